What follows belongs to an exercise in optimizing a design on an open flow for small area, a short achievable clock period and few clock cycles; a production flow would make more cautious choices. Where RTL was checked, it was by simulation tests only, not by an equivalence proof against the original. The runs stand in the order in which they began. Some may have run side by side, so a run need not build on the results above it, and the first need not be the original design. The series may have gaps, and a smaller design here may also do less where the tests do not look. Function not checked in runs 1, 2 and 4: the RTL went through the layout flow alone.

===== flow/run.sh =====
#!/bin/bash
# synth_recipe.tcl (not shown) runs the flow's synth.tcl, then flattens the netlist and writes it again
# the make line also repeats each setting of config.mk as NAME=value (left out here)
make -C /OpenROAD-flow-scripts/flow DESIGN_CONFIG=/design/flow/config.mk WORK_HOME=/design/flow/orfs CLKGATE_MAP_FILE= SYNTH_SCRIPT=/design/flow/synth_recipe.tcl finish

===== flow/config.mk =====
export PLATFORM = sky130hd
export DESIGN_NAME = ccore
export DESIGN_NICKNAME = ccore
export VERILOG_FILES = /design/flow/design.v
export SDC_FILE = /design/flow/constraint.sdc
export NUM_CORES = 8
export LEC_CHECK = 0
export CAP_MARGIN = 20
export CORE_MARGIN = 2
export CORE_UTILIZATION = 40
export SLEW_MARGIN = 20

===== flow/constraint.sdc =====
create_clock -name core_clock -period 12.0 [get_ports {clk}]
set_input_delay 2.4000 -clock core_clock [delete_from_list [all_inputs] [get_ports {clk}]]
set_output_delay 2.4000 -clock core_clock [all_outputs]
set_load 0.01 [all_outputs]

===== flow/design.v =====
module ccore (
    input  wire        clk,
    input  wire        rst,       
    input  wire        we,        
    input  wire [9:0]  addr,      
    input  wire [31:0] wdata,     
    output reg  [31:0] rdata      
);
    localparam W = 32;
    localparam [9:0] A_VAL  = 10'h000, A_LEN = 10'h001, B_VAL = 10'h002,
                     B_LEN  = 10'h003, N_REG = 10'h004, I_REG = 10'h005,
                     CMD    = 10'h008, STAT  = 10'h009, CFG   = 10'h00A,
                     Q_REG  = 10'h010, R_REG = 10'h011, CW_VAL = 10'h012,
                     CW_LEN = 10'h013, T_LEN = 10'h014;
    localparam [3:0] OP_NOP = 4'd0, OP_BLEN = 4'd1, OP_SLEN = 4'd2, OP_DIV = 4'd3,
                     OP_ENC = 4'd4, OP_ANLZ = 4'd5, OP_POPC = 4'd6, OP_BINOM = 4'd7;
    localparam [2:0] F_INVALID_DIVISOR = 3'd1, F_INVARIANT = 3'd2, F_OVERFLOW = 3'd3,
                     F_BAD_OPERAND = 3'd4, F_ILLEGAL_CMD = 3'd5;
    localparam [3:0] S_IDLE     = 4'd0,
                     S_EXEC     = 4'd1,    
                     S_GDIV     = 4'd2,    
                     S_AN_START = 4'd3,    
                     S_AN_ENUM  = 4'd4,    
                     S_AN_TAB   = 4'd5,    
                     S_AN_CO    = 4'd6,    
                     S_AN_NEXTC = 4'd7,    
                     S_BN_LOOP  = 4'd8,    
                     S_BN_WAIT  = 4'd9;    
    function [5:0] bitlen;
        input [31:0] v;
        integer k;
        begin
            bitlen = 6'd0;
            for (k = 0; k < 32; k = k + 1)
                if (v[k]) bitlen = k + 1;
        end
    endfunction
    function [5:0] popcount;
        input [31:0] v;
        integer k;
        begin
            popcount = 6'd0;
            for (k = 0; k < 32; k = k + 1)
                popcount = popcount + {5'd0, v[k]};
        end
    endfunction
    reg [31:0] a_val, b_val;
    reg [5:0]  a_len, b_len, n_r, i_r;
    reg [7:0]  cmd;
    reg        st_done, st_err, st_wrerr;
    reg [2:0]  st_code;
    reg [31:0] q_r, r_r, cw_val;
    reg [5:0]  cw_len;
    reg [6:0]  t_len;
    reg [33*32-1:0] t_comb;
    reg [33*32-1:0] t_no;
    reg [33*14-1:0] t_co;
    reg [3:0]  state;
    wire       busy = (state != S_IDLE);
    reg [31:0] dv_a, dv_b, win, qsh;
    reg [5:0]  dv_lb, cnt;
    reg [31:0] ev;           
    reg [5:0]  tj;           
    reg [31:0] bc;           
    reg [47:0] sd_quo;
    reg [31:0] sd_rem, sd_den;
    reg [5:0]  sd_cnt;
    wire [7:0] status = {1'b0, st_code, st_wrerr, st_err, st_done, busy};
    wire [5:0] t_idx = addr[7:2];
    always @* begin
        rdata = 32'd0;
        if (addr[9:8] == 2'b01) begin
            if (addr[7:2] <= 6'd32) begin
                case (addr[1:0])
                    2'd0: rdata = t_comb[t_idx*32 +: 32];
                    2'd1: rdata = t_no[t_idx*32 +: 32];
                    2'd2: rdata = {18'd0, t_co[t_idx*14 +: 14]};
                    default: rdata = 32'd0;
                endcase
            end
        end else begin
            case (addr)
                A_VAL:  rdata = a_val;
                A_LEN:  rdata = {26'd0, a_len};
                B_VAL:  rdata = b_val;
                B_LEN:  rdata = {26'd0, b_len};
                N_REG:  rdata = {26'd0, n_r};
                I_REG:  rdata = {26'd0, i_r};
                CMD:    rdata = {24'd0, cmd};
                STAT:   rdata = {24'd0, status};
                CFG:    rdata = W;
                Q_REG:  rdata = q_r;
                R_REG:  rdata = r_r;
                CW_VAL: rdata = cw_val;
                CW_LEN: rdata = {26'd0, cw_len};
                T_LEN:  rdata = {25'd0, t_len};
                default: rdata = 32'd0;
            endcase
        end
    end
    wire [3:0] op      = cmd[3:0];
    wire       illegal = (cmd[7:4] != 4'd0) || cmd[3];
    wire a_wf = (a_len <= 6'd32) && ((a_len == 6'd32) || ((a_val >> a_len) == 32'd0));
    wire b_wf = (b_len <= 6'd32) && ((b_len == 6'd32) || ((b_val >> b_len) == 32'd0));
    wire [6:0] enc_n = {1'b0, a_len} + {1'b0, b_len} - 7'd1;
    wire [31:0] enc_shifted = a_val << (b_len - 6'd1);
    reg [31:0] ld_x, ld_y;
    reg [31:0] ld_win;
    reg [5:0]  ld_lb, ld_cnt;
    reg [5:0]  ld_la;
    reg [6:0]  ld_i;
    always @* begin
        ld_la = bitlen(ld_x);
        ld_lb = bitlen(ld_y);
        ld_i  = {1'b0, ld_la} - {1'b0, ld_lb} + 7'd1;
        if (ld_la < ld_lb) begin
            ld_win = ld_x;
            ld_cnt = 6'd0;
        end else begin
            ld_win = (ld_i >= 7'd32) ? 32'd0 : (ld_x >> ld_i);
            ld_cnt = ld_i[5:0];
        end
    end
    always @* begin
        ld_x = a_val;
        ld_y = b_val;
        if (state == S_EXEC && op == OP_ENC)
            ld_x = enc_shifted;
        else if (state == S_AN_START)
            ld_x = a_val ^ 32'd1;
        else if (state == S_AN_ENUM)
            ld_x = a_val ^ (ev + 32'd1);
    end
    wire [5:0]  cnt_m1  = cnt - 6'd1;
    wire [31:0] dv_w    = {win[30:0], dv_a[cnt_m1[4:0]]};
    wire [5:0]  lb_m1   = dv_lb - 6'd1;
    wire        dv_hit  = dv_w[lb_m1[4:0]];
    wire [31:0] ev_last = (n_r >= 6'd32) ? 32'hFFFF_FFFF : ((32'd1 << n_r) - 32'd1);
    wire [32:0] sd_sh   = {sd_rem, sd_quo[47]};
    wire [33:0] sd_diff = {1'b0, sd_sh} - {2'b0, sd_den};
    wire [31:0] no_sel   = t_no[tj*32 +: 32];
    wire [45:0] co_num   = no_sel * 46'd10000;
    wire [37:0] bc_num   = bc * (n_r - tj);
    wire [5:0]  tj_p1    = tj + 6'd1;
    integer k;
    always @(posedge clk) begin
        if (rst) begin
            a_val <= 32'd0; b_val <= 32'd0;
            a_len <= 6'd0;  b_len <= 6'd0; n_r <= 6'd0; i_r <= 6'd0;
            cmd <= 8'd0;
            st_done <= 1'b0; st_err <= 1'b0; st_wrerr <= 1'b0; st_code <= 3'd0;
            q_r <= 32'd0; r_r <= 32'd0; cw_val <= 32'd0; cw_len <= 6'd0;
            t_len <= 7'd0;
            t_comb <= {33*32{1'b0}};
            t_no   <= {33*32{1'b0}};
            t_co   <= {33*14{1'b0}};
            state <= S_IDLE;
            dv_a <= 32'd0; dv_b <= 32'd0; win <= 32'd0; qsh <= 32'd0;
            dv_lb <= 6'd0; cnt <= 6'd0;
            ev <= 32'd0; tj <= 6'd0; bc <= 32'd0;
            sd_quo <= 48'd0; sd_rem <= 32'd0; sd_den <= 32'd0; sd_cnt <= 6'd0;
        end else begin
            if (we) begin
                if (busy) begin
                    st_wrerr <= 1'b1;
                end else begin
                    case (addr)
                        A_VAL: a_val <= wdata;
                        B_VAL: b_val <= wdata;
                        A_LEN: if (wdata < 32'd64) a_len <= wdata[5:0]; else st_wrerr <= 1'b1;
                        B_LEN: if (wdata < 32'd64) b_len <= wdata[5:0]; else st_wrerr <= 1'b1;
                        N_REG: if (wdata < 32'd64) n_r   <= wdata[5:0]; else st_wrerr <= 1'b1;
                        I_REG: if (wdata < 32'd64) i_r   <= wdata[5:0]; else st_wrerr <= 1'b1;
                        CMD: begin
                            if (wdata < 32'd256) begin
                                cmd      <= wdata[7:0];
                                st_done  <= 1'b0;
                                st_err   <= 1'b0;
                                st_code  <= 3'd0;
                                st_wrerr <= 1'b0;
                                state    <= S_EXEC;
                            end else begin
                                st_wrerr <= 1'b1;
                            end
                        end
                        default: st_wrerr <= 1'b1;
                    endcase
                end
            end
            if (sd_cnt != 6'd0) begin
                if (!sd_diff[33]) begin
                    sd_rem <= sd_diff[31:0];
                    sd_quo <= {sd_quo[46:0], 1'b1};
                end else begin
                    sd_rem <= sd_sh[31:0];
                    sd_quo <= {sd_quo[46:0], 1'b0};
                end
                sd_cnt <= sd_cnt - 6'd1;
            end
            case (state)
                S_IDLE: ;
                S_EXEC: begin
                    if (illegal) begin
                        fault(F_ILLEGAL_CMD);
                    end else begin
                        case (op)
                            OP_NOP:  complete();
                            OP_BLEN: begin r_r <= {26'd0, bitlen(a_val)}; complete(); end
                            OP_POPC: begin r_r <= {26'd0, popcount(a_val)}; complete(); end
                            OP_SLEN: begin
                                if (!a_wf) fault(F_BAD_OPERAND);
                                else begin r_r <= {26'd0, a_len}; complete(); end
                            end
                            OP_DIV: begin
                                if (b_val == 32'd0) fault(F_INVALID_DIVISOR);
                                else begin gdiv_load(); state <= S_GDIV; end
                            end
                            OP_ENC: begin
                                if (b_val == 32'd0)
                                    fault(F_INVALID_DIVISOR);
                                else if (!a_wf || !b_wf)
                                    fault(F_BAD_OPERAND);
                                else if (b_len < 6'd2 || !b_val[b_len[4:0] - 5'd1])
                                    fault(F_BAD_OPERAND);
                                else if (enc_n > 7'd32)
                                    fault(F_BAD_OPERAND);
                                else begin gdiv_load(); state <= S_GDIV; end
                            end
                            OP_ANLZ: begin
                                if (b_val == 32'd0)      fault(F_INVALID_DIVISOR);
                                else if (n_r > 6'd32)    fault(F_OVERFLOW);
                                else begin gdiv_load(); state <= S_GDIV; end
                            end
                            default: begin  
                                if (i_r > n_r)           fault(F_BAD_OPERAND);
                                else if (n_r > 6'd32)    fault(F_OVERFLOW);
                                else begin
                                    bc    <= 32'd1;
                                    tj    <= 6'd0;
                                    state <= S_BN_LOOP;
                                end
                            end
                        endcase
                    end
                end
                S_GDIV: begin
                    if (cnt != 6'd0) begin
                        gdiv_step();
                    end else begin
                        case (op)
                            OP_DIV: begin
                                q_r <= qsh;
                                r_r <= win;
                                complete();
                            end
                            OP_ENC: begin
                                q_r    <= qsh;
                                r_r    <= win;
                                cw_val <= dv_a | win;
                                cw_len <= enc_n[5:0];
                                complete();
                            end
                            default: begin  
                                if (win != 32'd0) fault(F_INVARIANT);
                                else state <= S_AN_START;
                            end
                        endcase
                    end
                end
                S_AN_START: begin
                    t_no <= {33*32{1'b0}};
                    ev   <= 32'd1;
                    tj   <= 6'd0;
                    bc   <= 32'd1;
                    if (n_r == 6'd0) begin
                        state <= S_AN_TAB;
                    end else begin
                        gdiv_load();
                        state <= S_AN_ENUM;
                    end
                end
                S_AN_ENUM: begin
                    if (cnt != 6'd0) begin
                        gdiv_step();
                    end else begin
                        if (win != 32'd0)
                            t_no[popcount(ev)*32 +: 32] <= t_no[popcount(ev)*32 +: 32] + 32'd1;
                        if (ev == ev_last) begin
                            state <= S_AN_TAB;
                        end else begin
                            ev <= ev + 32'd1;
                            gdiv_load();
                        end
                    end
                end
                S_AN_TAB: begin
                    if (tj > n_r) begin
                        t_comb[tj*32 +: 32] <= 32'd0;
                        t_co[tj*14 +: 14]   <= 14'd0;
                        if (tj == 6'd32) begin
                            t_len <= {1'b0, n_r} + 7'd1;
                            complete();
                        end else begin
                            tj <= tj_p1;
                        end
                    end else begin
                        t_comb[tj*32 +: 32] <= bc;
                        sd_start({2'b0, co_num}, bc);
                        state <= S_AN_CO;
                    end
                end
                S_AN_CO: begin
                    if (sd_cnt == 6'd0) begin
                        t_co[tj*14 +: 14] <= sd_quo[13:0];
                        if (tj < n_r) begin
                            sd_start({10'd0, bc_num}, {26'd0, tj_p1});
                            state <= S_AN_NEXTC;
                        end else if (tj == 6'd32) begin
                            t_len <= {1'b0, n_r} + 7'd1;
                            complete();
                        end else begin
                            tj    <= tj_p1;
                            state <= S_AN_TAB;
                        end
                    end
                end
                S_AN_NEXTC: begin
                    if (sd_cnt == 6'd0) begin
                        bc    <= sd_quo[31:0];
                        tj    <= tj_p1;
                        state <= S_AN_TAB;
                    end
                end
                S_BN_LOOP: begin
                    if (tj == i_r) begin
                        r_r <= bc;
                        complete();
                    end else begin
                        sd_start({10'd0, bc_num}, {26'd0, tj_p1});
                        state <= S_BN_WAIT;
                    end
                end
                S_BN_WAIT: begin
                    if (sd_cnt == 6'd0) begin
                        bc    <= sd_quo[31:0];
                        tj    <= tj_p1;
                        state <= S_BN_LOOP;
                    end
                end
                default: state <= S_IDLE;
            endcase
        end
    end
    task complete;
        begin
            st_done <= 1'b1;
            state   <= S_IDLE;
        end
    endtask
    task fault;
        input [2:0] code;
        begin
            st_done <= 1'b1;
            st_err  <= 1'b1;
            st_code <= code;
            state   <= S_IDLE;
        end
    endtask
    task gdiv_load;
        begin
            dv_a  <= ld_x;
            dv_b  <= ld_y;
            dv_lb <= ld_lb;
            win   <= ld_win;
            cnt   <= ld_cnt;
            qsh   <= 32'd0;
        end
    endtask
    task gdiv_step;
        begin
            if (dv_hit) begin
                qsh <= {qsh[30:0], 1'b1};
                win <= dv_w ^ dv_b;
            end else begin
                qsh <= {qsh[30:0], 1'b0};
                win <= dv_w;
            end
            cnt <= cnt_m1;
        end
    endtask
    task sd_start;
        input [47:0] num;
        input [31:0] den;
        begin
            sd_quo <= num;
            sd_rem <= 32'd0;
            sd_den <= den;
            sd_cnt <= 6'd48;
        end
    endtask
endmodule

==> impl_metrics.py, run 1 <==
metrics = {
    "global_routing": {
        "globalRouteOverflowTotal": 0,
        "grtUsageTotal_pct": 39.1,
        "grt_pass1_vias": 167000,
        "grt_start_max_net_pins": 219,
        "first_pass_grt_wire_length_um": 1320000,
        "antenna_found_initial": 77,
    },
    "route": {
        "met2_wirelength_um": 377000,
        "wirelength_um": 950000,
        "maxUsedRoutingLayer": "met5",
        "drc": 0,
        "drtAntennaViolNets": 0,
        "drt_iter0_drc": 31100,
        "routed-via-count": 182000,
        "wl_met1_um": 336000,
        "dr_wl_met3_um": 141000,
        "routed_via_density": 6.78,
        "drt_pass1_iterations": 10,
        "wire_per_inst_um": 35.4,
    },
    "synth": {
        "synth_sequential_area_ratio_pct": 33.7,
        "yosysUniqueCellTypes": 104,
        "syn_nets": 22000,
        "postSynthCellCount": 21100,
        "async_reset_ff_share_pct": 0,
        "number_of_enable_type_register_cells_in_the_synthesized_netlist": 0,
        "ys.warnings.count": 1,
        "ys.flop_type": "dfxtp_1",
        "synth.ff_latch_count": 3116,
        "synth.cell_area_um2": 185000,
        "synth.avg_cell_area_um2": 8.75,
    },
    "worst_setup_path": {
        "critical_path_peak_fanout": 24,
        "worst_setup_start_kind": "flip-flop",
        "worst_endpoint_required_time_ns": 12.93,
        "critical_path_arrival_ns": 12.03,
        "worst_setup_path_end_kind": "flip-flop",
        "crit_path_max_incr_delay_ns": 0.66,
        "r2r_cells": 31,
        "path_class": "reg -> reg",
        "worst_path_most_repeated_cell": "fa_1",
        "crit_path_top_delay_cell": "dfxtp_1",
    },
    "placed_design": {
        "hpwlAfterDp_um": 618000,
        "port-buffer-count": 76,
        "place.gp.congestion": 1.07,
    },
    "timing": {
        "period_share_pct": 92.5,
        "final-max-slew-violation-count": 0,
        "achievable-frequency_ghz": 0.0901,
        "timing.final.crit_period_ns": 11.10,
        "grt_setup_unrepaired": "no",
        "totalNegativeSetupSlack_ns": 0,
        "tightest_slew_ns": 1.37,
        "setup_viol": 0,
        "max-slew-margin-rel_pct": 7.59,
        "finalHoldViolations": 0,
        "final_clock_skew_ns": 0.0802,
    },
    "floorplanning": {
        "initial_core_util_pct": 40.2,
        "dieWidth_um": 684,
        "die_area_um2": 468000,
        "design.core.area_um2": 460000,
        "ios": 77,
        "row_count": 249,
        "die_height_um": 684,
    },
    "final_layout": {
        "area_delta_synth_final_pct": 11.3,
        "num-fill-cells": 44700,
        "fin_nets": 21200,
        "drive_gt1_share_pct": 13.7,
        "multi_input_area_um2": 114000,
        "final-seq-area_um2": 62400,
    },
    "run_status": {
        "run_status": "finished clean",
    },
    "cts": {
        "cts_post_setup_buffers_inserted": 0,
        "ctsHtreeMaxLevel": 5,
        "cts_buffers": 356,
        "cts_root_buffer": "clkbuf_16",
        "cts.sink_count": 3116,
        "clkLatencyLatePin_ns": 1.07,
        "cts.repair.resized": 0,
        "tritoncts": "built",
        "clockBufferDepth": 4,
        "path_clk_slew_ns": 0.06,
        "cts.hold.buffers_added": 0,
    },
    "hold_path": {
        "worstHoldPathCells": 2,
        "worstHoldPathType": "reg -> reg",
    },
    "flow_run": {
        "timing.max_cap.violations": 0,
    },
}
## critical path: cells and delay by family (launching register included)
kind                       cells  cell delay (ns)
DFF                            1             0.66
AOI/OAI and AO/OA             11             2.74
and+or+nand+nor                3             1.23
buffers and inverters          7             1.37
adders and majority gates     10             4.97
## placed cells by master (no fill, tap or decap), types with 175 or more instances in the layout
cell | netlist | layout
clkbuf_16 | 0 | 358
fa_1 | 465 | 464
buf_4 | 18 | 664
o21ai_0 | 906 | 863
ha_1 | 363 | 361
inv_1 | 742 | 740
nor3_1 | 237 | 217
nand2_1 | 4359 | 4311
a22oi_1 | 685 | 685
dfxtp_1 | 3116 | 3111
a21oi_1 | 1751 | 1745
mux2i_1 | 571 | 570
o2bb2ai_1 | 433 | 433
xnor2_1 | 193 | 175
nor2_1 | 1477 | 1411
nand3_1 | 414 | 413
mux4_2 | 1128 | 1128
## area by class of cell
cell class	count	share of cell area, %
antenna	89	0.108
clock buffer	503	4.99
clock inverter	138	0.891
inverter	745	1.36
multi-input combinational	15300	55.3
sequential	3116	30.3
tap	6149	3.74
timing repair buffer	791	3.28
## cell families after synthesis
group / after synthesis / synth area share [%]
flip-flops: 3116 / 33.7
XOR/XNOR: 290 / 1.40
multiplexers: 1713 / 16.9
adder cells (fa/ha/maj): 829 / 7.49
buffers and inverters: 2669 / 5.62
AND/OR/NAND/NOR: 7270 / 16.4
AO/OA/AOI/OAI: 5245 / 18.4
## path summary, 6_finish.rpt
| path | from | end | slack [ns] |
|---|---|---|---|
| min reg2reg | t_comb[889] | t_comb[889] | 0.45 |
| max | tj[3] | sd_quo[36] | 0.90 |
| min | t_comb[889] | t_comb[889] | 0.45 |
| max reg2reg | tj[3] | sd_quo[36] | 0.90 |
## sequential cells by signal (all words and copies together), names as in the netlist, 48 cells and up
name    flops
t_comb   1056
t_no     1056
sd_quo     48
t_co      462
## cell usage after synthesis, types with 144 or more instances
master	instances	area, um2
nand2_1	4359	16400
dfxtp_1	3116	62400
a21oi_1	1751	8760
clkbuf_1	1609	6040
nor2_1	1477	5540
mux4_2	1128	25400
o21ai_0	906	4530
inv_1	742	2790
a22oi_1	685	5140
mux2i_1	571	5720
fa_1	465	9310
o2bb2ai_1	433	3790
nand3_1	414	2070
ha_1	363	4540
nor3_1	237	1190
xnor2_1	193	1690
and2_1	175	1090
buf_1	165	619
a31oi_1	153	957
a211oi_1	150	1130
a221oi_1	144	1260
## metrics by stage
step	area, um2	hold WS (ns)	util [%]	std cells	worst slack (ns)
final	206000	0.450	44.7	26900	0.897
after global routing	206000	0.467	44.7	26800	0.200
after CTS	205000	0.453	44.7	26800	0.931
after detailed placement	193000	0.445	42.0	26100	1.05
after global placement	193000	0.437	42.0	26100	1.05
after floorplan	185000	0.420	-	21100	0.507
## metal layers
metal	up-vias	track usage [%]
li1	74200	-
met1	89000	47.8
met2	14900	54.0
met3	4043	15.1
met4	50	31.7
met5	-	1.83
Power of run 1 is not shown: the default activity estimate is doubtful for this run.
==> run 2, diff against run 1 <==
==> flow/design.v (replaced) <==
module ccore (
    input  wire        clk,
    input  wire        rst,       
    input  wire        we,        
    input  wire [9:0]  addr,      
    input  wire [31:0] wdata,     
    output reg  [31:0] rdata      
);
    localparam W = 32;
    localparam [9:0] A_VAL  = 10'h000, A_LEN = 10'h001, B_VAL = 10'h002,
                     B_LEN  = 10'h003, N_REG = 10'h004, I_REG = 10'h005,
                     CMD    = 10'h008, STAT  = 10'h009, CFG   = 10'h00A,
                     Q_REG  = 10'h010, R_REG = 10'h011, CW_VAL = 10'h012,
                     CW_LEN = 10'h013, T_LEN = 10'h014;
    localparam [2:0] OP_NOP = 3'd0, OP_BLEN = 3'd1, OP_SLEN = 3'd2, OP_DIV = 3'd3,
                     OP_ENC = 3'd4, OP_ANLZ = 3'd5, OP_POPC = 3'd6, OP_BINOM = 3'd7;
    localparam [2:0] F_INVALID_DIVISOR = 3'd1, F_INVARIANT = 3'd2, F_OVERFLOW = 3'd3,
                     F_BAD_OPERAND = 3'd4, F_ILLEGAL_CMD = 3'd5;
    localparam [2:0] S_IDLE  = 3'd0,
                     S_GDIV  = 3'd1,    
                     S_CLR   = 3'd2,    
                     S_ENUM  = 3'd3,    
                     S_DRAIN = 3'd4,    
                     S_FA    = 3'd5,    
                     S_FB    = 3'd6,    
                     S_FC    = 3'd7;    
    localparam KSTEP = 4;    
    function [5:0] bitlen;
        input [31:0] v;
        integer k;
        begin
            bitlen = 6'd0;
            for (k = 0; k < 32; k = k + 1)
                if (v[k]) bitlen = k + 1;
        end
    endfunction
    function [5:0] popcount;
        input [31:0] v;
        integer k;
        begin
            popcount = 6'd0;
            for (k = 0; k < 32; k = k + 1)
                popcount = popcount + {5'd0, v[k]};
        end
    endfunction
    function [4:0] tzcount;
        input [31:0] v;
        integer k;
        begin
            tzcount = 5'd0;
            for (k = 31; k >= 0; k = k - 1)
                if (v[k]) tzcount = k;
        end
    endfunction
    reg [31:0] a_val, b_val;
    reg [5:0]  a_len, b_len, n_r, i_r;
    reg [7:0]  cmd;
    reg        st_done, st_err, st_wrerr;
    reg [2:0]  st_code;
    reg [31:0] q_r, r_r, cw_val;
    reg [5:0]  cw_len;
    reg        tv;           
    reg [5:0]  tn;           
    reg [5:0] no_1;
    reg [8:0] no_2;
    reg [12:0] no_3;
    reg [15:0] no_4;
    reg [17:0] no_5;
    reg [19:0] no_6;
    reg [21:0] no_7;
    reg [23:0] no_8;
    reg [24:0] no_9;
    reg [25:0] no_10;
    reg [26:0] no_11;
    reg [27:0] no_12;
    reg [28:0] no_13;
    reg [28:0] no_14;
    reg [29:0] no_15;
    reg [29:0] no_16;
    reg [29:0] no_17;
    reg [28:0] no_18;
    reg [28:0] no_19;
    reg [27:0] no_20;
    reg [26:0] no_21;
    reg [25:0] no_22;
    reg [24:0] no_23;
    reg [23:0] no_24;
    reg [21:0] no_25;
    reg [19:0] no_26;
    reg [17:0] no_27;
    reg [15:0] no_28;
    reg [12:0] no_29;
    reg [8:0] no_30;
    reg [5:0] no_31;
    reg [0:0] no_32;
    reg [13:0] co_1;
    reg [13:0] co_2;
    reg [13:0] co_3;
    reg [13:0] co_4;
    reg [13:0] co_5;
    reg [13:0] co_6;
    reg [13:0] co_7;
    reg [13:0] co_8;
    reg [13:0] co_9;
    reg [13:0] co_10;
    reg [13:0] co_11;
    reg [13:0] co_12;
    reg [13:0] co_13;
    reg [13:0] co_14;
    reg [13:0] co_15;
    reg [13:0] co_16;
    reg [13:0] co_17;
    reg [13:0] co_18;
    reg [13:0] co_19;
    reg [13:0] co_20;
    reg [13:0] co_21;
    reg [13:0] co_22;
    reg [13:0] co_23;
    reg [13:0] co_24;
    reg [13:0] co_25;
    reg [13:0] co_26;
    reg [13:0] co_27;
    reg [13:0] co_28;
    reg [13:0] co_29;
    reg [13:0] co_30;
    reg [13:0] co_31;
    reg co_32;
    reg [2:0]  state;
    wire       busy = (state != S_IDLE);
    wire       anlz_tab = state[2] | (state == S_CLR) | (state == S_ENUM);
    reg [31:0] gr;           
    reg [31:0] gq;           
    reg [31:0] gx;           
    reg [2:0]  gcnt;         
    reg [5:0]  fi;           
    reg [5:0]  pc;           
    reg        v1, pv;       
    wire [5:0] tidx = anlz_tab ? ((state == S_ENUM || state == S_DRAIN) ? pc : fi) : addr[7:2];
    reg  [29:0] tab_no;
    reg  [13:0] tab_co;
    always @* begin
        tab_no = 30'd0; tab_co = 14'd0;
        case (tidx)
            6'd1: begin tab_no = no_1; tab_co = co_1; end
            6'd2: begin tab_no = no_2; tab_co = co_2; end
            6'd3: begin tab_no = no_3; tab_co = co_3; end
            6'd4: begin tab_no = no_4; tab_co = co_4; end
            6'd5: begin tab_no = no_5; tab_co = co_5; end
            6'd6: begin tab_no = no_6; tab_co = co_6; end
            6'd7: begin tab_no = no_7; tab_co = co_7; end
            6'd8: begin tab_no = no_8; tab_co = co_8; end
            6'd9: begin tab_no = no_9; tab_co = co_9; end
            6'd10: begin tab_no = no_10; tab_co = co_10; end
            6'd11: begin tab_no = no_11; tab_co = co_11; end
            6'd12: begin tab_no = no_12; tab_co = co_12; end
            6'd13: begin tab_no = no_13; tab_co = co_13; end
            6'd14: begin tab_no = no_14; tab_co = co_14; end
            6'd15: begin tab_no = no_15; tab_co = co_15; end
            6'd16: begin tab_no = no_16; tab_co = co_16; end
            6'd17: begin tab_no = no_17; tab_co = co_17; end
            6'd18: begin tab_no = no_18; tab_co = co_18; end
            6'd19: begin tab_no = no_19; tab_co = co_19; end
            6'd20: begin tab_no = no_20; tab_co = co_20; end
            6'd21: begin tab_no = no_21; tab_co = co_21; end
            6'd22: begin tab_no = no_22; tab_co = co_22; end
            6'd23: begin tab_no = no_23; tab_co = co_23; end
            6'd24: begin tab_no = no_24; tab_co = co_24; end
            6'd25: begin tab_no = no_25; tab_co = co_25; end
            6'd26: begin tab_no = no_26; tab_co = co_26; end
            6'd27: begin tab_no = no_27; tab_co = co_27; end
            6'd28: begin tab_no = no_28; tab_co = co_28; end
            6'd29: begin tab_no = no_29; tab_co = co_29; end
            6'd30: begin tab_no = no_30; tab_co = co_30; end
            6'd31: begin tab_no = no_31; tab_co = co_31; end
            6'd32: begin tab_no = no_32; tab_co = ({14{co_32}} & 14'd10000); end
            default: ;
        endcase
    end
    wire [5:0] rom_n = anlz_tab ? n_r : (addr[8] ? tn : n_r);
    wire [5:0] rom_i = anlz_tab ? fi  : (addr[8] ? addr[7:2] : i_r);
    reg  [29:0] rom_c;
    always @* begin
        rom_c = 30'd0;
        case ({rom_n, rom_i})
            12'd0: rom_c = 30'd1;
            12'd64: rom_c = 30'd1;
            12'd65: rom_c = 30'd1;
            12'd128: rom_c = 30'd1;
            12'd129: rom_c = 30'd2;
            12'd130: rom_c = 30'd1;
            12'd192: rom_c = 30'd1;
            12'd193: rom_c = 30'd3;
            12'd194: rom_c = 30'd3;
            12'd195: rom_c = 30'd1;
            12'd256: rom_c = 30'd1;
            12'd257: rom_c = 30'd4;
            12'd258: rom_c = 30'd6;
            12'd259: rom_c = 30'd4;
            12'd260: rom_c = 30'd1;
            12'd320: rom_c = 30'd1;
            12'd321: rom_c = 30'd5;
            12'd322: rom_c = 30'd10;
            12'd323: rom_c = 30'd10;
            12'd324: rom_c = 30'd5;
            12'd325: rom_c = 30'd1;
            12'd384: rom_c = 30'd1;
            12'd385: rom_c = 30'd6;
            12'd386: rom_c = 30'd15;
            12'd387: rom_c = 30'd20;
            12'd388: rom_c = 30'd15;
            12'd389: rom_c = 30'd6;
            12'd390: rom_c = 30'd1;
            12'd448: rom_c = 30'd1;
            12'd449: rom_c = 30'd7;
            12'd450: rom_c = 30'd21;
            12'd451: rom_c = 30'd35;
            12'd452: rom_c = 30'd35;
            12'd453: rom_c = 30'd21;
            12'd454: rom_c = 30'd7;
            12'd455: rom_c = 30'd1;
            12'd512: rom_c = 30'd1;
            12'd513: rom_c = 30'd8;
            12'd514: rom_c = 30'd28;
            12'd515: rom_c = 30'd56;
            12'd516: rom_c = 30'd70;
            12'd517: rom_c = 30'd56;
            12'd518: rom_c = 30'd28;
            12'd519: rom_c = 30'd8;
            12'd520: rom_c = 30'd1;
            12'd576: rom_c = 30'd1;
            12'd577: rom_c = 30'd9;
            12'd578: rom_c = 30'd36;
            12'd579: rom_c = 30'd84;
            12'd580: rom_c = 30'd126;
            12'd581: rom_c = 30'd126;
            12'd582: rom_c = 30'd84;
            12'd583: rom_c = 30'd36;
            12'd584: rom_c = 30'd9;
            12'd585: rom_c = 30'd1;
            12'd640: rom_c = 30'd1;
            12'd641: rom_c = 30'd10;
            12'd642: rom_c = 30'd45;
            12'd643: rom_c = 30'd120;
            12'd644: rom_c = 30'd210;
            12'd645: rom_c = 30'd252;
            12'd646: rom_c = 30'd210;
            12'd647: rom_c = 30'd120;
            12'd648: rom_c = 30'd45;
            12'd649: rom_c = 30'd10;
            12'd650: rom_c = 30'd1;
            12'd704: rom_c = 30'd1;
            12'd705: rom_c = 30'd11;
            12'd706: rom_c = 30'd55;
            12'd707: rom_c = 30'd165;
            12'd708: rom_c = 30'd330;
            12'd709: rom_c = 30'd462;
            12'd710: rom_c = 30'd462;
            12'd711: rom_c = 30'd330;
            12'd712: rom_c = 30'd165;
            12'd713: rom_c = 30'd55;
            12'd714: rom_c = 30'd11;
            12'd715: rom_c = 30'd1;
            12'd768: rom_c = 30'd1;
            12'd769: rom_c = 30'd12;
            12'd770: rom_c = 30'd66;
            12'd771: rom_c = 30'd220;
            12'd772: rom_c = 30'd495;
            12'd773: rom_c = 30'd792;
            12'd774: rom_c = 30'd924;
            12'd775: rom_c = 30'd792;
            12'd776: rom_c = 30'd495;
            12'd777: rom_c = 30'd220;
            12'd778: rom_c = 30'd66;
            12'd779: rom_c = 30'd12;
            12'd780: rom_c = 30'd1;
            12'd832: rom_c = 30'd1;
            12'd833: rom_c = 30'd13;
            12'd834: rom_c = 30'd78;
            12'd835: rom_c = 30'd286;
            12'd836: rom_c = 30'd715;
            12'd837: rom_c = 30'd1287;
            12'd838: rom_c = 30'd1716;
            12'd839: rom_c = 30'd1716;
            12'd840: rom_c = 30'd1287;
            12'd841: rom_c = 30'd715;
            12'd842: rom_c = 30'd286;
            12'd843: rom_c = 30'd78;
            12'd844: rom_c = 30'd13;
            12'd845: rom_c = 30'd1;
            12'd896: rom_c = 30'd1;
            12'd897: rom_c = 30'd14;
            12'd898: rom_c = 30'd91;
            12'd899: rom_c = 30'd364;
            12'd900: rom_c = 30'd1001;
            12'd901: rom_c = 30'd2002;
            12'd902: rom_c = 30'd3003;
            12'd903: rom_c = 30'd3432;
            12'd904: rom_c = 30'd3003;
            12'd905: rom_c = 30'd2002;
            12'd906: rom_c = 30'd1001;
            12'd907: rom_c = 30'd364;
            12'd908: rom_c = 30'd91;
            12'd909: rom_c = 30'd14;
            12'd910: rom_c = 30'd1;
            12'd960: rom_c = 30'd1;
            12'd961: rom_c = 30'd15;
            12'd962: rom_c = 30'd105;
            12'd963: rom_c = 30'd455;
            12'd964: rom_c = 30'd1365;
            12'd965: rom_c = 30'd3003;
            12'd966: rom_c = 30'd5005;
            12'd967: rom_c = 30'd6435;
            12'd968: rom_c = 30'd6435;
            12'd969: rom_c = 30'd5005;
            12'd970: rom_c = 30'd3003;
            12'd971: rom_c = 30'd1365;
            12'd972: rom_c = 30'd455;
            12'd973: rom_c = 30'd105;
            12'd974: rom_c = 30'd15;
            12'd975: rom_c = 30'd1;
            12'd1024: rom_c = 30'd1;
            12'd1025: rom_c = 30'd16;
            12'd1026: rom_c = 30'd120;
            12'd1027: rom_c = 30'd560;
            12'd1028: rom_c = 30'd1820;
            12'd1029: rom_c = 30'd4368;
            12'd1030: rom_c = 30'd8008;
            12'd1031: rom_c = 30'd11440;
            12'd1032: rom_c = 30'd12870;
            12'd1033: rom_c = 30'd11440;
            12'd1034: rom_c = 30'd8008;
            12'd1035: rom_c = 30'd4368;
            12'd1036: rom_c = 30'd1820;
            12'd1037: rom_c = 30'd560;
            12'd1038: rom_c = 30'd120;
            12'd1039: rom_c = 30'd16;
            12'd1040: rom_c = 30'd1;
            12'd1088: rom_c = 30'd1;
            12'd1089: rom_c = 30'd17;
            12'd1090: rom_c = 30'd136;
            12'd1091: rom_c = 30'd680;
            12'd1092: rom_c = 30'd2380;
            12'd1093: rom_c = 30'd6188;
            12'd1094: rom_c = 30'd12376;
            12'd1095: rom_c = 30'd19448;
            12'd1096: rom_c = 30'd24310;
            12'd1097: rom_c = 30'd24310;
            12'd1098: rom_c = 30'd19448;
            12'd1099: rom_c = 30'd12376;
            12'd1100: rom_c = 30'd6188;
            12'd1101: rom_c = 30'd2380;
            12'd1102: rom_c = 30'd680;
            12'd1103: rom_c = 30'd136;
            12'd1104: rom_c = 30'd17;
            12'd1105: rom_c = 30'd1;
            12'd1152: rom_c = 30'd1;
            12'd1153: rom_c = 30'd18;
            12'd1154: rom_c = 30'd153;
            12'd1155: rom_c = 30'd816;
            12'd1156: rom_c = 30'd3060;
            12'd1157: rom_c = 30'd8568;
            12'd1158: rom_c = 30'd18564;
            12'd1159: rom_c = 30'd31824;
            12'd1160: rom_c = 30'd43758;
            12'd1161: rom_c = 30'd48620;
            12'd1162: rom_c = 30'd43758;
            12'd1163: rom_c = 30'd31824;
            12'd1164: rom_c = 30'd18564;
            12'd1165: rom_c = 30'd8568;
            12'd1166: rom_c = 30'd3060;
            12'd1167: rom_c = 30'd816;
            12'd1168: rom_c = 30'd153;
            12'd1169: rom_c = 30'd18;
            12'd1170: rom_c = 30'd1;
            12'd1216: rom_c = 30'd1;
            12'd1217: rom_c = 30'd19;
            12'd1218: rom_c = 30'd171;
            12'd1219: rom_c = 30'd969;
            12'd1220: rom_c = 30'd3876;
            12'd1221: rom_c = 30'd11628;
            12'd1222: rom_c = 30'd27132;
            12'd1223: rom_c = 30'd50388;
            12'd1224: rom_c = 30'd75582;
            12'd1225: rom_c = 30'd92378;
            12'd1226: rom_c = 30'd92378;
            12'd1227: rom_c = 30'd75582;
            12'd1228: rom_c = 30'd50388;
            12'd1229: rom_c = 30'd27132;
            12'd1230: rom_c = 30'd11628;
            12'd1231: rom_c = 30'd3876;
            12'd1232: rom_c = 30'd969;
            12'd1233: rom_c = 30'd171;
            12'd1234: rom_c = 30'd19;
            12'd1235: rom_c = 30'd1;
            12'd1280: rom_c = 30'd1;
            12'd1281: rom_c = 30'd20;
            12'd1282: rom_c = 30'd190;
            12'd1283: rom_c = 30'd1140;
            12'd1284: rom_c = 30'd4845;
            12'd1285: rom_c = 30'd15504;
            12'd1286: rom_c = 30'd38760;
            12'd1287: rom_c = 30'd77520;
            12'd1288: rom_c = 30'd125970;
            12'd1289: rom_c = 30'd167960;
            12'd1290: rom_c = 30'd184756;
            12'd1291: rom_c = 30'd167960;
            12'd1292: rom_c = 30'd125970;
            12'd1293: rom_c = 30'd77520;
            12'd1294: rom_c = 30'd38760;
            12'd1295: rom_c = 30'd15504;
            12'd1296: rom_c = 30'd4845;
            12'd1297: rom_c = 30'd1140;
            12'd1298: rom_c = 30'd190;
            12'd1299: rom_c = 30'd20;
            12'd1300: rom_c = 30'd1;
            12'd1344: rom_c = 30'd1;
            12'd1345: rom_c = 30'd21;
            12'd1346: rom_c = 30'd210;
            12'd1347: rom_c = 30'd1330;
            12'd1348: rom_c = 30'd5985;
            12'd1349: rom_c = 30'd20349;
            12'd1350: rom_c = 30'd54264;
            12'd1351: rom_c = 30'd116280;
            12'd1352: rom_c = 30'd203490;
            12'd1353: rom_c = 30'd293930;
            12'd1354: rom_c = 30'd352716;
            12'd1355: rom_c = 30'd352716;
            12'd1356: rom_c = 30'd293930;
            12'd1357: rom_c = 30'd203490;
            12'd1358: rom_c = 30'd116280;
            12'd1359: rom_c = 30'd54264;
            12'd1360: rom_c = 30'd20349;
            12'd1361: rom_c = 30'd5985;
            12'd1362: rom_c = 30'd1330;
            12'd1363: rom_c = 30'd210;
            12'd1364: rom_c = 30'd21;
            12'd1365: rom_c = 30'd1;
            12'd1408: rom_c = 30'd1;
            12'd1409: rom_c = 30'd22;
            12'd1410: rom_c = 30'd231;
            12'd1411: rom_c = 30'd1540;
            12'd1412: rom_c = 30'd7315;
            12'd1413: rom_c = 30'd26334;
            12'd1414: rom_c = 30'd74613;
            12'd1415: rom_c = 30'd170544;
            12'd1416: rom_c = 30'd319770;
            12'd1417: rom_c = 30'd497420;
            12'd1418: rom_c = 30'd646646;
            12'd1419: rom_c = 30'd705432;
            12'd1420: rom_c = 30'd646646;
            12'd1421: rom_c = 30'd497420;
            12'd1422: rom_c = 30'd319770;
            12'd1423: rom_c = 30'd170544;
            12'd1424: rom_c = 30'd74613;
            12'd1425: rom_c = 30'd26334;
            12'd1426: rom_c = 30'd7315;
            12'd1427: rom_c = 30'd1540;
            12'd1428: rom_c = 30'd231;
            12'd1429: rom_c = 30'd22;
            12'd1430: rom_c = 30'd1;
            12'd1472: rom_c = 30'd1;
            12'd1473: rom_c = 30'd23;
            12'd1474: rom_c = 30'd253;
            12'd1475: rom_c = 30'd1771;
            12'd1476: rom_c = 30'd8855;
            12'd1477: rom_c = 30'd33649;
            12'd1478: rom_c = 30'd100947;
            12'd1479: rom_c = 30'd245157;
            12'd1480: rom_c = 30'd490314;
            12'd1481: rom_c = 30'd817190;
            12'd1482: rom_c = 30'd1144066;
            12'd1483: rom_c = 30'd1352078;
            12'd1484: rom_c = 30'd1352078;
            12'd1485: rom_c = 30'd1144066;
            12'd1486: rom_c = 30'd817190;
            12'd1487: rom_c = 30'd490314;
            12'd1488: rom_c = 30'd245157;
            12'd1489: rom_c = 30'd100947;
            12'd1490: rom_c = 30'd33649;
            12'd1491: rom_c = 30'd8855;
            12'd1492: rom_c = 30'd1771;
            12'd1493: rom_c = 30'd253;
            12'd1494: rom_c = 30'd23;
            12'd1495: rom_c = 30'd1;
            12'd1536: rom_c = 30'd1;
            12'd1537: rom_c = 30'd24;
            12'd1538: rom_c = 30'd276;
            12'd1539: rom_c = 30'd2024;
            12'd1540: rom_c = 30'd10626;
            12'd1541: rom_c = 30'd42504;
            12'd1542: rom_c = 30'd134596;
            12'd1543: rom_c = 30'd346104;
            12'd1544: rom_c = 30'd735471;
            12'd1545: rom_c = 30'd1307504;
            12'd1546: rom_c = 30'd1961256;
            12'd1547: rom_c = 30'd2496144;
            12'd1548: rom_c = 30'd2704156;
            12'd1549: rom_c = 30'd2496144;
            12'd1550: rom_c = 30'd1961256;
            12'd1551: rom_c = 30'd1307504;
            12'd1552: rom_c = 30'd735471;
            12'd1553: rom_c = 30'd346104;
            12'd1554: rom_c = 30'd134596;
            12'd1555: rom_c = 30'd42504;
            12'd1556: rom_c = 30'd10626;
            12'd1557: rom_c = 30'd2024;
            12'd1558: rom_c = 30'd276;
            12'd1559: rom_c = 30'd24;
            12'd1560: rom_c = 30'd1;
            12'd1600: rom_c = 30'd1;
            12'd1601: rom_c = 30'd25;
            12'd1602: rom_c = 30'd300;
            12'd1603: rom_c = 30'd2300;
            12'd1604: rom_c = 30'd12650;
            12'd1605: rom_c = 30'd53130;
            12'd1606: rom_c = 30'd177100;
            12'd1607: rom_c = 30'd480700;
            12'd1608: rom_c = 30'd1081575;
            12'd1609: rom_c = 30'd2042975;
            12'd1610: rom_c = 30'd3268760;
            12'd1611: rom_c = 30'd4457400;
            12'd1612: rom_c = 30'd5200300;
            12'd1613: rom_c = 30'd5200300;
            12'd1614: rom_c = 30'd4457400;
            12'd1615: rom_c = 30'd3268760;
            12'd1616: rom_c = 30'd2042975;
            12'd1617: rom_c = 30'd1081575;
            12'd1618: rom_c = 30'd480700;
            12'd1619: rom_c = 30'd177100;
            12'd1620: rom_c = 30'd53130;
            12'd1621: rom_c = 30'd12650;
            12'd1622: rom_c = 30'd2300;
            12'd1623: rom_c = 30'd300;
            12'd1624: rom_c = 30'd25;
            12'd1625: rom_c = 30'd1;
            12'd1664: rom_c = 30'd1;
            12'd1665: rom_c = 30'd26;
            12'd1666: rom_c = 30'd325;
            12'd1667: rom_c = 30'd2600;
            12'd1668: rom_c = 30'd14950;
            12'd1669: rom_c = 30'd65780;
            12'd1670: rom_c = 30'd230230;
            12'd1671: rom_c = 30'd657800;
            12'd1672: rom_c = 30'd1562275;
            12'd1673: rom_c = 30'd3124550;
            12'd1674: rom_c = 30'd5311735;
            12'd1675: rom_c = 30'd7726160;
            12'd1676: rom_c = 30'd9657700;
            12'd1677: rom_c = 30'd10400600;
            12'd1678: rom_c = 30'd9657700;
            12'd1679: rom_c = 30'd7726160;
            12'd1680: rom_c = 30'd5311735;
            12'd1681: rom_c = 30'd3124550;
            12'd1682: rom_c = 30'd1562275;
            12'd1683: rom_c = 30'd657800;
            12'd1684: rom_c = 30'd230230;
            12'd1685: rom_c = 30'd65780;
            12'd1686: rom_c = 30'd14950;
            12'd1687: rom_c = 30'd2600;
            12'd1688: rom_c = 30'd325;
            12'd1689: rom_c = 30'd26;
            12'd1690: rom_c = 30'd1;
            12'd1728: rom_c = 30'd1;
            12'd1729: rom_c = 30'd27;
            12'd1730: rom_c = 30'd351;
            12'd1731: rom_c = 30'd2925;
            12'd1732: rom_c = 30'd17550;
            12'd1733: rom_c = 30'd80730;
            12'd1734: rom_c = 30'd296010;
            12'd1735: rom_c = 30'd888030;
            12'd1736: rom_c = 30'd2220075;
            12'd1737: rom_c = 30'd4686825;
            12'd1738: rom_c = 30'd8436285;
            12'd1739: rom_c = 30'd13037895;
            12'd1740: rom_c = 30'd17383860;
            12'd1741: rom_c = 30'd20058300;
            12'd1742: rom_c = 30'd20058300;
            12'd1743: rom_c = 30'd17383860;
            12'd1744: rom_c = 30'd13037895;
            12'd1745: rom_c = 30'd8436285;
            12'd1746: rom_c = 30'd4686825;
            12'd1747: rom_c = 30'd2220075;
            12'd1748: rom_c = 30'd888030;
            12'd1749: rom_c = 30'd296010;
            12'd1750: rom_c = 30'd80730;
            12'd1751: rom_c = 30'd17550;
            12'd1752: rom_c = 30'd2925;
            12'd1753: rom_c = 30'd351;
            12'd1754: rom_c = 30'd27;
            12'd1755: rom_c = 30'd1;
            12'd1792: rom_c = 30'd1;
            12'd1793: rom_c = 30'd28;
            12'd1794: rom_c = 30'd378;
            12'd1795: rom_c = 30'd3276;
            12'd1796: rom_c = 30'd20475;
            12'd1797: rom_c = 30'd98280;
            12'd1798: rom_c = 30'd376740;
            12'd1799: rom_c = 30'd1184040;
            12'd1800: rom_c = 30'd3108105;
            12'd1801: rom_c = 30'd6906900;
            12'd1802: rom_c = 30'd13123110;
            12'd1803: rom_c = 30'd21474180;
            12'd1804: rom_c = 30'd30421755;
            12'd1805: rom_c = 30'd37442160;
            12'd1806: rom_c = 30'd40116600;
            12'd1807: rom_c = 30'd37442160;
            12'd1808: rom_c = 30'd30421755;
            12'd1809: rom_c = 30'd21474180;
            12'd1810: rom_c = 30'd13123110;
            12'd1811: rom_c = 30'd6906900;
            12'd1812: rom_c = 30'd3108105;
            12'd1813: rom_c = 30'd1184040;
            12'd1814: rom_c = 30'd376740;
            12'd1815: rom_c = 30'd98280;
            12'd1816: rom_c = 30'd20475;
            12'd1817: rom_c = 30'd3276;
            12'd1818: rom_c = 30'd378;
            12'd1819: rom_c = 30'd28;
            12'd1820: rom_c = 30'd1;
            12'd1856: rom_c = 30'd1;
            12'd1857: rom_c = 30'd29;
            12'd1858: rom_c = 30'd406;
            12'd1859: rom_c = 30'd3654;
            12'd1860: rom_c = 30'd23751;
            12'd1861: rom_c = 30'd118755;
            12'd1862: rom_c = 30'd475020;
            12'd1863: rom_c = 30'd1560780;
            12'd1864: rom_c = 30'd4292145;
            12'd1865: rom_c = 30'd10015005;
            12'd1866: rom_c = 30'd20030010;
            12'd1867: rom_c = 30'd34597290;
            12'd1868: rom_c = 30'd51895935;
            12'd1869: rom_c = 30'd67863915;
            12'd1870: rom_c = 30'd77558760;
            12'd1871: rom_c = 30'd77558760;
            12'd1872: rom_c = 30'd67863915;
            12'd1873: rom_c = 30'd51895935;
            12'd1874: rom_c = 30'd34597290;
            12'd1875: rom_c = 30'd20030010;
            12'd1876: rom_c = 30'd10015005;
            12'd1877: rom_c = 30'd4292145;
            12'd1878: rom_c = 30'd1560780;
            12'd1879: rom_c = 30'd475020;
            12'd1880: rom_c = 30'd118755;
            12'd1881: rom_c = 30'd23751;
            12'd1882: rom_c = 30'd3654;
            12'd1883: rom_c = 30'd406;
            12'd1884: rom_c = 30'd29;
            12'd1885: rom_c = 30'd1;
            12'd1920: rom_c = 30'd1;
            12'd1921: rom_c = 30'd30;
            12'd1922: rom_c = 30'd435;
            12'd1923: rom_c = 30'd4060;
            12'd1924: rom_c = 30'd27405;
            12'd1925: rom_c = 30'd142506;
            12'd1926: rom_c = 30'd593775;
            12'd1927: rom_c = 30'd2035800;
            12'd1928: rom_c = 30'd5852925;
            12'd1929: rom_c = 30'd14307150;
            12'd1930: rom_c = 30'd30045015;
            12'd1931: rom_c = 30'd54627300;
            12'd1932: rom_c = 30'd86493225;
            12'd1933: rom_c = 30'd119759850;
            12'd1934: rom_c = 30'd145422675;
            12'd1935: rom_c = 30'd155117520;
            12'd1936: rom_c = 30'd145422675;
            12'd1937: rom_c = 30'd119759850;
            12'd1938: rom_c = 30'd86493225;
            12'd1939: rom_c = 30'd54627300;
            12'd1940: rom_c = 30'd30045015;
            12'd1941: rom_c = 30'd14307150;
            12'd1942: rom_c = 30'd5852925;
            12'd1943: rom_c = 30'd2035800;
            12'd1944: rom_c = 30'd593775;
            12'd1945: rom_c = 30'd142506;
            12'd1946: rom_c = 30'd27405;
            12'd1947: rom_c = 30'd4060;
            12'd1948: rom_c = 30'd435;
            12'd1949: rom_c = 30'd30;
            12'd1950: rom_c = 30'd1;
            12'd1984: rom_c = 30'd1;
            12'd1985: rom_c = 30'd31;
            12'd1986: rom_c = 30'd465;
            12'd1987: rom_c = 30'd4495;
            12'd1988: rom_c = 30'd31465;
            12'd1989: rom_c = 30'd169911;
            12'd1990: rom_c = 30'd736281;
            12'd1991: rom_c = 30'd2629575;
            12'd1992: rom_c = 30'd7888725;
            12'd1993: rom_c = 30'd20160075;
            12'd1994: rom_c = 30'd44352165;
            12'd1995: rom_c = 30'd84672315;
            12'd1996: rom_c = 30'd141120525;
            12'd1997: rom_c = 30'd206253075;
            12'd1998: rom_c = 30'd265182525;
            12'd1999: rom_c = 30'd300540195;
            12'd2000: rom_c = 30'd300540195;
            12'd2001: rom_c = 30'd265182525;
            12'd2002: rom_c = 30'd206253075;
            12'd2003: rom_c = 30'd141120525;
            12'd2004: rom_c = 30'd84672315;
            12'd2005: rom_c = 30'd44352165;
            12'd2006: rom_c = 30'd20160075;
            12'd2007: rom_c = 30'd7888725;
            12'd2008: rom_c = 30'd2629575;
            12'd2009: rom_c = 30'd736281;
            12'd2010: rom_c = 30'd169911;
            12'd2011: rom_c = 30'd31465;
            12'd2012: rom_c = 30'd4495;
            12'd2013: rom_c = 30'd465;
            12'd2014: rom_c = 30'd31;
            12'd2015: rom_c = 30'd1;
            12'd2048: rom_c = 30'd1;
            12'd2049: rom_c = 30'd32;
            12'd2050: rom_c = 30'd496;
            12'd2051: rom_c = 30'd4960;
            12'd2052: rom_c = 30'd35960;
            12'd2053: rom_c = 30'd201376;
            12'd2054: rom_c = 30'd906192;
            12'd2055: rom_c = 30'd3365856;
            12'd2056: rom_c = 30'd10518300;
            12'd2057: rom_c = 30'd28048800;
            12'd2058: rom_c = 30'd64512240;
            12'd2059: rom_c = 30'd129024480;
            12'd2060: rom_c = 30'd225792840;
            12'd2061: rom_c = 30'd347373600;
            12'd2062: rom_c = 30'd471435600;
            12'd2063: rom_c = 30'd565722720;
            12'd2064: rom_c = 30'd601080390;
            12'd2065: rom_c = 30'd565722720;
            12'd2066: rom_c = 30'd471435600;
            12'd2067: rom_c = 30'd347373600;
            12'd2068: rom_c = 30'd225792840;
            12'd2069: rom_c = 30'd129024480;
            12'd2070: rom_c = 30'd64512240;
            12'd2071: rom_c = 30'd28048800;
            12'd2072: rom_c = 30'd10518300;
            12'd2073: rom_c = 30'd3365856;
            12'd2074: rom_c = 30'd906192;
            12'd2075: rom_c = 30'd201376;
            12'd2076: rom_c = 30'd35960;
            12'd2077: rom_c = 30'd4960;
            12'd2078: rom_c = 30'd496;
            12'd2079: rom_c = 30'd32;
            12'd2080: rom_c = 30'd1;
            default: rom_c = 30'd0;
        endcase
    end
    wire [7:0] status = {1'b0, st_code, st_wrerr, st_err, st_done, busy};
    wire tab_ok = tv && (addr[7:2] <= tn);
    always @* begin
        rdata = 32'd0;
        if (addr[9:8] == 2'b01) begin
            if (tab_ok) begin
                case (addr[1:0])
                    2'd0: rdata = {2'd0, rom_c};
                    2'd1: rdata = {2'd0, tab_no};
                    2'd2: rdata = {18'd0, tab_co};
                    default: rdata = 32'd0;
                endcase
            end
        end else begin
            case (addr)
                A_VAL:  rdata = a_val;
                A_LEN:  rdata = {26'd0, a_len};
                B_VAL:  rdata = b_val;
                B_LEN:  rdata = {26'd0, b_len};
                N_REG:  rdata = {26'd0, n_r};
                I_REG:  rdata = {26'd0, i_r};
                CMD:    rdata = {24'd0, cmd};
                STAT:   rdata = {24'd0, status};
                CFG:    rdata = W;
                Q_REG:  rdata = q_r;
                R_REG:  rdata = r_r;
                CW_VAL: rdata = cw_val;
                CW_LEN: rdata = {26'd0, cw_len};
                T_LEN:  rdata = tv ? {25'd0, {1'b0, tn} + 7'd1} : 32'd0;
                default: rdata = 32'd0;
            endcase
        end
    end
    wire [5:0] a_bl = bitlen(a_val);
    wire [5:0] b_bl = bitlen(b_val);
    wire [5:0] b_r  = b_bl - 6'd1;                  
    wire a_wf = (a_len <= 6'd32) && (a_bl <= a_len);
    wire b_wf = (b_len <= 6'd32) && (b_bl <= b_len);
    wire [6:0] enc_n = {1'b0, a_len} + {1'b0, b_len} - 7'd1;
    wire [31:0] b_top;
    genvar gj;
    generate
        for (gj = 0; gj < 32; gj = gj + 1) begin : g_top
            if (gj == 31) begin : g_t31
                assign b_top[gj] = b_val[gj];
            end else begin : g_tn
                assign b_top[gj] = b_val[gj] & ~(|b_val[31:gj+1]);
            end
        end
    endgenerate
    wire [5:0] a_lz = 6'd32 - a_bl;
    wire [5:0] enc_r = b_len - 6'd1;
    wire [5:0] enc_lz = a_lz - enc_r;                       
    wire [2:0] div_skip = (a_lz[5:2] >= 4'd8) ? 3'd7 : a_lz[4:2];
    wire [2:0] enc_skip = (enc_lz[5:2] >= 4'd8) ? 3'd7 : enc_lz[4:2];
    wire       acc_enc = (wdata[2:0] == OP_ENC);
    wire [4:0] acc_amt = acc_enc ? (enc_r[4:0] + {enc_skip, 2'b00}) : {div_skip, 2'b00};
    wire [4:0] g_tz = tzcount(gx);
    wire       sh_enum = (state == S_ENUM);
    wire [31:0] sh_in  = sh_enum ? b_val : a_val;
    wire [4:0]  sh_amt = sh_enum ? g_tz : acc_amt;
    wire [31:0] sh_out = sh_in << sh_amt;
    reg [31:0] gd_r, gd_t;
    reg [31:0] gd_q;
    reg        gd_d;
    integer s;
    always @* begin
        gd_r = gr;
        gd_q = gq;
        for (s = 0; s < KSTEP; s = s + 1) begin
            gd_t = {gd_r[30:0], gx[31 - s]};
            gd_d = |(gd_t & b_top);
            gd_r = gd_d ? (gd_t ^ b_val) : gd_t;
            gd_q = {gd_q[30:0], gd_d};
        end
    end
    wire [31:0] gd_x = {gx[31-KSTEP:0], gx[31:32-KSTEP]};    
    wire [6:0]  kk = {1'b0, n_r} - {1'b0, b_r};           
    wire        kk_pos = !kk[6] && (kk != 7'd0);
    wire [31:0] u_last = (kk[5]) ? 32'hFFFF_FFFF : ((32'd1 << kk[4:0]) - 32'd1);
    wire [31:0] e_next = gr ^ sh_out;
    wire        e_last = (gx == u_last);
    wire [29:0] fz      = tab_no;                          
    wire [30:0] fa_no   = {1'b0, rom_c} - {1'b0, fz};
    wire [43:0] fb_d    = {14'd0, fz} * 44'd10000;
    wire [30:0] fc_t1   = {gr[29:0], gq[13]};
    wire [31:0] fc_s1   = {1'b0, fc_t1} - {2'b0, rom_c};
    wire        fc_q1   = !fc_s1[31];
    wire [29:0] fc_r1   = fc_q1 ? fc_s1[29:0] : fc_t1[29:0];
    wire [30:0] fc_t2   = {fc_r1, gq[12]};
    wire [31:0] fc_s2   = {1'b0, fc_t2} - {2'b0, rom_c};
    wire        fc_q2   = !fc_s2[31];
    wire [29:0] fc_r2   = fc_q2 ? fc_s2[29:0] : fc_t2[29:0];
    wire [13:0] fc_q    = {gq[11:0], fc_q1, fc_q2};
    reg [32:0] no_we, co_we;
    reg [29:0] no_wd;
    reg [13:0] co_wd;
    always @* begin
        no_we = 33'd0; co_we = 33'd0;
        no_wd = 30'd0; co_wd = 14'd0;
        case (state)
            S_CLR: begin
                no_we = {33{1'b1}};
                no_wd = 30'd0;
            end
            S_ENUM, S_DRAIN: begin
                no_we[pc] = pv;
                no_wd = tab_no + 30'd1;
            end
            S_FA: begin
                no_we[fi] = 1'b1;
                no_wd = fa_no[29:0];
                co_we[fi] = (fz == 30'd0) || (fa_no == 31'd0);
                co_wd = (fz == 30'd0) ? 14'd10000 : 14'd0;
            end
            S_FC: begin
                co_we[fi] = (gcnt == 3'd0);
                co_wd = fc_q;
            end
            default: ;
        endcase
    end
    always @(posedge clk) begin
        if (no_we[1]) no_1 <= no_wd[5:0];
        if (no_we[2]) no_2 <= no_wd[8:0];
        if (no_we[3]) no_3 <= no_wd[12:0];
        if (no_we[4]) no_4 <= no_wd[15:0];
        if (no_we[5]) no_5 <= no_wd[17:0];
        if (no_we[6]) no_6 <= no_wd[19:0];
        if (no_we[7]) no_7 <= no_wd[21:0];
        if (no_we[8]) no_8 <= no_wd[23:0];
        if (no_we[9]) no_9 <= no_wd[24:0];
        if (no_we[10]) no_10 <= no_wd[25:0];
        if (no_we[11]) no_11 <= no_wd[26:0];
        if (no_we[12]) no_12 <= no_wd[27:0];
        if (no_we[13]) no_13 <= no_wd[28:0];
        if (no_we[14]) no_14 <= no_wd[28:0];
        if (no_we[15]) no_15 <= no_wd[29:0];
        if (no_we[16]) no_16 <= no_wd[29:0];
        if (no_we[17]) no_17 <= no_wd[29:0];
        if (no_we[18]) no_18 <= no_wd[28:0];
        if (no_we[19]) no_19 <= no_wd[28:0];
        if (no_we[20]) no_20 <= no_wd[27:0];
        if (no_we[21]) no_21 <= no_wd[26:0];
        if (no_we[22]) no_22 <= no_wd[25:0];
        if (no_we[23]) no_23 <= no_wd[24:0];
        if (no_we[24]) no_24 <= no_wd[23:0];
        if (no_we[25]) no_25 <= no_wd[21:0];
        if (no_we[26]) no_26 <= no_wd[19:0];
        if (no_we[27]) no_27 <= no_wd[17:0];
        if (no_we[28]) no_28 <= no_wd[15:0];
        if (no_we[29]) no_29 <= no_wd[12:0];
        if (no_we[30]) no_30 <= no_wd[8:0];
        if (no_we[31]) no_31 <= no_wd[5:0];
        if (no_we[32]) no_32 <= no_wd[0:0];
        if (co_we[1]) co_1 <= co_wd;
        if (co_we[2]) co_2 <= co_wd;
        if (co_we[3]) co_3 <= co_wd;
        if (co_we[4]) co_4 <= co_wd;
        if (co_we[5]) co_5 <= co_wd;
        if (co_we[6]) co_6 <= co_wd;
        if (co_we[7]) co_7 <= co_wd;
        if (co_we[8]) co_8 <= co_wd;
        if (co_we[9]) co_9 <= co_wd;
        if (co_we[10]) co_10 <= co_wd;
        if (co_we[11]) co_11 <= co_wd;
        if (co_we[12]) co_12 <= co_wd;
        if (co_we[13]) co_13 <= co_wd;
        if (co_we[14]) co_14 <= co_wd;
        if (co_we[15]) co_15 <= co_wd;
        if (co_we[16]) co_16 <= co_wd;
        if (co_we[17]) co_17 <= co_wd;
        if (co_we[18]) co_18 <= co_wd;
        if (co_we[19]) co_19 <= co_wd;
        if (co_we[20]) co_20 <= co_wd;
        if (co_we[21]) co_21 <= co_wd;
        if (co_we[22]) co_22 <= co_wd;
        if (co_we[23]) co_23 <= co_wd;
        if (co_we[24]) co_24 <= co_wd;
        if (co_we[25]) co_25 <= co_wd;
        if (co_we[26]) co_26 <= co_wd;
        if (co_we[27]) co_27 <= co_wd;
        if (co_we[28]) co_28 <= co_wd;
        if (co_we[29]) co_29 <= co_wd;
        if (co_we[30]) co_30 <= co_wd;
        if (co_we[31]) co_31 <= co_wd;
        if (co_we[32]) co_32 <= co_wd[13];
    end
    always @(posedge clk) begin
        if (rst) begin
            a_val <= 32'd0; b_val <= 32'd0;
            a_len <= 6'd0;  b_len <= 6'd0; n_r <= 6'd0; i_r <= 6'd0;
            cmd <= 8'd0;
            st_done <= 1'b0; st_err <= 1'b0; st_wrerr <= 1'b0; st_code <= 3'd0;
            q_r <= 32'd0; r_r <= 32'd0; cw_val <= 32'd0; cw_len <= 6'd0;
            tv <= 1'b0; tn <= 6'd0;
            state <= S_IDLE;
        end else begin
            if (we) begin
                if (busy) begin
                    st_wrerr <= 1'b1;
                end else begin
                    case (addr)
                        A_VAL: a_val <= wdata;
                        B_VAL: b_val <= wdata;
                        A_LEN: if (wdata < 32'd64) a_len <= wdata[5:0]; else st_wrerr <= 1'b1;
                        B_LEN: if (wdata < 32'd64) b_len <= wdata[5:0]; else st_wrerr <= 1'b1;
                        N_REG: if (wdata < 32'd64) n_r   <= wdata[5:0]; else st_wrerr <= 1'b1;
                        I_REG: if (wdata < 32'd64) i_r   <= wdata[5:0]; else st_wrerr <= 1'b1;
                        CMD: begin
                            if (wdata < 32'd256) begin
                                cmd      <= wdata[7:0];
                                st_wrerr <= 1'b0;
                                st_done  <= 1'b1;
                                st_err   <= 1'b0;
                                st_code  <= 3'd0;
                                if (wdata[7:3] != 5'd0) begin
                                    fault(F_ILLEGAL_CMD);
                                end else begin
                                    case (wdata[2:0])
                                        OP_NOP: ;
                                        OP_BLEN: r_r <= {26'd0, a_bl};
                                        OP_POPC: r_r <= {26'd0, popcount(a_val)};
                                        OP_SLEN: begin
                                            if (!a_wf) fault(F_BAD_OPERAND);
                                            else r_r <= {26'd0, a_len};
                                        end
                                        OP_BINOM: begin
                                            if (i_r > n_r)        fault(F_BAD_OPERAND);
                                            else if (n_r > 6'd32) fault(F_OVERFLOW);
                                            else r_r <= {2'd0, rom_c};
                                        end
                                        OP_DIV: begin
                                            if (b_val == 32'd0) fault(F_INVALID_DIVISOR);
                                            else gdiv_start(div_skip);
                                        end
                                        OP_ENC: begin
                                            if (b_val == 32'd0)
                                                fault(F_INVALID_DIVISOR);
                                            else if (!a_wf || !b_wf)
                                                fault(F_BAD_OPERAND);
                                            else if (b_len < 6'd2 || !b_val[b_len[4:0] - 5'd1])
                                                fault(F_BAD_OPERAND);
                                            else if (enc_n > 7'd32)
                                                fault(F_BAD_OPERAND);
                                            else gdiv_start(enc_skip);
                                        end
                                        default: begin  
                                            if (b_val == 32'd0)   fault(F_INVALID_DIVISOR);
                                            else if (n_r > 6'd32) fault(F_OVERFLOW);
                                            else gdiv_start(div_skip);
                                        end
                                    endcase
                                end
                            end else begin
                                st_wrerr <= 1'b1;
                            end
                        end
                        default: st_wrerr <= 1'b1;
                    endcase
                end
            end
            case (state)
                S_GDIV: begin
                    gr <= gd_r;
                    gq <= gd_q;
                    gx <= gd_x;
                    gcnt <= gcnt - 3'd1;
                    if (gcnt == 3'd0) begin
                        case (cmd[2:0])
                            OP_DIV: begin
                                q_r <= gd_q;
                                r_r <= gd_r;
                                complete();
                            end
                            OP_ENC: begin
                                q_r    <= gd_q;
                                r_r    <= gd_r;
                                cw_val <= gd_x | gd_r;
                                cw_len <= enc_n[5:0];
                                complete();
                            end
                            default: begin  
                                if (gd_r != 32'd0) fault(F_INVARIANT);
                                else state <= S_CLR;
                            end
                        endcase
                    end
                end
                S_CLR: begin
                    gr <= 32'd0;
                    gx <= 32'd1;
                    fi <= 6'd1;
                    v1 <= 1'b0;
                    pv <= 1'b0;
                    if (kk_pos) state <= S_ENUM;
                    else if (n_r == 6'd0) finish_anlz();
                    else state <= S_FA;
                end
                S_ENUM: begin
                    gr <= e_next;
                    gx <= gx + 32'd1;
                    v1 <= 1'b1;
                    pc <= popcount(gr);
                    pv <= v1;
                    if (e_last) begin
                        gcnt <= 3'd1;
                        state <= S_DRAIN;
                    end
                end
                S_DRAIN: begin
                    v1 <= 1'b0;
                    pc <= popcount(gr);
                    pv <= v1;
                    gcnt <= gcnt - 3'd1;
                    if (gcnt == 3'd0) state <= S_FA;
                end
                S_FA: begin
                    if (fz == 30'd0 || fa_no == 31'd0) begin
                        next_entry();
                    end else begin
                        state <= S_FB;
                    end
                end
                S_FB: begin
                    gr <= {2'd0, fb_d[43:14]};
                    gq <= {18'd0, fb_d[13:0]};
                    gcnt <= 3'd6;
                    state <= S_FC;
                end
                S_FC: begin
                    gr <= {2'd0, fc_r2};
                    gq <= {18'd0, fc_q};
                    gcnt <= gcnt - 3'd1;
                    if (gcnt == 3'd0) next_entry();
                end
                default: ;
            endcase
        end
    end
    task complete;
        begin
            st_done <= 1'b1;
            state   <= S_IDLE;
        end
    endtask
    task fault;
        input [2:0] code;
        begin
            st_done <= 1'b1;
            st_err  <= 1'b1;
            st_code <= code;
            state   <= S_IDLE;
        end
    endtask
    task gdiv_start;
        input [2:0] skip;
        begin
            st_done <= 1'b0;
            gr    <= 32'd0;
            gq    <= 32'd0;
            gx    <= sh_out;
            gcnt  <= 3'd7 - skip;
            state <= S_GDIV;
        end
    endtask
    task finish_anlz;
        begin
            tv <= 1'b1;
            tn <= n_r;
            complete();
        end
    endtask
    task next_entry;
        begin
            if (fi == n_r) begin
                finish_anlz();
            end else begin
                fi    <= fi + 6'd1;
                state <= S_FA;
            end
        end
    endtask
endmodule
==> impl_metrics.py, run 2 <==
metrics = {
    "worst_setup_path": {
        "worst_setup_path_end_kind": "flip-flop",
        "worst_endpoint_required_time_ns": 12.62,
        "rrSetupSlack_ns": 0.05,
        "path_class": "in -> reg",
        "crit_path_top_delay_cell": "o41ai_4",
        "worst_setup_start_kind": "input port",
        "crit_path_max_incr_delay_ns": 0.42,
        "critical-path-top-delay-family": "buffers and inverters",
        "r2r-end": "gr[5]",
        "critical_path.reg2reg.startpoint": "tn[0]",
        "critical_path_peak_fanout": 8,
        "critical_path_arrival_ns": 13.67,
        "r2r_cells": 71,
        "worst_path_most_repeated_cell": "buf_4",
        "critical_path_buf_inv_count": 37,
    },
    "cts": {
        "cts.sink_count": 1433,
        "ctsHtreeMaxLevel": 4,
        "path_clk_slew_ns": 0.07,
        "cts_root_buffer": "clkbuf_16",
        "cts.hold.buffers_added": 0,
        "tritoncts": "built",
        "clockBufferDepth": 3,
        "clkLatencyLatePin_ns": 0.86,
        "cts_buffers": 153,
    },
    "placed_design": {
        "place.gp.congestion": 1.10,
        "place.detailed.instances": 13200,
        "hpwlAfterDp_um": 378000,
        "port-buffer-count": 76,
    },
    "hold_path": {
        "worstHoldPathCells": 2,
        "worst_hold_path.endpoint": "cw_len[4]",
        "hold_path_startpoint": "cw_len[4]",
        "worstHoldPathType": "reg -> reg",
    },
    "final_layout": {
        "fin_nets": 11200,
        "finish.cell_count_without_fillers": 13700,
        "final_common_cell": "buf_4",
        "final_cell_mix": "buf_4, edfxtp_1, nand2_1",
        "drive_gt1_share_pct": 26.0,
        "area_delta_synth_final_pct": 31.0,
    },
    "run_status": {
        "check-failures": "setup timing",
        "run_status": "complete, but fails checks",
    },
    "synth": {
        "synth.ff_latch_count": 1433,
        "postSynthCellCount": 8904,
        "netlist.area_leader.share_pct": 41.9,
        "ys.flop_type": "edfxtp_1",
        "ys.warnings.count": 1,
        "syn_nets": 9400,
        "synthMostInstantiatedCell": "edfxtp_1",
        "yosysUniqueCellTypes": 98,
        "async_reset_ff_share_pct": 0,
        "number_of_enable_type_register_cells_in_the_synthesized_netlist": 1219,
        "cell_types_occupying_the_most_area_after_synthesis": "edfxtp_1, dfxtp_1, ha_1",
        "synth.cell_area_um2": 87400,
        "synth.avg_cell_area_um2": 9.82,
        "synth_top_area_cell": "edfxtp_1",
        "synth_top_cells_by_count": "edfxtp_1, nand2_1, nor2_1",
        "synth_sequential_area_ratio_pct": 46.8,
    },
    "timing": {
        "timing.final.crit_period_ns": 13.05,
        "final-max-slew-violation-count": 0,
        "max-slew-margin-rel_pct": 15.9,
        "finalHoldViolations": 0,
        "grt_setup_unrepaired": "yes",
        "period_share_pct": 109,
        "achievable-frequency_ghz": 0.0766,
        "tightest_slew_ns": 1.26,
        "final_clock_skew_ns": 0.0919,
        "setup_viol": 62,
        "postLayoutSetupSlackWorst_ns": -1.05,
    },
    "route": {
        "routed-via-count": 89900,
        "drtAntennaViolNets": 0,
        "routed_via_density": 6.56,
        "wirelength_um": 501000,
        "drc": 0,
        "drt_iter0_drc": 15300,
        "drt_pass1_iterations": 10,
        "wire_per_inst_um": 36.5,
    },
    "global_routing": {
        "first_pass_grt_wire_length_um": 680000,
        "grt_start_max_net_pins": 98,
        "antenna_found_initial": 39,
        "grtUsageTotal_pct": 43.7,
        "grt_pass1_vias": 84900,
        "globalRouteOverflowTotal": 0,
    },
    "floorplanning": {
        "ios": 77,
        "initial_core_util_pct": 40.2,
        "die_height_um": 471,
        "die_area_um2": 222000,
        "dieWidth_um": 471,
        "design.core.area_um2": 217000,
        "row_count": 171,
    },
    "flow_run": {
        "timing.max_cap.violations": 0,
    },
}
-- run 2: cell count changes in the layout (fill, tap and decap cells not counted), sizes merged, moves of 687 or more --
cell	delta
buf	+1389
dfxtp	-2902
edfxtp	+1219
nor2	-687
mux4	-1118
nand2	-3403
a21oi	-1210
-- run 2: kinds of logic after synthesis --
kind of cell	share of synthesized area (%)
fa+ha+maj	7.62
simple gates	16.8
mux	2.63
flops	46.8
compound gates	17.8
buf+inv	4.46
xor+xnor	3.87
-- run 2: what timing repair did --
action	CTS	global route
cloned	2	2
setup endpoints to repair	62	62
gates resized for setup	227	148
pin swaps	80	47
setup buffers	114	38
-- run 2: routing by layer --
| layer | track usage [%] | vias up | routed length, um |
|---|---|---|---|
| li1 | - | 37000 | - |
| met3 | 10.7 | 1720 | 59900 |
| met5 | 0 | - | 168 |
| met4 | 32.4 | 26 | 46600 |
| met2 | 63.8 | 6950 | 209000 |
| met1 | 56.0 | 44300 | 185000 |
-- run 2: through the flow --
step	setup WS, ns	instance area [um2]	hold slack, ns	setup TNS, ns	util (%)
5_1_grt	-1.37	114000	0.474	-76.29	52.7
4_1_cts	-1.06	114000	0.456	-59.98	52.3
2_1_floorplan	-0.605	88000	0.431	-28.68	-
6_report	-1.05	115000	0.455	-53.86	52.7
3_5_place_dp	-3.20	107000	0.448	-381.93	49.0
3_3_place_gp	-3.48	106000	0.441	-334.61	49.0
-- run 2: worst max path at each step --
stage	start	endpoint	slack, ns	cells after the start
after detailed placement	addr[8]	gr[6]	-3.20	63
after floorplan	addr[8]	gr[6]	-0.60	62
final	addr[8]	gr[5]	-1.05	78
after CTS	addr[8]	gr[6]	-1.06	63
after global routing	addr[8]	gr[5]	-1.37	77
after global placement	addr[8]	gr[6]	-3.48	64
-- run 2: layout make-up --
class                      count  area, um2
fill                       19600     103000
clock buffer                 193       4090
inverter                     459       1730
timing repair buffer        2182      18300
multi-input combinational   6470      44800
sequential                  1433      40900
clock inverter                85       1140
antenna                       25       62.6
tap                         2854       3570
-- run 2: worst reg2reg max path, delay by kind of cell (launching register included) --
| kind | cells | cell delay [ns] |
|---|---|---|
| AOI/OAI and AO/OA | 21 | 3.76 |
| adders and majority gates | 2 | 0.50 |
| buffers and inverters | 33 | 4.32 |
| DFF | 1 | 0.58 |
| muxes | 2 | 0.42 |
| and+or+nand+nor | 13 | 2.21 |
Power of run 2 is not shown: the default activity estimate is doubtful for this run.
==> run 3, diff against run 2 <==
--- a/flow/design.v
+++ b/flow/design.v
@@ -16,14 +16,15 @@
                      OP_ENC = 3'd4, OP_ANLZ = 3'd5, OP_POPC = 3'd6, OP_BINOM = 3'd7;
     localparam [2:0] F_INVALID_DIVISOR = 3'd1, F_INVARIANT = 3'd2, F_OVERFLOW = 3'd3,
                      F_BAD_OPERAND = 3'd4, F_ILLEGAL_CMD = 3'd5;
-    localparam [2:0] S_IDLE  = 3'd0,
-                     S_GDIV  = 3'd1,    
-                     S_CLR   = 3'd2,    
-                     S_ENUM  = 3'd3,    
-                     S_DRAIN = 3'd4,    
-                     S_FA    = 3'd5,    
-                     S_FB    = 3'd6,    
-                     S_FC    = 3'd7;    
+    localparam [3:0] S_IDLE  = 4'd0,
+                     S_GDIV  = 4'd1,    
+                     S_CLR   = 4'd2,    
+                     S_ENUM  = 4'd3,    
+                     S_DRAIN = 4'd4,    
+                     S_FA    = 4'd5,    
+                     S_FB    = 4'd6,    
+                     S_FM    = 4'd7,    
+                     S_FC    = 4'd8;    
     localparam KSTEP = 4;    
     function [5:0] bitlen;
         input [31:0] v;
@@ -125,9 +126,9 @@
     reg [13:0] co_30;
     reg [13:0] co_31;
     reg co_32;
-    reg [2:0]  state;
+    reg [3:0]  state;
     wire       busy = (state != S_IDLE);
-    wire       anlz_tab = state[2] | (state == S_CLR) | (state == S_ENUM);
+    wire       anlz_tab = (state != S_IDLE) && (state != S_GDIV);
     reg [31:0] gr;           
     reg [31:0] gq;           
     reg [31:0] gx;           
@@ -828,15 +829,14 @@
     wire [31:0] u_last = (kk[5]) ? 32'hFFFF_FFFF : ((32'd1 << kk[4:0]) - 32'd1);
     wire [31:0] e_next = gr ^ sh_out;
     wire        e_last = (gx == u_last);
-    wire [29:0] fz      = tab_no;                          
-    wire [30:0] fa_no   = {1'b0, rom_c} - {1'b0, fz};
-    wire [43:0] fb_d    = {14'd0, fz} * 44'd10000;
+    wire [30:0] fb_no   = {1'b0, gx[29:0]} - {1'b0, gr[29:0]};
+    wire [43:0] fm_d    = {14'd0, gr[29:0]} * 44'd10000;
     wire [30:0] fc_t1   = {gr[29:0], gq[13]};
-    wire [31:0] fc_s1   = {1'b0, fc_t1} - {2'b0, rom_c};
+    wire [31:0] fc_s1   = {1'b0, fc_t1} - {2'b0, gx[29:0]};
     wire        fc_q1   = !fc_s1[31];
     wire [29:0] fc_r1   = fc_q1 ? fc_s1[29:0] : fc_t1[29:0];
     wire [30:0] fc_t2   = {fc_r1, gq[12]};
-    wire [31:0] fc_s2   = {1'b0, fc_t2} - {2'b0, rom_c};
+    wire [31:0] fc_s2   = {1'b0, fc_t2} - {2'b0, gx[29:0]};
     wire        fc_q2   = !fc_s2[31];
     wire [29:0] fc_r2   = fc_q2 ? fc_s2[29:0] : fc_t2[29:0];
     wire [13:0] fc_q    = {gq[11:0], fc_q1, fc_q2};
@@ -856,10 +856,16 @@
                 no_wd = tab_no + 30'd1;
             end
             S_FA: begin
+                no_we[fi] = (tab_no == 30'd0);
+                no_wd = rom_c;
+                co_we[fi] = (tab_no == 30'd0);
+                co_wd = 14'd10000;
+            end
+            S_FB: begin
                 no_we[fi] = 1'b1;
-                no_wd = fa_no[29:0];
-                co_we[fi] = (fz == 30'd0) || (fa_no == 31'd0);
-                co_wd = (fz == 30'd0) ? 14'd10000 : 14'd0;
+                no_wd = fb_no[29:0];
+                co_we[fi] = (fb_no == 31'd0);
+                co_wd = 14'd0;
             end
             S_FC: begin
                 co_we[fi] = (gcnt == 3'd0);
@@ -1064,15 +1070,19 @@
                     if (gcnt == 3'd0) state <= S_FA;
                 end
                 S_FA: begin
-                    if (fz == 30'd0 || fa_no == 31'd0) begin
-                        next_entry();
-                    end else begin
-                        state <= S_FB;
-                    end
+                    gx <= {2'd0, rom_c};
+                    gr <= {2'd0, tab_no};
+                    if (tab_no == 30'd0) next_entry();
+                    else state <= S_FB;
                 end
                 S_FB: begin
-                    gr <= {2'd0, fb_d[43:14]};
-                    gq <= {18'd0, fb_d[13:0]};
+                    gr <= {1'b0, fb_no};
+                    if (fb_no == 31'd0) next_entry();
+                    else state <= S_FM;
+                end
+                S_FM: begin
+                    gr <= {2'd0, fm_d[43:14]};
+                    gq <= {18'd0, fm_d[13:0]};
                     gcnt <= 3'd6;
                     state <= S_FC;
                 end
--- a/flow/config.mk
+++ b/flow/config.mk
@@ -5,7 +5,10 @@
 export SDC_FILE = /design/flow/constraint.sdc
 export NUM_CORES = 8
 export LEC_CHECK = 0
+export ABC_CLOCK_PERIOD_IN_PS = 5000
 export CAP_MARGIN = 20
 export CORE_MARGIN = 2
 export CORE_UTILIZATION = 40
+export SETUP_SLACK_MARGIN = 5
 export SLEW_MARGIN = 20
+export TNS_END_PERCENT = 100
==> impl_metrics.py, run 3 <==
metrics = {
    "timing": {
        "achievable-frequency_ghz": 0.108,
        "grt_setup_unrepaired": "yes",
        "timing.final.crit_period_ns": 9.27,
        "max-slew-margin-rel_pct": 17.2,
        "final_clock_skew_ns": 0.0927,
        "finalHoldViolations": 0,
        "totalNegativeSetupSlack_ns": 0,
        "setup_viol": 0,
        "final-max-slew-violation-count": 0,
        "tightest_slew_ns": 1.24,
        "period_share_pct": 77.2,
    },
    "route": {
        "drc": 0,
        "wirelength_um": 567000,
        "wire_per_inst_um": 42.5,
        "drt_pass1_iterations": 10,
        "drtAntennaViolNets": 0,
        "drt_iter0_drc": 17700,
        "routed-via-count": 93900,
        "routed_via_density": 7.04,
    },
    "floorplanning": {
        "design.core.area_um2": 219000,
        "row_count": 172,
        "die_height_um": 473,
        "ios": 77,
        "dieWidth_um": 473,
        "initial_core_util_pct": 40.1,
        "die_area_um2": 224000,
    },
    "worst_setup_path": {
        "critical_path.reg2reg.startpoint": "gr[9]",
        "rrSetupSlack_ns": 3.18,
        "r2r_cells": 40,
        "path_class": "in -> out",
        "worst_setup_path_end_kind": "output pin",
        "r2r-end": "gr[21]",
        "critical_path_arrival_ns": 6.87,
        "worst_setup_start_kind": "input port",
        "critical_path_peak_fanout": 5,
        "worst_endpoint_required_time_ns": 9.60,
    },
    "global_routing": {
        "globalRouteOverflowTotal": 0,
        "grt_start_max_net_pins": 85,
        "grtUsageTotal_pct": 47.8,
        "grt_pass1_vias": 85400,
        "first_pass_grt_wire_length_um": 737000,
        "antenna_found_initial": 40,
    },
    "final_layout": {
        "finished_layout_cell_area_um2": 121000,
        "area_delta_synth_final_pct": 38.0,
        "num-fill-cells": 18600,
        "drive_gt1_share_pct": 30.7,
        "fin_nets": 10800,
        "finish.utilization_pct": 55.4,
        "final_cell_mix": "edfxtp_1, buf_4, nand2_1",
        "final_common_cell": "edfxtp_1",
    },
    "cts": {
        "clockBufferDepth": 3,
        "ctsHtreeMaxLevel": 4,
        "clkLatencyLatePin_ns": 0.85,
        "cts_buffers": 155,
        "cts_root_buffer": "clkbuf_16",
        "cts.hold.buffers_added": 0,
        "tritoncts": "built",
        "cts.sink_count": 1434,
        "path_clk_slew_ns": 0.06,
    },
    "synth": {
        "number_of_enable_type_register_cells_in_the_synthesized_netlist": 1219,
        "synth.avg_cell_area_um2": 9.81,
        "synthMostInstantiatedCell": "edfxtp_1",
        "synth_sequential_area_ratio_pct": 46.5,
        "async_reset_ff_share_pct": 0,
        "ys.warnings.count": 1,
        "netlist.area_leader.share_pct": 41.6,
        "ys.flop_type": "edfxtp_1",
        "synth.cell_area_um2": 88000,
        "synth.ff_latch_count": 1434,
        "syn_nets": 9429,
        "synth_top_area_cell": "edfxtp_1",
        "postSynthCellCount": 8972,
        "synth_top_cells_by_count": "edfxtp_1, nand2_1, nor2_1",
        "yosysUniqueCellTypes": 102,
        "cell_types_occupying_the_most_area_after_synthesis": "edfxtp_1, dfxtp_1, nand2_1",
    },
    "placed_design": {
        "placed_cell_area_um2": 98600,
        "hpwlAfterDp_um": 393000,
        "place.gp.congestion": 1.09,
        "port-buffer-count": 76,
    },
    "hold_path": {
        "worstHoldPathCells": 2,
        "worstHoldPathType": "reg -> reg",
        "hold_path_startpoint": "q_r[21]",
        "worst_hold_path.endpoint": "q_r[21]",
    },
    "run_status": {
        "run_status": "finished clean",
    },
    "flow_run": {
        "timing.max_cap.violations": 0,
    },
}
## run 3: cell count changes in the layout (fill, tap and decap cells not counted), sizes merged, moves of 25 or more
cell           before   now
buf              2111  1678
inv               458   372
clkbuf            196   239
ha                320   281
o221ai             23    62
nor4              103   138
a221oi            169   201
a211oi             44    73
clkdlybuf4s50      66    39
and3               52    77
## run 3: logic make-up (layout without fill, tap and decap cells)
family	Yosys count	after routing	share of synthesized area, %
and+or+nand+nor	3154	3161	17.0
AOI/OAI and AO/OA	2407	2407	18.8
DFF	1434	1434	46.5
buffers and inverters	950	2423	4.14
adders and majority gates	412	412	6.97
xor gates and xnor gates	393	393	3.94
muxes	222	222	2.73
other	0	26	0
## run 3: per-layer routing
metal / track usage (%) / part of all wire (%) / vias to the layer above
met2: 68.1 / 40 / 8680
met4: 29.9 / 9.1 / 24
met1: 61.1 / 36 / 46100
li1: - / - / 36800
met5: 0.303 / 0.056 / -
met3: 17.8 / 15 / 2372
## run 3: what timing repair did
| action | 4_1_cts | 5_1_grt |
|---|---|---|
| cloned | 33 | 52 |
| setup endpoints to repair | 2090 | 1566 |
| setup buffers | 645 | 194 |
| gates resized for setup | 1459 | 543 |
| pin swaps | 382 | 268 |
## run 3: how the worst max path moves through the flow
stage	start	to	slack (ns)	depth (start not counted)
2_1_floorplan	gx[1]	gr[26]	3.87	47
3_3_place_gp	addr[8]	rdata[6]	0.04	17
3_5_place_dp	addr[8]	rdata[6]	0.13	17
4_1_cts	addr[8]	rdata[13]	2.90	23
5_1_grt	addr[8]	rdata[3]	2.77	23
6_report	addr[8]	rdata[13]	2.73	23
## run 3: cell type report
| type | instances | area, um2 | area share (%) |
|---|---|---|---|
| Timing Repair Buffer | 1763 | 18400 | 15.1 |
| Clock buffer | 196 | 4070 | 3.35 |
| Antenna cell | 26 | 65.1 | 0.0536 |
| Clock inverter | 84 | 1010 | 0.832 |
| Timing Repair inverter | 1 | 7.51 | 0.00618 |
| Inverter | 379 | 1470 | 1.21 |
| Tap cell | 2871 | 3590 | 2.96 |
| Multi-Input combinational cell | 6595 | 51900 | 42.7 |
| Sequential cell | 1434 | 41000 | 33.7 |
## run 3: worst max-delay path: stages
cell	delay, ns
buf_12	0.12
buf_12	0.14
mux2i_4	0.26
a21oi_4	0.15
buf_6	0.16
nand2_4	0.06
buf_6	0.14
nor2_4	0.05
o211ai_1	0.62
buf_4	0.28
nand2_4	0.06
buf_6	0.14
or4_4	0.42
buf_6	0.16
buf_6	0.12
nor4_4	0.23
buf_4	0.18
mux2_4	0.16
o22ai_4	0.09
buf_6	0.17
a221o_2	0.45
buf_6	0.15
buf_6	0.11
## run 3: stage by stage
stage | setup WS [ns] | instances | hold slack (ns)
after detailed placement | 0.130 | 12100 | 0.446
after global placement | 0.0431 | 12100 | 0.440
after global routing | 2.77 | 13300 | 0.461
final | 2.73 | 13300 | 0.459
after floorplan | 3.87 | 8972 | 0.432
after CTS | 2.90 | 13100 | 0.454
Testbench counts for the RTL of run 3, summed over its fixed seeds: cycles 23,977.
Power of run 3 is not shown: the default activity estimate is doubtful for this run.
==> run 4, diff against run 3 <==
--- a/flow/design.v
+++ b/flow/design.v
@@ -23,7 +23,6 @@
                      S_DRAIN = 4'd4,    
                      S_FA    = 4'd5,    
                      S_FB    = 4'd6,    
-                     S_FM    = 4'd7,    
                      S_FC    = 4'd8;    
     localparam KSTEP = 4;    
     function [5:0] bitlen;
@@ -134,9 +133,10 @@
     reg [31:0] gx;           
     reg [2:0]  gcnt;         
     reg [5:0]  fi;           
-    reg [5:0]  pc;           
-    reg        v1, pv;       
-    wire [5:0] tidx = anlz_tab ? ((state == S_ENUM || state == S_DRAIN) ? pc : fi) : addr[7:2];
+    reg [5:0]  lp0, lp1, lp2, lp3;    
+    reg [3:0]  lv;           
+    reg [31:1] pend;         
+    wire [5:0] tidx = anlz_tab ? ((state == S_ENUM || state == S_DRAIN) ? {1'b0, sel} : fi) : addr[7:2];
     reg  [29:0] tab_no;
     reg  [13:0] tab_co;
     always @* begin
@@ -807,7 +807,7 @@
     wire [4:0] g_tz = tzcount(gx);
     wire       sh_enum = (state == S_ENUM);
     wire [31:0] sh_in  = sh_enum ? b_val : a_val;
-    wire [4:0]  sh_amt = sh_enum ? g_tz : acc_amt;
+    wire [4:0]  sh_amt = sh_enum ? g_tz + 5'd2 : acc_amt;
     wire [31:0] sh_out = sh_in << sh_amt;
     reg [31:0] gd_r, gd_t;
     reg [31:0] gd_q;
@@ -826,20 +826,42 @@
     wire [31:0] gd_x = {gx[31-KSTEP:0], gx[31:32-KSTEP]};    
     wire [6:0]  kk = {1'b0, n_r} - {1'b0, b_r};           
     wire        kk_pos = !kk[6] && (kk != 7'd0);
-    wire [31:0] u_last = (kk[5]) ? 32'hFFFF_FFFF : ((32'd1 << kk[4:0]) - 32'd1);
+    wire [31:0] g_end  = (kk[5:1] == 5'd0) ? 32'd1 : (32'd1 << (kk[4:0] - 5'd2));
     wire [31:0] e_next = gr ^ sh_out;
-    wire        e_last = (gx == u_last);
+    wire        e_last = (gx == g_end);
+    wire        kk1    = (kk[5:0] == 6'd1);
+    wire [31:0] b_sh1  = {b_val[30:0], 1'b0};
+    wire [31:0] ln1    = gr ^ b_val;
+    wire [31:0] ln2    = gr ^ b_sh1;
+    wire [31:0] ln3    = gr ^ b_val ^ b_sh1;
+    wire [3:0]  ln_v   = {~kk1, ~kk1, 1'b1, gx != 32'd1};
+    wire        enum_ph = (state == S_ENUM) || (state == S_DRAIN);
+    reg  [4:0]  sel;
+    integer si;
+    always @* begin
+        sel = 5'd0;
+        for (si = 31; si >= 1; si = si - 1)
+            if (pend[si]) sel = si;
+    end
+    wire [31:1] svc = pend & ~(pend - 31'd1);
+    wire [25:0] hi_wd = tab_no[29:4] + 26'd1;
     wire [30:0] fb_no   = {1'b0, gx[29:0]} - {1'b0, gr[29:0]};
-    wire [43:0] fm_d    = {14'd0, gr[29:0]} * 44'd10000;
-    wire [30:0] fc_t1   = {gr[29:0], gq[13]};
+    wire [43:0] fm_d    = {14'd0, fb_no[29:0]} * 44'd10000;
+    wire [30:0] fc_t1   = {gr[29:0], gq[14]};
     wire [31:0] fc_s1   = {1'b0, fc_t1} - {2'b0, gx[29:0]};
     wire        fc_q1   = !fc_s1[31];
     wire [29:0] fc_r1   = fc_q1 ? fc_s1[29:0] : fc_t1[29:0];
-    wire [30:0] fc_t2   = {fc_r1, gq[12]};
+    wire [30:0] fc_t2   = {fc_r1, gq[13]};
     wire [31:0] fc_s2   = {1'b0, fc_t2} - {2'b0, gx[29:0]};
     wire        fc_q2   = !fc_s2[31];
     wire [29:0] fc_r2   = fc_q2 ? fc_s2[29:0] : fc_t2[29:0];
-    wire [13:0] fc_q    = {gq[11:0], fc_q1, fc_q2};
+    wire [30:0] fc_t3   = {fc_r2, gq[12]};
+    wire [31:0] fc_s3   = {1'b0, fc_t3} - {2'b0, gx[29:0]};
+    wire        fc_q3   = !fc_s3[31];
+    wire [29:0] fc_r3   = fc_q3 ? fc_s3[29:0] : fc_t3[29:0];
+    wire [14:0] fc_q    = {gq[11:0], fc_q1, fc_q2, fc_q3};
+    wire        fa_z0   = (tab_no == 30'd0);
+    wire        fa_zc   = (tab_no == rom_c);
     reg [32:0] no_we, co_we;
     reg [29:0] no_wd;
     reg [13:0] co_wd;
@@ -851,62 +873,220 @@
                 no_we = {33{1'b1}};
                 no_wd = 30'd0;
             end
-            S_ENUM, S_DRAIN: begin
-                no_we[pc] = pv;
-                no_wd = tab_no + 30'd1;
-            end
             S_FA: begin
-                no_we[fi] = (tab_no == 30'd0);
-                no_wd = rom_c;
-                co_we[fi] = (tab_no == 30'd0);
-                co_wd = 14'd10000;
+                no_we[fi] = fa_z0 | fa_zc;
+                no_wd = fa_z0 ? rom_c : 30'd0;
+                co_we[fi] = fa_z0 | fa_zc;
+                co_wd = fa_z0 ? 14'd10000 : 14'd0;
             end
             S_FB: begin
                 no_we[fi] = 1'b1;
                 no_wd = fb_no[29:0];
-                co_we[fi] = (fb_no == 31'd0);
-                co_wd = 14'd0;
             end
             S_FC: begin
                 co_we[fi] = (gcnt == 3'd0);
-                co_wd = fc_q;
+                co_wd = fc_q[13:0];
             end
             default: ;
         endcase
     end
+    wire [2:0] cnt_1 = {2'd0, lv[0] && lp0 == 6'd1} + {2'd0, lv[1] && lp1 == 6'd1} + {2'd0, lv[2] && lp2 == 6'd1} + {2'd0, lv[3] && lp3 == 6'd1};
+    wire [4:0] ls_1 = no_1[3:0] + cnt_1;
+    wire [2:0] cnt_2 = {2'd0, lv[0] && lp0 == 6'd2} + {2'd0, lv[1] && lp1 == 6'd2} + {2'd0, lv[2] && lp2 == 6'd2} + {2'd0, lv[3] && lp3 == 6'd2};
+    wire [4:0] ls_2 = no_2[3:0] + cnt_2;
+    wire [2:0] cnt_3 = {2'd0, lv[0] && lp0 == 6'd3} + {2'd0, lv[1] && lp1 == 6'd3} + {2'd0, lv[2] && lp2 == 6'd3} + {2'd0, lv[3] && lp3 == 6'd3};
+    wire [4:0] ls_3 = no_3[3:0] + cnt_3;
+    wire [2:0] cnt_4 = {2'd0, lv[0] && lp0 == 6'd4} + {2'd0, lv[1] && lp1 == 6'd4} + {2'd0, lv[2] && lp2 == 6'd4} + {2'd0, lv[3] && lp3 == 6'd4};
+    wire [4:0] ls_4 = no_4[3:0] + cnt_4;
+    wire [2:0] cnt_5 = {2'd0, lv[0] && lp0 == 6'd5} + {2'd0, lv[1] && lp1 == 6'd5} + {2'd0, lv[2] && lp2 == 6'd5} + {2'd0, lv[3] && lp3 == 6'd5};
+    wire [4:0] ls_5 = no_5[3:0] + cnt_5;
+    wire [2:0] cnt_6 = {2'd0, lv[0] && lp0 == 6'd6} + {2'd0, lv[1] && lp1 == 6'd6} + {2'd0, lv[2] && lp2 == 6'd6} + {2'd0, lv[3] && lp3 == 6'd6};
+    wire [4:0] ls_6 = no_6[3:0] + cnt_6;
+    wire [2:0] cnt_7 = {2'd0, lv[0] && lp0 == 6'd7} + {2'd0, lv[1] && lp1 == 6'd7} + {2'd0, lv[2] && lp2 == 6'd7} + {2'd0, lv[3] && lp3 == 6'd7};
+    wire [4:0] ls_7 = no_7[3:0] + cnt_7;
+    wire [2:0] cnt_8 = {2'd0, lv[0] && lp0 == 6'd8} + {2'd0, lv[1] && lp1 == 6'd8} + {2'd0, lv[2] && lp2 == 6'd8} + {2'd0, lv[3] && lp3 == 6'd8};
+    wire [4:0] ls_8 = no_8[3:0] + cnt_8;
+    wire [2:0] cnt_9 = {2'd0, lv[0] && lp0 == 6'd9} + {2'd0, lv[1] && lp1 == 6'd9} + {2'd0, lv[2] && lp2 == 6'd9} + {2'd0, lv[3] && lp3 == 6'd9};
+    wire [4:0] ls_9 = no_9[3:0] + cnt_9;
+    wire [2:0] cnt_10 = {2'd0, lv[0] && lp0 == 6'd10} + {2'd0, lv[1] && lp1 == 6'd10} + {2'd0, lv[2] && lp2 == 6'd10} + {2'd0, lv[3] && lp3 == 6'd10};
+    wire [4:0] ls_10 = no_10[3:0] + cnt_10;
+    wire [2:0] cnt_11 = {2'd0, lv[0] && lp0 == 6'd11} + {2'd0, lv[1] && lp1 == 6'd11} + {2'd0, lv[2] && lp2 == 6'd11} + {2'd0, lv[3] && lp3 == 6'd11};
+    wire [4:0] ls_11 = no_11[3:0] + cnt_11;
+    wire [2:0] cnt_12 = {2'd0, lv[0] && lp0 == 6'd12} + {2'd0, lv[1] && lp1 == 6'd12} + {2'd0, lv[2] && lp2 == 6'd12} + {2'd0, lv[3] && lp3 == 6'd12};
+    wire [4:0] ls_12 = no_12[3:0] + cnt_12;
+    wire [2:0] cnt_13 = {2'd0, lv[0] && lp0 == 6'd13} + {2'd0, lv[1] && lp1 == 6'd13} + {2'd0, lv[2] && lp2 == 6'd13} + {2'd0, lv[3] && lp3 == 6'd13};
+    wire [4:0] ls_13 = no_13[3:0] + cnt_13;
+    wire [2:0] cnt_14 = {2'd0, lv[0] && lp0 == 6'd14} + {2'd0, lv[1] && lp1 == 6'd14} + {2'd0, lv[2] && lp2 == 6'd14} + {2'd0, lv[3] && lp3 == 6'd14};
+    wire [4:0] ls_14 = no_14[3:0] + cnt_14;
+    wire [2:0] cnt_15 = {2'd0, lv[0] && lp0 == 6'd15} + {2'd0, lv[1] && lp1 == 6'd15} + {2'd0, lv[2] && lp2 == 6'd15} + {2'd0, lv[3] && lp3 == 6'd15};
+    wire [4:0] ls_15 = no_15[3:0] + cnt_15;
+    wire [2:0] cnt_16 = {2'd0, lv[0] && lp0 == 6'd16} + {2'd0, lv[1] && lp1 == 6'd16} + {2'd0, lv[2] && lp2 == 6'd16} + {2'd0, lv[3] && lp3 == 6'd16};
+    wire [4:0] ls_16 = no_16[3:0] + cnt_16;
+    wire [2:0] cnt_17 = {2'd0, lv[0] && lp0 == 6'd17} + {2'd0, lv[1] && lp1 == 6'd17} + {2'd0, lv[2] && lp2 == 6'd17} + {2'd0, lv[3] && lp3 == 6'd17};
+    wire [4:0] ls_17 = no_17[3:0] + cnt_17;
+    wire [2:0] cnt_18 = {2'd0, lv[0] && lp0 == 6'd18} + {2'd0, lv[1] && lp1 == 6'd18} + {2'd0, lv[2] && lp2 == 6'd18} + {2'd0, lv[3] && lp3 == 6'd18};
+    wire [4:0] ls_18 = no_18[3:0] + cnt_18;
+    wire [2:0] cnt_19 = {2'd0, lv[0] && lp0 == 6'd19} + {2'd0, lv[1] && lp1 == 6'd19} + {2'd0, lv[2] && lp2 == 6'd19} + {2'd0, lv[3] && lp3 == 6'd19};
+    wire [4:0] ls_19 = no_19[3:0] + cnt_19;
+    wire [2:0] cnt_20 = {2'd0, lv[0] && lp0 == 6'd20} + {2'd0, lv[1] && lp1 == 6'd20} + {2'd0, lv[2] && lp2 == 6'd20} + {2'd0, lv[3] && lp3 == 6'd20};
+    wire [4:0] ls_20 = no_20[3:0] + cnt_20;
+    wire [2:0] cnt_21 = {2'd0, lv[0] && lp0 == 6'd21} + {2'd0, lv[1] && lp1 == 6'd21} + {2'd0, lv[2] && lp2 == 6'd21} + {2'd0, lv[3] && lp3 == 6'd21};
+    wire [4:0] ls_21 = no_21[3:0] + cnt_21;
+    wire [2:0] cnt_22 = {2'd0, lv[0] && lp0 == 6'd22} + {2'd0, lv[1] && lp1 == 6'd22} + {2'd0, lv[2] && lp2 == 6'd22} + {2'd0, lv[3] && lp3 == 6'd22};
+    wire [4:0] ls_22 = no_22[3:0] + cnt_22;
+    wire [2:0] cnt_23 = {2'd0, lv[0] && lp0 == 6'd23} + {2'd0, lv[1] && lp1 == 6'd23} + {2'd0, lv[2] && lp2 == 6'd23} + {2'd0, lv[3] && lp3 == 6'd23};
+    wire [4:0] ls_23 = no_23[3:0] + cnt_23;
+    wire [2:0] cnt_24 = {2'd0, lv[0] && lp0 == 6'd24} + {2'd0, lv[1] && lp1 == 6'd24} + {2'd0, lv[2] && lp2 == 6'd24} + {2'd0, lv[3] && lp3 == 6'd24};
+    wire [4:0] ls_24 = no_24[3:0] + cnt_24;
+    wire [2:0] cnt_25 = {2'd0, lv[0] && lp0 == 6'd25} + {2'd0, lv[1] && lp1 == 6'd25} + {2'd0, lv[2] && lp2 == 6'd25} + {2'd0, lv[3] && lp3 == 6'd25};
+    wire [4:0] ls_25 = no_25[3:0] + cnt_25;
+    wire [2:0] cnt_26 = {2'd0, lv[0] && lp0 == 6'd26} + {2'd0, lv[1] && lp1 == 6'd26} + {2'd0, lv[2] && lp2 == 6'd26} + {2'd0, lv[3] && lp3 == 6'd26};
+    wire [4:0] ls_26 = no_26[3:0] + cnt_26;
+    wire [2:0] cnt_27 = {2'd0, lv[0] && lp0 == 6'd27} + {2'd0, lv[1] && lp1 == 6'd27} + {2'd0, lv[2] && lp2 == 6'd27} + {2'd0, lv[3] && lp3 == 6'd27};
+    wire [4:0] ls_27 = no_27[3:0] + cnt_27;
+    wire [2:0] cnt_28 = {2'd0, lv[0] && lp0 == 6'd28} + {2'd0, lv[1] && lp1 == 6'd28} + {2'd0, lv[2] && lp2 == 6'd28} + {2'd0, lv[3] && lp3 == 6'd28};
+    wire [4:0] ls_28 = no_28[3:0] + cnt_28;
+    wire [2:0] cnt_29 = {2'd0, lv[0] && lp0 == 6'd29} + {2'd0, lv[1] && lp1 == 6'd29} + {2'd0, lv[2] && lp2 == 6'd29} + {2'd0, lv[3] && lp3 == 6'd29};
+    wire [4:0] ls_29 = no_29[3:0] + cnt_29;
+    wire [2:0] cnt_30 = {2'd0, lv[0] && lp0 == 6'd30} + {2'd0, lv[1] && lp1 == 6'd30} + {2'd0, lv[2] && lp2 == 6'd30} + {2'd0, lv[3] && lp3 == 6'd30};
+    wire [4:0] ls_30 = no_30[3:0] + cnt_30;
+    wire [2:0] cnt_31 = {2'd0, lv[0] && lp0 == 6'd31} + {2'd0, lv[1] && lp1 == 6'd31} + {2'd0, lv[2] && lp2 == 6'd31} + {2'd0, lv[3] && lp3 == 6'd31};
+    wire [4:0] ls_31 = no_31[3:0] + cnt_31;
+    wire [2:0] cnt_32 = {2'd0, lv[0] && lp0 == 6'd32} + {2'd0, lv[1] && lp1 == 6'd32} + {2'd0, lv[2] && lp2 == 6'd32} + {2'd0, lv[3] && lp3 == 6'd32};
+    wire [1:0] ls_32 = no_32[0:0] + cnt_32;
+    wire [31:1] cout = {ls_31[4], ls_30[4], ls_29[4], ls_28[4], ls_27[4], ls_26[4], ls_25[4], ls_24[4], ls_23[4], ls_22[4], ls_21[4], ls_20[4], ls_19[4], ls_18[4], ls_17[4], ls_16[4], ls_15[4], ls_14[4], ls_13[4], ls_12[4], ls_11[4], ls_10[4], ls_9[4], ls_8[4], ls_7[4], ls_6[4], ls_5[4], ls_4[4], ls_3[4], ls_2[4], ls_1[4]};
+    wire stall = |(pend & cout);
+    wire apply = enum_ph && !stall;
     always @(posedge clk) begin
-        if (no_we[1]) no_1 <= no_wd[5:0];
-        if (no_we[2]) no_2 <= no_wd[8:0];
-        if (no_we[3]) no_3 <= no_wd[12:0];
-        if (no_we[4]) no_4 <= no_wd[15:0];
-        if (no_we[5]) no_5 <= no_wd[17:0];
-        if (no_we[6]) no_6 <= no_wd[19:0];
-        if (no_we[7]) no_7 <= no_wd[21:0];
-        if (no_we[8]) no_8 <= no_wd[23:0];
-        if (no_we[9]) no_9 <= no_wd[24:0];
-        if (no_we[10]) no_10 <= no_wd[25:0];
-        if (no_we[11]) no_11 <= no_wd[26:0];
-        if (no_we[12]) no_12 <= no_wd[27:0];
-        if (no_we[13]) no_13 <= no_wd[28:0];
-        if (no_we[14]) no_14 <= no_wd[28:0];
-        if (no_we[15]) no_15 <= no_wd[29:0];
-        if (no_we[16]) no_16 <= no_wd[29:0];
-        if (no_we[17]) no_17 <= no_wd[29:0];
-        if (no_we[18]) no_18 <= no_wd[28:0];
-        if (no_we[19]) no_19 <= no_wd[28:0];
-        if (no_we[20]) no_20 <= no_wd[27:0];
-        if (no_we[21]) no_21 <= no_wd[26:0];
-        if (no_we[22]) no_22 <= no_wd[25:0];
-        if (no_we[23]) no_23 <= no_wd[24:0];
-        if (no_we[24]) no_24 <= no_wd[23:0];
-        if (no_we[25]) no_25 <= no_wd[21:0];
-        if (no_we[26]) no_26 <= no_wd[19:0];
-        if (no_we[27]) no_27 <= no_wd[17:0];
-        if (no_we[28]) no_28 <= no_wd[15:0];
-        if (no_we[29]) no_29 <= no_wd[12:0];
-        if (no_we[30]) no_30 <= no_wd[8:0];
-        if (no_we[31]) no_31 <= no_wd[5:0];
-        if (no_we[32]) no_32 <= no_wd[0:0];
+        if (state == S_CLR) pend <= 31'd0;
+        else if (enum_ph) pend <= (pend & ~svc) | (apply ? cout : 31'd0);
+        if (enum_ph) begin
+            if (apply && cnt_1 != 3'd0) no_1[3:0] <= ls_1[3:0];
+            if (svc[1]) no_1[5:4] <= hi_wd[1:0];
+        end else if (no_we[1]) no_1 <= no_wd[5:0];
+        if (enum_ph) begin
+            if (apply && cnt_2 != 3'd0) no_2[3:0] <= ls_2[3:0];
+            if (svc[2]) no_2[8:4] <= hi_wd[4:0];
+        end else if (no_we[2]) no_2 <= no_wd[8:0];
+        if (enum_ph) begin
+            if (apply && cnt_3 != 3'd0) no_3[3:0] <= ls_3[3:0];
+            if (svc[3]) no_3[12:4] <= hi_wd[8:0];
+        end else if (no_we[3]) no_3 <= no_wd[12:0];
+        if (enum_ph) begin
+            if (apply && cnt_4 != 3'd0) no_4[3:0] <= ls_4[3:0];
+            if (svc[4]) no_4[15:4] <= hi_wd[11:0];
+        end else if (no_we[4]) no_4 <= no_wd[15:0];
+        if (enum_ph) begin
+            if (apply && cnt_5 != 3'd0) no_5[3:0] <= ls_5[3:0];
+            if (svc[5]) no_5[17:4] <= hi_wd[13:0];
+        end else if (no_we[5]) no_5 <= no_wd[17:0];
+        if (enum_ph) begin
+            if (apply && cnt_6 != 3'd0) no_6[3:0] <= ls_6[3:0];
+            if (svc[6]) no_6[19:4] <= hi_wd[15:0];
+        end else if (no_we[6]) no_6 <= no_wd[19:0];
+        if (enum_ph) begin
+            if (apply && cnt_7 != 3'd0) no_7[3:0] <= ls_7[3:0];
+            if (svc[7]) no_7[21:4] <= hi_wd[17:0];
+        end else if (no_we[7]) no_7 <= no_wd[21:0];
+        if (enum_ph) begin
+            if (apply && cnt_8 != 3'd0) no_8[3:0] <= ls_8[3:0];
+            if (svc[8]) no_8[23:4] <= hi_wd[19:0];
+        end else if (no_we[8]) no_8 <= no_wd[23:0];
+        if (enum_ph) begin
+            if (apply && cnt_9 != 3'd0) no_9[3:0] <= ls_9[3:0];
+            if (svc[9]) no_9[24:4] <= hi_wd[20:0];
+        end else if (no_we[9]) no_9 <= no_wd[24:0];
+        if (enum_ph) begin
+            if (apply && cnt_10 != 3'd0) no_10[3:0] <= ls_10[3:0];
+            if (svc[10]) no_10[25:4] <= hi_wd[21:0];
+        end else if (no_we[10]) no_10 <= no_wd[25:0];
+        if (enum_ph) begin
+            if (apply && cnt_11 != 3'd0) no_11[3:0] <= ls_11[3:0];
+            if (svc[11]) no_11[26:4] <= hi_wd[22:0];
+        end else if (no_we[11]) no_11 <= no_wd[26:0];
+        if (enum_ph) begin
+            if (apply && cnt_12 != 3'd0) no_12[3:0] <= ls_12[3:0];
+            if (svc[12]) no_12[27:4] <= hi_wd[23:0];
+        end else if (no_we[12]) no_12 <= no_wd[27:0];
+        if (enum_ph) begin
+            if (apply && cnt_13 != 3'd0) no_13[3:0] <= ls_13[3:0];
+            if (svc[13]) no_13[28:4] <= hi_wd[24:0];
+        end else if (no_we[13]) no_13 <= no_wd[28:0];
+        if (enum_ph) begin
+            if (apply && cnt_14 != 3'd0) no_14[3:0] <= ls_14[3:0];
+            if (svc[14]) no_14[28:4] <= hi_wd[24:0];
+        end else if (no_we[14]) no_14 <= no_wd[28:0];
+        if (enum_ph) begin
+            if (apply && cnt_15 != 3'd0) no_15[3:0] <= ls_15[3:0];
+            if (svc[15]) no_15[29:4] <= hi_wd[25:0];
+        end else if (no_we[15]) no_15 <= no_wd[29:0];
+        if (enum_ph) begin
+            if (apply && cnt_16 != 3'd0) no_16[3:0] <= ls_16[3:0];
+            if (svc[16]) no_16[29:4] <= hi_wd[25:0];
+        end else if (no_we[16]) no_16 <= no_wd[29:0];
+        if (enum_ph) begin
+            if (apply && cnt_17 != 3'd0) no_17[3:0] <= ls_17[3:0];
+            if (svc[17]) no_17[29:4] <= hi_wd[25:0];
+        end else if (no_we[17]) no_17 <= no_wd[29:0];
+        if (enum_ph) begin
+            if (apply && cnt_18 != 3'd0) no_18[3:0] <= ls_18[3:0];
+            if (svc[18]) no_18[28:4] <= hi_wd[24:0];
+        end else if (no_we[18]) no_18 <= no_wd[28:0];
+        if (enum_ph) begin
+            if (apply && cnt_19 != 3'd0) no_19[3:0] <= ls_19[3:0];
+            if (svc[19]) no_19[28:4] <= hi_wd[24:0];
+        end else if (no_we[19]) no_19 <= no_wd[28:0];
+        if (enum_ph) begin
+            if (apply && cnt_20 != 3'd0) no_20[3:0] <= ls_20[3:0];
+            if (svc[20]) no_20[27:4] <= hi_wd[23:0];
+        end else if (no_we[20]) no_20 <= no_wd[27:0];
+        if (enum_ph) begin
+            if (apply && cnt_21 != 3'd0) no_21[3:0] <= ls_21[3:0];
+            if (svc[21]) no_21[26:4] <= hi_wd[22:0];
+        end else if (no_we[21]) no_21 <= no_wd[26:0];
+        if (enum_ph) begin
+            if (apply && cnt_22 != 3'd0) no_22[3:0] <= ls_22[3:0];
+            if (svc[22]) no_22[25:4] <= hi_wd[21:0];
+        end else if (no_we[22]) no_22 <= no_wd[25:0];
+        if (enum_ph) begin
+            if (apply && cnt_23 != 3'd0) no_23[3:0] <= ls_23[3:0];
+            if (svc[23]) no_23[24:4] <= hi_wd[20:0];
+        end else if (no_we[23]) no_23 <= no_wd[24:0];
+        if (enum_ph) begin
+            if (apply && cnt_24 != 3'd0) no_24[3:0] <= ls_24[3:0];
+            if (svc[24]) no_24[23:4] <= hi_wd[19:0];
+        end else if (no_we[24]) no_24 <= no_wd[23:0];
+        if (enum_ph) begin
+            if (apply && cnt_25 != 3'd0) no_25[3:0] <= ls_25[3:0];
+            if (svc[25]) no_25[21:4] <= hi_wd[17:0];
+        end else if (no_we[25]) no_25 <= no_wd[21:0];
+        if (enum_ph) begin
+            if (apply && cnt_26 != 3'd0) no_26[3:0] <= ls_26[3:0];
+            if (svc[26]) no_26[19:4] <= hi_wd[15:0];
+        end else if (no_we[26]) no_26 <= no_wd[19:0];
+        if (enum_ph) begin
+            if (apply && cnt_27 != 3'd0) no_27[3:0] <= ls_27[3:0];
+            if (svc[27]) no_27[17:4] <= hi_wd[13:0];
+        end else if (no_we[27]) no_27 <= no_wd[17:0];
+        if (enum_ph) begin
+            if (apply && cnt_28 != 3'd0) no_28[3:0] <= ls_28[3:0];
+            if (svc[28]) no_28[15:4] <= hi_wd[11:0];
+        end else if (no_we[28]) no_28 <= no_wd[15:0];
+        if (enum_ph) begin
+            if (apply && cnt_29 != 3'd0) no_29[3:0] <= ls_29[3:0];
+            if (svc[29]) no_29[12:4] <= hi_wd[8:0];
+        end else if (no_we[29]) no_29 <= no_wd[12:0];
+        if (enum_ph) begin
+            if (apply && cnt_30 != 3'd0) no_30[3:0] <= ls_30[3:0];
+            if (svc[30]) no_30[8:4] <= hi_wd[4:0];
+        end else if (no_we[30]) no_30 <= no_wd[8:0];
+        if (enum_ph) begin
+            if (apply && cnt_31 != 3'd0) no_31[3:0] <= ls_31[3:0];
+            if (svc[31]) no_31[5:4] <= hi_wd[1:0];
+        end else if (no_we[31]) no_31 <= no_wd[5:0];
+        if (enum_ph) begin
+            if (apply && cnt_32 != 3'd0) no_32[0:0] <= ls_32[0:0];
+        end else if (no_we[32]) no_32 <= no_wd[0:0];
         if (co_we[1]) co_1 <= co_wd;
         if (co_we[2]) co_2 <= co_wd;
         if (co_we[3]) co_3 <= co_wd;
@@ -1045,50 +1225,42 @@
                     gr <= 32'd0;
                     gx <= 32'd1;
                     fi <= 6'd1;
-                    v1 <= 1'b0;
-                    pv <= 1'b0;
+                    lv <= 4'd0;
                     if (kk_pos) state <= S_ENUM;
                     else if (n_r == 6'd0) finish_anlz();
                     else state <= S_FA;
                 end
                 S_ENUM: begin
-                    gr <= e_next;
-                    gx <= gx + 32'd1;
-                    v1 <= 1'b1;
-                    pc <= popcount(gr);
-                    pv <= v1;
-                    if (e_last) begin
-                        gcnt <= 3'd1;
-                        state <= S_DRAIN;
+                    if (!stall) begin
+                        gr  <= e_next;
+                        gx  <= gx + 32'd1;
+                        lp0 <= popcount(gr);
+                        lp1 <= popcount(ln1);
+                        lp2 <= popcount(ln2);
+                        lp3 <= popcount(ln3);
+                        lv  <= ln_v;
+                        if (e_last) state <= S_DRAIN;
                     end
                 end
                 S_DRAIN: begin
-                    v1 <= 1'b0;
-                    pc <= popcount(gr);
-                    pv <= v1;
-                    gcnt <= gcnt - 3'd1;
-                    if (gcnt == 3'd0) state <= S_FA;
+                    if (!stall) lv <= 4'd0;
+                    if (lv == 4'd0 && pend == 31'd0) state <= S_FA;
                 end
                 S_FA: begin
                     gx <= {2'd0, rom_c};
                     gr <= {2'd0, tab_no};
-                    if (tab_no == 30'd0) next_entry();
+                    if (fa_z0 || fa_zc) next_entry();
                     else state <= S_FB;
                 end
                 S_FB: begin
-                    gr <= {1'b0, fb_no};
-                    if (fb_no == 31'd0) next_entry();
-                    else state <= S_FM;
-                end
-                S_FM: begin
-                    gr <= {2'd0, fm_d[43:14]};
-                    gq <= {18'd0, fm_d[13:0]};
-                    gcnt <= 3'd6;
+                    gr <= {3'd0, fm_d[43:15]};
+                    gq <= {17'd0, fm_d[14:0]};
+                    gcnt <= 3'd4;
                     state <= S_FC;
                 end
                 S_FC: begin
-                    gr <= {2'd0, fc_r2};
-                    gq <= {18'd0, fc_q};
+                    gr <= {2'd0, fc_r3};
+                    gq <= {17'd0, fc_q};
                     gcnt <= gcnt - 3'd1;
                     if (gcnt == 3'd0) next_entry();
                 end
==> flow/config.mk (replaced) <==
export PLATFORM = sky130hd
export DESIGN_NAME = ccore
export DESIGN_NICKNAME = ccore
export VERILOG_FILES = /design/flow/design.v
export SDC_FILE = /design/flow/constraint.sdc
export NUM_CORES = 8
export LEC_CHECK = 0
export CAP_MARGIN = 20
export CORE_MARGIN = 2
export CORE_UTILIZATION = 40
export SETUP_SLACK_MARGIN = 2
export SLEW_MARGIN = 20
export TNS_END_PERCENT = 100
==> impl_metrics.py, run 4 <==
metrics = {
    "run_status": {
        "run_status": "finished clean",
    },
    "synth": {
        "number_of_enable_type_register_cells_in_the_synthesized_netlist": 1238,
        "cell_types_occupying_the_most_area_after_synthesis": "edfxtp_1, ha_1, fa_1",
        "synth.avg_cell_area_um2": 9.27,
        "async_reset_ff_share_pct": 0,
        "synth_top_area_cell": "edfxtp_1",
        "netlist.area_leader.share_pct": 34.4,
        "synth.ff_latch_count": 1484,
        "yosysUniqueCellTypes": 112,
        "postSynthCellCount": 11700,
        "syn_nets": 12500,
        "synth.cell_area_um2": 108000,
        "ys.warnings.count": 1,
        "synth_sequential_area_ratio_pct": 39.0,
        "synthMostInstantiatedCell": "edfxtp_1",
        "ys.flop_type": "edfxtp_1",
        "synth_top_cells_by_count": "edfxtp_1, nand2_1, nor2_1",
    },
    "route": {
        "drtAntennaViolNets": 0,
        "drc": 0,
        "drt_pass1_iterations": 14,
        "wirelength_um": 701000,
        "wire_per_inst_um": 42.8,
        "routed_via_density": 7.13,
        "routed-via-count": 117000,
        "drt_iter0_drc": 22000,
    },
    "worst_setup_path": {
        "rrSetupSlack_ns": 0.69,
        "critical-path-top-delay-family": "compound AO/OA/AOI/OAI gates",
        "r2r_cells": 69,
        "worst_path_most_repeated_cell": "buf_4",
        "critPathLaunch": "gr[4]",
        "critical_path_buf_inv_count": 29,
        "worst_endpoint_required_time_ns": 12.58,
        "path_class": "reg -> reg",
        "critical_path.reg2reg.startpoint": "gr[4]",
        "critical_path_arrival_ns": 11.89,
        "critical_path_cell_count": 69,
        "worst_setup_path_end_kind": "flip-flop",
        "crit_path_top_delay_cell": "edfxtp_1",
        "r2r-end": "gr[7]",
        "critical_path_peak_fanout": 7,
        "worst_setup_start_kind": "flip-flop",
        "crit_path_max_incr_delay_ns": 0.43,
    },
    "hold_path": {
        "worstHoldPathCells": 2,
        "worstHoldPathType": "reg -> reg",
        "worst_hold_path.endpoint": "q_r[15]",
        "hold_path_startpoint": "q_r[15]",
    },
    "cts": {
        "clkLatencyLatePin_ns": 0.94,
        "path_clk_slew_ns": 0.06,
        "tritoncts": "built",
        "clockBufferDepth": 4,
        "ctsHtreeMaxLevel": 4,
        "cts_buffers": 168,
        "cts.hold.buffers_added": 0,
        "cts_root_buffer": "clkbuf_16",
        "cts.sink_count": 1484,
    },
    "global_routing": {
        "globalRouteOverflowTotal": 0,
        "antenna_found_initial": 72,
        "first_pass_grt_wire_length_um": 932000,
        "grt_start_max_net_pins": 125,
        "grtUsageTotal_pct": 49.3,
        "grt_pass1_vias": 109000,
    },
    "placed_design": {
        "place.gp.congestion": 1.13,
        "place.detailed.instances": 15900,
        "hpwlAfterDp_um": 525000,
        "pre_cts_slack_ns": -0.0434,
        "port-buffer-count": 76,
    },
    "timing": {
        "max-slew-margin-rel_pct": 16.4,
        "period_share_pct": 94.2,
        "setup_viol": 0,
        "finalHoldViolations": 0,
        "tightest_slew_ns": 1.25,
        "grt_setup_unrepaired": "yes",
        "final_clock_skew_ns": 0.122,
        "final-max-slew-violation-count": 0,
        "holdWs_ns": 0.456,
        "achievable-frequency_ghz": 0.0884,
        "postLayoutSetupSlackWorst_ns": 0.691,
        "timing.final.crit_period_ns": 11.31,
    },
    "final_layout": {
        "area_delta_synth_final_pct": 22.4,
        "fin_nets": 13500,
        "finish.cell_count_without_fillers": 16400,
        "final_cell_mix": "buf_4, edfxtp_1, nand2_1",
        "final_common_cell": "buf_4",
        "drive_gt1_share_pct": 20.0,
    },
    "floorplanning": {
        "ios": 77,
        "row_count": 190,
        "die_height_um": 524,
        "die_area_um2": 274000,
        "initial_core_util_pct": 40.2,
        "dieWidth_um": 524,
        "design.core.area_um2": 268000,
    },
    "flow_run": {
        "timing.max_cap.violations": 0,
    },
}
-- run 4: how the worst max path moves through the flow --
stage | endpoint
global placement | rdata[0]
floorplan | gr[7]
finish | gr[7]
global route | gr[7]
CTS | gr[7]
detailed placement | rdata[0]
-- run 4: worst reg2reg max path, delay by kind of cell (launching register included) --
family / cells / cell delay (ns)
multiplexers: 2 / 0.55
flip-flops: 1 / 0.43
buffers and inverters: 29 / 3.68
AO/OA/AOI/OAI: 25 / 3.96
adder cells (fa/ha/maj): 2 / 0.60
AND/OR/NAND/NOR: 11 / 1.80
-- run 4: kinds of logic (layout without fill, tap and decap cells) --
group / count (synthesis) / in the layout / synth area share [%]
simple gates: 3972 / 3973 / 17.7
compound gates: 3166 / 3167 / 19.7
flops: 1484 / 1484 / 39.0
buf+inv: 1351 / 2500 / 4.84
fa+ha+maj: 757 / 757 / 10.6
xor+xnor: 567 / 567 / 4.64
mux: 353 / 353 / 3.57
other cells: 0 / 33 / 0
-- run 4: repair_timing --
action / 4_1_cts / 5_1_grt
endpoints found under the setup margin: 1202 / 122
gates cloned: 3 / 0
gates resized for setup: 271 / 211
setup buffers: 111 / 53
pin swaps: 62 / 74
-- run 4: layout make-up --
| class | instances | area (um2) |
|---|---|---|
| antenna | 33 | 82.6 |
| clock buffer | 213 | 4440 |
| clock inverter | 84 | 754 |
| multi-input combinational | 8817 | 64100 |
| inverter | 546 | 2060 |
| timing repair buffer | 1657 | 14200 |
| tap | 3552 | 4440 |
| sequential | 1484 | 42100 |
| fill | 25100 | 136000 |
-- run 4: stage by stage --
stage / utilization, % / setup TNS [ns] / instance area (um2)
2_1_floorplan: - / 0 / 108000
3_3_place_gp: 46.0 / 0 / 123000
3_5_place_dp: 46.0 / -0.0434 / 123000
4_1_cts: 48.7 / 0 / 131000
5_1_grt: 49.2 / 0 / 132000
6_report: 49.3 / 0 / 132000
-- run 4: metal layers --
| layer | vias to the layer above | track usage, % | share of wire [%] |
|---|---|---|---|
| met5 | - | 0.312 | 0.070 |
| met4 | 52 | 37.3 | 9.8 |
| met1 | 57200 | 61.9 | 36 |
| met2 | 11000 | 68.7 | 40 |
| met3 | 2982 | 18.1 | 15 |
| li1 | 45700 | - | - |
Power of run 4 is left out: the tool's default activity adds up to more than one toggle a clock period on the data nets, which glitch-free logic cannot reach.
==> run 5, diff against run 4 <==
--- a/flow/design.v
+++ b/flow/design.v
@@ -127,16 +127,20 @@
     reg co_32;
     reg [3:0]  state;
     wire       busy = (state != S_IDLE);
-    wire       anlz_tab = (state != S_IDLE) && (state != S_GDIV);
+    reg        eng;          
+    reg        esel;         
+    wire       anlz_tab = eng;
     reg [31:0] gr;           
     reg [31:0] gq;           
     reg [31:0] gx;           
     reg [2:0]  gcnt;         
+    reg [4:0]  sel_r;        
+    reg        sv;           
     reg [5:0]  fi;           
     reg [5:0]  lp0, lp1, lp2, lp3;    
     reg [3:0]  lv;           
     reg [31:1] pend;         
-    wire [5:0] tidx = anlz_tab ? ((state == S_ENUM || state == S_DRAIN) ? {1'b0, sel} : fi) : addr[7:2];
+    wire [5:0] tidx = anlz_tab ? (esel ? {1'b0, sel_r} : fi) : addr[7:2];
     reg  [29:0] tab_no;
     reg  [13:0] tab_co;
     always @* begin
@@ -809,20 +813,22 @@
     wire [31:0] sh_in  = sh_enum ? b_val : a_val;
     wire [4:0]  sh_amt = sh_enum ? g_tz + 5'd2 : acc_amt;
     wire [31:0] sh_out = sh_in << sh_amt;
-    reg [31:0] gd_r, gd_t;
-    reg [31:0] gd_q;
-    reg        gd_d;
-    integer s;
-    always @* begin
-        gd_r = gr;
-        gd_q = gq;
-        for (s = 0; s < KSTEP; s = s + 1) begin
-            gd_t = {gd_r[30:0], gx[31 - s]};
-            gd_d = |(gd_t & b_top);
-            gd_r = gd_d ? (gd_t ^ b_val) : gd_t;
-            gd_q = {gd_q[30:0], gd_d};
-        end
-    end
+    wire [35:0] gT  = {gr, gx[31:28]};
+    wire [35:0] bt0 = {4'd0, b_top};
+    wire ga1 = |(gT & (bt0 << 3));
+    wire ga2 = |(gT & (bt0 << 2));
+    wire ga3 = |(gT & (bt0 << 1));
+    wire ga4 = |(gT & bt0);
+    wire tb1 = |(b_val & (b_top >> 1));
+    wire tb2 = |(b_val & (b_top >> 2));
+    wire tb3 = |(b_val & (b_top >> 3));
+    wire gd1 = ga1;
+    wire gd2 = ga2 ^ (gd1 & tb1);
+    wire gd3 = ga3 ^ (gd2 & tb1) ^ (gd1 & tb2);
+    wire gd4 = ga4 ^ (gd3 & tb1) ^ (gd2 & tb2) ^ (gd1 & tb3);
+    wire [31:0] gd_r = gT[31:0] ^ ({32{gd1}} & {b_val[28:0], 3'd0}) ^ ({32{gd2}} & {b_val[29:0], 2'd0})
+                     ^ ({32{gd3}} & {b_val[30:0], 1'b0}) ^ ({32{gd4}} & b_val);
+    wire [31:0] gd_q = {gq[27:0], gd1, gd2, gd3, gd4};
     wire [31:0] gd_x = {gx[31-KSTEP:0], gx[31:32-KSTEP]};    
     wire [6:0]  kk = {1'b0, n_r} - {1'b0, b_r};           
     wire        kk_pos = !kk[6] && (kk != 7'd0);
@@ -841,25 +847,22 @@
     always @* begin
         sel = 5'd0;
         for (si = 31; si >= 1; si = si - 1)
-            if (pend[si]) sel = si;
+            if (pend_left[si]) sel = si;
     end
-    wire [31:1] svc = pend & ~(pend - 31'd1);
+    wire [31:1] svc = sv ? (31'd1 << sel_r) >> 1 : 31'd0;
+    wire [31:1] pend_left = pend & ~svc;
     wire [25:0] hi_wd = tab_no[29:4] + 26'd1;
     wire [30:0] fb_no   = {1'b0, gx[29:0]} - {1'b0, gr[29:0]};
     wire [43:0] fm_d    = {14'd0, fb_no[29:0]} * 44'd10000;
-    wire [30:0] fc_t1   = {gr[29:0], gq[14]};
+    wire [30:0] fc_t1   = {gr[29:0], gq[13]};
     wire [31:0] fc_s1   = {1'b0, fc_t1} - {2'b0, gx[29:0]};
     wire        fc_q1   = !fc_s1[31];
     wire [29:0] fc_r1   = fc_q1 ? fc_s1[29:0] : fc_t1[29:0];
-    wire [30:0] fc_t2   = {fc_r1, gq[13]};
+    wire [30:0] fc_t2   = {fc_r1, gq[12]};
     wire [31:0] fc_s2   = {1'b0, fc_t2} - {2'b0, gx[29:0]};
     wire        fc_q2   = !fc_s2[31];
     wire [29:0] fc_r2   = fc_q2 ? fc_s2[29:0] : fc_t2[29:0];
-    wire [30:0] fc_t3   = {fc_r2, gq[12]};
-    wire [31:0] fc_s3   = {1'b0, fc_t3} - {2'b0, gx[29:0]};
-    wire        fc_q3   = !fc_s3[31];
-    wire [29:0] fc_r3   = fc_q3 ? fc_s3[29:0] : fc_t3[29:0];
-    wire [14:0] fc_q    = {gq[11:0], fc_q1, fc_q2, fc_q3};
+    wire [13:0] fc_q    = {gq[11:0], fc_q1, fc_q2};
     wire        fa_z0   = (tab_no == 30'd0);
     wire        fa_zc   = (tab_no == rom_c);
     reg [32:0] no_we, co_we;
@@ -885,7 +888,7 @@
             end
             S_FC: begin
                 co_we[fi] = (gcnt == 3'd0);
-                co_wd = fc_q[13:0];
+                co_wd = fc_q;
             end
             default: ;
         endcase
@@ -1129,6 +1132,7 @@
             q_r <= 32'd0; r_r <= 32'd0; cw_val <= 32'd0; cw_len <= 6'd0;
             tv <= 1'b0; tn <= 6'd0;
             state <= S_IDLE;
+            eng <= 1'b0;
         end else begin
             if (we) begin
                 if (busy) begin
@@ -1216,7 +1220,11 @@
                             end
                             default: begin  
                                 if (gd_r != 32'd0) fault(F_INVARIANT);
-                                else state <= S_CLR;
+                                else begin
+                                    state <= S_CLR;
+                                    eng   <= 1'b1;
+                                    esel  <= 1'b1;
+                                end
                             end
                         endcase
                     end
@@ -1226,11 +1234,15 @@
                     gx <= 32'd1;
                     fi <= 6'd1;
                     lv <= 4'd0;
+                    sv <= 1'b0;
+                    if (!kk_pos) esel <= 1'b0;
                     if (kk_pos) state <= S_ENUM;
                     else if (n_r == 6'd0) finish_anlz();
                     else state <= S_FA;
                 end
                 S_ENUM: begin
+                    sv <= |pend_left;
+                    sel_r <= sel;
                     if (!stall) begin
                         gr  <= e_next;
                         gx  <= gx + 32'd1;
@@ -1243,8 +1255,13 @@
                     end
                 end
                 S_DRAIN: begin
+                    sv <= |pend_left;
+                    sel_r <= sel;
                     if (!stall) lv <= 4'd0;
-                    if (lv == 4'd0 && pend == 31'd0) state <= S_FA;
+                    if (lv == 4'd0 && pend == 31'd0) begin
+                        state <= S_FA;
+                        esel  <= 1'b0;
+                    end
                 end
                 S_FA: begin
                     gx <= {2'd0, rom_c};
@@ -1253,14 +1270,14 @@
                     else state <= S_FB;
                 end
                 S_FB: begin
-                    gr <= {3'd0, fm_d[43:15]};
-                    gq <= {17'd0, fm_d[14:0]};
-                    gcnt <= 3'd4;
+                    gr <= {2'd0, fm_d[43:14]};
+                    gq <= {18'd0, fm_d[13:0]};
+                    gcnt <= 3'd6;
                     state <= S_FC;
                 end
                 S_FC: begin
-                    gr <= {2'd0, fc_r3};
-                    gq <= {17'd0, fc_q};
+                    gr <= {2'd0, fc_r2};
+                    gq <= {18'd0, fc_q};
                     gcnt <= gcnt - 3'd1;
                     if (gcnt == 3'd0) next_entry();
                 end
@@ -1272,6 +1289,7 @@
         begin
             st_done <= 1'b1;
             state   <= S_IDLE;
+            eng     <= 1'b0;
         end
     endtask
     task fault;
@@ -1281,6 +1299,7 @@
             st_err  <= 1'b1;
             st_code <= code;
             state   <= S_IDLE;
+            eng     <= 1'b0;
         end
     endtask
     task gdiv_start;
==> impl_metrics.py, run 5 <==
metrics = {
    "synth": {
        "cell_types_occupying_the_most_area_after_synthesis": "edfxtp_1, ha_1, fa_1",
        "ys.warnings.count": 1,
        "post_synth_and_or_nand_nor_area_fraction_pct": 15.3,
        "synth-compound-area-share_pct": 20.2,
        "ys.flop_type": "edfxtp_1",
        "synth-xor-area-share_pct": 4.73,
        "synth_sequential_area_ratio_pct": 41.4,
        "netlist.area_leader.share_pct": 36.5,
        "postSynthCellCount": 10500,
        "synth.avg_cell_area_um2": 9.75,
        "synth.cell_area_um2": 102000,
        "syn_nets": 11300,
        "synthMostInstantiatedCell": "edfxtp_1",
        "synth_top_cells_by_count": "edfxtp_1, nand2_1, nor2_1",
        "synth-adder-area-share_pct": 10.8,
        "multiplexer_area_fraction_after_synthesis_pct": 2.47,
        "number_of_enable_type_register_cells_in_the_synthesized_netlist": 1245,
        "yosysUniqueCellTypes": 104,
        "synth.ff_latch_count": 1492,
        "async_reset_ff_share_pct": 0,
        "synth_top_area_cell": "edfxtp_1",
        "combinational_family_with_the_most_area_after_synthesis": "compound AO/OA/AOI/OAI gates",
    },
    "route": {
        "wire_per_inst_um": 43.4,
        "routed_via_density": 7.13,
        "wirelength_um": 622000,
        "drtAntennaViolNets": 0,
        "drt_iter0_drc": 18000,
        "drc": 0,
        "drt_pass1_iterations": 9,
        "routed-via-count": 102000,
    },
    "timing": {
        "final_clock_skew_ns": 0.135,
        "postLayoutSetupSlackWorst_ns": 1.82,
        "achievable-frequency_ghz": 0.0983,
        "tightest_slew_ns": 1.31,
        "grt_setup_unrepaired": "yes",
        "setup_viol": 0,
        "period_share_pct": 84.8,
        "final-max-slew-violation-count": 0,
        "totalNegativeSetupSlack_ns": 0,
        "timing.final.crit_period_ns": 10.18,
        "max-slew-margin-rel_pct": 11.6,
        "finalHoldViolations": 0,
    },
    "placed_design": {
        "hpwlAfterDp_um": 461000,
        "place.gp.congestion": 1.14,
        "port-buffer-count": 76,
        "pre_cts_slack_ns": 0.514,
    },
    "cts": {
        "cts_buffers": 162,
        "cts.hold.buffers_added": 0,
        "tritoncts": "built",
        "ctsHtreeMaxLevel": 4,
        "clockBufferDepth": 3,
        "clkLatencyLatePin_ns": 0.90,
        "cts.sink_count": 1492,
        "cts_root_buffer": "clkbuf_16",
        "path_clk_slew_ns": 0.06,
    },
    "final_layout": {
        "fin_nets": 11600,
        "final_cell_mix": "edfxtp_1, nand2_1, buf_4",
        "area_delta_synth_final_pct": 16.5,
        "drive_gt1_share_pct": 14.5,
        "final_common_cell": "edfxtp_1",
    },
    "floorplanning": {
        "ios": 77,
        "initial_core_util_pct": 40.3,
        "row_count": 185,
        "die_area_um2": 260000,
        "dieWidth_um": 510,
        "die_height_um": 510,
        "design.core.area_um2": 254000,
    },
    "worst_setup_path": {
        "path_class": "in -> out",
        "crit_path_max_incr_delay_ns": 0.56,
        "crit_path_top_delay_cell": "clkdlybuf4s50_1",
        "worst_endpoint_required_time_ns": 9.60,
        "critical_path_peak_fanout": 20,
        "critical_path_arrival_ns": 7.78,
        "worst_setup_start_kind": "input port",
        "rrSetupSlack_ns": 2.19,
        "critical_path.cell_chain": "dlygate4sd2_1 > mux2i_4 > o21a_4 > buf_4 > nand4_1 > buf_12 > o22ai_1 > o21ai_1 > nand4_1 > nor4_2 > nand3_1 > nor4_4 > nor2_1 > a21oi_2 > buf_4 > o22ai_1 > nand2_1 > nand3_1 > clkdlybuf4s50_1",
        "worst_setup_path_end_kind": "output pin",
    },
    "global_routing": {
        "first_pass_grt_wire_length_um": 824000,
        "grt_pass1_vias": 94200,
        "antenna_found_initial": 60,
        "globalRouteOverflowTotal": 0,
        "grt_start_max_net_pins": 83,
        "grtUsageTotal_pct": 46.4,
    },
    "run_status": {
        "run_status": "finished clean",
    },
    "flow_run": {
        "timing.max_cap.violations": 0,
    },
    "hold_path": {
        "worstHoldPathType": "reg -> reg",
    },
}
-- run 5: worst paths after layout --
check | start | end | depth (start not counted)
max reg2reg | gx[10] | gr[15] | 32
min | q_r[0] | q_r[0] | 2
min reg2reg | q_r[0] | q_r[0] | 2
max | addr[5] | rdata[7] | 19
-- run 5: repair_timing --
item | in CTS | in global routing
cloned | 3 | 4
pin swaps | 16 | 18
gates resized for setup | 124 | 74
setup endpoints to repair | 89 | 79
setup buffers | 17 | 17
-- run 5: area by class of cell --
cell class,count,area (um2)
inverter,490,1850
antenna,41,103
fill,23800,135000
sequential,1492,42300
multi-input combinational,7706,56800
clock inverter,93,1030
tap,3366,4210
timing repair buffer,954,8580
clock buffer,209,4300
-- run 5: metal layers --
metal | up-vias | wire, um | GRT usage [%]
li1 | 40400 | - | -
met1 | 51000 | 224000 | 57.9
met2 | 8762 | 259000 | 67.7
met3 | 2155 | 81800 | 14.6
met4 | 33 | 56900 | 33.3
met5 | - | 246 | 0
-- run 5: cells by family (layout without fill, tap and decap cells) --
| kind of cell | after synthesis | after routing |
|---|---|---|
| flops | 1492 | 1492 |
| buf+inv | 1300 | 1746 |
| other cells | 0 | 41 |
| compound gates | 3009 | 3011 |
| mux | 224 | 224 |
| simple gates | 3234 | 3238 |
| fa+ha+maj | 726 | 726 |
| xor+xnor | 507 | 507 |
-- run 5: stage by stage --
stage	instance area (um2)	hold WS (ns)	std cells	utilization, %
after floorplan	102000	0.431	10500	-
after global placement	112000	0.438	14000	44.2
after detailed placement	112000	0.447	14000	44.3
after CTS	118000	0.456	14300	46.6
after global routing	119000	0.480	14300	46.9
final	119000	0.459	14400	46.9
-- run 5: critical path, delay by kind of cell --
| kind | cells | cell delay (ns) |
|---|---|---|
| buffers and inverters | 5 | 1.57 |
| and+or+nand+nor | 8 | 2.16 |
| AOI/OAI and AO/OA | 5 | 1.40 |
| muxes | 1 | 0.17 |
Testbench counts for the RTL of run 5, summed over its fixed seeds: cycles 18,235.
Power of run 5 is left out for the same reason.
==> run 6, diff against run 5 <==
--- a/flow/design.v
+++ b/flow/design.v
@@ -842,6 +842,7 @@
     wire [31:0] ln3    = gr ^ b_val ^ b_sh1;
     wire [3:0]  ln_v   = {~kk1, ~kk1, 1'b1, gx != 32'd1};
     wire        enum_ph = (state == S_ENUM) || (state == S_DRAIN);
+    wire [5:0]  pc0 = popcount(anlz_tab ? gr : a_val);    
     reg  [4:0]  sel;
     integer si;
     always @* begin
@@ -1158,7 +1159,7 @@
                                     case (wdata[2:0])
                                         OP_NOP: ;
                                         OP_BLEN: r_r <= {26'd0, a_bl};
-                                        OP_POPC: r_r <= {26'd0, popcount(a_val)};
+                                        OP_POPC: r_r <= {26'd0, pc0};
                                         OP_SLEN: begin
                                             if (!a_wf) fault(F_BAD_OPERAND);
                                             else r_r <= {26'd0, a_len};
@@ -1246,7 +1247,7 @@
                     if (!stall) begin
                         gr  <= e_next;
                         gx  <= gx + 32'd1;
-                        lp0 <= popcount(gr);
+                        lp0 <= pc0;
                         lp1 <= popcount(ln1);
                         lp2 <= popcount(ln2);
                         lp3 <= popcount(ln3);
==> flow/config.mk (replaced) <==
export PLATFORM = sky130hd
export DESIGN_NAME = ccore
export DESIGN_NICKNAME = ccore
export VERILOG_FILES = /design/flow/design.v
export SDC_FILE = /design/flow/constraint.sdc
export NUM_CORES = 8
export LEC_CHECK = 0
export CAP_MARGIN = 5
export CORE_MARGIN = 2
export CORE_UTILIZATION = 40
export SETUP_SLACK_MARGIN = 3
export SLEW_MARGIN = 5
export TNS_END_PERCENT = 100
==> impl_metrics.py, run 6 <==
metrics = {
    "run_status": {
        "run_status": "finished clean",
    },
    "synth": {
        "synthMostInstantiatedCell": "edfxtp_1",
        "postSynthCellCount": 11200,
        "ys.flop_type": "edfxtp_1",
        "synth_top_cells_by_count": "edfxtp_1, nand2_1, nor2_1",
        "cell_types_occupying_the_most_area_after_synthesis": "edfxtp_1, ha_1, dfxtp_1",
        "synth.cell_area_um2": 106000,
        "synth.ff_latch_count": 1492,
        "synth.avg_cell_area_um2": 9.48,
        "syn_nets": 11900,
        "synth_top_area_cell": "edfxtp_1",
        "ys.warnings.count": 1,
        "number_of_enable_type_register_cells_in_the_synthesized_netlist": 1245,
        "async_reset_ff_share_pct": 0,
        "yosysUniqueCellTypes": 103,
        "synth_sequential_area_ratio_pct": 39.8,
        "netlist.area_leader.share_pct": 35.2,
    },
    "route": {
        "routed_via_density": 7.26,
        "drt_pass1_iterations": 9,
        "drt_iter0_drc": 19900,
        "wire_per_inst_um": 44.1,
        "drtAntennaViolNets": 0,
        "routed-via-count": 112000,
        "drc": 0,
        "wirelength_um": 678000,
    },
    "floorplanning": {
        "row_count": 189,
        "initial_core_util_pct": 40.2,
        "die_area_um2": 270000,
        "ios": 77,
        "dieWidth_um": 519,
        "die_height_um": 519,
        "design.core.area_um2": 265000,
    },
    "placed_design": {
        "hpwlAfterDp_um": 492000,
        "port-buffer-count": 76,
        "pre_cts_slack_ns": -0.0208,
        "placed_cell_area_um2": 116000,
        "place.gp.congestion": 1.12,
    },
    "final_layout": {
        "multi_input_area_um2": 62900,
        "num-fill-cells": 24600,
        "final_common_cell": "edfxtp_1",
        "drive_gt1_share_pct": 19.0,
        "final-seq-area_um2": 42300,
        "fin_nets": 12400,
        "finish.utilization_pct": 48.7,
        "finished_layout_cell_area_um2": 129000,
        "area_delta_synth_final_pct": 21.2,
        "final_cell_mix": "edfxtp_1, buf_4, nand2_1",
    },
    "timing": {
        "setup_viol": 0,
        "achievable-frequency_ghz": 0.108,
        "final-max-slew-violation-count": 0,
        "period_share_pct": 77.5,
        "timing.final.crit_period_ns": 9.30,
        "final_clock_skew_ns": 0.179,
        "tightest_slew_ns": 1.37,
        "finalHoldViolations": 0,
        "grt_setup_unrepaired": "yes",
        "max-slew-margin-rel_pct": 8.75,
        "postLayoutSetupSlackWorst_ns": 2.70,
    },
    "cts": {
        "ctsHtreeMaxLevel": 4,
        "tritoncts": "built",
        "cts_root_buffer": "clkbuf_16",
        "clockBufferDepth": 4,
        "clkLatencyLatePin_ns": 1.00,
        "cts_buffers": 173,
        "cts.sink_count": 1492,
        "path_clk_slew_ns": 0.06,
    },
    "global_routing": {
        "antenna_found_initial": 66,
        "grt_pass1_vias": 102000,
        "grtUsageTotal_pct": 48.3,
        "globalRouteOverflowTotal": 0,
        "grt_start_max_net_pins": 81,
        "first_pass_grt_wire_length_um": 899000,
    },
    "worst_setup_path": {
        "critical_path_peak_fanout": 8,
        "path_class": "in -> out",
        "critical_path_arrival_ns": 6.90,
        "worst_setup_path_end_kind": "output pin",
        "worst_setup_start_kind": "input port",
        "worst_endpoint_required_time_ns": 9.60,
    },
    "hold_path": {
        "worstHoldPathType": "reg -> reg",
    },
    "flow_run": {
        "timing.max_cap.violations": 0,
    },
}
[run 6: cell types whose count changed after synthesis, moves of 36 or more]
cell	change
nand4_1	+46
inv_1	-36
buf_1	+42
a21o_1	+68
and3_1	+65
xor2_1	+44
o31ai_1	+42
xnor2_1	-90
nor4_1	+101
and4_1	+40
a2111o_1	+37
nand3_1	+99
clkbuf_1	+121
[run 6: layout make-up]
cell class,instances,share of cell area [%]
Clock inverter,93,0.686
Antenna cell,36,0.0700
Tap cell,3533,3.43
Multi-Input combinational cell,8325,48.8
Sequential cell,1492,32.9
Timing Repair Buffer,1233,9.12
Inverter,465,1.39
Clock buffer,215,3.58
[run 6: metal layers]
layer  vias to the layer above  GRT usage (%)  share of wire, %
met4                        62           34.4               9.1
met3                      2340           18.4                15
met2                      9790           65.9                39
li1                      44100              -                 -
met5                         -          0.439              0.13
met1                     55400           62.1                37
[run 6: path summary, 6_finish.rpt]
kind / start / end / slack (ns) / depth (start not counted)
max reg2reg: b_val[9] / state[1] / 3.07 / 29
max: addr[8] / rdata[13] / 2.70 / 20
min reg2reg: gq[21] / q_r[25] / 0.43 / 2
min: gq[21] / q_r[25] / 0.43 / 2
[run 6: stage by stage]
step	hold WS [ns]	cells	setup TNS, ns
after CTS	0.424	15300	0
after global routing	0.468	15400	0
final	0.430	15400	0
after global placement	0.442	14700	-0.0139
after detailed placement	0.453	14700	-0.0208
after floorplan	0.436	11200	0
[run 6: repair_timing]
action / in CTS / in global routing
setup buffers: 263 / 51
setup endpoints to repair: 1377 / 66
pin swaps: 137 / 76
cloned: 27 / 3
gates resized for setup: 771 / 162
endpoints found under the hold margin: 0 / 0
hold buffers: 0 / 0
[run 6: cells by family (layout without fill, tap and decap cells)]
group | after synthesis | after routing | share of synthesized area, %
simple gates | 3641 | 3649 | 17.2
compound gates | 3306 | 3311 | 21.9
flops | 1492 | 1492 | 39.8
buf+inv | 1406 | 2006 | 5.18
fa+ha+maj | 693 | 693 | 9.87
xor+xnor | 435 | 435 | 3.62
mux | 237 | 237 | 2.45
other cells | 0 | 36 | 0
[run 6: worst max-delay path, stage by stage]
cell,delay (ns)
buf_16,0.13
mux2i_4,0.22
o21a_4,0.31
nand3_4,0.25
buf_4,0.23
buf_4,0.20
nor4_2,0.08
buf_4,0.20
a21oi_1,0.33
nand4_1,0.38
nor4_2,0.39
nand4_1,0.14
buf_4,0.19
nor2_1,0.14
a311oi_2,0.10
buf_4,0.24
o21ai_4,0.17
nand3_2,0.11
buf_12,0.17
clkdlybuf4s50_1,0.47
Testbench counts for the RTL of run 6, summed over its fixed seeds: cycles 18,235.
Power of run 6 is not shown: the default activity estimate is doubtful for this run.
==> run 7, diff against run 6 <==
--- a/flow/config.mk
+++ b/flow/config.mk
@@ -5,9 +5,10 @@
 export SDC_FILE = /design/flow/constraint.sdc
 export NUM_CORES = 8
 export LEC_CHECK = 0
-export CAP_MARGIN = 5
+export ABC_AREA = 1
+export CAP_MARGIN = 10
 export CORE_MARGIN = 2
 export CORE_UTILIZATION = 40
 export SETUP_SLACK_MARGIN = 3
-export SLEW_MARGIN = 5
+export SLEW_MARGIN = 10
 export TNS_END_PERCENT = 100
==> impl_metrics.py, run 7 <==
metrics = {
    "placed_design": {
        "placed_cell_area_um2": 115000,
        "port-buffer-count": 76,
        "hpwlAfterDp_um": 559000,
        "place.gp.congestion": 1.21,
    },
    "synth": {
        "netlist.area_leader.share_pct": 36.6,
        "ys.flop_type": "edfxtp_1",
        "async_reset_ff_share_pct": 0,
        "synth_top_area_cell": "edfxtp_1",
        "synthMostInstantiatedCell": "nand2_1",
        "number_of_enable_type_register_cells_in_the_synthesized_netlist": 1245,
        "postSynthCellCount": 12300,
        "cell_types_occupying_the_most_area_after_synthesis": "edfxtp_1, nand2_1, ha_1",
        "synth.cell_area_um2": 102000,
        "synth_sequential_area_ratio_pct": 41.5,
        "ys.warnings.count": 1,
        "syn_nets": 13000,
        "synth.avg_cell_area_um2": 8.33,
        "synth_top_cells_by_count": "nand2_1, inv_1, edfxtp_1",
        "yosysUniqueCellTypes": 77,
        "synth.ff_latch_count": 1492,
    },
    "global_routing": {
        "grtUsageTotal_pct": 55.2,
        "first_pass_grt_wire_length_um": 965000,
        "globalRouteOverflowTotal": 0,
        "grt_start_max_net_pins": 122,
        "antenna_found_initial": 110,
        "grt_pass1_vias": 108000,
    },
    "timing": {
        "achievable-frequency_ghz": 0.107,
        "max-slew-margin-rel_pct": -7.38,
        "final-max-slew-violation-count": 15,
        "finalHoldViolations": 0,
        "grt_setup_unrepaired": "yes",
        "final_clock_skew_ns": 0.102,
        "period_share_pct": 78.0,
        "setup_viol": 0,
        "tightest_slew_ns": 1.59,
        "timing.final.crit_period_ns": 9.36,
    },
    "worst_setup_path": {
        "worst_endpoint_required_time_ns": 12.75,
        "worst_setup_start_kind": "input port",
        "worst_setup_path_end_kind": "flip-flop",
        "critical_path_arrival_ns": 10.11,
        "path_class": "in -> reg",
        "critical_path_peak_fanout": 31,
    },
    "floorplanning": {
        "design.core.area_um2": 254000,
        "ios": 77,
        "dieWidth_um": 509,
        "initial_core_util_pct": 40.2,
        "die_area_um2": 259000,
        "die_height_um": 509,
        "row_count": 185,
    },
    "final_layout": {
        "finished_layout_cell_area_um2": 126000,
        "final_common_cell": "nand2_1",
        "area_delta_synth_final_pct": 23.6,
        "fin_nets": 13900,
        "drive_gt1_share_pct": 18.1,
        "final_cell_mix": "nand2_1, inv_1, edfxtp_1",
    },
    "route": {
        "drc": 0,
        "drt_pass1_iterations": 21,
        "wire_per_inst_um": 43.7,
        "drtAntennaViolNets": 0,
        "drt_iter0_drc": 20800,
        "wirelength_um": 732000,
        "routed-via-count": 116000,
        "routed_via_density": 6.92,
    },
    "cts": {
        "ctsHtreeMaxLevel": 4,
        "path_clk_slew_ns": 0.06,
        "cts.sink_count": 1492,
        "clockBufferDepth": 3,
        "cts_root_buffer": "clkbuf_16",
        "clkLatencyLatePin_ns": 0.93,
        "tritoncts": "built",
        "cts_buffers": 161,
    },
    "run_status": {
        "run_status": "complete, but fails checks",
        "check-failures": "capacitance limit, slew limit",
    },
    "flow_run": {
        "timing.max_cap.violations": 2,
    },
    "hold_path": {
        "worstHoldPathType": "reg -> reg",
    },
}
-- run 7: per-stage QoR --
stage | instances | hold slack [ns] | TNS [ns] | setup WS [ns] | util, %
2_1_floorplan | 12300 | 0.425 | 0 | 3.85 | -
3_3_place_gp | 16200 | 0.455 | -1.10 | -0.310 | 45.1
3_5_place_dp | 16200 | 0.462 | 0 | 0.201 | 45.1
4_1_cts | 16600 | 0.470 | 0 | 2.78 | 48.8
5_1_grt | 16700 | 0.509 | 0 | 2.85 | 49.6
6_report | 16800 | 0.472 | 0 | 2.64 | 49.7
-- run 7: kinds of logic (layout without fill, tap and decap cells) --
kind of cell / after synthesis / after routing / share of synthesized area [%]
buffers and inverters: 1994 / 3043 / 7.43
AO/OA/AOI/OAI: 2736 / 2736 / 16.6
multiplexers: 6 / 6 / 0.0588
flip-flops: 1492 / 1492 / 41.5
adder cells (fa/ha/maj): 693 / 693 / 10.3
other: 0 / 85 / 0
AND/OR/NAND/NOR: 4906 / 4907 / 20.6
XOR/XNOR: 424 / 424 / 3.65
-- run 7: final cells by class --
class                   instances  area [um2]
fillers                     23200      128000
multi-input cells            8766       56800
flip-flops and latches       1492       42300
repair buffers               1285       11500
inverters                    1462        5700
clock buffers                 202        4270
well taps                    3366        4210
clock inverters                92        1190
diodes                         85         213
repair inverters                2        12.5
-- run 7: timing repair --
item                        CTS  global route
setup buffers               137            70
pin swaps                   103            87
gates resized for setup     796           316
setup endpoints to repair  2053           136
cloned                        3             0
hold buffers                  0             0
-- run 7: worst paths after layout --
check | start | to | slack, ns | cells after the start
setup / recovery | wdata[0] | gr[19] | 2.64 | 23
hold / removal | pend[1] | pend[1] | 0.47 | 2
setup reg to reg | b_val[29] | esel | 3.12 | 28
hold reg to reg | pend[1] | pend[1] | 0.47 | 2
-- run 7: worst max-delay path: stages --
cell and delay, ns:
clkdlybuf4s50_1 0.86, inv_1 0.94, nor3_1 0.19, nor3_1 0.36, inv_1 0.07, nor2_1 0.28
clkinv_1 0.64, nor2_1 0.26, buf_4 0.32, clkinv_1 0.72, nor2_1 0.31, buf_4 0.37
nor2_1 0.25, inv_1 0.12, nor2_2 0.08, inv_1 0.54, buf_4 0.58, nand2_1 0.16
o221ai_1 0.18, inv_1 0.07, o2111ai_1 0.09, nor2_1 0.08, a22oi_1 0.15
-- run 7: metal layers --
layer | global-route usage [%] | up-vias | share of wire, % | routed length (um)
met5 | 1.54 | - | 0.11 | 769
met4 | 53.5 | 55 | 13 | 92200
met3 | 27.4 | 4117 | 15 | 112000
met2 | 77.3 | 12000 | 40 | 291000
met1 | 59.6 | 54900 | 32 | 236000
li1 | - | 44800 | - | -
Power of run 7 is left out: the tool's default activity adds up to more than one toggle a clock period on the data nets, which glitch-free logic cannot reach.
==> run 8, diff against run 7 <==
--- a/flow/config.mk
+++ b/flow/config.mk
@@ -5,10 +5,9 @@
 export SDC_FILE = /design/flow/constraint.sdc
 export NUM_CORES = 8
 export LEC_CHECK = 0
-export ABC_AREA = 1
 export CAP_MARGIN = 10
 export CORE_MARGIN = 2
 export CORE_UTILIZATION = 40
-export SETUP_SLACK_MARGIN = 3
+export SETUP_SLACK_MARGIN = 2.5
 export SLEW_MARGIN = 10
 export TNS_END_PERCENT = 100
==> impl_metrics.py, run 8 <==
metrics = {
    "worst_setup_path": {
        "critical_path_peak_fanout": 32,
        "worst_setup_start_kind": "input port",
        "critical_path.cell_chain": "buf_12 > mux2i_4 > o21ai_4 > buf_12 > nand2_1 > buf_12 > o21ai_0 > nand3_1 > nand4_1 > nor4_1 > nand3_1 > buf_4 > mux2i_1 > o211ai_1 > buf_4 > clkdlybuf4s50_1",
        "rrSetupSlack_ns": 2.65,
        "path_class": "in -> out",
        "crit_path_max_incr_delay_ns": 0.77,
        "r2r-end": "gr[9]",
        "critical_path.reg2reg.startpoint": "gx[1]",
        "crit_path_top_delay_cell": "o21ai_0",
        "r2r_cells": 30,
        "worst_endpoint_required_time_ns": 9.60,
        "critPathLaunch": "addr[8]",
        "worst_path_most_repeated_cell": "buf_12",
        "critical_path_arrival_ns": 7.42,
        "worst_setup_path_end_kind": "output pin",
    },
    "timing": {
        "finalHoldViolations": 0,
        "final-max-slew-violation-count": 0,
        "final_clock_skew_ns": 0.148,
        "achievable-frequency_ghz": 0.102,
        "setup_viol": 0,
        "period_share_pct": 81.9,
        "totalNegativeSetupSlack_ns": 0,
        "max-slew-margin-rel_pct": 10.9,
        "tightest_slew_ns": 1.33,
        "grt_setup_unrepaired": "yes",
        "postLayoutSetupSlackWorst_ns": 2.18,
        "timing.final.crit_period_ns": 9.82,
        "holdWs_ns": 0.459,
    },
    "cts": {
        "path_clk_slew_ns": 0.06,
        "clockBufferDepth": 4,
        "tritoncts": "built",
        "cts_buffers": 176,
        "ctsHtreeMaxLevel": 4,
        "cts.hold.buffers_added": 0,
        "cts_root_buffer": "clkbuf_16",
        "clkLatencyLatePin_ns": 0.95,
        "cts.sink_count": 1492,
    },
    "synth": {
        "synth.ff_latch_count": 1492,
        "synth_sequential_area_ratio_pct": 39.8,
        "number_of_enable_type_register_cells_in_the_synthesized_netlist": 1245,
        "synth_top_cells_by_count": "edfxtp_1, nand2_1, nor2_1",
        "synth.avg_cell_area_um2": 9.48,
        "ys.flop_type": "edfxtp_1",
        "netlist.area_leader.share_pct": 35.2,
        "postSynthCellCount": 11200,
        "yosysUniqueCellTypes": 103,
        "async_reset_ff_share_pct": 0,
        "synthMostInstantiatedCell": "edfxtp_1",
        "cell_types_occupying_the_most_area_after_synthesis": "edfxtp_1, ha_1, dfxtp_1",
        "syn_nets": 11900,
        "synth.cell_area_um2": 106000,
        "ys.warnings.count": 1,
        "synth_top_area_cell": "edfxtp_1",
    },
    "route": {
        "met2_wirelength_um": 263000,
        "wire_per_inst_um": 44.0,
        "maxUsedRoutingLayer": "met5",
        "drt_iter0_drc": 20200,
        "dr_wl_met3_um": 96300,
        "routed-via-count": 111000,
        "routed_via_density": 7.25,
        "wl_met1_um": 252000,
        "drc": 0,
        "wirelength_um": 672000,
        "drtAntennaViolNets": 0,
        "drt_pass1_iterations": 8,
    },
    "final_layout": {
        "final-seq-area_um2": 42300,
        "num-fill-cells": 24700,
        "finished_layout_cell_area_um2": 126000,
        "multi_input_area_um2": 61700,
        "area_delta_synth_final_pct": 18.9,
        "fin_nets": 12300,
        "drive_gt1_share_pct": 17.0,
        "final_cell_mix": "edfxtp_1, nand2_1, buf_4",
        "final_common_cell": "edfxtp_1",
    },
    "hold_path": {
        "worst_hold_path.endpoint": "cw_len[3]",
        "hold_path_startpoint": "cw_len[3]",
        "worstHoldPathCells": 2,
        "worstHoldPathType": "reg -> reg",
    },
    "run_status": {
        "run_status": "finished clean",
    },
    "flow_run": {
        "timing.max_cap.violations": 0,
    },
    "global_routing": {
        "grt_pass1_vias": 100000,
        "globalRouteOverflowTotal": 0,
        "first_pass_grt_wire_length_um": 889000,
        "antenna_found_initial": 64,
        "grt_start_max_net_pins": 81,
        "grtUsageTotal_pct": 47.7,
    },
    "placed_design": {
        "placed_cell_area_um2": 116000,
        "pre_cts_slack_ns": 0.00264,
        "place.gp.congestion": 1.12,
        "port-buffer-count": 76,
        "hpwlAfterDp_um": 493000,
    },
    "floorplanning": {
        "row_count": 189,
        "die_area_um2": 270000,
        "ios": 77,
        "design.core.area_um2": 265000,
        "dieWidth_um": 519,
        "initial_core_util_pct": 40.2,
        "die_height_um": 519,
    },
}
-- run 8: stage by stage --
step,cells,util (%)
after global routing,15300,47.7
final,15300,47.7
after global placement,14700,43.8
after CTS,15100,47.1
after floorplan,11200,-
after detailed placement,14700,43.8
-- run 8: area by class of cell --
class                   count  area share [%]
clock buffers             226            3.74
clock inverters            84           0.682
well taps                3533            3.50
multi-input cells        8323            48.8
diodes                     26          0.0515
inverters                 465            1.41
repair buffers           1131            8.25
flip-flops and latches   1492            33.5
-- run 8: cell families (layout without fill, tap and decap cells) --
kind of cell / Yosys count / in the layout / synth area share (%)
buffers and inverters: 1406 / 1906 / 5.18
flip-flops: 1492 / 1492 / 39.8
other: 0 / 26 / 0
AND/OR/NAND/NOR: 3641 / 3649 / 17.2
adder cells (fa/ha/maj): 693 / 693 / 9.87
multiplexers: 237 / 237 / 2.45
XOR/XNOR: 435 / 435 / 3.62
AO/OA/AOI/OAI: 3306 / 3309 / 21.9
-- run 8: timing repair --
action | CTS | global route
hold endpoints to repair | 0 | 0
setup buffers | 115 | 97
gates resized for setup | 460 | 133
endpoints found under the setup margin | 1195 | 51
pin swaps | 74 | 37
gates cloned | 15 | 10
-- run 8: how the worst max path moves through the flow --
stage          slack, ns         to  cells past startpoint
2_1_floorplan       3.64  no_15[10]                     18
3_3_place_gp       -0.01   rdata[8]                     19
3_5_place_dp       0.003   rdata[8]                     20
4_1_cts             2.45   rdata[8]                     19
5_1_grt             2.34   rdata[8]                     24
6_report            2.18  rdata[14]                     16
-- run 8: metal layers --
metal,GRT usage [%],up-vias
met1,62.0,55000
met4,33.4,38
li1,-,43900
met5,0.316,-
met3,17.2,2214
met2,65.3,9619
-- run 8: critical path, delay by kind of cell --
family / cells / cell delay (ns)
buf+inv: 6 / 1.64
simple gates: 5 / 1.20
mux: 2 / 0.34
compound gates: 3 / 1.76
Power of run 8 is not shown: the default activity estimate is doubtful for this run.

-- static timing again, ports no longer ideal --
How much do the figures lean on ideal ports? The routed layouts below were timed once more, with nothing changed but the port constraints. Step 1 assumes that a clkbuf_16 drives the clock port and a buf_2 every other input. Step 2 times the ports against the registers' clock, not the clock port: input delays grow and output delays shrink by t, the midpoint of the rising clock arrivals with the driver on. Three values: ideal, step 1, step 2; two values: the first two.
run | shift t [ns] | slack for setup (ns) | hold WS [ns] | slew at the worst register clock pin (ns) | worst slew at a driven data input, ns
run 1 | 1.159 | 0.897 / 0.897 / 0.897 | 0.450 / 0.450 / 0.450 | 0.07 / 0.07 | 0.21
run 2 | 0.902 | -1.055 / -1.040 / -1.942 | 0.455 / 0.455 / 0.455 | 0.07 / 0.07 | 0.18
run 3 | 0.895 | 2.734 / 2.667 / 2.197 | 0.459 / 0.459 / 0.459 | 0.07 / 0.07 | 0.08
run 4 | 0.992 | 0.691 / 0.691 / 0.691 | 0.456 / 0.456 / 0.456 | 0.07 / 0.07 | 0.22
run 5 | 0.922 | 1.825 / 1.635 / 1.635 | 0.459 / 0.459 / 0.459 | 0.08 / 0.08 | 0.24
run 6 | 1.006 | 2.701 / 2.525 / 2.431 | 0.430 / 0.430 / 0.430 | 0.08 / 0.08 | 0.32
run 7 | 0.977 | 2.638 / 2.577 / 1.729 | 0.472 / 0.472 / 0.472 | 0.09 / 0.09 | 0.13
run 8 | 0.974 | 2.177 / 2.122 / 2.122 | 0.459 / 0.459 / 0.459 | 0.07 / 0.07 | 0.28
For run 7, which loses most, drivers alone change the setup slack by -0.061 ns; drivers and shift together by -0.909 ns.
